This is an optimization exercise on Yosys and OpenROAD, whose aim is small area and few clock cycles per item, not a production implementation.
At most, simulation tests tie the RTL to the original design; equivalence was not proved.
Order is by start time. A run may have started before the one above it ended, and the first run may already hold edits.
The series may have gaps, and a smaller design here may also do less where the tests do not look.
No functional check of the RTL was part of run 2.

`run.sh`:
```
#!/bin/bash
# synth_recipe.tcl (not shown) runs the flow's synth.tcl, then flattens the netlist and writes it again
# the make line also repeats each setting of config.mk as NAME=value (left out here)
make -C /OpenROAD-flow-scripts/flow DESIGN_CONFIG=/design/flow/config.mk WORK_HOME=/design/flow/orfs CLKGATE_MAP_FILE= SYNTH_SCRIPT=/design/flow/synth_recipe.tcl finish
```
`config.mk`:
```
export PLATFORM = sky130hd
export DESIGN_NAME = vs23_setmode
export DESIGN_NICKNAME = vs23_setmode
export VERILOG_FILES = /design/flow/design.v
export SDC_FILE = /design/flow/constraint.sdc
export NUM_CORES = 4
export LEC_CHECK = 0
export CAP_MARGIN = 20
export CORE_MARGIN = 2
export CORE_UTILIZATION = 40
export SLEW_MARGIN = 20
```
`constraint.sdc`:
```
create_clock -name core_clock -period 16.0 [get_ports {clk}]
set_input_delay 3.2000 -clock core_clock [delete_from_list [all_inputs] [get_ports {clk}]]
set_output_delay 3.2000 -clock core_clock [all_outputs]
set_load 0.01 [all_outputs]
```
`design.v`:
```
module vs23_setmode (
    input  wire        clk,
    input  wire        rst,             
    input  wire        cmd_valid,
    output wire        cmd_ready,
    input  wire [31:0] cmd_modesel,     
    output wire        tx_valid,
    input  wire        tx_ready,
    output wire        tx_reg,          
    output wire [19:0] tx_addr,         
    output wire [1:0]  tx_len,          
    output wire [31:0] tx_data,         
    output reg  [7:0]  err,
    output reg         mode_valid,
    output reg         std_pal,
    output reg         std_il,
    output reg  [7:0]  mode_index,
    output reg  [19:0] pitch,
    output reg  [19:0] base,
    output reg  [19:0] index_start,
    output reg  [15:0] total_lines,
    output reg  [15:0] line_len,
    output reg  [15:0] pic_start,
    output reg  [15:0] pic_end
);
    localparam [7:0] ERR_OK = 8'd0, ERR_ILLEGAL = 8'd1, ERR_BAD_MODE = 8'd3;
    localparam [19:0] REG_VIDEO_EN = 20'd0, REG_LINE_LEN = 20'd1, REG_INDEX_START = 20'd2,
                      REG_PIC_WINDOW = 20'd3, REG_CLK_DIV = 20'd4, REG_MICROCODE = 20'd5,
                      REG_LINE_COUNT = 20'd6;
    localparam [15:0] LEVEL_SYNC = 16'h0000, LEVEL_BLANK = 16'h0066;
    localparam [15:0] LEVEL_BURST_NTSC = 16'h0D66, LEVEL_BURST_PAL = 16'hDD66;
    localparam [3:0]  PLL_MULT = 4'd8;
    localparam [1:0] SY_NONE = 2'd0, SY_NORMAL = 2'd1, SY_SHORT = 2'd2, SY_LONG = 2'd3;
    reg [7:0] sel_idx;
    reg       sel_pal, sel_il;
    reg [15:0] t_L, t_H, t_nsync, t_ssync, t_lsync, t_smid, t_lmid;
    reg [15:0] t_burst_start, t_burst_end, t_blank_end;
    reg [15:0] t_total, t_p0, t_field1;
    reg [15:0] level_burst;
    always @(*) begin
        if (sel_pal) begin
            t_L = 16'd284; t_H = 16'd142;
            t_nsync = 16'd20; t_ssync = 16'd9; t_lsync = 16'd120;
            t_smid = 16'd152; t_lmid = 16'd263;
            t_burst_start = 16'd24; t_burst_end = 16'd34; t_blank_end = 16'd45;
            t_p0 = 16'd24;
            t_total   = sel_il ? 16'd625 : 16'd312;
            t_field1  = sel_il ? 16'd313 : 16'd0;
            level_burst = LEVEL_BURST_PAL;
        end else begin
            t_L = 16'd228; t_H = 16'd114;
            t_nsync = 16'd16; t_ssync = 16'd7; t_lsync = 16'd96;
            t_smid = 16'd122; t_lmid = 16'd211;
            t_burst_start = 16'd18; t_burst_end = 16'd27; t_blank_end = 16'd37;
            t_p0 = 16'd20;
            t_total   = sel_il ? 16'd525 : 16'd262;
            t_field1  = sel_il ? 16'd263 : 16'd0;
            level_burst = LEVEL_BURST_NTSC;
        end
    end
    reg [15:0] m_width, m_height, m_top, m_left;
    reg [7:0]  m_cpp, m_extra;
    always @(*) begin
        case ({sel_pal, sel_idx[1:0]})
            3'b0_00: begin m_width = 16'd320; m_height = 16'd200; m_top = 16'd20; m_left = 16'd16; m_cpp = 8'd4;  m_extra = 8'd0; end
            3'b0_01: begin m_width = 16'd256; m_height = 16'd224; m_top = 16'd8;  m_left = 16'd32; m_cpp = 8'd5;  m_extra = 8'd2; end
            3'b0_10: begin m_width = 16'd160; m_height = 16'd200; m_top = 16'd20; m_left = 16'd8;  m_cpp = 8'd8;  m_extra = 8'd4; end
            3'b1_00: begin m_width = 16'd320; m_height = 16'd240; m_top = 16'd24; m_left = 16'd40; m_cpp = 8'd5;  m_extra = 8'd0; end
            3'b1_01: begin m_width = 16'd256; m_height = 16'd256; m_top = 16'd16; m_left = 16'd48; m_cpp = 8'd6;  m_extra = 8'd2; end
            3'b1_10: begin m_width = 16'd160; m_height = 16'd256; m_top = 16'd16; m_left = 16'd20; m_cpp = 8'd10; m_extra = 8'd4; end
            default: begin m_width = 16'd0;   m_height = 16'd0;   m_top = 16'd0;  m_left = 16'd0;  m_cpp = 8'd0;  m_extra = 8'd0; end
        endcase
    end
    wire [3:0]  n_proto    = sel_il ? 4'd8 : 4'd4;
    wire [19:0] proto_bytes = 20'd2 * t_L * n_proto;
    wire [19:0] lay_index_start = (proto_bytes + 20'd3) & ~20'd3;
    wire [19:0] lay_base   = lay_index_start + 20'd3 * t_total;
    wire [19:0] lay_pitch  = {4'd0, m_width} + {12'd0, m_extra};
    wire [15:0] win_ps     = PLL_MULT * t_blank_end + m_left * m_cpp;
    wire [15:0] win_pe     = win_ps + m_width * m_cpp;
    localparam [2:0] S_IDLE = 3'd0, S_VEN0 = 3'd1, S_PROTO = 3'd2, S_INDEX = 3'd3,
                     S_REGS = 3'd4, S_DONE = 3'd5;
    reg [2:0]  state;
    reg [2:0]  k;           
    reg [15:0] i;           
    reg [15:0] n;           
    reg [2:0]  rj;          
    reg [19:0] addr;
    wire tx_fire = tx_valid && tx_ready;
    reg [1:0] sh_start, sh_mid;
    reg       sh_burst;
    always @(*) begin
        if (sel_il) begin
            case (k)
                3'd0: begin sh_start = SY_NORMAL; sh_mid = SY_NONE;  sh_burst = 1'b1;    end
                3'd1: begin sh_start = SY_NORMAL; sh_mid = SY_SHORT; sh_burst = sel_pal; end
                3'd2: begin sh_start = SY_SHORT;  sh_mid = SY_NONE;  sh_burst = sel_pal; end
                3'd3: begin sh_start = SY_SHORT;  sh_mid = SY_SHORT; sh_burst = 1'b0;    end
                3'd4: begin sh_start = SY_LONG;   sh_mid = SY_LONG;  sh_burst = 1'b0;    end
                3'd5: begin sh_start = SY_LONG;   sh_mid = SY_SHORT; sh_burst = 1'b0;    end
                3'd6: begin sh_start = SY_SHORT;  sh_mid = SY_LONG;  sh_burst = 1'b0;    end
                default: begin sh_start = SY_NORMAL; sh_mid = SY_NONE; sh_burst = 1'b0;  end
            endcase
        end else begin
            case (k[1:0])
                2'd0: begin sh_start = SY_NORMAL; sh_mid = SY_NONE;  sh_burst = 1'b1; end
                2'd1: begin sh_start = SY_SHORT;  sh_mid = SY_SHORT; sh_burst = 1'b0; end
                2'd2: begin sh_start = SY_LONG;   sh_mid = SY_LONG;  sh_burst = 1'b0; end
                default: begin sh_start = SY_LONG; sh_mid = SY_SHORT; sh_burst = 1'b0; end
            endcase
        end
    end
    reg [15:0] word;
    always @(*) begin
        word = LEVEL_BLANK;
        if (sh_start == SY_NORMAL && i < t_nsync) word = LEVEL_SYNC;
        if (sh_start == SY_SHORT  && i < t_ssync) word = LEVEL_SYNC;
        if (sh_start == SY_LONG   && i < t_lsync) word = LEVEL_SYNC;
        if (sh_mid == SY_SHORT && i >= t_H && i < t_smid) word = LEVEL_SYNC;
        if (sh_mid == SY_LONG  && i >= t_H && i < t_lmid) word = LEVEL_SYNC;
        if (sh_burst && i >= t_burst_start && i < t_burst_end) word = level_burst;
    end
    reg [2:0] recipe_k;
    always @(*) begin
        case ({sel_pal, sel_il})
            2'b00: begin    
                if      (n <= 16'd2) recipe_k = 3'd1;
                else if (n <= 16'd5) recipe_k = 3'd2;
                else if (n <= 16'd8) recipe_k = 3'd1;
                else                 recipe_k = 3'd0;
            end
            2'b01: begin    
                if      (n <= 16'd2)   recipe_k = 3'd3;
                else if (n <= 16'd5)   recipe_k = 3'd4;
                else if (n <= 16'd8)   recipe_k = 3'd3;
                else if (n <= 16'd261) recipe_k = 3'd0;
                else if (n <= 16'd262) recipe_k = 3'd1;
                else if (n <= 16'd264) recipe_k = 3'd3;
                else if (n <= 16'd265) recipe_k = 3'd6;
                else if (n <= 16'd267) recipe_k = 3'd4;
                else if (n <= 16'd268) recipe_k = 3'd5;
                else if (n <= 16'd270) recipe_k = 3'd3;
                else if (n <= 16'd271) recipe_k = 3'd2;
                else                   recipe_k = 3'd0;
            end
            2'b10: begin    
                if      (n <= 16'd1) recipe_k = 3'd1;
                else if (n <= 16'd3) recipe_k = 3'd2;
                else if (n <= 16'd4) recipe_k = 3'd3;
                else if (n <= 16'd6) recipe_k = 3'd1;
                else                 recipe_k = 3'd0;
            end
            default: begin  
                if      (n <= 16'd1)   recipe_k = 3'd3;
                else if (n <= 16'd3)   recipe_k = 3'd4;
                else if (n <= 16'd4)   recipe_k = 3'd5;
                else if (n <= 16'd6)   recipe_k = 3'd3;
                else if (n <= 16'd311) recipe_k = 3'd0;
                else if (n <= 16'd313) recipe_k = 3'd3;
                else if (n <= 16'd314) recipe_k = 3'd6;
                else if (n <= 16'd316) recipe_k = 3'd4;
                else if (n <= 16'd318) recipe_k = 3'd3;
                else if (n <= 16'd319) recipe_k = 3'd2;
                else if (n <= 16'd623) recipe_k = 3'd0;
                else                   recipe_k = 3'd1;
            end
        endcase
    end
    wire [15:0] pic_first0 = t_p0 + m_top;
    wire [15:0] pic_first1 = pic_first0 + t_field1;
    wire        in_field0  = (n >= pic_first0) && (n < pic_first0 + m_height);
    wire        in_field1  = sel_il && (n >= pic_first1) && (n < pic_first1 + m_height);
    wire [15:0] pic_row    = in_field0 ? (n - pic_first0) : (n - pic_first1);
    wire [19:0] pic_addr   = lay_base + lay_pitch * pic_row;
    wire [23:0] entry      = (in_field0 || in_field1) ? {1'b1, 3'd0, pic_addr}
                                                      : {1'b0, recipe_k, 20'd0};
    reg [19:0] reg_num;
    reg [31:0] reg_val;
    always @(*) begin
        case (rj)
            3'd0: begin reg_num = REG_INDEX_START; reg_val = {12'd0, lay_index_start}; end
            3'd1: begin reg_num = REG_LINE_LEN;    reg_val = {16'd0, t_L};             end
            3'd2: begin reg_num = REG_PIC_WINDOW;  reg_val = {win_pe, win_ps};         end
            3'd3: begin reg_num = REG_CLK_DIV;     reg_val = {24'd0, m_cpp};           end
            3'd4: begin reg_num = REG_MICROCODE;   reg_val = {22'd0, sel_il, sel_pal, sel_idx}; end
            3'd5: begin reg_num = REG_LINE_COUNT;  reg_val = {16'd0, t_total};         end
            default: begin reg_num = REG_VIDEO_EN; reg_val = 32'd1;                    end
        endcase
    end
    reg        o_reg;
    reg [19:0] o_addr;
    reg [1:0]  o_len;
    reg [31:0] o_data;
    always @(*) begin
        o_reg = 1'b0; o_addr = 20'd0; o_len = 2'd0; o_data = 32'd0;
        case (state)
            S_VEN0:  begin o_reg = 1'b1; o_addr = REG_VIDEO_EN; o_data = 32'd0; end
            S_PROTO: begin o_addr = addr; o_len = 2'd2; o_data = {16'd0, word}; end
            S_INDEX: begin o_addr = addr; o_len = 2'd3; o_data = {8'd0, entry}; end
            S_REGS:  begin o_reg = 1'b1; o_addr = reg_num; o_data = reg_val; end
            default: ;
        endcase
    end
    assign tx_valid  = (state == S_VEN0) || (state == S_PROTO) ||
                       (state == S_INDEX) || (state == S_REGS);
    assign tx_reg    = o_reg;
    assign tx_addr   = o_addr;
    assign tx_len    = o_len;
    assign tx_data   = o_data;
    assign cmd_ready = (state == S_IDLE);
    always @(posedge clk) begin
        if (rst) begin
            state       <= S_IDLE;
            err         <= ERR_OK;
            mode_valid  <= 1'b0;
            std_pal     <= 1'b0;
            std_il      <= 1'b0;
            mode_index  <= 8'd0;
            pitch       <= 20'd0;
            base        <= 20'd0;
            index_start <= 20'd0;
            total_lines <= 16'd0;
            line_len    <= 16'd0;
            pic_start   <= 16'd0;
            pic_end     <= 16'd0;
        end else begin
            case (state)
                S_IDLE: begin
                    if (cmd_valid) begin
                        sel_idx <= cmd_modesel[7:0];
                        sel_pal <= cmd_modesel[8];
                        sel_il  <= cmd_modesel[9];
                        if (cmd_modesel[31:10] != 22'd0) begin
                            err <= ERR_ILLEGAL;
                        end else if (cmd_modesel[7:0] >= 8'd3) begin
                            err <= ERR_BAD_MODE;
                        end else begin
                            state <= S_VEN0;
                        end
                    end
                end
                S_VEN0: begin
                    if (tx_fire) begin
                        state <= S_PROTO;
                        k     <= 3'd0;
                        i     <= 16'd0;
                        addr  <= 20'd0;
                    end
                end
                S_PROTO: begin
                    if (tx_fire) begin
                        addr <= addr + 20'd2;
                        if (i == t_L - 16'd1) begin
                            i <= 16'd0;
                            if ({1'b0, k} == n_proto - 4'd1) begin
                                state <= S_INDEX;
                                n     <= 16'd0;
                                addr  <= lay_index_start;
                            end else begin
                                k <= k + 3'd1;
                            end
                        end else begin
                            i <= i + 16'd1;
                        end
                    end
                end
                S_INDEX: begin
                    if (tx_fire) begin
                        addr <= addr + 20'd3;
                        if (n == t_total - 16'd1) begin
                            state <= S_REGS;
                            rj    <= 3'd0;
                        end else begin
                            n <= n + 16'd1;
                        end
                    end
                end
                S_REGS: begin
                    if (tx_fire) begin
                        if (rj == 3'd6) state <= S_DONE;
                        else            rj <= rj + 3'd1;
                    end
                end
                S_DONE: begin
                    err         <= ERR_OK;
                    mode_valid  <= 1'b1;
                    std_pal     <= sel_pal;
                    std_il      <= sel_il;
                    mode_index  <= sel_idx;
                    pitch       <= lay_pitch;
                    base        <= lay_base;
                    index_start <= lay_index_start;
                    total_lines <= t_total;
                    line_len    <= t_L;
                    pic_start   <= win_ps;
                    pic_end     <= win_pe;
                    state       <= S_IDLE;
                end
                default: state <= S_IDLE;
            endcase
        end
    end
endmodule
```
==> summary.md, run 1 <==
| Metric | Value |
|---|---|
| Worst Hold Class | `flip-flop to flip-flop` |
| WL/cell | `17.9 µm` |
| Setup violators final | `0` |
| Residual DRC | `0` |
| Synth top area share | `0.170` |
| Avg Synthesized Cell Area | `8.03 µm²` |
| Via density | `5.27` |
| Nets | `2350` |
| Commonest cells in the netlist | `nor2_1, inv_1, ha_1` |
| Maxcap violations | `0` |
| Unrepaired setup endpoints after global routing | `false` |
| Register area | `3260 µm²` |
| Critical-path top delay cell | `edfxtp_1` |
| Main area contributors after synthesis | `ha_1, edfxtp_1, fa_1` |
| Clock Root Buffer | `clkbuf_16` |
| Type of the worst setup path | `flip-flop to primary output` |
| Worst EP arrival | `11.26 ns` |
| Starting density of the core | `0.407` |
| Rel. slew slack | `0.292` |
| Final min period | `14.46 ns` |
| Crit path top cell by count | `fa_1` |
| Crit. Startpoint | `sel_idx[1]` |
| Num ports | `236` |
| Number of synthesized flops with an enable pin | `68` |
| Final hold violations | `0` |
| Multi-input logic area | `10500 µm²` |
| Clock buffer depth | `2` |
| Hpwl dp | `35600 µm` |
| Die outline width | `200 µm` |
| Post-CTS Hold Buffers | `0` |
| R2r setup slk | `8.71 ns` |
| Drt first pass iters | `6` |
| Worst-Skew Late Latency | `0.44 ns` |
| Crit path max-delay family | `adder cells` |
| Postcts setup bufs | `0` |
| Final cell count without fillers | `2551` |
| Clock sink total | `129` |
| Cts repair resizes | `0` |
| Crit-path max FO | `28` |
| Final slew viol count | `0` |
| Placed insts | `2519` |
| Worst min-delay path startpoint | `pic_end[5]` |
| Global route overflow | `0` |
| Fill cells | `3746` |
| Post-Route WL | `45700 µm` |
| CTS buffer count | `17` |
| Ant diodes | `0` |
| Top-count cell post-synth | `nor2_1` |
| Die ar. | `40000 µm²` |
| Measured slew at the worst slew-check pin | `1.06 ns` |
| CP endpoint kind | `primary output` |
| Netlist Area Pre-Place | `15300 µm²` |
| Rows | `71` |
| Main synth FF type | `edfxtp_1` |
| Final GP Congestion | `0.940` |
| Reg clk slew, reported paths | `0.06 ns` |
| CORE AREA | `37800 µm²` |
| First-pass GRT wire length | `72300 µm` |
| Vias in the first global route | `13300` |
| Post-route clock period utilization | `0.904` |
| IO Port Bufs | `172` |
| ANT nets after route | `0` |
| Critical path startpoint category | `flip-flop` |
| Post-synth top area cell | `ha_1` |
| Share of layout cells above drive strength 1 | `0.0343` |
| Area delta synth->final | `15.3%` |
| Register area share after synthesis | `0.213` |
| Skew final | `0.0124 ns` |
| Vias | `13500` |
| Buf/Inv on CP | `6` |
| Synthesized flop and latch total | `129` |
| Worst R2R Start | `sel_idx[1]` |
| CTS HTree Levels | `4` |
| Setup TNS Final | `0 ns` |
| Crit path required time | `12.80 ns` |
| Synth async-reset ratio | `0` |
| Antenna violations before repair | `0` |
| Synth Instances | `1912` |
| GRT Overall Usage | `0.233` |
| Ys Warns | `1` |
| Distinct cells, synth | `75` |
| CP max stage delay | `0.98 ns` |
| TritonCTS clock tree | `built` |
| 1st-iter DRT viols | `892` |
| Fmax | `69.2 MHz` |
| Outcome | `finished clean` |
| Largest net degree at the start of global routing | `62` |
| Die Y | `200 µm` |
==> layer usage <==
metal  global-route usage  routed length (µm)
met3               0.0398                2800
met2                0.384               21300
met5                    0                   0
met4               0.0853                1120
met1                0.307               20400
==> area by class of cell <==
class / count / share of cell area
multi-input combinational: 1455 / 0.595
sequential: 129 / 0.184
timing repair buffer: 188 / 0.104
inverter: 236 / 0.0501
tap: 511 / 0.0361
clock buffer: 18 / 0.0243
clock inverter: 14 / 0.00587
==> worst min-delay path: cells and delay by family (launching register included) <==
family / cells / cell delay [ns]
compound gates: 1 / 0.05
flops: 1 / 0.31
simple gates: 1 / 0.05
==> path summary, 6_finish.rpt <==
kind | endpoint | cells past startpoint
hold reg to reg | pic_end[5] | 2
hold / removal | pic_end[5] | 2
setup reg to reg | pic_end[12] | 22
setup / recovery | tx_data[19] | 38
==> cells by family after synthesis <==
logic type | Yosys count | synth area share
xor+xnor | 105 | 0.0613
other cells | 2 | 0.000489
mux | 5 | 0.00351
simple gates | 610 | 0.180
compound gates | 371 | 0.150
flops | 129 | 0.213
fa+ha+maj | 287 | 0.272
buf+inv | 403 | 0.120
==> layout by cell type (no fill, tap or decap), types with 16 or more instances in the layout <==
cell type / instances
nor2_1: 234
inv_1: 232
ha_1: 209
clkdlybuf4s50_1: 171
nand2_1: 162
a21oi_1: 135
o21ai_0: 80
fa_1: 78
conb_1: 77
edfxtp_1: 68
dfxtp_1: 61
xnor2_1: 54
xor2_1: 49
nand3_1: 46
nor3_1: 43
a211oi_1: 27
and2_1: 21
and3_1: 19
a21o_1: 17
clkbuf_16: 17
o22ai_1: 16
buf_4: 16
==> stage by stage <==
step	worst slack [ns]	hold slack (ns)	cell area [µm²]	util
finish	1.54	0.458	17700	0.469
global route	0.525	0.483	17700	0.469
global placement	2.32	0.445	17200	0.454
CTS	1.51	0.457	17700	0.469
floorplan	3.33	0.481	15600	-
detailed placement	2.04	0.449	17200	0.454
==> sequential cells by signal (all words and copies together), names as in the netlist, 4 cells and up <==
register,flops
pic_end,12
pitch,4
addr,20
mode_index,8
n,16
index_start,8
sel_idx,8
total_lines,5
pic_start,7
base,11
i,16
Testbench counts, summed over its fixed seeds: cycles 142,344, commands 72.
Power of run 1 is not shown: the default activity estimate is doubtful for this run.
==> run 2: changes to the inputs <==
==> design.v (replaced) <==
module vs23_setmode (
    input  wire        clk,
    input  wire        rst,             
    input  wire        cmd_valid,
    output wire        cmd_ready,
    input  wire [31:0] cmd_modesel,     
    output wire        tx_valid,
    input  wire        tx_ready,
    output wire        tx_reg,          
    output wire [19:0] tx_addr,         
    output wire [1:0]  tx_len,          
    output wire [31:0] tx_data,         
    output wire [7:0]  err,
    output wire        mode_valid,
    output wire        std_pal,
    output wire        std_il,
    output wire [7:0]  mode_index,
    output wire [19:0] pitch,
    output wire [19:0] base,
    output wire [19:0] index_start,
    output wire [15:0] total_lines,
    output wire [15:0] line_len,
    output wire [15:0] pic_start,
    output wire [15:0] pic_end
);
    function automatic lt10(input [9:0] a, input [9:0] K);
        integer b;
        reg r;
        begin
            r = 1'b0;
            for (b = 0; b < 10; b = b + 1)
                r = K[b] ? (~a[b] | r) : (~a[b] & r);
            lt10 = r;
        end
    endfunction
    reg [1:0] sel_idx;
    reg       sel_pal, sel_il;
    reg       mv;              
    reg [1:0] err_r;           
    reg [8:0]  c_L;
    reg [9:0]  c_total;
    reg [12:0] c_is;
    reg [12:0] c_base;
    always @(*) begin
        case ({sel_pal, sel_il})
            2'b00: begin c_L = 9'd228; c_total = 10'd262; c_is = 13'd1824; c_base = 13'd2610; end
            2'b01: begin c_L = 9'd228; c_total = 10'd525; c_is = 13'd3648; c_base = 13'd5223; end
            2'b10: begin c_L = 9'd284; c_total = 10'd312; c_is = 13'd2272; c_base = 13'd3208; end
            default: begin c_L = 9'd284; c_total = 10'd625; c_is = 13'd4544; c_base = 13'd6419; end
        endcase
    end
    reg [8:0]  c_pitch;
    reg [3:0]  c_cpp;
    reg [11:0] c_ps, c_pe;
    always @(*) begin
        case ({sel_pal, sel_idx})
            3'b0_00: begin c_pitch = 9'd320; c_cpp = 4'd4;  c_ps = 12'd360; c_pe = 12'd1640; end
            3'b0_01: begin c_pitch = 9'd258; c_cpp = 4'd5;  c_ps = 12'd456; c_pe = 12'd1736; end
            3'b0_10: begin c_pitch = 9'd164; c_cpp = 4'd8;  c_ps = 12'd360; c_pe = 12'd1640; end
            3'b1_00: begin c_pitch = 9'd320; c_cpp = 4'd5;  c_ps = 12'd560; c_pe = 12'd2160; end
            3'b1_01: begin c_pitch = 9'd258; c_cpp = 4'd6;  c_ps = 12'd648; c_pe = 12'd2184; end
            3'b1_10: begin c_pitch = 9'd164; c_cpp = 4'd10; c_ps = 12'd560; c_pe = 12'd2160; end
            default: begin c_pitch = 9'bx;   c_cpp = 4'bx;   c_ps = 12'bx;   c_pe = 12'bx;    end
        endcase
    end
    wire [8:0]  s_pitch = c_pitch & {9{mv}};
    wire [12:0] s_base  = c_base & {13{mv}};
    wire [12:0] s_is    = c_is & {13{mv}};
    wire [9:0]  s_total = c_total & {10{mv}};
    wire [8:0]  s_L     = c_L & {9{mv}};
    wire [11:0] s_ps    = c_ps & {12{mv}};
    wire [11:0] s_pe    = c_pe & {12{mv}};
    wire [3:0]  s_cpp   = c_cpp & {4{mv}};
    wire        s_pal   = sel_pal & mv;
    wire        s_il    = sel_il & mv;
    wire [1:0]  s_idx   = sel_idx & {2{mv}};
    assign err         = {6'd0, err_r};
    assign mode_valid  = mv;
    assign std_pal     = s_pal;
    assign std_il      = s_il;
    assign mode_index  = {6'd0, s_idx};
    assign pitch       = {11'd0, s_pitch};
    assign base        = {7'd0, s_base};
    assign index_start = {7'd0, s_is};
    assign total_lines = {6'd0, s_total};
    assign line_len    = {7'd0, s_L};
    assign pic_start   = {4'd0, s_ps};
    assign pic_end     = {4'd0, s_pe};
    localparam [2:0] S_IDLE = 3'd0, S_VEN0 = 3'd1, S_PROTO = 3'd2, S_INDEX = 3'd3, S_REGS = 3'd4;
    reg [2:0]  state;
    reg [9:0]  c;              
    reg [2:0]  k;              
    reg [12:0] addr;           
    reg [15:0] acc;            
    reg        pic;            
    wire st_idle  = (state == S_IDLE);
    wire st_proto = (state == S_PROTO);
    wire st_index = (state == S_INDEX);
    wire st_regs  = (state == S_REGS);
    wire cmd_ok = (cmd_modesel[31:10] == 22'd0) && (cmd_modesel[7:0] < 8'd3);
    assign cmd_ready = st_idle;
    assign tx_valid  = !st_idle || (cmd_valid && cmd_ok);
    wire fire = tx_valid && tx_ready;
    wire [9:0] i = c;
    wire lt_n = sel_pal ? lt10(i, 10'd20)  : lt10(i, 10'd16);
    wire lt_s = sel_pal ? lt10(i, 10'd9)   : lt10(i, 10'd7);
    wire lt_l = sel_pal ? lt10(i, 10'd120) : lt10(i, 10'd96);
    wire ge_h = sel_pal ? !lt10(i, 10'd142) : !lt10(i, 10'd114);
    wire lt_sm = sel_pal ? lt10(i, 10'd152) : lt10(i, 10'd122);
    wire lt_lm = sel_pal ? lt10(i, 10'd263) : lt10(i, 10'd211);
    wire in_b = sel_pal ? (!lt10(i, 10'd24) && lt10(i, 10'd34)) : (!lt10(i, 10'd18) && lt10(i, 10'd27));
    reg [1:0] sh_start, sh_mid;
    reg       sh_burst;
    always @(*) begin
        if (sel_il) begin
            case (k)
                3'd0: begin sh_start = 2'd1; sh_mid = 2'd0; sh_burst = 1'b1;    end
                3'd1: begin sh_start = 2'd1; sh_mid = 2'd2; sh_burst = sel_pal; end
                3'd2: begin sh_start = 2'd2; sh_mid = 2'd0; sh_burst = sel_pal; end
                3'd3: begin sh_start = 2'd2; sh_mid = 2'd2; sh_burst = 1'b0;    end
                3'd4: begin sh_start = 2'd3; sh_mid = 2'd3; sh_burst = 1'b0;    end
                3'd5: begin sh_start = 2'd3; sh_mid = 2'd2; sh_burst = 1'b0;    end
                3'd6: begin sh_start = 2'd2; sh_mid = 2'd3; sh_burst = 1'b0;    end
                default: begin sh_start = 2'd1; sh_mid = 2'd0; sh_burst = 1'b0; end
            endcase
        end else begin
            case (k[1:0])
                2'd0: begin sh_start = 2'd1; sh_mid = 2'd0; sh_burst = 1'b1; end
                2'd1: begin sh_start = 2'd2; sh_mid = 2'd2; sh_burst = 1'b0; end
                2'd2: begin sh_start = 2'd3; sh_mid = 2'd3; sh_burst = 1'b0; end
                default: begin sh_start = 2'd3; sh_mid = 2'd2; sh_burst = 1'b0; end
            endcase
        end
    end
    wire w_sync = (sh_start == 2'd1 && lt_n) || (sh_start == 2'd2 && lt_s) || (sh_start == 2'd3 && lt_l) ||
                  (sh_mid == 2'd2 && ge_h && lt_sm) || (sh_mid == 2'd3 && ge_h && lt_lm);
    wire w_burst = sh_burst && in_b;
    wire [15:0] word = w_burst ? {sel_pal, sel_pal, 1'b0, sel_pal, 12'hD66} : (w_sync ? 16'h0000 : 16'h0066);
    wire [9:0] n = c;
    localparam [191:0] RK_A = 192'hdd91b00000004b4890000036e48db000001252449;
    localparam [47:0]  RK_B = 48'h4dd933640000;
    localparam [23:0]  RK_C = 24'h4dc99b;
    wire [2:0] rk_a = RK_A[{sel_pal, sel_il, n[3:0]} * 3 +: 3];
    wire [2:0] rk_b = RK_B[n[3:0] * 3 +: 3];
    wire [2:0] rk_c = RK_C[n[2:0] * 3 +: 3];
    wire hi_a = (n[9:4] == 6'd0);
    wire hi_b = sel_il && !sel_pal && (n[9:4] == 6'b010000);
    wire hi_c = sel_il && sel_pal && (n[9:3] == 7'b0100111);
    wire hi_d = sel_il && sel_pal && (n == 10'd624);
    wire [2:0] rk = hi_a ? rk_a : hi_b ? rk_b : hi_c ? rk_c : {2'b00, hi_d};
    reg [9:0] P0, Q0, P1, Q1;
    always @(*) begin
        case ({sel_pal, sel_idx})
            3'b0_00: begin P0 = 10'd39; Q0 = 10'd239; P1 = 10'd302; Q1 = 10'd502; end
            3'b0_01: begin P0 = 10'd27; Q0 = 10'd251; P1 = 10'd290; Q1 = 10'd514; end
            3'b0_10: begin P0 = 10'd39; Q0 = 10'd239; P1 = 10'd302; Q1 = 10'd502; end
            3'b1_00: begin P0 = 10'd47; Q0 = 10'd287; P1 = 10'd360; Q1 = 10'd600; end
            3'b1_01: begin P0 = 10'd39; Q0 = 10'd295; P1 = 10'd352; Q1 = 10'd608; end
            3'b1_10: begin P0 = 10'd39; Q0 = 10'd295; P1 = 10'd352; Q1 = 10'd608; end
            default: begin P0 = 10'bx; Q0 = 10'bx; P1 = 10'bx; Q1 = 10'bx; end
        endcase
    end
    wire pic_set = (n == P0) || (sel_il && n == P1);
    wire pic_clr = (n == Q0) || (n == Q1);
    wire [23:0] entry = pic ? {7'b1000000, acc, sel_il} : {1'b0, rk, 20'd0};
    reg [31:0] reg_val;
    always @(*) begin
        case (addr[2:0])
            3'd2: reg_val = {19'd0, s_is};
            3'd1: reg_val = {23'd0, s_L};
            3'd3: reg_val = {4'd0, s_pe, 4'd0, s_ps};
            3'd4: reg_val = {28'd0, s_cpp};
            3'd5: reg_val = {22'd0, s_il, s_pal, 6'd0, s_idx};
            3'd6: reg_val = {22'd0, s_total};
            default: reg_val = 32'd1;
        endcase
    end
    reg [2:0] reg_next;
    always @(*) begin
        case (addr[2:0])
            3'd2: reg_next = 3'd1;
            3'd1: reg_next = 3'd3;
            3'd3: reg_next = 3'd4;
            3'd4: reg_next = 3'd5;
            3'd5: reg_next = 3'd6;
            default: reg_next = 3'd0;
        endcase
    end
    assign tx_reg  = !(st_proto || st_index);
    assign tx_len  = {st_proto || st_index, st_index};
    assign tx_addr = {7'd0, addr};
    assign tx_data = st_proto ? {16'd0, word} : st_index ? {8'd0, entry} : st_regs ? reg_val : 32'd0;
    wire last_w = sel_pal ? (i == 10'd283) : (i == 10'd227);
    wire last_k = sel_il ? (k == 3'd7) : (k[1:0] == 2'd3);
    reg last_n;
    always @(*) begin
        case ({sel_pal, sel_il})
            2'b00: last_n = (n == 10'd261);
            2'b01: last_n = (n == 10'd524);
            2'b10: last_n = (n == 10'd311);
            default: last_n = (n == 10'd624);
        endcase
    end
    always @(posedge clk) begin
        if (st_index && pic) begin
            if (fire) acc <= acc + {8'd0, s_pitch[8:1]};
        end else begin
            acc <= {4'd0, s_base[12:1]};
        end
    end
    always @(posedge clk) begin
        if (!st_index) pic <= 1'b0;
        else if (fire) begin
            if (pic_set) pic <= 1'b1;
            else if (pic_clr) pic <= 1'b0;
        end
    end
    always @(posedge clk) begin
        if (rst) begin
            state <= S_IDLE;
            mv    <= 1'b0;
            err_r <= 2'd0;
            addr  <= 13'd0;
        end else begin
            case (state)
                S_IDLE: begin
                    if (cmd_valid) begin
                        if (cmd_ok) begin
                            sel_idx <= cmd_modesel[1:0];
                            sel_pal <= cmd_modesel[8];
                            sel_il  <= cmd_modesel[9];
                            mv      <= 1'b1;
                            err_r   <= 2'd0;
                            c       <= 10'd0;
                            k       <= 3'd0;
                            state   <= tx_ready ? S_PROTO : S_VEN0;
                        end else begin
                            err_r   <= (cmd_modesel[31:10] != 22'd0) ? 2'b01 : 2'b11;
                        end
                    end
                end
                S_VEN0: begin
                    if (fire) state <= S_PROTO;
                end
                S_PROTO: begin
                    if (fire) begin
                        addr <= addr + 13'd2;
                        if (last_w) begin
                            c <= 10'd0;
                            k <= k + 3'd1;
                            if (last_k) state <= S_INDEX;
                        end else begin
                            c <= c + 10'd1;
                        end
                    end
                end
                S_INDEX: begin
                    if (fire) begin
                        c <= c + 10'd1;
                        if (last_n) begin
                            addr  <= 13'd2;
                            state <= S_REGS;
                        end else begin
                            addr <= addr + 13'd3;
                        end
                    end
                end
                S_REGS: begin
                    if (fire) begin
                        addr <= {10'd0, reg_next};
                        if (addr[2:0] == 3'd0) state <= S_IDLE;
                    end
                end
                default: state <= S_IDLE;
            endcase
        end
    end
endmodule
==> flow/run.sh (new file) <==
#!/bin/bash
# Standard layout with three changes:
#  - after the standard synthesis, the combinational logic between the
#    flip-flops is re-mapped by ABC for area (flip-flops kept as they are);
#  - ports are buffered with the smallest buffer (sky130_fd_sc_hd__buf_1);
#  - constant outputs share one tie cell instead of one tie cell each.
set -euo pipefail
here=$(pwd)
R=$here/orfs/results/$FLOW_PLATFORM/vs23_setmode/base
YOSYS=${YOSYS_EXE:-$FLOW_HOME/../tools/install/yosys/bin/yosys}
export BUFFER_PORTS_ARGS="-buffer_cell sky130_fd_sc_hd__buf_1"
export SKIP_REPAIR_TIE_FANOUT=1

# 1. standard synthesis
bash standard.sh synth > synth.log 2>&1
cp -p $R/1_2_yosys.v $R/1_2_yosys_std.v

# 2. re-map the logic between the flip-flops
RESYN_LIB=$FLOW_HOME/platforms/sky130hd/lib/sky130_fd_sc_hd__tt_025C_1v80.lib \
RESYN_DONT_USE="$(cat flow/dont_use.txt)" \
RESYN_IN=$R/1_2_yosys_std.v RESYN_TOP=$FLOW_TOP RESYN_ABC=$here/flow/resyn.abc \
RESYN_STAT=$here/resyn_stat.txt RESYN_OUT=$R/1_2_yosys_resyn.v \
  $YOSYS -c flow/resyn.tcl > resyn.log 2>&1
cp $R/1_2_yosys_resyn.v $R/1_2_yosys.v
rm -f $R/1_synth.odb $R/1_synth.sdc

# 3. the rest of the standard flow
bash standard.sh > standard.log 2>&1
==> flow/dont_use.txt (new file) <==
sky130_fd_sc_hd__probe_p_8
sky130_fd_sc_hd__probec_p_8
sky130_fd_sc_hd__lpflow_bleeder_1
sky130_fd_sc_hd__lpflow_clkbufkapwr_1
sky130_fd_sc_hd__lpflow_clkbufkapwr_16
sky130_fd_sc_hd__lpflow_clkbufkapwr_2
sky130_fd_sc_hd__lpflow_clkbufkapwr_4
sky130_fd_sc_hd__lpflow_clkbufkapwr_8
sky130_fd_sc_hd__lpflow_clkinvkapwr_1
sky130_fd_sc_hd__lpflow_clkinvkapwr_16
sky130_fd_sc_hd__lpflow_clkinvkapwr_2
sky130_fd_sc_hd__lpflow_clkinvkapwr_4
sky130_fd_sc_hd__lpflow_clkinvkapwr_8
sky130_fd_sc_hd__lpflow_decapkapwr_12
sky130_fd_sc_hd__lpflow_decapkapwr_3
sky130_fd_sc_hd__lpflow_decapkapwr_4
sky130_fd_sc_hd__lpflow_decapkapwr_6
sky130_fd_sc_hd__lpflow_decapkapwr_8
sky130_fd_sc_hd__lpflow_inputiso0n_1
sky130_fd_sc_hd__lpflow_inputiso0p_1
sky130_fd_sc_hd__lpflow_inputiso1n_1
sky130_fd_sc_hd__lpflow_inputiso1p_1
sky130_fd_sc_hd__lpflow_inputisolatch_1
sky130_fd_sc_hd__lpflow_isobufsrc_1
sky130_fd_sc_hd__lpflow_isobufsrc_16
sky130_fd_sc_hd__lpflow_isobufsrc_2
sky130_fd_sc_hd__lpflow_isobufsrc_4
sky130_fd_sc_hd__lpflow_isobufsrc_8
sky130_fd_sc_hd__lpflow_isobufsrckapwr_16
sky130_fd_sc_hd__lpflow_lsbuf_lh_hl_isowell_tap_1
sky130_fd_sc_hd__lpflow_lsbuf_lh_hl_isowell_tap_2
sky130_fd_sc_hd__lpflow_lsbuf_lh_hl_isowell_tap_4
sky130_fd_sc_hd__lpflow_lsbuf_lh_isowell_4
sky130_fd_sc_hd__lpflow_lsbuf_lh_isowell_tap_1
sky130_fd_sc_hd__lpflow_lsbuf_lh_isowell_tap_2
sky130_fd_sc_hd__lpflow_lsbuf_lh_isowell_tap_4
==> flow/resyn.abc (new file) <==
strash
&get -n
&deepsyn -T 60
&put
dch -f
amap
==> flow/resyn.tcl (new file) <==
# Re-map the combinational logic of the standard synthesis for area.
# Every flip-flop instance of the standard netlist is kept as it is (same
# name, same cell); only the gates between them are re-optimised by ABC.
set lib $::env(RESYN_LIB)
set dont_use $::env(RESYN_DONT_USE)
yosys read_liberty -ignore_miss_func $lib
yosys read_verilog $::env(RESYN_IN)
yosys hierarchy -top $::env(RESYN_TOP)
# keep sequential cells as instances
yosys setattr -mod -set keep_hierarchy 1 {sky130_fd_sc_hd__*df*} {sky130_fd_sc_hd__*dl*}
yosys flatten
yosys opt_clean -purge
set du {}
foreach c $dont_use { lappend du -dont_use $c }
yosys abc -script $::env(RESYN_ABC) -liberty $lib {*}$du
yosys opt_clean -purge
# flattening named wires after the cells' pins; drop those names
yosys rename -hide w:*.*
yosys hilomap -singleton -hicell sky130_fd_sc_hd__conb_1 HI -locell sky130_fd_sc_hd__conb_1 LO
yosys insbuf -buf sky130_fd_sc_hd__buf_4 A X
yosys opt_clean -purge
yosys select -module $::env(RESYN_TOP)
yosys tee -o $::env(RESYN_STAT) stat -liberty $lib
yosys write_verilog -noattr -nohex -nodec -selected $::env(RESYN_OUT)
==> standard.sh (new file) <==
#!/bin/bash
# synth_recipe.tcl (not shown) runs the flow's synth.tcl, then flattens the netlist and writes it again
# the make line also repeats each setting of config.mk as NAME=value (left out here)
make -C /OpenROAD-flow-scripts/flow DESIGN_CONFIG=/design/flow/config.mk WORK_HOME=/design/flow/orfs CLKGATE_MAP_FILE= SYNTH_SCRIPT=/design/flow/synth_recipe.tcl "${@:-finish}"
removed: run.sh
==> run 2 against run 1 <==
Design area fell by 74%. Wire length fell by 68%. Non-clock buffer count fell by 43. Global-route usage fell by 1.5 points. Sequential share of layout area rose by 11 points. Critical path type is now input pin to primary output. Worst setup slack improved by 6.3 ns. Register-to-register slack improved by 2.1 ns. Clock skew fell by 0.0040 ns. Die area fell by 68%. Cell count fell by 68%. Critical path depth fell by 31. Highest routed layer unchanged.
==> summary.md, run 2 <==
| Metric | Value |
|---|---|
| Outcome | `finished clean` |
| Ant diodes | `0 (unchanged)` |
| Antenna violations before repair | `0 (unchanged)` |
| Reg clk slew, reported paths | `0.07 ns (about the same)` |
| Multi-input logic area | `2090 µm² (-80%)` |
| Largest net degree at the start of global routing | `93 (+50%)` |
| Critical-path top delay cell | `or4_1` |
| Netlist Area Pre-Place | `4790 µm² (-69%)` |
| Clock buffer depth | `2 (unchanged)` |
| Postcts setup bufs | `0 (unchanged)` |
| Via density | `5.61 (+6.5%)` |
| Residual DRC | `0 (unchanged)` |
| Worst min-delay path startpoint | `addr[12]` |
| Measured slew at the worst slew-check pin | `0.812 ns (-0.246 ns)` |
| Nets | `720 (-69%)` |
| CP max stage delay | `0.56 ns (-0.42 ns)` |
| Post-Route WL | `14600 µm (-68%)` |
| Cts repair resizes | `0 (unchanged)` |
| Hpwl dp | `11400 µm (-68%)` |
| Maxcap violations | `0 (unchanged)` |
| Ys Warns | `1 (unchanged)` |
| Final min period | `8.19 ns (-6.27 ns)` |
| CTS HTree Levels | `2 (-2)` |
| Setup violators final | `0 (unchanged)` |
| Crit-path cells | `buf_1 > or4_1 > or4_1 > nor3_1 > nand2_1 > nand2_1 > buf_1` |
| Starting density of the core | `0.414 (+0.00795)` |
| Num ports | `236 (unchanged)` |
| Reg with most FFs | `acc` |
| GRT Overall Usage | `0.218 (-0.0147)` |
| Final slew viol count | `0 (unchanged)` |
| Type of the worst setup path | `input pin to primary output` |
| Worst EP arrival | `4.99 ns (-6.27 ns)` |
| Vias in the first global route | `4248 (-68%)` |
| CORE AREA | `11600 µm² (-69%)` |
| Final hold violations | `0 (unchanged)` |
| Most common cell after layout, fill and taps aside | `buf_1` |
| Most frequent cells in the layout | `buf_1, nor2_1, clkinv_1, nand2_1, nor3_1` |
| Util after Layout | `0.397 (-0.0711)` |
| Die Y | `113 µm (-43%)` |
| Rel. slew slack | `0.457 (+0.165)` |
| Clock sink total | `53 (-59%)` |
| IO Port Bufs | `143 (-17%)` |
| Worst Hold Class | `flip-flop to flip-flop` |
| ANT nets after route | `0 (unchanged)` |
| Crit path required time | `12.80 ns (about the same)` |
| Post-route clock period utilization | `0.512 (-0.392)` |
| CP endpoint kind | `primary output` |
| Critical path startpoint category | `input pin` |
| Post-CTS Hold Buffers | `0 (unchanged)` |
| TritonCTS clock tree | `built` |
| Setup TNS Final | `0 ns (unchanged)` |
| 1st-iter DRT viols | `368 (-59%)` |
| Crit. Startpoint | `cmd_modesel[28]` |
| Top Registers | `acc (16), addr (13), c (10)` |
| Share of layout cells above drive strength 1 | `0.0131 (-0.0212)` |
| Crit-path max FO | `4 (-86%)` |
| First-pass GRT wire length | `22400 µm (-69%)` |
| Area delta synth->final | `-4.10%` |
| Unrepaired setup endpoints after global routing | `false` |
| Drt first pass iters | `5 (-1)` |
| Worst R2R Start | `mv` |
| Vias | `4649 (-65%)` |
| WL/cell | `17.7 µm (-1.4%)` |
| Global route overflow | `0 (unchanged)` |
| Fmax | `122 MHz (+77%)` |
| Rows | `39 (-45%)` |
| Fill cells | `1258 (-66%)` |
| Worst-Skew Late Latency | `0.30 ns (-0.14 ns)` |
| Register area | `1350 µm² (-59%)` |
| CTS buffer count | `5 (-12)` |
| Die ar. | `12900 µm² (-68%)` |
| Die outline width | `113 µm (-43%)` |
| Clock Root Buffer | `clkbuf_16` |
| Synth Instances | `677 (-65%)` |
| Final GP Congestion | `0.936 (-0.40%)` |
| Number of flip-flops in the largest register | `16 (-20%)` |
| Avg Synthesized Cell Area | `7.08 µm² (-12%)` |
| Skew final | `0.00836 ns (-0.00400 ns)` |
[run 2: metal layers]
metal	part of all wire	GRT usage	routed length (µm)	vias to the layer above
li1	-	-	-	2222
met4	0.022	0.0821	318	0
met2	0.47	0.352	6800	239
met3	0.073	0.0335	1070	27
met5	0	0	0	-
met1	0.44	0.296	6430	2161
[run 2: final cells by class]
type,instances,area share
clock buffer,5,0.0272
inverter,74,0.0604
timing repair buffer,145,0.120
tap,143,0.0389
multi-input combinational,405,0.455
clock inverter,3,0.00463
sequential,53,0.294
[run 2: stage by stage]
step | cell area (µm²) | instances | setup WS, ns | hold slack [ns]
floorplan | 4790 | 677 | 8.12 | 0.437
global placement | 4450 | 820 | 7.84 | 0.449
detailed placement | 4450 | 820 | 7.78 | 0.454
CTS | 4600 | 828 | 7.78 | 0.466
global route | 4600 | 828 | 7.69 | 0.496
finish | 4600 | 828 | 7.81 | 0.466
[run 2: worst paths after layout]
kind,endpoint,slack [ns],depth (start not counted)
min,addr[12],0.47,1
max,tx_valid,7.81,7
max reg2reg,acc[15],10.86,23
min reg2reg,addr[12],0.47,1
[run 2: critical path: cells and delay by family]
kind	cells	cell delay, ns
and+or+nand+nor	5	1.57
buffers and inverters	2	0.23
Power of run 2 is not shown: the default activity estimate is doubtful for this run.
==> run 3: changes to the inputs <==
--- a/design.v
+++ b/design.v
@@ -35,7 +35,7 @@
     endfunction
     reg [1:0] sel_idx;
     reg       sel_pal, sel_il;
-    reg       mv;              
+    wire      mv = !(sel_idx[1] && sel_idx[0]);
     reg [1:0] err_r;           
     reg [8:0]  c_L;
     reg [9:0]  c_total;
@@ -86,17 +86,17 @@
     assign line_len    = {7'd0, s_L};
     assign pic_start   = {4'd0, s_ps};
     assign pic_end     = {4'd0, s_pe};
-    localparam [2:0] S_IDLE = 3'd0, S_VEN0 = 3'd1, S_PROTO = 3'd2, S_INDEX = 3'd3, S_REGS = 3'd4;
-    reg [2:0]  state;
+    localparam [1:0] S_IDLE = 2'd0, S_VEN0 = 2'd1, S_INDEX = 2'd2, S_REGS = 2'd3;
+    reg [3:0]  st;
     reg [9:0]  c;              
-    reg [2:0]  k;              
     reg [12:0] addr;           
     reg [15:0] acc;            
     reg        pic;            
-    wire st_idle  = (state == S_IDLE);
-    wire st_proto = (state == S_PROTO);
-    wire st_index = (state == S_INDEX);
-    wire st_regs  = (state == S_REGS);
+    wire [2:0] k = st[2:0];
+    wire st_proto = st[3];
+    wire st_idle  = !st[3] && (st[1:0] == S_IDLE);
+    wire st_index = !st[3] && (st[1:0] == S_INDEX);
+    wire st_regs  = !st[3] && (st[1:0] == S_REGS);
     wire cmd_ok = (cmd_modesel[31:10] == 22'd0) && (cmd_modesel[7:0] < 8'd3);
     assign cmd_ready = st_idle;
     assign tx_valid  = !st_idle || (cmd_valid && cmd_ok);
@@ -217,61 +217,57 @@
     end
     always @(posedge clk) begin
         if (rst) begin
-            state <= S_IDLE;
-            mv    <= 1'b0;
-            err_r <= 2'd0;
-            addr  <= 13'd0;
+            st      <= 4'd0;
+            sel_idx <= 2'd3;
+            err_r   <= 2'd0;
+            addr    <= 13'd0;
+        end else if (st_proto) begin
+            if (fire) begin
+                addr <= addr + 13'd2;
+                if (last_w) begin
+                    c <= 10'd0;
+                    if (last_k) st <= {2'b00, S_INDEX};
+                    else        st <= st + 4'd1;
+                end else begin
+                    c <= c + 10'd1;
+                end
+            end
         end else begin
-            case (state)
+            case (st[1:0])
                 S_IDLE: begin
                     if (cmd_valid) begin
                         if (cmd_ok) begin
                             sel_idx <= cmd_modesel[1:0];
                             sel_pal <= cmd_modesel[8];
                             sel_il  <= cmd_modesel[9];
-                            mv      <= 1'b1;
                             err_r   <= 2'd0;
                             c       <= 10'd0;
-                            k       <= 3'd0;
-                            state   <= tx_ready ? S_PROTO : S_VEN0;
+                            st      <= tx_ready ? 4'b1000 : {2'b00, S_VEN0};
                         end else begin
                             err_r   <= (cmd_modesel[31:10] != 22'd0) ? 2'b01 : 2'b11;
                         end
                     end
                 end
                 S_VEN0: begin
-                    if (fire) state <= S_PROTO;
-                end
-                S_PROTO: begin
-                    if (fire) begin
-                        addr <= addr + 13'd2;
-                        if (last_w) begin
-                            c <= 10'd0;
-                            k <= k + 3'd1;
-                            if (last_k) state <= S_INDEX;
-                        end else begin
-                            c <= c + 10'd1;
-                        end
-                    end
+                    if (fire) st <= 4'b1000;
                 end
                 S_INDEX: begin
                     if (fire) begin
                         c <= c + 10'd1;
                         if (last_n) begin
-                            addr  <= 13'd2;
-                            state <= S_REGS;
+                            addr <= 13'd2;
+                            st   <= {2'b00, S_REGS};
                         end else begin
                             addr <= addr + 13'd3;
                         end
                     end
                 end
-                S_REGS: begin
+                default: begin  
                     if (fire) begin
                         addr <= {10'd0, reg_next};
-                        if (addr[2:0] == 3'd0) state <= S_IDLE;
+                        if (addr[2:0] == 3'd0) st <= {2'b00, S_IDLE};
                     end
                 end
-                default: state <= S_IDLE;
             endcase
         end
     end
==> flow/resyn.abc (replaced) <==
strash
&get -n
&deepsyn -T 240
&put
dch -f
amap
--- a/flow/resyn.tcl
+++ b/flow/resyn.tcl
@@ -12,7 +12,7 @@
 yosys opt_clean -purge
 set du {}
 foreach c $dont_use { lappend du -dont_use $c }
-yosys abc -script $::env(RESYN_ABC) -liberty $lib {*}$du
+yosys abc -script $::env(RESYN_ABC) -liberty $lib {*}$du $::env(RESYN_TOP)
 yosys opt_clean -purge
 # flattening named wires after the cells' pins; drop those names
 yosys rename -hide w:*.*
==> run 3 against run 2 <==
Design area fell by 2.8%. Register-to-register slack improved by 0.53 ns. Worst setup slack got worse by 0.31 ns. Synthesized cell count fell by 1.2%. Sequential share of layout area fell by 1.6 points. Die area fell by 2.7%. Critical path depth rose by 3. Still clean. Clock skew fell by 0.0044 ns. Largest cell class unchanged. Critical endpoint unchanged. Hold slack improved by 0.0014 ns. Maximum frequency fell by 3.6%.
==> summary.md, run 3 <==
| Metric | Value |
|---|---|
| Number of flip-flops in the largest register | `16 (unchanged)` |
| 1st-iter DRT viols | `526 (+43%)` |
| Residual DRC | `0 (unchanged)` |
| Worst-Skew Late Latency | `0.29 ns (about the same)` |
| Skew final | `0.00395 ns (-0.00441 ns)` |
| Crit-path cells | `buf_1 > clkinv_1 > or4_1 > or4_1 > nor3_1 > nand4_1 > nor2_1 > nor2_1 > nand2_1 > buf_1` |
| Worst Hold Class | `flip-flop to flip-flop` |
| Final hold violations | `0 (unchanged)` |
| CTS HTree Levels | `2 (unchanged)` |
| Via density | `5.66 (+0.76%)` |
| Ant diodes | `0 (unchanged)` |
| Finished Cell Area | `4470 µm² (-2.8%)` |
| Share of layout cells above drive strength 1 | `0.0178 (+0.00467)` |
| Post-CTS Hold Buffers | `0 (unchanged)` |
| Setup TNS Final | `0 ns (unchanged)` |
| GRT Overall Usage | `0.234 (+0.0158)` |
| Rel. slew slack | `0.315 (-0.142)` |
| Type of the worst setup path | `input pin to primary output` |
| Antenna violations before repair | `0 (unchanged)` |
| Num ports | `236 (unchanged)` |
| Final GP Congestion | `0.963 (+2.9%)` |
| Unrepaired setup endpoints after global routing | `false` |
| CORE AREA | `11400 µm² (-1.3%)` |
| Netlist Area Pre-Place | `4660 µm² (-2.8%)` |
| Rows | `39 (unchanged)` |
| WL/cell | `18.5 µm (+4.6%)` |
| Global route overflow | `0 (unchanged)` |
| Avg Synthesized Cell Area | `6.97 µm² (-1.6%)` |
| Area delta synth->final | `-4.11% (about the same)` |
| Hpwl dp | `11700 µm (+3.3%)` |
| Clock Root Buffer | `clkbuf_16` |
| Final slew viol count | `0 (unchanged)` |
| Post-Route WL | `15100 µm (+3.2%)` |
| Most common cell after layout, fill and taps aside | `buf_1` |
| Clock sink total | `50 (-5.7%)` |
| Final min period | `8.50 ns (+0.310 ns)` |
| Multi-input logic area | `2080 µm² (-0.48%)` |
| Critical-path top delay cell | `or4_1` |
| Crit-path max FO | `4 (unchanged)` |
| Starting density of the core | `0.408 (-0.00630)` |
| Vias | `4622 (-0.58%)` |
| Crit path required time | `12.80 ns (about the same)` |
| CTS buffer count | `5 (unchanged)` |
| Nets | `709 (-1.5%)` |
| Most frequent cells in the layout | `buf_1, nor2_1, clkinv_1, nand2_1, o21ai_0` |
| Crit path max-delay family | `simple AND/OR/NAND/NOR gates` |
| Synth Instances | `669 (-1.2%)` |
| Die Y | `112 µm (-1.3%)` |
| Fmax | `118 MHz (-3.6%)` |
| Postcts setup bufs | `0 (unchanged)` |
| Reg clk slew, reported paths | `0.07 ns (about the same)` |
| Measured slew at the worst slew-check pin | `1.02 ns (+0.209 ns)` |
| Critical path startpoint category | `input pin` |
| Util after Layout | `0.391 (-0.00608)` |
| Setup violators final | `0 (unchanged)` |
| ANT nets after route | `0 (unchanged)` |
| CP max stage delay | `0.51 ns (-0.05 ns)` |
| Post-route clock period utilization | `0.531 (+0.0194)` |
| Top Registers | `acc (16), addr (13), c (10)` |
| IO Port Bufs | `143 (unchanged)` |
| Cell Area, Placed | `4320 µm² (-3.0%)` |
| Clock buffer depth | `2 (unchanged)` |
| Worst-case reg-to-reg path depth | `20 (-13%)` |
| Vias in the first global route | `4264 (+0.38%)` |
| Die outline width | `112 µm (-1.3%)` |
| Buf/Inv on CP | `3 (+1)` |
| Die ar. | `12500 µm² (-2.7%)` |
| TritonCTS clock tree | `built` |
| Ys Warns | `1 (unchanged)` |
| Cts repair resizes | `0 (unchanged)` |
| CP endpoint kind | `primary output` |
| Fill cells | `1251 (-0.56%)` |
| Outcome | `finished clean` |
| Worst EP arrival | `5.30 ns (+0.31 ns)` |
| Drt first pass iters | `5 (unchanged)` |
| WHS Path Cells | `1 (unchanged)` |
| Reg with most FFs | `acc` |
| Register area | `1240 µm² (-8.1%)` |
| Critical path depth | `10 (+3)` |
| First-pass GRT wire length | `23200 µm (+3.6%)` |
| Maxcap violations | `0 (unchanged)` |
| Largest net degree at the start of global routing | `93 (unchanged)` |
## run 3: metal layers
| layer | track usage | vias up | wire length (µm) |
|---|---|---|---|
| li1 | - | 2196 | - |
| met2 | 0.392 | 250 | 7250 |
| met5 | 0 | - | 0 |
| met3 | 0.0338 | 30 | 1100 |
| met1 | 0.306 | 2146 | 6260 |
| met4 | 0.0902 | 0 | 487 |
## run 3: path summary, 6_finish.rpt
path,start,to,slack [ns]
max reg2reg,sel_idx[0],acc[15],11.39
min reg2reg,acc[15],acc[15],0.47
min,acc[15],acc[15],0.47
max,cmd_valid,tx_valid,7.50
## run 3: worst register-to-register path: cells and delay by family (launching register included)
family          cells  cell delay (ns)
compound gates      3             0.57
simple gates       14             2.62
buf+inv             3             0.65
flops               1             0.67
## run 3: cell type report
type,instances,share of cell area
multi-input combinational,401,0.466
timing repair buffer,146,0.125
inverter,69,0.0580
clock buffer,6,0.0311
sequential,50,0.278
clock inverter,2,0.00252
tap,143,0.0400
## run 3: stage by stage
step           setup slack (ns)  hold WS [ns]  std cells
2_1_floorplan              7.86         0.437        669
3_3_place_gp               7.54         0.446        809
3_5_place_dp               7.50         0.456        809
4_1_cts                    7.49         0.469        817
5_1_grt                    7.22         0.502        817
6_report                   7.50         0.467        817
Testbench counts for the RTL of run 3, summed over its fixed seeds: cycles 142,200, commands 72.
Power of run 3 is not shown: the default activity estimate is doubtful for this run.
==> run 4: changes to the inputs <==
--- a/design.v
+++ b/design.v
@@ -91,7 +91,6 @@
     reg [9:0]  c;              
     reg [12:0] addr;           
     reg [15:0] acc;            
-    reg        pic;            
     wire [2:0] k = st[2:0];
     wire st_proto = st[3];
     wire st_idle  = !st[3] && (st[1:0] == S_IDLE);
@@ -101,7 +100,7 @@
     assign cmd_ready = st_idle;
     assign tx_valid  = !st_idle || (cmd_valid && cmd_ok);
     wire fire = tx_valid && tx_ready;
-    wire [9:0] i = c;
+    wire [9:0] i = {1'b0, c[8:0]};   
     wire lt_n = sel_pal ? lt10(i, 10'd20)  : lt10(i, 10'd16);
     wire lt_s = sel_pal ? lt10(i, 10'd9)   : lt10(i, 10'd7);
     wire lt_l = sel_pal ? lt10(i, 10'd120) : lt10(i, 10'd96);
@@ -146,7 +145,7 @@
     wire hi_a = (n[9:4] == 6'd0);
     wire hi_b = sel_il && !sel_pal && (n[9:4] == 6'b010000);
     wire hi_c = sel_il && sel_pal && (n[9:3] == 7'b0100111);
-    wire hi_d = sel_il && sel_pal && (n == 10'd624);
+    wire hi_d = sel_il && sel_pal && has1(n, 10'd624);
     wire [2:0] rk = hi_a ? rk_a : hi_b ? rk_b : hi_c ? rk_c : {2'b00, hi_d};
     reg [9:0] P0, Q0, P1, Q1;
     always @(*) begin
@@ -160,8 +159,10 @@
             default: begin P0 = 10'bx; Q0 = 10'bx; P1 = 10'bx; Q1 = 10'bx; end
         endcase
     end
-    wire pic_set = (n == P0) || (sel_il && n == P1);
-    wire pic_clr = (n == Q0) || (n == Q1);
+    reg [2:0] ph;
+    wire pic = ph[0];
+    wire [9:0] ev = ph[1] ? (ph[0] ? Q1 : P1) : (ph[0] ? Q0 : P0);
+    wire ph_step = has1(n, ev) && !ph[2] && !(ph[1:0] == 2'd2 && !sel_il);
     wire [23:0] entry = pic ? {7'b1000000, acc, sel_il} : {1'b0, rk, 20'd0};
     reg [31:0] reg_val;
     always @(*) begin
@@ -190,15 +191,18 @@
     assign tx_len  = {st_proto || st_index, st_index};
     assign tx_addr = {7'd0, addr};
     assign tx_data = st_proto ? {16'd0, word} : st_index ? {8'd0, entry} : st_regs ? reg_val : 32'd0;
-    wire last_w = sel_pal ? (i == 10'd283) : (i == 10'd227);
+    function automatic has1(input [9:0] a, input [9:0] K);
+        has1 = &(a | ~K);
+    endfunction
+    wire last_w = sel_pal ? has1(i, 10'd283) : has1(i, 10'd227);
     wire last_k = sel_il ? (k == 3'd7) : (k[1:0] == 2'd3);
     reg last_n;
     always @(*) begin
         case ({sel_pal, sel_il})
-            2'b00: last_n = (n == 10'd261);
-            2'b01: last_n = (n == 10'd524);
-            2'b10: last_n = (n == 10'd311);
-            default: last_n = (n == 10'd624);
+            2'b00: last_n = has1(n, 10'd261);
+            2'b01: last_n = has1(n, 10'd524);
+            2'b10: last_n = has1(n, 10'd311);
+            default: last_n = has1(n, 10'd624);
         endcase
     end
     always @(posedge clk) begin
@@ -209,11 +213,8 @@
         end
     end
     always @(posedge clk) begin
-        if (!st_index) pic <= 1'b0;
-        else if (fire) begin
-            if (pic_set) pic <= 1'b1;
-            else if (pic_clr) pic <= 1'b0;
-        end
+        if (!st_index) ph <= 3'd0;
+        else if (fire && ph_step) ph <= ph + 3'd1;
     end
     always @(posedge clk) begin
         if (rst) begin
==> run 4 against run 3 <==
Flip-flop and latch count rose by 2. Sequential share of layout area rose by 1.2 points. Register-to-register slack got worse by 0.18 ns. Non-clock buffer count up 1. Critical path type unchanged. Highest routed layer unchanged.
==> summary.md, run 4 <==
| Metric | Value |
|---|---|
| Worst min-delay path startpoint | `ph[2]` |
| Reg with most FFs | `acc` |
| Post-Route WL | `14200 µm (-6.1%)` |
| WHS Path Cells | `2 (+1)` |
| Postcts setup bufs | `0 (unchanged)` |
| Residual DRC | `0 (unchanged)` |
| Clock sink total | `52 (+4.0%)` |
| Vias | `4497 (-2.7%)` |
| Die outline width | `111 µm (-0.60%)` |
| Type of the worst setup path | `input pin to primary output` |
| Worst-Skew Late Latency | `0.31 ns (+0.02 ns)` |
| Worst-case reg-to-reg path depth | `22 (+10%)` |
| Met3 wire length | `1230 µm (+12%)` |
| CTS HTree Levels | `2 (unchanged)` |
| Die ar. | `12400 µm² (-1.2%)` |
| Setup violators final | `0 (unchanged)` |
| Global route overflow | `0 (unchanged)` |
| Register area | `1280 µm² (+3.2%)` |
| Antenna violations before repair | `0 (unchanged)` |
| 1st-iter DRT viols | `327 (-38%)` |
| Vias in the first global route | `4070 (-4.5%)` |
| R2r setup slk | `11.21 ns (-0.18 ns)` |
| Max Used Layer | `met4` |
| Most frequent cells in the layout | `buf_1, nor2_1, clkinv_1, nand2_1, nor3_1` |
| Nets | `692 (-2.4%)` |
| Final GP Congestion | `0.917 (-4.7%)` |
| Clock Root Buffer | `clkbuf_16` |
| CORE AREA | `11300 µm² (-0.85%)` |
| Crit path required time | `12.80 ns (about the same)` |
| Cts repair resizes | `0 (unchanged)` |
| Clock buffer depth | `2 (unchanged)` |
| IO Port Bufs | `143 (unchanged)` |
| Starting density of the core | `0.407 (-0.00157)` |
| Worst Hold Class | `flip-flop to flip-flop` |
| Crit-path max FO | `3 (-1)` |
| Cell Area, Placed | `4270 µm² (-1.2%)` |
| Reg clk slew, reported paths | `0.07 ns (about the same)` |
| Share of layout cells above drive strength 1 | `0.0198 (+0.00198)` |
| Finished Cell Area | `4420 µm² (-1.1%)` |
| WL/cell | `17.7 µm (-4.1%)` |
| Outcome | `finished clean` |
| DR WL met2 | `6510 µm (-10%)` |
| ANT nets after route | `0 (unchanged)` |
| TritonCTS clock tree | `built` |
| First-pass GRT wire length | `21800 µm (-5.8%)` |
| Drt first pass iters | `5 (unchanged)` |
| Multi-input logic area | `1980 µm² (-5.1%)` |
| Most common cell after layout, fill and taps aside | `buf_1` |
| Rows | `39 (unchanged)` |
| Avg Synthesized Cell Area | `7.07 µm² (+1.5%)` |
| Final min period | `8.13 ns (-0.365 ns)` |
| Fmax | `123 MHz (+4.5%)` |
| Worst EP arrival | `4.93 ns (-0.37 ns)` |
| Top Registers | `acc (16), addr (13), c (10)` |
| Hpwl dp | `11000 µm (-6.2%)` |
| Util after Layout | `0.390 (-0.000936)` |
| M1 WL | `6150 µm (-1.8%)` |
| Measured slew at the worst slew-check pin | `0.975 ns (-0.0459 ns)` |
| Setup TNS Final | `0 ns (unchanged)` |
| Worst R2R Start | `sel_idx[0]` |
| Hold slack | `0.452 ns (-0.0152 ns)` |
| Num ports | `236 (unchanged)` |
| Maxcap violations | `0 (unchanged)` |
| Post-CTS Hold Buffers | `0 (unchanged)` |
| Final slew viol count | `0 (unchanged)` |
| Worst r2r dst | `acc[15]` |
| Largest net degree at the start of global routing | `93 (unchanged)` |
| CTS buffer count | `5 (unchanged)` |
| Ant diodes | `0 (unchanged)` |
| Rel. slew slack | `0.346 (+0.0308)` |
| Post-route clock period utilization | `0.508 (-0.0228)` |
| Hold Crit Endpoint | `ph[2]` |
| Die Y | `111 µm (-0.60%)` |
| Critical path startpoint category | `input pin` |
| CP endpoint kind | `primary output` |
| Netlist Area Pre-Place | `4600 µm² (-1.2%)` |
| Unrepaired setup endpoints after global routing | `false` |
| Fill cells | `1220 (-2.5%)` |
| Via density | `5.62 (-0.64%)` |
| Synth Instances | `651 (-2.7%)` |
| Final hold violations | `0 (unchanged)` |
| Number of flip-flops in the largest register | `16 (unchanged)` |
| Skew final | `0.0114 ns (+0.00744 ns)` |
| Ys Warns | `1 (unchanged)` |
| Area delta synth->final | `-3.97%` |
| GRT Overall Usage | `0.218 (-0.0156)` |
==> run 4: metal layers <==
metal | global-route usage | up-vias
li1 | - | 2134
met1 | 0.299 | 2068
met2 | 0.358 | 262
met3 | 0.0366 | 33
met4 | 0.0568 | 0
met5 | 0 | -
==> run 4: worst max path at each step <==
stage	end	from	depth (start not counted)	slack, ns
finish	tx_valid	cmd_modesel[18]	8	7.87
global route	tx_valid	cmd_modesel[18]	8	7.72
CTS	tx_valid	cmd_modesel[18]	8	7.85
detailed placement	tx_valid	cmd_modesel[18]	8	7.85
global placement	tx_valid	cmd_modesel[18]	8	7.89
floorplan	tx_valid	cmd_modesel[18]	6	8.10
==> run 4: final cells by class <==
class | instances | area share
multi-input combinational | 379 | 0.447
sequential | 52 | 0.290
timing repair buffer | 147 | 0.128
inverter | 71 | 0.0603
tap | 143 | 0.0405
clock buffer | 5 | 0.0283
clock inverter | 3 | 0.00594
==> run 4: stage by stage <==
stage	worst slack [ns]	instances
2_1_floorplan	8.10	651
3_3_place_gp	7.89	792
3_5_place_dp	7.85	792
4_1_cts	7.85	800
5_1_grt	7.72	800
6_report	7.87	800
==> run 4: worst max-delay path, cell delays in order <==
cell and delay, ns:
buf_1 0.06, or4_1 0.50, or4_1 0.50, o21ai_0 0.22
nor2_1 0.10, nor2_1 0.14, clkinv_1 0.08, buf_1 0.12
Testbench counts for the RTL of run 4, summed over its fixed seeds: cycles 142,200, commands 72.
Power of run 4 is not shown: the default activity estimate is doubtful for this run.
==> run 5: changes to the inputs <==
--- a/design.v
+++ b/design.v
@@ -206,11 +206,14 @@
         endcase
     end
     always @(posedge clk) begin
-        if (st_index && pic) begin
-            if (fire) acc <= acc + {8'd0, s_pitch[8:1]};
-        end else begin
-            acc <= {4'd0, s_base[12:1]};
-        end
+        if (st_index && pic) acc <= acc + ({8'd0, s_pitch[8:1]} & {16{fire}});
+        else                 acc <= {4'd0, s_base[12:1]};
+    end
+    wire c_clr = (st_idle && cmd_valid && cmd_ok) || (st_proto && fire && last_w);
+    wire c_inc = fire && (st_proto || st_index);
+    always @(posedge clk) begin
+        if (c_clr) c <= 10'd0;
+        else       c <= c + {9'd0, c_inc};
     end
     always @(posedge clk) begin
         if (!st_index) ph <= 3'd0;
@@ -226,11 +229,8 @@
             if (fire) begin
                 addr <= addr + 13'd2;
                 if (last_w) begin
-                    c <= 10'd0;
                     if (last_k) st <= {2'b00, S_INDEX};
                     else        st <= st + 4'd1;
-                end else begin
-                    c <= c + 10'd1;
                 end
             end
         end else begin
@@ -242,7 +242,6 @@
                             sel_pal <= cmd_modesel[8];
                             sel_il  <= cmd_modesel[9];
                             err_r   <= 2'd0;
-                            c       <= 10'd0;
                             st      <= tx_ready ? 4'b1000 : {2'b00, S_VEN0};
                         end else begin
                             err_r   <= (cmd_modesel[31:10] != 22'd0) ? 2'b01 : 2'b11;
@@ -254,7 +253,6 @@
                 end
                 S_INDEX: begin
                     if (fire) begin
-                        c <= c + 10'd1;
                         if (last_n) begin
                             addr <= 13'd2;
                             st   <= {2'b00, S_REGS};
==> run 5 against run 4 <==
Non-clock buffer count unchanged. Wire length down 6.1%. Synthesized cell count up 4.1%. Via count down 2.3%. First-iteration DRC count down 9.8%. Clock skew down 0.0044 ns. Design area down 4.6%. Global-route usage up 0.19 points. Flip-flop and latch count unchanged.
==> summary.md, run 5 <==
| Metric | Value |
|---|---|
| Residual DRC | `0 (unchanged)` |
| Worst R2R Start | `sel_idx[0]` |
| Reg with most FFs | `acc` |
| Critical path startpoint category | `input pin` |
| Most common cell after layout, fill and taps aside | `buf_1` |
| Starting density of the core | `0.411 (+0.00475)` |
| Hold Crit Endpoint | `addr[12]` |
| Die ar. | `12000 µm² (-3.0%)` |
| Netlist Area Pre-Place | `4460 µm² (-3.1%)` |
| Post-CTS Hold Buffers | `0 (unchanged)` |
| Worst min-delay path startpoint | `addr[12]` |
| Clock buffer depth | `2 (unchanged)` |
| Ys Warns | `1 (unchanged)` |
| Area delta synth->final | `-5.39%` |
| Setup TNS Final | `0 ns (unchanged)` |
| Top Registers | `acc (16), addr (13), c (10)` |
| Largest net degree at the start of global routing | `93 (unchanged)` |
| Most frequent cells in the layout | `buf_1, nor2_1, clkinv_1, dfxtp_1, o21ai_0` |
| CORE AREA | `10800 µm² (-4.2%)` |
| Placed insts | `816 (+3.0%)` |
| Setup violators final | `0 (unchanged)` |
| Vias in the first global route | `3946 (-3.0%)` |
| Reg clk slew, reported paths | `0.10 ns (+0.03 ns)` |
| Vias | `4392 (-2.3%)` |
| Worst EP arrival | `5.42 ns (+0.49 ns)` |
| First-pass GRT wire length | `20500 µm (-6.0%)` |
| Worst r2r dst | `acc[15]` |
| TritonCTS clock tree | `built` |
| Drt first pass iters | `5 (unchanged)` |
| Worst Hold Class | `flip-flop to flip-flop` |
| Hpwl dp | `10600 µm (-4.2%)` |
| Fmax | `116 MHz (-5.6%)` |
| ANT nets after route | `0 (unchanged)` |
| Num ports | `236 (unchanged)` |
| Final cell count without fillers | `824 (+3.0%)` |
| Global route overflow | `0 (unchanged)` |
| Final GP Congestion | `0.911 (-0.73%)` |
| Via density | `5.33 (-5.2%)` |
| Cts repair resizes | `0 (unchanged)` |
| Avg Synthesized Cell Area | `6.58 µm² (-7.0%)` |
| Final min period | `8.62 ns (+0.486 ns)` |
| Measured slew at the worst slew-check pin | `0.798 ns (-0.177 ns)` |
| Rows | `38 (-2.6%)` |
| Skew final | `0.00697 ns (-0.00441 ns)` |
| Post-Route WL | `13300 µm (-6.1%)` |
| CTS buffer count | `5 (unchanged)` |
| Crit path required time | `12.80 ns (about the same)` |
| Final hold violations | `0 (unchanged)` |
| Clock sink total | `52 (unchanged)` |
| R2r setup slk | `10.36 ns (-0.85 ns)` |
| Outcome | `finished clean` |
| Postcts setup bufs | `0 (unchanged)` |
| Die Y | `110 µm (-1.5%)` |
| Synth Instances | `678 (+4.1%)` |
| Unrepaired setup endpoints after global routing | `false` |
| Final slew viol count | `0 (unchanged)` |
| Share of layout cells above drive strength 1 | `0.0161 (-0.00371)` |
| IO Port Bufs | `143 (unchanged)` |
| Antenna violations before repair | `0 (unchanged)` |
| WL/cell | `16.2 µm (-8.8%)` |
| 1st-iter DRT viols | `295 (-9.8%)` |
| GRT Overall Usage | `0.220 (+0.00186)` |
| Maxcap violations | `0 (unchanged)` |
| Worst-case reg-to-reg path depth | `22 (unchanged)` |
| Worst-Skew Late Latency | `0.32 ns (about the same)` |
| Crit-path max FO | `4 (+1)` |
| Rel. slew slack | `0.466 (+0.120)` |
| Nets | `719 (+3.9%)` |
| Type of the worst setup path | `input pin to primary output` |
| WHS Path Cells | `1 (-1)` |
| Die outline width | `110 µm (-1.5%)` |
| CTS HTree Levels | `2 (unchanged)` |
| Number of flip-flops in the largest register | `16 (unchanged)` |
| Post-route clock period utilization | `0.539 (+0.0304)` |
| CP endpoint kind | `primary output` |
| Ant diodes | `0 (unchanged)` |
| Clock Root Buffer | `clkbuf_8` |
==> run 5: cell count changes in the layout (fill, tap and decap cells not counted), moves of 5 or more <==
| cell | previous run | this run |
|---|---|---|
| o21ai_0 | 27 | 46 |
| a21oi_1 | 27 | 20 |
| or3_1 | 9 | 3 |
| dfxtp_1 | 28 | 50 |
| nor3_1 | 35 | 45 |
| edfxtp_1 | 24 | 2 |
| clkbuf_8 | 0 | 5 |
| or4_1 | 5 | 12 |
| or2_0 | 7 | 1 |
| a211oi_1 | 10 | 15 |
| nor2_1 | 127 | 139 |
| clkinv_1 | 71 | 78 |
| a31oi_1 | 11 | 5 |
==> run 5: metrics by stage <==
| stage | instance area (µm²) | setup WS [ns] | hold slack (ns) | util |
|---|---|---|---|---|
| finish | 4220 | 7.38 | 0.463 | 0.389 |
| global route | 4220 | 7.13 | 0.475 | 0.389 |
| CTS | 4220 | 7.35 | 0.463 | 0.389 |
| detailed placement | 4120 | 7.35 | 0.450 | 0.380 |
| global placement | 4120 | 7.51 | 0.441 | 0.380 |
| floorplan | 4460 | 7.85 | 0.423 | - |
==> run 5: worst max-delay path, cell delays in order <==
cell and delay, ns:
buf_1 0.07, clkinv_1 0.07, or4_1 0.51, or4_1 0.53
nor3_1 0.21, nand4_1 0.15, nor2_1 0.19, nor2_1 0.12
clkinv_1 0.07, nor2_1 0.05, clkinv_1 0.08, buf_1 0.15
==> run 5: how the worst max path moves through the flow <==
stage,depth (start not counted),startpoint,to
floorplan,10,cmd_valid,tx_valid
global placement,12,cmd_valid,tx_valid
CTS,12,cmd_valid,tx_valid
detailed placement,12,cmd_valid,tx_valid
global route,12,cmd_valid,tx_valid
finish,12,cmd_valid,tx_valid
==> run 5: cell type report <==
class | count | area, µm²
Clock buffer | 7 | 97.6
Multi-Input combinational cell | 399 | 2020
Clock inverter | 1 | 5.00
Inverter | 78 | 293
Tap cell | 140 | 175
Fill cell | 1245 | 6620
Timing Repair Buffer | 147 | 567
Sequential cell | 52 | 1060
==> run 5: metal layers <==
layer,track usage,up-vias,wire (µm)
met5,0,-,0
met4,0.0705,0,250
met3,0.0308,19,939
met2,0.357,197,6210
met1,0.301,2010,5920
li1,-,2166,-
Testbench counts for the RTL of run 5, summed over its fixed seeds: cycles 142,200, commands 72.
Power of run 5 is not shown: the default activity estimate is doubtful for this run.
==> run 6: changes to the inputs <==
==> flow/resyn.abc (replaced) <==
strash
&get -n
&deepsyn -T 20
&put
dch -f
amap
--- a/config.mk
+++ b/config.mk
@@ -8,4 +8,5 @@
 export CAP_MARGIN = 20
 export CORE_MARGIN = 2
 export CORE_UTILIZATION = 40
+export CTS_BUF_LIST = sky130_fd_sc_hd__clkbuf_8
 export SLEW_MARGIN = 20
==> run 6 against run 5 <==
Maximum frequency increased by 0.54%. Core utilization fell by 0.27 points. Wire length down 4.3%. First-iteration DRC count up 18%. Critical path type unchanged. Critical endpoint unchanged.
==> summary.md, run 6 <==
| Metric | Value |
|---|---|
| Outcome | `finished clean` |
| Starting density of the core | `0.411 (-0.000762)` |
| Drt first pass iters | `5 (unchanged)` |
| Crit path required time | `12.80 ns (about the same)` |
| Ant diodes | `0 (unchanged)` |
| CP endpoint kind | `primary output` |
| Setup TNS Final | `0 ns (unchanged)` |
| Ys Warns | `1 (unchanged)` |
| Area delta synth->final | `-5.88%` |
| Placed insts | `804 (-1.5%)` |
| WL/cell | `15.7 µm (-2.9%)` |
| Cts repair resizes | `0 (unchanged)` |
| Final hold violations | `0 (unchanged)` |
| Rel. slew slack | `0.368 (-0.0974)` |
| GRT Overall Usage | `0.209 (-0.0113)` |
| Post-route clock period utilization | `0.536 (-0.00289)` |
| Clock sink total | `52 (unchanged)` |
| Util after Layout | `0.386 (-0.00273)` |
| Crit-path cells | `buf_1 > clkinv_1 > or4_1 > or4_1 > nor3_1 > nand4_1 > nor2_1 > nor2_1 > clkinv_1 > nor2_1 > clkinv_1 > buf_1` |
| CTS buffer count | `5 (unchanged)` |
| Share of layout cells above drive strength 1 | `0.0164 (+0.000287)` |
| CTS HTree Levels | `2 (unchanged)` |
| Worst-Skew Late Latency | `0.32 ns (about the same)` |
| Rows | `38 (unchanged)` |
| CORE AREA | `10900 µm² (+0.44%)` |
| Most common cell after layout, fill and taps aside | `buf_1` |
| Unrepaired setup endpoints after global routing | `false` |
| CP endpoint | `tx_valid` |
| Skew final | `0.00989 ns (+0.00292 ns)` |
| Global route overflow | `0 (unchanged)` |
| Die Y | `110 µm (+0.12%)` |
| Critical-path top delay cell | `or4_1` |
| Clock buffer depth | `2 (unchanged)` |
| Number of flip-flops in the largest register | `16 (unchanged)` |
| Worst Hold Class | `flip-flop to flip-flop` |
| Fmax | `117 MHz (+0.54%)` |
| Num ports | `236 (unchanged)` |
| Final min period | `8.57 ns (-0.0462 ns)` |
| Postcts setup bufs | `0 (unchanged)` |
| Nets | `707 (-1.7%)` |
| Vias | `4370 (-0.50%)` |
| Post-CTS Hold Buffers | `0 (unchanged)` |
| IO Port Bufs | `143 (unchanged)` |
| Crit. Startpoint | `cmd_valid` |
| Final slew viol count | `0 (unchanged)` |
| Worst EP arrival | `5.37 ns (-0.05 ns)` |
| Reg with most FFs | `acc` |
| Worst R2R Start | `sel_idx[0]` |
| Type of the worst setup path | `input pin to primary output` |
| Reg clk slew, reported paths | `0.10 ns (about the same)` |
| Vias in the first global route | `3847 (-2.5%)` |
| Residual DRC | `0 (unchanged)` |
| Die ar. | `12000 µm² (+0.25%)` |
| Hold slack | `0.461 ns (-0.00224 ns)` |
| Die outline width | `110 µm (+0.12%)` |
| Setup violators final | `0 (unchanged)` |
| Most frequent cells in the layout | `buf_1, nor2_1, clkinv_1, dfxtp_1, nand2_1` |
| Via density | `5.38 (+0.97%)` |
| ANT nets after route | `0 (unchanged)` |
| Clock Root Buffer | `clkbuf_8` |
| CP max stage delay | `0.50 ns (-0.03 ns)` |
| First-pass GRT wire length | `19700 µm (-4.0%)` |
| Critical path startpoint category | `input pin` |
| Worst-case reg-to-reg path depth | `23 (+4.5%)` |
| Worst r2r dst | `acc[15]` |
| Largest net degree at the start of global routing | `93 (unchanged)` |
| Final GP Congestion | `0.895 (-1.7%)` |
| Post-Route WL | `12700 µm (-4.3%)` |
| Synth Instances | `668 (-1.5%)` |
| R2r setup slk | `11.47 ns (+1.11 ns)` |
| TritonCTS clock tree | `built` |
| Avg Synthesized Cell Area | `6.69 µm² (+1.8%)` |
| Netlist Area Pre-Place | `4470 µm² (+0.25%)` |
| 1st-iter DRT viols | `347 (+18%)` |
| Maxcap violations | `0 (unchanged)` |
| Antenna violations before repair | `0 (unchanged)` |
| Top Registers | `acc (16), addr (13), c (10)` |
| Final cell count without fillers | `812 (-1.5%)` |
| Crit-path max FO | `4 (unchanged)` |
| Measured slew at the worst slew-check pin | `0.944 ns (+0.145 ns)` |
| Hpwl dp | `10200 µm (-3.6%)` |
==> run 6: final cells by class <==
cell class | count | area, µm²
Tap cell | 140 | 175
Sequential cell | 52 | 1060
Clock buffer | 5 | 68.8
Timing Repair Buffer | 145 | 552
Fill cell | 1190 | 6680
Clock inverter | 3 | 18.8
Multi-Input combinational cell | 399 | 2080
Inverter | 68 | 255
==> run 6: worst min path at each step <==
| stage | cells past startpoint | startpoint | to |
|---|---|---|---|
| finish | 1 | acc[15] | acc[15] |
| global route | 1 | err_r[0] | err_r[0] |
| CTS | 1 | acc[15] | acc[15] |
| floorplan | 1 | acc[15] | acc[15] |
| detailed placement | 1 | acc[15] | acc[15] |
| global placement | 1 | acc[15] | acc[15] |
==> run 6: metrics by stage <==
stage | setup WS, ns | instance area, µm²
CTS | 7.40 | 4210
global route | 7.21 | 4210
floorplan | 7.85 | 4470
finish | 7.43 | 4210
detailed placement | 7.40 | 4120
global placement | 7.53 | 4120
==> run 6: worst max-delay path, delay by kind of cell <==
family / cells / cell delay, ns
buf+inv: 5 / 0.44
simple gates: 7 / 1.75
==> run 6: per-layer routing <==
layer,up-vias,share of wire,GRT usage
met2,175,0.47,0.332
met1,2016,0.44,0.281
met3,21,0.072,0.0409
met5,-,0,0
li1,2158,-,-
met4,0,0.021,0.0732
Power of run 6 is not shown: the default activity estimate is doubtful for this run.
==> run 7: changes to the inputs <==
--- a/flow/run.sh
+++ b/flow/run.sh
@@ -10,6 +10,7 @@
 YOSYS=${YOSYS_EXE:-$FLOW_HOME/../tools/install/yosys/bin/yosys}
 export BUFFER_PORTS_ARGS="-buffer_cell sky130_fd_sc_hd__buf_1"
 export SKIP_REPAIR_TIE_FANOUT=1
+export CTS_ARGS="-sink_clustering_enable -repair_clock_nets -dont_use_dummy_load -buf_list {sky130_fd_sc_hd__clkbuf_4 sky130_fd_sc_hd__clkbuf_8} -sink_clustering_size 8"
 
 # 1. standard synthesis
 bash standard.sh synth > synth.log 2>&1
--- a/config.mk
+++ b/config.mk
@@ -8,5 +8,4 @@
 export CAP_MARGIN = 20
 export CORE_MARGIN = 2
 export CORE_UTILIZATION = 40
-export CTS_BUF_LIST = sky130_fd_sc_hd__clkbuf_8
 export SLEW_MARGIN = 20
==> run 7 against run 6 <==
Count of clock-buffer cells in the layout did not move. Wire length is 0.35% lower. Hold slack lost 0.0015 ns. Synthesized cell count unchanged. Maximum frequency about the same. Largest cell class unchanged.
==> summary.md, run 7 <==
| Metric | Value |
|---|---|
| Outcome | `finished clean` |
| Rows | `38 (unchanged)` |
| Clock Root Buffer | `clkbuf_8` |
| CTS HTree Levels | `2 (unchanged)` |
| Worst Hold Class | `flip-flop to flip-flop` |
| CTS buffer count | `5 (unchanged)` |
| Busiest grt layer | `met2` |
| Type of the worst setup path | `input pin to primary output` |
| Final hold violations | `0 (unchanged)` |
| Critical-path top delay cell | `or4_1` |
| 1st-iter DRT viols | `325 (-6.3%)` |
| IO Port Bufs | `143 (unchanged)` |
| Reg with most FFs | `acc` |
| Crit-path cells | `buf_1 > clkinv_1 > or4_1 > or4_1 > nor3_1 > nand4_1 > nor2_1 > nor2_1 > clkinv_1 > nor2_1 > clkinv_1 > buf_1` |
| Final min period | `8.57 ns (+0.000110 ns)` |
| Maxcap violations | `0 (unchanged)` |
| Post-route clock period utilization | `0.536 (about the same)` |
| Share of layout cells above drive strength 1 | `0.0120 (-0.00441)` |
| Global routing met2 resource utilization | `0.333 (+0.00132)` |
| Post-CTS Hold Buffers | `0 (unchanged)` |
| Ys Warns | `1 (unchanged)` |
| Clock sink total | `52 (unchanged)` |
| GRT Overall Usage | `0.209 (about the same)` |
| Most common cell after layout, fill and taps aside | `buf_1` |
| Die outline width | `110 µm (unchanged)` |
| Residual DRC | `0 (unchanged)` |
| Drt first pass iters | `7 (+2)` |
| R2r setup slk | `11.39 ns (-0.08 ns)` |
| Vias | `4364 (-0.14%)` |
| Area delta synth->final | `-6.30%` |
| CP max stage delay | `0.50 ns (about the same)` |
| Nets | `707 (unchanged)` |
| Largest net degree at the start of global routing | `93 (unchanged)` |
| Die ar. | `12000 µm² (unchanged)` |
| Crit path max-delay family | `simple AND/OR/NAND/NOR gates` |
| Clock buffer depth | `2 (unchanged)` |
| Rel. slew slack | `0.372 (+0.00321)` |
| First-pass GRT wire length | `19700 µm (unchanged)` |
| Synth Instances | `668 (unchanged)` |
| Num ports | `236 (unchanged)` |
| Buf/Inv on CP | `5 (unchanged)` |
| Top Registers | `acc (16), addr (13), c (10)` |
| ANT nets after route | `0 (unchanged)` |
| Starting density of the core | `0.411 (unchanged)` |
| CP endpoint kind | `primary output` |
| Global route overflow | `0 (unchanged)` |
| Via density | `5.39 (+0.23%)` |
| Netlist Area Pre-Place | `4470 µm² (unchanged)` |
| Avg Synthesized Cell Area | `6.69 µm² (unchanged)` |
| Die Y | `110 µm (unchanged)` |
| Hpwl dp | `10200 µm (unchanged)` |
| Final GP Congestion | `0.895 (unchanged)` |
| TritonCTS clock tree | `built` |
| Unrepaired setup endpoints after global routing | `false` |
| WL/cell | `15.7 µm (about the same)` |
| Skew final | `0.0257 ns (+0.0159 ns)` |
| Post-Route WL | `12700 µm (-0.35%)` |
| Worst EP arrival | `5.37 ns (about the same)` |
| Most frequent cells in the layout | `buf_1, nor2_1, clkinv_1, dfxtp_1, nand2_1` |
| Cts repair resizes | `0 (unchanged)` |
| Ant diodes | `0 (unchanged)` |
| Crit path required time | `12.80 ns (about the same)` |
| Worst R2R Start | `sel_idx[0]` |
| Antenna violations before repair | `0 (unchanged)` |
| Fmax | `117 MHz (about the same)` |
| Measured slew at the worst slew-check pin | `0.939 ns (-0.00479 ns)` |
| Worst-Skew Late Latency | `0.32 ns (about the same)` |
| Final slew viol count | `0 (unchanged)` |
| Postcts setup bufs | `0 (unchanged)` |
| Worst r2r dst | `acc[15]` |
| Critical path depth | `12 (unchanged)` |
| Util after Layout | `0.385 (-0.00172)` |
| Reg clk slew, reported paths | `0.09 ns (about the same)` |
| Worst-case reg-to-reg path depth | `23 (unchanged)` |
| CP endpoint | `tx_valid` |
| Critical path startpoint category | `input pin` |
| Crit. Startpoint | `cmd_valid` |
| Met1 usage | `0.280 (-0.00107)` |
| CORE AREA | `10900 µm² (unchanged)` |
| Vias in the first global route | `3841 (-0.16%)` |
| Crit-path max FO | `4 (unchanged)` |
| Setup violators final | `0 (unchanged)` |
| Number of flip-flops in the largest register | `16 (unchanged)` |
| Setup TNS Final | `0 ns (unchanged)` |
| Met3 usage | `0.0409 (unchanged)` |
run 7: changes by cell type in the layout (fill, tap and decap cells not counted), sizes merged:
cell    delta
clkinv     -3
run 7: worst min path at each step:
stage                   from        to  slack (ns)  cells past startpoint
global placement     acc[15]   acc[15]        0.44                      1
finish               acc[15]   acc[15]        0.46                      1
floorplan            acc[15]   acc[15]        0.43                      1
global route        err_r[0]  err_r[0]        0.50                      1
CTS                  acc[15]   acc[15]        0.47                      1
detailed placement   acc[15]   acc[15]        0.45                      1
run 7: final cells by class:
cell class | count | area [µm²]
Clock buffer | 5 | 68.8
Fill cell | 1190 | 6700
Inverter | 68 | 255
Multi-Input combinational cell | 399 | 2080
Sequential cell | 52 | 1060
Tap cell | 140 | 175
Timing Repair Buffer | 145 | 552
run 7: routing by layer:
layer | wire (µm) | up-vias
met5 | 0 | -
met4 | 270 | 0
met3 | 942 | 21
met2 | 5940 | 193
met1 | 5550 | 1992
li1 | - | 2158
run 7: through the flow:
step / instance area, µm² / hold slack (ns) / setup slack (ns) / instances
final: 4190 / 0.459 / 7.43 / 809
after global routing: 4190 / 0.499 / 7.21 / 809
after CTS: 4190 / 0.467 / 7.40 / 809
after detailed placement: 4120 / 0.454 / 7.40 / 804
after global placement: 4120 / 0.442 / 7.53 / 804
after floorplan: 4470 / 0.429 / 7.85 / 668
Power of run 7 is not shown: the default activity estimate is doubtful for this run.
==> run 8: changes to the inputs <==
==> flow/run.sh (replaced) <==
#!/bin/bash
# Standard layout with four changes:
#  - after the standard synthesis, the combinational logic between the
#    flip-flops is re-mapped by ABC for area (flip-flops kept as they are);
#  - ports are buffered with the smallest buffer (sky130_fd_sc_hd__buf_1);
#  - constant outputs share one tie cell instead of one tie cell each;
#  - the clock tree uses clkbuf_8 buffers and no dummy loads.
set -euo pipefail
here=$(pwd)
R=$here/orfs/results/$FLOW_PLATFORM/vs23_setmode/base
YOSYS=${YOSYS_EXE:-$FLOW_HOME/../tools/install/yosys/bin/yosys}
export BUFFER_PORTS_ARGS="-buffer_cell sky130_fd_sc_hd__buf_1"
export SKIP_REPAIR_TIE_FANOUT=1
# clock tree: clkbuf_8 buffers (the default picks clkbuf_16), no dummy loads
export CTS_ARGS="-sink_clustering_enable -repair_clock_nets -dont_use_dummy_load -buf_list {sky130_fd_sc_hd__clkbuf_4 sky130_fd_sc_hd__clkbuf_8} -sink_clustering_size 8"

# 1. standard synthesis
bash standard.sh synth > synth.log 2>&1
cp -p $R/1_2_yosys.v $R/1_2_yosys_std.v

# 2. re-map the logic between the flip-flops
RESYN_LIB=$FLOW_HOME/platforms/sky130hd/lib/sky130_fd_sc_hd__tt_025C_1v80.lib \
RESYN_DONT_USE="$(cat flow/dont_use.txt)" \
RESYN_IN=$R/1_2_yosys_std.v RESYN_TOP=$FLOW_TOP \
RESYN_WORK=$here RESYN_SEEDS="0 1 2 3" RESYN_T=90 RESYN_LOG=$here/resyn_seeds.log \
RESYN_STAT=$here/resyn_stat.txt RESYN_OUT=$R/1_2_yosys_resyn.v \
  $YOSYS -c flow/resyn.tcl > resyn.log 2>&1
cp $R/1_2_yosys_resyn.v $R/1_2_yosys.v
rm -f $R/1_synth.odb $R/1_synth.sdc

# 3. the rest of the standard flow
bash standard.sh > standard.log 2>&1
==> flow/resyn.tcl (replaced) <==
# Re-map the combinational logic of the standard synthesis for area.
# Every flip-flop instance of the standard netlist is kept as it is (same
# name, same cell); only the gates between them are re-optimised by ABC.
# ABC's deep synthesis is run with a few random seeds; the smallest mapped
# result is kept.
yosys -import
set lib $::env(RESYN_LIB)
set dont_use $::env(RESYN_DONT_USE)
set top $::env(RESYN_TOP)
yosys read_liberty -ignore_miss_func $lib
yosys read_verilog $::env(RESYN_IN)
yosys hierarchy -top $top
# keep sequential cells as instances
yosys setattr -mod -set keep_hierarchy 1 {sky130_fd_sc_hd__*df*} {sky130_fd_sc_hd__*dl*}
yosys flatten
yosys opt_clean -purge
set du {}
foreach c $dont_use { lappend du -dont_use $c }
yosys design -save pre
set best 1e30
set log [open $::env(RESYN_LOG) w]
foreach seed $::env(RESYN_SEEDS) {
  yosys design -load pre
  set f [open $::env(RESYN_WORK)/resyn_$seed.abc w]
  puts $f "strash\n&get -n\n&deepsyn -T $::env(RESYN_T) -S $seed\n&put\ndch -f\namap"
  close $f
  yosys abc -script $::env(RESYN_WORK)/resyn_$seed.abc -liberty $lib {*}$du $top
  yosys opt_clean -purge
  set st [tee -q -s result.string stat -liberty $lib $top]
  set area 1e30
  regexp {Chip area for module '\\[^']*': ([0-9.]+)} $st -> area
  puts $log "seed $seed area $area"
  flush $log
  if {$area < $best} {
    set best $area
    yosys design -save best
  }
}
puts $log "best $best"
close $log
yosys design -load best
# flattening named wires after the cells' pins; drop those names
yosys rename -hide w:*.*
yosys hilomap -singleton -hicell sky130_fd_sc_hd__conb_1 HI -locell sky130_fd_sc_hd__conb_1 LO
yosys insbuf -buf sky130_fd_sc_hd__buf_4 A X
yosys opt_clean -purge
yosys select -module $top
yosys tee -o $::env(RESYN_STAT) stat -liberty $lib
yosys write_verilog -noattr -nohex -nodec -selected $::env(RESYN_OUT)
removed: flow/resyn.abc
==> run 8 against run 7 <==
Design area fell by 0.48%. Worst setup slack better by 0.032 ns. Via count rose by 3.5%. Sequential share of layout area increased by 0.12 points. Clock skew up 0.0021 ns. Synthesized cell count shrank 0.60%. Area after synthesis decreased by 0.28%. Non-clock buffer count unchanged. Count of clock-buffer cells in the layout is the same. First-iteration DRC count increased by 33%.
==> summary.md, run 8 <==
| Metric | Value |
|---|---|
| Starting density of the core | `0.411 (+0.000647)` |
| Register area | `1060 µm² (unchanged)` |
| Worst r2r dst | `acc[15]` |
| Vias | `4517 (+3.5%)` |
| Setup violators final | `0 (unchanged)` |
| Cts repair resizes | `0 (unchanged)` |
| Area delta synth->final | `-6.48%` |
| Antenna violations before repair | `0 (unchanged)` |
| WL/cell | `16.5 µm (+5.3%)` |
| Post-Route WL | `13300 µm (+4.8%)` |
| Worst Hold Class | `flip-flop to flip-flop` |
| CORE AREA | `10800 µm² (-0.44%)` |
| Reg with most FFs | `acc` |
| Hpwl dp | `10400 µm (+1.8%)` |
| Final min period | `8.54 ns (-0.0317 ns)` |
| Fill cells | `1223 (+2.8%)` |
| Die outline width | `110 µm (-0.14%)` |
| Share of layout cells above drive strength 1 | `0.0105 (-0.00143)` |
| Avg Synthesized Cell Area | `6.71 µm² (+0.32%)` |
| Final hold violations | `0 (unchanged)` |
| Netlist Area Pre-Place | `4460 µm² (-0.28%)` |
| Ys Warns | `1 (unchanged)` |
| Most common cell after layout, fill and taps aside | `buf_1` |
| Clock sink total | `52 (unchanged)` |
| Measured slew at the worst slew-check pin | `0.902 ns (-0.0375 ns)` |
| CTS HTree Levels | `2 (unchanged)` |
| Nets | `703 (-0.57%)` |
| Global route overflow | `0 (unchanged)` |
| IO Port Bufs | `143 (unchanged)` |
| Rows | `38 (unchanged)` |
| CTS buffer count | `5 (unchanged)` |
| Worst-case reg-to-reg path depth | `22 (-4.3%)` |
| Reg clk slew, reported paths | `0.09 ns (about the same)` |
| Final slew viol count | `0 (unchanged)` |
| Number of flip-flops in the largest register | `16 (unchanged)` |
| Die ar. | `12000 µm² (-0.27%)` |
| Num ports | `236 (unchanged)` |
| Top Registers | `acc (16), addr (13), c (10)` |
| Crit. Startpoint | `cmd_valid` |
| Most frequent cells in the layout | `buf_1, nor2_1, clkinv_1, dfxtp_1, nand2_1` |
| Largest net degree at the start of global routing | `93 (unchanged)` |
| Skew final | `0.0279 ns (+0.00215 ns)` |
| Maxcap violations | `0 (unchanged)` |
| GRT Overall Usage | `0.220 (+0.0112)` |
| R2r setup slk | `11.06 ns (-0.33 ns)` |
| TritonCTS clock tree | `built` |
| First-pass GRT wire length | `20600 µm (+4.8%)` |
| Via density | `5.61 (+4.0%)` |
| Clock Root Buffer | `clkbuf_8` |
| CP endpoint | `tx_valid` |
| Die Y | `110 µm (-0.14%)` |
| Ant diodes | `0 (unchanged)` |
| Critical path startpoint category | `input pin` |
| Fmax | `117 MHz (+0.37%)` |
| Crit path required time | `12.80 ns (about the same)` |
| Synth Instances | `664 (-0.60%)` |
| CP endpoint kind | `primary output` |
| Residual DRC | `0 (unchanged)` |
| ANT nets after route | `0 (unchanged)` |
| 1st-iter DRT viols | `432 (+33%)` |
| Crit-path max FO | `4 (unchanged)` |
| Worst-Skew Late Latency | `0.33 ns (about the same)` |
| Post-route clock period utilization | `0.534 (-0.00198)` |
| Final GP Congestion | `0.986 (+10%)` |
| Type of the worst setup path | `input pin to primary output` |
| Drt first pass iters | `6 (-1)` |
| Unrepaired setup endpoints after global routing | `false` |
| Worst R2R Start | `sel_idx[0]` |
| Worst EP arrival | `5.34 ns (-0.03 ns)` |
| Rel. slew slack | `0.397 (+0.0251)` |
| Pre-CTS setup slack | `7.41 ns (+0.00753 ns)` |
| Finished Cell Area | `4170 µm² (-0.48%)` |
| Post-CTS Hold Buffers | `0 (unchanged)` |
| Multi-input logic area | `2040 µm² (-1.9%)` |
| Fin worst setup slack | `7.46 ns (+0.0317 ns)` |
| Setup TNS Final | `0 ns (unchanged)` |
| Vias in the first global route | `4073 (+6.0%)` |
| Outcome | `finished clean` |
| Cell Area, Placed | `4100 µm² (-0.49%)` |
| Postcts setup bufs | `0 (unchanged)` |
| Clock buffer depth | `2 (unchanged)` |
| Hold slack | `0.469 ns (+0.00968 ns)` |
[run 8: cell types whose count changed in the layout (fill, tap and decap cells not counted), sizes merged, moves of 4 or more]
cell,change
or2,-4
nor2,-8
a211oi,+8
a31oi,-6
o22ai,+4
nand3,-7
clkinv,+5
a21oi,+6
[run 8: through the flow]
stage / instances / utilization
after global routing: 805 / 0.385
after floorplan: 664 / -
after CTS: 805 / 0.385
after global placement: 800 / 0.378
final: 805 / 0.385
after detailed placement: 800 / 0.378
[run 8: worst max-delay path, stage by stage]
cell      delay (ns)
buf_1           0.07
clkinv_1        0.07
or4_1           0.50
or4_1           0.51
nor3_1          0.22
nand4_1         0.15
nor2_1          0.18
nor2_1          0.11
clkinv_1        0.07
nor2_1          0.06
clkinv_1        0.05
buf_1           0.14
[run 8: worst min path at each step]
stage              from  depth (start not counted)  slack, ns  endpoint
4_1_cts         acc[15]                          1       0.47   acc[15]
2_1_floorplan   acc[15]                          1       0.43   acc[15]
3_5_place_dp    acc[15]                          1       0.46   acc[15]
6_report       addr[12]                          1       0.47  addr[12]
3_3_place_gp    acc[15]                          1       0.44   acc[15]
5_1_grt        addr[12]                          1       0.50  addr[12]
[run 8: routing by layer]
layer	wire length [µm]	GRT usage
met3	1260	0.0373
met1	5640	0.299
met4	340	0.0759
met2	6070	0.352
met5	0	0
[run 8: final cells by class]
class,instances,share of cell area
timing repair buffer,145,0.132
clock buffer,5,0.0165
multi-input combinational,390,0.489
sequential,52,0.255
tap,140,0.0420
inverter,73,0.0657
Power of run 8 is not shown: the default activity estimate is doubtful for this run.
==> run 9: changes to the inputs <==
--- a/design.v
+++ b/design.v
@@ -88,7 +88,7 @@
     assign pic_end     = {4'd0, s_pe};
     localparam [1:0] S_IDLE = 2'd0, S_VEN0 = 2'd1, S_INDEX = 2'd2, S_REGS = 2'd3;
     reg [3:0]  st;
-    reg [9:0]  c;              
+    reg [8:0]  c;              
     reg [12:0] addr;           
     reg [15:0] acc;            
     wire [2:0] k = st[2:0];
@@ -100,7 +100,7 @@
     assign cmd_ready = st_idle;
     assign tx_valid  = !st_idle || (cmd_valid && cmd_ok);
     wire fire = tx_valid && tx_ready;
-    wire [9:0] i = {1'b0, c[8:0]};   
+    wire [9:0] i = {1'b0, c};
     wire lt_n = sel_pal ? lt10(i, 10'd20)  : lt10(i, 10'd16);
     wire lt_s = sel_pal ? lt10(i, 10'd9)   : lt10(i, 10'd7);
     wire lt_l = sel_pal ? lt10(i, 10'd120) : lt10(i, 10'd96);
@@ -135,34 +135,30 @@
                   (sh_mid == 2'd2 && ge_h && lt_sm) || (sh_mid == 2'd3 && ge_h && lt_lm);
     wire w_burst = sh_burst && in_b;
     wire [15:0] word = w_burst ? {sel_pal, sel_pal, 1'b0, sel_pal, 12'hD66} : (w_sync ? 16'h0000 : 16'h0066);
-    wire [9:0] n = c;
-    localparam [191:0] RK_A = 192'hdd91b00000004b4890000036e48db000001252449;
-    localparam [47:0]  RK_B = 48'h4dd933640000;
-    localparam [23:0]  RK_C = 24'h4dc99b;
-    wire [2:0] rk_a = RK_A[{sel_pal, sel_il, n[3:0]} * 3 +: 3];
-    wire [2:0] rk_b = RK_B[n[3:0] * 3 +: 3];
-    wire [2:0] rk_c = RK_C[n[2:0] * 3 +: 3];
-    wire hi_a = (n[9:4] == 6'd0);
-    wire hi_b = sel_il && !sel_pal && (n[9:4] == 6'b010000);
-    wire hi_c = sel_il && sel_pal && (n[9:3] == 7'b0100111);
-    wire hi_d = sel_il && sel_pal && has1(n, 10'd624);
-    wire [2:0] rk = hi_a ? rk_a : hi_b ? rk_b : hi_c ? rk_c : {2'b00, hi_d};
-    reg [9:0] P0, Q0, P1, Q1;
+    wire [8:0] n = c;
+    reg        field;          
+    localparam [383:0] RK_A = 384'h9b9330000000000000000026ec99b0000000000000000000dd91b00000004b4890000036e48db000001252449;
+    wire [2:0] rk_a = RK_A[{field, sel_pal, sel_il, n[3:0]} * 3 +: 3];
+    wire fb = sel_il && !field && (sel_pal ? has1({1'b0, n}, 10'd312) : has1({1'b0, n}, 10'd262));
+    wire last_n = (field || !sel_il) && (sel_pal ? has1({1'b0, n}, 10'd311) : has1({1'b0, n}, 10'd261));
+    wire [2:0] rk = (n[8:4] == 5'd0) ? rk_a :
+                    fb ? {1'b0, sel_pal, 1'b1} :
+                    {2'b00, last_n && sel_pal && sel_il};
+    reg [8:0] P, Q;
     always @(*) begin
         case ({sel_pal, sel_idx})
-            3'b0_00: begin P0 = 10'd39; Q0 = 10'd239; P1 = 10'd302; Q1 = 10'd502; end
-            3'b0_01: begin P0 = 10'd27; Q0 = 10'd251; P1 = 10'd290; Q1 = 10'd514; end
-            3'b0_10: begin P0 = 10'd39; Q0 = 10'd239; P1 = 10'd302; Q1 = 10'd502; end
-            3'b1_00: begin P0 = 10'd47; Q0 = 10'd287; P1 = 10'd360; Q1 = 10'd600; end
-            3'b1_01: begin P0 = 10'd39; Q0 = 10'd295; P1 = 10'd352; Q1 = 10'd608; end
-            3'b1_10: begin P0 = 10'd39; Q0 = 10'd295; P1 = 10'd352; Q1 = 10'd608; end
-            default: begin P0 = 10'bx; Q0 = 10'bx; P1 = 10'bx; Q1 = 10'bx; end
-        endcase
-    end
-    reg [2:0] ph;
+            3'b0_00: begin P = 9'd39; Q = 9'd239; end
+            3'b0_01: begin P = 9'd27; Q = 9'd251; end
+            3'b0_10: begin P = 9'd39; Q = 9'd239; end
+            3'b1_00: begin P = 9'd47; Q = 9'd287; end
+            3'b1_01: begin P = 9'd39; Q = 9'd295; end
+            3'b1_10: begin P = 9'd39; Q = 9'd295; end
+            default: begin P = 9'bx;  Q = 9'bx;  end
+        endcase
+    end
+    reg [1:0] ph;
     wire pic = ph[0];
-    wire [9:0] ev = ph[1] ? (ph[0] ? Q1 : P1) : (ph[0] ? Q0 : P0);
-    wire ph_step = has1(n, ev) && !ph[2] && !(ph[1:0] == 2'd2 && !sel_il);
+    wire ph_step = has1({1'b0, n}, {1'b0, ph[0] ? Q : P}) && !ph[1];
     wire [23:0] entry = pic ? {7'b1000000, acc, sel_il} : {1'b0, rk, 20'd0};
     reg [31:0] reg_val;
     always @(*) begin
@@ -196,28 +192,26 @@
     endfunction
     wire last_w = sel_pal ? has1(i, 10'd283) : has1(i, 10'd227);
     wire last_k = sel_il ? (k == 3'd7) : (k[1:0] == 2'd3);
-    reg last_n;
-    always @(*) begin
-        case ({sel_pal, sel_il})
-            2'b00: last_n = has1(n, 10'd261);
-            2'b01: last_n = has1(n, 10'd524);
-            2'b10: last_n = has1(n, 10'd311);
-            default: last_n = has1(n, 10'd624);
-        endcase
-    end
     always @(posedge clk) begin
         if (st_index && pic) acc <= acc + ({8'd0, s_pitch[8:1]} & {16{fire}});
         else                 acc <= {4'd0, s_base[12:1]};
     end
-    wire c_clr = (st_idle && cmd_valid && cmd_ok) || (st_proto && fire && last_w);
+    wire c_clr = (st_idle && cmd_valid && cmd_ok) || (st_proto && fire && last_w) || (st_index && fire && fb);
     wire c_inc = fire && (st_proto || st_index);
     always @(posedge clk) begin
-        if (c_clr) c <= 10'd0;
-        else       c <= c + {9'd0, c_inc};
-    end
-    always @(posedge clk) begin
-        if (!st_index) ph <= 3'd0;
-        else if (fire && ph_step) ph <= ph + 3'd1;
+        if (c_clr) c <= 9'd0;
+        else       c <= c + {8'd0, c_inc};
+    end
+    always @(posedge clk) begin
+        if (!st_index) begin
+            ph    <= 2'd0;
+            field <= 1'b0;
+        end else if (fire && fb) begin
+            ph    <= 2'd0;
+            field <= 1'b1;
+        end else if (fire && ph_step) begin
+            ph    <= ph + 2'd1;
+        end
     end
     always @(posedge clk) begin
         if (rst) begin
==> run 9 against run 8 <==
Via count fell by 7.7%. Register-to-register slack better by 0.27 ns. Count of clock-buffer cells in the layout unchanged. Core utilization barely moved. Sequential share of layout area rose by 0.53 points. Non-clock buffer count is 2 lower. Die area is 3.1% lower. Clock skew is 0.016 ns lower. First-iteration DRC count is 47% lower.
==> summary.md, run 9 <==
| Metric | Value |
|---|---|
| Post-route clock period utilization | `0.553 (+0.0190)` |
| Synth Instances | `649 (-2.3%)` |
| Register area | `1040 µm² (-1.9%)` |
| Die Y | `108 µm (-1.5%)` |
| Cts repair resizes | `0 (unchanged)` |
| Rows | `37 (-2.6%)` |
| Util after Layout | `0.385 (about the same)` |
| Nets | `686 (-2.4%)` |
| Type of the worst setup path | `input pin to primary output` |
| Final GP Congestion | `0.927 (-6.0%)` |
| Reg clk slew, reported paths | `0.10 ns (about the same)` |
| WL/cell | `15.9 µm (-4.0%)` |
| Critical-path top delay cell | `nor4b_1` |
| Final slew viol count | `0 (unchanged)` |
| Drt first pass iters | `5 (-1)` |
| Largest net degree at the start of global routing | `93 (unchanged)` |
| Measured slew at the worst slew-check pin | `0.988 ns (+0.0869 ns)` |
| ANT nets after route | `0 (unchanged)` |
| Postcts setup bufs | `0 (unchanged)` |
| First-pass GRT wire length | `19200 µm (-7.1%)` |
| R2r setup slk | `11.33 ns (+0.27 ns)` |
| Residual DRC | `0 (unchanged)` |
| Ys Warns | `1 (unchanged)` |
| IO Port Bufs | `143 (unchanged)` |
| Cell Area, Placed | `3940 µm² (-3.9%)` |
| Maxcap violations | `0 (unchanged)` |
| CP endpoint kind | `primary output` |
| Post-Route WL | `12400 µm (-6.5%)` |
| Skew final | `0.0115 ns (-0.0164 ns)` |
| Netlist Area Pre-Place | `4320 µm² (-3.2%)` |
| Number of flip-flops in the largest register | `16 (unchanged)` |
| CORE AREA | `10400 µm² (-3.9%)` |
| TritonCTS clock tree | `built` |
| GRT Overall Usage | `0.206 (-0.0137)` |
| Vias | `4168 (-7.7%)` |
| Ant diodes | `0 (unchanged)` |
| Via density | `5.32 (-5.3%)` |
| Crit-path max FO | `5 (+1)` |
| Critical path startpoint category | `input pin` |
| Post-CTS Hold Buffers | `0 (unchanged)` |
| Avg Synthesized Cell Area | `6.65 µm² (-0.93%)` |
| Outcome | `finished clean` |
| Die outline width | `108 µm (-1.5%)` |
| Reg with most FFs | `acc` |
| Vias in the first global route | `3860 (-5.2%)` |
| Worst Hold Class | `flip-flop to flip-flop` |
| Num ports | `236 (unchanged)` |
| Most frequent cells in the layout | `buf_1, nor2_1, clkinv_1, dfxtp_1, nand2_1` |
| Antenna violations before repair | `0 (unchanged)` |
| Starting density of the core | `0.414 (+0.00317)` |
| Hpwl dp | `9830 µm (-5.1%)` |
| Worst-Skew Late Latency | `0.31 ns (-0.02 ns)` |
| Global route overflow | `0 (unchanged)` |
| CTS buffer count | `5 (unchanged)` |
| Setup TNS Final | `0 ns (unchanged)` |
| Finished Cell Area | `4010 µm² (-3.9%)` |
| Top Registers | `acc (16), addr (13), c (9)` |
| Clock Root Buffer | `clkbuf_8` |
| Setup violators final | `0 (unchanged)` |
| Multi-input logic area | `1920 µm² (-5.6%)` |
| 1st-iter DRT viols | `228 (-47%)` |
| Crit path max-delay family | `simple AND/OR/NAND/NOR gates` |
| Fmax | `113 MHz (-3.4%)` |
| Clock buffer depth | `2 (unchanged)` |
| Buf/Inv on CP | `4 (-1)` |
| Most common cell after layout, fill and taps aside | `buf_1` |
| Area delta synth->final | `-7.16%` |
| Crit path required time | `12.80 ns (about the same)` |
| Final min period | `8.85 ns (+0.304 ns)` |
| Crit-path cells | `buf_1 > clkinv_1 > or4_1 > or4_1 > nor3_1 > nand3_1 > nor4b_1 > nor2_1 > clkinv_1 > buf_1` |
| Die ar. | `11600 µm² (-3.1%)` |
| CP max stage delay | `0.72 ns (+0.21 ns)` |
| Worst EP arrival | `5.65 ns (+0.31 ns)` |
| Fill cells | `1162 (-5.0%)` |
| Clock sink total | `51 (-1.9%)` |
| Hold slack | `0.465 ns (-0.00360 ns)` |
| Rel. slew slack | `0.339 (-0.0582)` |
| Unrepaired setup endpoints after global routing | `false` |
| CTS HTree Levels | `2 (unchanged)` |
| Final hold violations | `0 (unchanged)` |
| Share of layout cells above drive strength 1 | `0.00772 (-0.00281)` |
[run 9: cell types whose count changed in the layout (fill, tap and decap cells not counted), moves of 3 or more]
cell / change
a211oi_1: -9
nor3_1: -6
nor2_1: +5
o221ai_1: -5
a21oi_1: +4
nand3_1: +4
o22ai_1: -4
nand2_1: +3
nand4_1: -3
nor4_1: +3
o311ai_0: +3
[run 9: through the flow]
| step | std cells | setup WS [ns] |
|---|---|---|
| after detailed placement | 779 | 7.16 |
| after global placement | 779 | 7.27 |
| after global routing | 784 | 6.87 |
| after floorplan | 649 | 7.63 |
| after CTS | 784 | 7.15 |
| final | 784 | 7.15 |
[run 9: layer usage]
metal,share of wire,global-route usage,vias to the layer above,wire [µm]
met5,0,0,-,0
met4,0.015,0.0522,0,191
met3,0.067,0.0321,14,835
met2,0.48,0.350,173,5930
met1,0.44,0.273,1928,5490
li1,-,-,2053,-
[run 9: area by class of cell]
cell class,instances,share of cell area
Sequential cell,51,0.260
Timing Repair Buffer,143,0.134
Multi-Input combinational cell,378,0.480
Inverter,71,0.0665
Tap cell,136,0.0425
Clock buffer,5,0.0172
[run 9: worst paths after layout]
| path | endpoint | cells after the start | from |
|---|---|---|---|
| setup / recovery | tx_valid | 10 | cmd_valid |
| hold / removal | acc[15] | 1 | acc[15] |
| setup reg to reg | acc[15] | 27 | sel_idx[0] |
| hold reg to reg | acc[15] | 1 | acc[15] |
[run 9: worst register-to-register path: cells and delay by family, from the launching register on]
family	cells	cell delay, ns
compound gates	3	0.26
simple gates	19	3.10
flops	1	0.43
buf+inv	5	0.79
Testbench counts for the RTL of run 9, summed over its fixed seeds: cycles 142,200, commands 72.
Power of run 9 is not shown: the default activity estimate is doubtful for this run.
==> run 10: changes to the inputs <==
--- a/flow/run.sh
+++ b/flow/run.sh
@@ -12,7 +12,7 @@
 export BUFFER_PORTS_ARGS="-buffer_cell sky130_fd_sc_hd__buf_1"
 export SKIP_REPAIR_TIE_FANOUT=1
 # clock tree: clkbuf_8 buffers (the default picks clkbuf_16), no dummy loads
-export CTS_ARGS="-sink_clustering_enable -repair_clock_nets -dont_use_dummy_load -buf_list {sky130_fd_sc_hd__clkbuf_4 sky130_fd_sc_hd__clkbuf_8} -sink_clustering_size 8"
+export CTS_ARGS="-sink_clustering_enable -repair_clock_nets -dont_use_dummy_load -buf_list {sky130_fd_sc_hd__clkbuf_16} -sink_clustering_size 64 -sink_clustering_max_diameter 500"
 
 # 1. standard synthesis
 bash standard.sh synth > synth.log 2>&1
@@ -22,7 +22,7 @@
 RESYN_LIB=$FLOW_HOME/platforms/sky130hd/lib/sky130_fd_sc_hd__tt_025C_1v80.lib \
 RESYN_DONT_USE="$(cat flow/dont_use.txt)" \
 RESYN_IN=$R/1_2_yosys_std.v RESYN_TOP=$FLOW_TOP \
-RESYN_WORK=$here RESYN_SEEDS="0 1 2 3" RESYN_T=90 RESYN_LOG=$here/resyn_seeds.log \
+RESYN_WORK=$here RESYN_SEEDS="0" RESYN_T=20 RESYN_LOG=$here/resyn_seeds.log \
 RESYN_STAT=$here/resyn_stat.txt RESYN_OUT=$R/1_2_yosys_resyn.v \
   $YOSYS -c flow/resyn.tcl > resyn.log 2>&1
 cp $R/1_2_yosys_resyn.v $R/1_2_yosys.v
==> run 10 against run 9 <==
Synthesized cell count unchanged. Sequential share of layout area decreased by 0.64 points. First-iteration DRC count grew 21%. Global-route usage is 0.48 points higher. Clock skew rose by 0.0044 ns. Area after synthesis rose by 0.41%. Count of clock-buffer cells in the layout unchanged. Flip-flop and latch count unchanged. Via count grew 0.96%. Largest cell class unchanged. Highest routed layer unchanged.
==> summary.md, run 10 <==
| Metric | Value |
|---|---|
| Netlist Area Pre-Place | `4330 µm² (+0.41%)` |
| Worst-case reg-to-reg path depth | `27 (unchanged)` |
| R2r setup slk | `11.38 ns (+0.05 ns)` |
| Worst EP arrival | `5.45 ns (-0.20 ns)` |
| Drt first pass iters | `5 (unchanged)` |
| Measured slew at the worst slew-check pin | `0.808 ns (-0.180 ns)` |
| Most common cell after layout, fill and taps aside | `buf_1` |
| Final min period | `8.65 ns (-0.197 ns)` |
| WHS Path Cells | `1 (unchanged)` |
| Die Y | `108 µm (+0.20%)` |
| Die outline width | `108 µm (+0.20%)` |
| CP endpoint kind | `primary output` |
| Num ports | `236 (unchanged)` |
| Register area | `1040 µm² (unchanged)` |
| Final hold violations | `0 (unchanged)` |
| Buf/Inv on CP | `3 (-1)` |
| Type of the worst setup path | `input pin to primary output` |
| Cts repair resizes | `0 (unchanged)` |
| CTS buffer count | `5 (unchanged)` |
| Worst R2R Start | `sel_idx[1]` |
| Reg with most FFs | `acc` |
| WL/cell | `15.9 µm (-0.11%)` |
| Largest net degree at the start of global routing | `93 (unchanged)` |
| IO Port Bufs | `143 (unchanged)` |
| Critical path startpoint category | `input pin` |
| GRT Overall Usage | `0.211 (+0.00479)` |
| CTS HTree Levels | `2 (unchanged)` |
| TritonCTS clock tree | `built` |
| Setup TNS Final | `0 ns (unchanged)` |
| Crit-path cells | `buf_1 > clkinv_1 > or4_1 > or4_1 > nor3_1 > nand3_1 > or4b_1 > nand2_1 > buf_1` |
| Post-route clock period utilization | `0.541 (-0.0123)` |
| Skew final | `0.0160 ns (+0.00444 ns)` |
| Area delta synth->final | `-5.20%` |
| Setup violators final | `0 (unchanged)` |
| Top Registers | `acc (16), addr (13), c (9)` |
| 1st-iter DRT viols | `275 (+21%)` |
| Fill cells | `1185 (+2.0%)` |
| Synth Instances | `649 (unchanged)` |
| Worst Hold Class | `flip-flop to flip-flop` |
| Residual DRC | `0 (unchanged)` |
| Maxcap violations | `0 (unchanged)` |
| Worst r2r dst | `acc[15]` |
| First-pass GRT wire length | `19400 µm (+1.3%)` |
| ANT nets after route | `0 (unchanged)` |
| Worst min-delay path startpoint | `acc[15]` |
| Antenna violations before repair | `0 (unchanged)` |
| Worst-Skew Late Latency | `0.29 ns (-0.02 ns)` |
| CORE AREA | `10700 µm² (+2.7%)` |
| Avg Synthesized Cell Area | `6.68 µm² (+0.41%)` |
| Crit path max-delay family | `simple AND/OR/NAND/NOR gates` |
| Postcts setup bufs | `0 (unchanged)` |
| Vias in the first global route | `3673 (-4.8%)` |
| Final GP Congestion | `0.950 (+2.5%)` |
| Starting density of the core | `0.405 (-0.00927)` |
| Hpwl dp | `9940 µm (+1.1%)` |
| Outcome | `finished clean` |
| Reg clk slew, reported paths | `0.06 ns (-0.04 ns)` |
| Post-Route WL | `12500 µm (+0.78%)` |
| Multi-input logic area | `1940 µm² (+0.72%)` |
| Unrepaired setup endpoints after global routing | `false` |
| Clock buffer depth | `2 (unchanged)` |
| Crit-path max FO | `4 (-1)` |
| Post-CTS Hold Buffers | `0 (unchanged)` |
| CP max stage delay | `0.59 ns (-0.13 ns)` |
| Via density | `5.32 (about the same)` |
| Clock sink total | `51 (unchanged)` |
| Critical-path top delay cell | `or4b_1` |
| Crit path required time | `12.80 ns (about the same)` |
| Hold Crit Endpoint | `acc[15]` |
| Ant diodes | `0 (unchanged)` |
| Ys Warns | `1 (unchanged)` |
| Vias | `4208 (+0.96%)` |
| Number of flip-flops in the largest register | `16 (unchanged)` |
| Fmax | `116 MHz (+2.3%)` |
| Clock Root Buffer | `clkbuf_16` |
| Final slew viol count | `0 (unchanged)` |
| Most frequent cells in the layout | `buf_1, nor2_1, clkinv_1, dfxtp_1, nand2_1` |
| Rel. slew slack | `0.459 (+0.121)` |
| Global route overflow | `0 (unchanged)` |
| Nets | `689 (+0.44%)` |
| Rows | `38 (+2.7%)` |
| Die ar. | `11700 µm² (+0.40%)` |
| Share of layout cells above drive strength 1 | `0.0123 (+0.00457)` |
run 10: how the worst max path moves through the flow:
stage          depth (start not counted)  startpoint  endpoint
2_1_floorplan                          7   cmd_valid  tx_valid
3_3_place_gp                           9   cmd_valid  tx_valid
3_5_place_dp                           9   cmd_valid  tx_valid
4_1_cts                                9   cmd_valid  tx_valid
5_1_grt                                9   cmd_valid  tx_valid
6_report                               9   cmd_valid  tx_valid
run 10: area by class of cell:
type / instances / area share
multi-input cells: 377 / 0.472
well taps: 140 / 0.0426
repair buffers: 146 / 0.136
clock buffers: 5 / 0.0305
inverters: 72 / 0.0658
flip-flops and latches: 51 / 0.253
run 10: metal layers:
layer	global-route usage	vias up	wire [µm]
li1	-	2064	-
met1	0.285	1920	5370
met2	0.353	198	5900
met3	0.0313	26	990
met4	0.0549	0	281
met5	0	-	0
run 10: worst register-to-register path: cells and delay by family (launching register included):
family | cells | cell delay (ns)
and+or+nand+nor | 19 | 2.95
buffers and inverters | 4 | 0.67
AOI/OAI and AO/OA | 4 | 0.49
DFF | 1 | 0.44
run 10: per-stage QoR:
step / instances / worst slack, ns / hold WS, ns / util / instance area [µm²]
final: 791 / 7.35 / 0.444 / 0.384 / 4110
after global routing: 791 / 7.23 / 0.468 / 0.384 / 4110
after CTS: 791 / 7.32 / 0.445 / 0.384 / 4110
after detailed placement: 786 / 7.32 / 0.436 / 0.372 / 3980
after global placement: 786 / 7.39 / 0.429 / 0.372 / 3980
after floorplan: 649 / 7.73 / 0.417 / - / 4330
Power of run 10 is not shown: the default activity estimate is doubtful for this run.
==> run 11: changes to the inputs <==
--- a/flow/run.sh
+++ b/flow/run.sh
@@ -12,7 +12,7 @@
 export BUFFER_PORTS_ARGS="-buffer_cell sky130_fd_sc_hd__buf_1"
 export SKIP_REPAIR_TIE_FANOUT=1
 # clock tree: clkbuf_8 buffers (the default picks clkbuf_16), no dummy loads
-export CTS_ARGS="-sink_clustering_enable -repair_clock_nets -dont_use_dummy_load -buf_list {sky130_fd_sc_hd__clkbuf_16} -sink_clustering_size 64 -sink_clustering_max_diameter 500"
+export CTS_ARGS="-sink_clustering_enable -repair_clock_nets -dont_use_dummy_load -buf_list {sky130_fd_sc_hd__clkbuf_8} -sink_clustering_size 30 -sink_clustering_max_diameter 500"
 
 # 1. standard synthesis
 bash standard.sh synth > synth.log 2>&1
==> run 11 against run 10 <==
Hold slack improved by 0.0032 ns. Worst setup slack improved by 0.0031 ns. Core utilization decreased by 0.53 points. Cell count unchanged. Synthesized cell count unchanged. Clock skew increased by 0.0041 ns. Area after synthesis unchanged. Largest cell class unchanged.
==> summary.md, run 11 <==
| Metric | Value |
|---|---|
| Post-CTS Hold Buffers | `0 (unchanged)` |
| Largest net degree at the start of global routing | `93 (unchanged)` |
| Type of the worst setup path | `input pin to primary output` |
| Ys Warns | `1 (unchanged)` |
| Synth Instances | `649 (unchanged)` |
| Unrepaired setup endpoints after global routing | `false` |
| CTS buffer count | `5 (unchanged)` |
| Crit path required time | `12.80 ns (about the same)` |
| Die Y | `108 µm (unchanged)` |
| Worst-Skew Late Latency | `0.31 ns (+0.02 ns)` |
| Die outline width | `108 µm (unchanged)` |
| ANT nets after route | `0 (unchanged)` |
| Cts repair resizes | `0 (unchanged)` |
| First-pass GRT wire length | `19400 µm (about the same)` |
| Final slew viol count | `0 (unchanged)` |
| Starting density of the core | `0.405 (unchanged)` |
| Postcts setup bufs | `0 (unchanged)` |
| Crit-path cells | `buf_1 > clkinv_1 > or4_1 > or4_1 > nor3_1 > nand3_1 > or4b_1 > nand2_1 > buf_1` |
| Outcome | `finished clean` |
| 1st-iter DRT viols | `293 (+6.5%)` |
| Worst Hold Class | `flip-flop to flip-flop` |
| Critical-path top delay cell | `or4b_1` |
| Placed insts | `786 (unchanged)` |
| Top Registers | `acc (16), addr (13), c (9)` |
| Clock buffer depth | `2 (unchanged)` |
| Skew final | `0.0201 ns (+0.00414 ns)` |
| Avg Synthesized Cell Area | `6.68 µm² (unchanged)` |
| Crit path max-delay family | `simple AND/OR/NAND/NOR gates` |
| Post-route clock period utilization | `0.540 (about the same)` |
| Antenna violations before repair | `0 (unchanged)` |
| Clock sink total | `51 (unchanged)` |
| Area delta synth->final | `-6.50%` |
| Vias | `4213 (+0.12%)` |
| IO Port Bufs | `143 (unchanged)` |
| Num ports | `236 (unchanged)` |
| Buf/Inv on CP | `3 (unchanged)` |
| Reg clk slew, reported paths | `0.08 ns (+0.02 ns)` |
| Global route overflow | `0 (unchanged)` |
| Rel. slew slack | `0.469 (+0.00996)` |
| Critical path startpoint category | `input pin` |
| Die ar. | `11700 µm² (unchanged)` |
| Ant diodes | `0 (unchanged)` |
| Crit-path max FO | `4 (unchanged)` |
| Fill cells | `1192 (+0.59%)` |
| Hpwl dp | `9940 µm (unchanged)` |
| Number of flip-flops in the largest register | `16 (unchanged)` |
| Final hold violations | `0 (unchanged)` |
| CP max stage delay | `0.59 ns (about the same)` |
| Final cell count without fillers | `791 (unchanged)` |
| Share of layout cells above drive strength 1 | `0.0123 (unchanged)` |
| Clock Root Buffer | `clkbuf_8` |
| Setup violators final | `0 (unchanged)` |
| Final min period | `8.65 ns (-0.00307 ns)` |
| GRT Overall Usage | `0.211 (+0.000252)` |
| Vias in the first global route | `3663 (-0.27%)` |
| Nets | `689 (unchanged)` |
| Reg with most FFs | `acc` |
| TritonCTS clock tree | `built` |
| Rows | `38 (unchanged)` |
| WL/cell | `15.9 µm (+0.15%)` |
| Drt first pass iters | `7 (+2)` |
| Via density | `5.33 (+0.12%)` |
| Residual DRC | `0 (unchanged)` |
| Post-Route WL | `12600 µm (+0.15%)` |
| Worst EP arrival | `5.45 ns (about the same)` |
| Setup TNS Final | `0 ns (unchanged)` |
| Fmax | `116 MHz (about the same)` |
| Maxcap violations | `0 (unchanged)` |
| CP endpoint kind | `primary output` |
| Most frequent cells in the layout | `buf_1, nor2_1, clkinv_1, dfxtp_1, nand2_1` |
| CORE AREA | `10700 µm² (unchanged)` |
| Most common cell after layout, fill and taps aside | `buf_1` |
| CTS HTree Levels | `2 (unchanged)` |
| Netlist Area Pre-Place | `4330 µm² (unchanged)` |
| Measured slew at the worst slew-check pin | `0.786 ns (-0.0222 ns)` |
| Final GP Congestion | `0.950 (unchanged)` |
-- run 11: final timing paths --
| check | startpoint | end | slack, ns | cells after the start |
|---|---|---|---|---|
| hold reg to reg | acc[15] | acc[15] | 0.45 | 1 |
| hold / removal | acc[15] | acc[15] | 0.45 | 1 |
| setup reg to reg | sel_idx[1] | acc[15] | 11.38 | 27 |
| setup / recovery | cmd_valid | tx_valid | 7.35 | 9 |
-- run 11: final cells by class --
| cell class | count | area, µm² | share of cell area |
|---|---|---|---|
| multi-input combinational | 377 | 1940 | 0.478 |
| timing repair buffer | 146 | 559 | 0.138 |
| clock buffer | 5 | 68.8 | 0.0170 |
| tap | 140 | 175 | 0.0432 |
| sequential | 51 | 1040 | 0.257 |
| inverter | 72 | 270 | 0.0667 |
-- run 11: routing by layer --
metal  GRT usage  vias up  share of wire
met5           0        -              0
li1            -     2068              -
met2       0.354      198           0.48
met4      0.0495        0          0.018
met1       0.287     1930           0.44
met3      0.0289       17          0.070
-- run 11: metrics by stage --
step	instance area, µm²	utilization	hold WS, ns	worst slack (ns)
2_1_floorplan	4330	-	0.417	7.73
6_report	4050	0.379	0.447	7.35
5_1_grt	4050	0.379	0.471	7.23
3_3_place_gp	3980	0.372	0.429	7.39
3_5_place_dp	3980	0.372	0.436	7.32
4_1_cts	4050	0.379	0.448	7.32
-- run 11: worst register-to-register path, delay by kind of cell (launching register included) --
kind | cells | cell delay (ns)
and+or+nand+nor | 19 | 2.92
buffers and inverters | 4 | 0.68
AOI/OAI and AO/OA | 4 | 0.48
DFF | 1 | 0.45
Power of run 11 is not shown: the default activity estimate is doubtful for this run.
==> run 12: changes to the inputs <==
--- a/flow/run.sh
+++ b/flow/run.sh
@@ -12,7 +12,7 @@
 export BUFFER_PORTS_ARGS="-buffer_cell sky130_fd_sc_hd__buf_1"
 export SKIP_REPAIR_TIE_FANOUT=1
 # clock tree: clkbuf_8 buffers (the default picks clkbuf_16), no dummy loads
-export CTS_ARGS="-sink_clustering_enable -repair_clock_nets -dont_use_dummy_load -buf_list {sky130_fd_sc_hd__clkbuf_8} -sink_clustering_size 30 -sink_clustering_max_diameter 500"
+export CTS_ARGS="-sink_clustering_enable -repair_clock_nets -dont_use_dummy_load -buf_list {sky130_fd_sc_hd__clkbuf_4 sky130_fd_sc_hd__clkbuf_8} -sink_clustering_size 8"
 
 # 1. standard synthesis
 bash standard.sh synth > synth.log 2>&1
--- a/config.mk
+++ b/config.mk
@@ -5,7 +5,7 @@
 export SDC_FILE = /design/flow/constraint.sdc
 export NUM_CORES = 4
 export LEC_CHECK = 0
-export CAP_MARGIN = 20
+export CAP_MARGIN = 0
 export CORE_MARGIN = 2
-export CORE_UTILIZATION = 40
-export SLEW_MARGIN = 20
+export CORE_UTILIZATION = 55
+export SLEW_MARGIN = 0
==> run 12 against run 11 <==
Count of clock-buffer cells in the layout stayed put. Critical path type unchanged. Still clean on timing, DRC and antenna. Largest cell class unchanged. Non-clock buffer count down 1. Cell count fell by 4.9%. Synthesized cell count did not move. Register-to-register slack better by 0.08 ns.
==> summary.md, run 12 <==
| Metric | Value |
|---|---|
| Most frequent cells in the layout | `buf_1, nor2_1, clkinv_1, dfxtp_1, nand2_1` |
| Crit-path max FO | `4 (unchanged)` |
| WHS Path Cells | `1 (unchanged)` |
| Ant diodes | `0 (unchanged)` |
| Number of flip-flops in the largest register | `16 (unchanged)` |
| Postcts setup bufs | `0 (unchanged)` |
| Critical path startpoint category | `input pin` |
| WL/cell | `16.2 µm (+2.2%)` |
| Reg with most FFs | `acc` |
| Worst-Skew Late Latency | `0.32 ns (about the same)` |
| Worst min-delay path startpoint | `acc[15]` |
| Clock Root Buffer | `clkbuf_8` |
| Hpwl dp | `9710 µm (-2.3%)` |
| Vias in the first global route | `3747 (+2.3%)` |
| CP max stage delay | `0.59 ns (about the same)` |
| ANT nets after route | `0 (unchanged)` |
| Fmax | `115 MHz (-0.40%)` |
| Worst EP arrival | `5.48 ns (+0.03 ns)` |
| Type of the worst setup path | `input pin to primary output` |
| Post-CTS Hold Buffers | `0 (unchanged)` |
| Setup violators final | `0 (unchanged)` |
| Outcome | `finished clean` |
| TritonCTS clock tree | `built` |
| IO Port Bufs | `143 (unchanged)` |
| Drt first pass iters | `5 (-2)` |
| Num ports | `236 (unchanged)` |
| Die outline width | `92.8 µm (-14%)` |
| Global route overflow | `0 (unchanged)` |
| Die ar. | `8610 µm² (-26%)` |
| Vias | `4261 (+1.1%)` |
| Worst R2R Start | `sel_idx[1]` |
| CORE AREA | `7690 µm² (-28%)` |
| Crit-path cells | `buf_1 > clkinv_1 > or4_1 > or4_1 > nor3_1 > nand3_1 > or4b_1 > nand2_1 > buf_1` |
| Clock sink total | `51 (unchanged)` |
| Most common cell after layout, fill and taps aside | `buf_1` |
| Antenna violations before repair | `0 (unchanged)` |
| Residual DRC | `0 (unchanged)` |
| Die Y | `92.8 µm (-14%)` |
| Rel. slew slack | `0.265 (-0.204)` |
| Setup TNS Final | `0 ns (unchanged)` |
| Starting density of the core | `0.564 (+0.159)` |
| Final hold violations | `0 (unchanged)` |
| Measured slew at the worst slew-check pin | `1.10 ns (+0.312 ns)` |
| Reg clk slew, reported paths | `0.08 ns (about the same)` |
| Unrepaired setup endpoints after global routing | `false` |
| Skew final | `0.0189 ns (-0.00116 ns)` |
| Rows | `32 (-16%)` |
| 1st-iter DRT viols | `211 (-28%)` |
| Largest net degree at the start of global routing | `93 (unchanged)` |
| Share of layout cells above drive strength 1 | `0.0108 (-0.00152)` |
| Nets | `688 (-0.15%)` |
| Final slew viol count | `0 (unchanged)` |
| GRT Overall Usage | `0.281 (+0.0696)` |
| CTS buffer count | `5 (unchanged)` |
| Worst-case reg-to-reg path depth | `27 (unchanged)` |
| CP endpoint kind | `primary output` |
| Post-Route WL | `12200 µm (-2.8%)` |
| Via density | `5.67 (+6.4%)` |
| Ys Warns | `1 (unchanged)` |
| Area delta synth->final | `-7.77%` |
| Post-route clock period utilization | `0.543 (+0.00219)` |
| Netlist Area Pre-Place | `4330 µm² (unchanged)` |
| Clock buffer depth | `2 (unchanged)` |
| CTS HTree Levels | `2 (unchanged)` |
| Crit. Startpoint | `cmd_valid` |
| First-pass GRT wire length | `19000 µm (-2.2%)` |
| Crit path required time | `12.80 ns (about the same)` |
| Avg Synthesized Cell Area | `6.68 µm² (unchanged)` |
| Final GP Congestion | `0.969 (+2.0%)` |
| Critical-path top delay cell | `or4b_1` |
| Top Registers | `acc (16), addr (13), c (9)` |
| Cts repair resizes | `0 (unchanged)` |
| Final min period | `8.68 ns (+0.0351 ns)` |
| Worst Hold Class | `flip-flop to flip-flop` |
| Maxcap violations | `0 (unchanged)` |
| Synth Instances | `649 (unchanged)` |
## run 12: area by class of cell
type                    count  area, µm²
fillers                   840       3690
multi-input cells         377       1940
flip-flops and latches     51       1040
repair buffers            145        552
inverters                  72        270
well taps                 102        128
clock buffers               5       68.8
## run 12: path summary, 6_finish.rpt
path	to	slack, ns
max	tx_valid	7.32
min	acc[15]	0.44
max reg2reg	acc[15]	11.46
min reg2reg	acc[15]	0.44
## run 12: stage by stage
stage / utilization / instance area, µm² / cells / worst slack, ns / hold slack (ns)
2_1_floorplan: - / 4330 / 649 / 7.73 / 0.417
3_3_place_gp: 0.511 / 3930 / 747 / 7.40 / 0.430
3_5_place_dp: 0.511 / 3930 / 747 / 7.30 / 0.429
4_1_cts: 0.520 / 4000 / 752 / 7.31 / 0.440
5_1_grt: 0.520 / 4000 / 752 / 7.16 / 0.478
6_report: 0.520 / 4000 / 752 / 7.32 / 0.438
## run 12: layer usage
layer	track usage	wire length, µm	share of wire
met5	0	0	0
met4	0.0993	329	0.027
met3	0.0350	887	0.073
met2	0.465	5730	0.47
met1	0.376	5260	0.43
## run 12: worst max-delay path, delay by kind of cell
family | cells | cell delay [ns]
buffers and inverters | 3 | 0.35
AND/OR/NAND/NOR | 6 | 1.93
Power of run 12 is not shown: the default activity estimate is doubtful for this run.
==> run 13: changes to the inputs <==
--- a/design.v
+++ b/design.v
@@ -63,16 +63,20 @@
             default: begin c_pitch = 9'bx;   c_cpp = 4'bx;   c_ps = 12'bx;   c_pe = 12'bx;    end
         endcase
     end
+    localparam [8:0]  NP_L     = 9'd228;
+    localparam [9:0]  NP_TOTAL = 10'd262;
+    localparam [12:0] NP_IS    = 13'd1824;
+    localparam [12:0] NP_BASE  = 13'd2610;
     wire [8:0]  s_pitch = c_pitch & {9{mv}};
-    wire [12:0] s_base  = c_base & {13{mv}};
-    wire [12:0] s_is    = c_is & {13{mv}};
-    wire [9:0]  s_total = c_total & {10{mv}};
-    wire [8:0]  s_L     = c_L & {9{mv}};
+    wire [12:0] s_base  = c_base & ({13{mv}} | ~NP_BASE);
+    wire [12:0] s_is    = c_is & ({13{mv}} | ~NP_IS);
+    wire [9:0]  s_total = c_total & ({10{mv}} | ~NP_TOTAL);
+    wire [8:0]  s_L     = c_L & ({9{mv}} | ~NP_L);
     wire [11:0] s_ps    = c_ps & {12{mv}};
     wire [11:0] s_pe    = c_pe & {12{mv}};
     wire [3:0]  s_cpp   = c_cpp & {4{mv}};
-    wire        s_pal   = sel_pal & mv;
-    wire        s_il    = sel_il & mv;
+    wire        s_pal   = sel_pal;
+    wire        s_il    = sel_il;
     wire [1:0]  s_idx   = sel_idx & {2{mv}};
     assign err         = {6'd0, err_r};
     assign mode_valid  = mv;
@@ -217,6 +221,8 @@
         if (rst) begin
             st      <= 4'd0;
             sel_idx <= 2'd3;
+            sel_pal <= 1'b0;
+            sel_il  <= 1'b0;
             err_r   <= 2'd0;
             addr    <= 13'd0;
         end else if (st_proto) begin
--- a/flow/run.sh
+++ b/flow/run.sh
@@ -22,7 +22,7 @@
 RESYN_LIB=$FLOW_HOME/platforms/sky130hd/lib/sky130_fd_sc_hd__tt_025C_1v80.lib \
 RESYN_DONT_USE="$(cat flow/dont_use.txt)" \
 RESYN_IN=$R/1_2_yosys_std.v RESYN_TOP=$FLOW_TOP \
-RESYN_WORK=$here RESYN_SEEDS="0" RESYN_T=20 RESYN_LOG=$here/resyn_seeds.log \
+RESYN_WORK=$here RESYN_SEEDS="0 1 2 3 4 5" RESYN_T=60 RESYN_LOG=$here/resyn_seeds.log \
 RESYN_STAT=$here/resyn_stat.txt RESYN_OUT=$R/1_2_yosys_resyn.v \
   $YOSYS -c flow/resyn.tcl > resyn.log 2>&1
 cp $R/1_2_yosys_resyn.v $R/1_2_yosys.v
--- a/config.mk
+++ b/config.mk
@@ -5,7 +5,7 @@
 export SDC_FILE = /design/flow/constraint.sdc
 export NUM_CORES = 4
 export LEC_CHECK = 0
-export CAP_MARGIN = 0
+export CAP_MARGIN = 20
 export CORE_MARGIN = 2
-export CORE_UTILIZATION = 55
-export SLEW_MARGIN = 0
+export CORE_UTILIZATION = 40
+export SLEW_MARGIN = 20
==> run 13 against run 12 <==
Register-to-register slack got worse by 0.16 ns. Sequential share of layout area shrank 0.32 points. Maximum frequency grew 4.6%. Design area shrank 0.72%. Global-route usage decreased by 6.7 points. Area after synthesis shrank 1.9%. Hold slack improved by 0.022 ns. Critical path type unchanged.
==> summary.md, run 13 <==
| Metric | Value |
|---|---|
| Unrepaired setup endpoints after global routing | `false` |
| Crit path required time | `12.80 ns (about the same)` |
| Area delta synth->final | `-6.65%` |
| Placed insts | `759 (+1.6%)` |
| Vias | `4220 (-0.96%)` |
| Hpwl dp | `9880 µm (+1.7%)` |
| Rel. slew slack | `0.428 (+0.163)` |
| Fin worst setup slack | `7.70 ns (+0.379 ns)` |
| Most frequent cells in the layout | `buf_1, nor2_1, clkinv_1, dfxtp_1` |
| Residual DRC | `0 (unchanged)` |
| CTS buffer count | `5 (unchanged)` |
| Share of layout cells above drive strength 1 | `0.0127 (+0.00197)` |
| GRT Overall Usage | `0.214 (-0.0671)` |
| Worst-Skew Late Latency | `0.31 ns (about the same)` |
| Global route overflow | `0 (unchanged)` |
| Worst min-delay path startpoint | `acc[15]` |
| Crit-path max FO | `3 (-1)` |
| Num ports | `236 (unchanged)` |
| Worst Hold Class | `flip-flop to flip-flop` |
| Multi-input logic area | `1920 µm² (-0.71%)` |
| Nets | `666 (-3.2%)` |
| Die Y | `107 µm (+15%)` |
| Critical path depth | `6 (-3)` |
| Critical-path top delay cell | `or4_1` |
| CTS HTree Levels | `2 (unchanged)` |
| Register area | `1020 µm² (-1.9%)` |
| Die ar. | `11500 µm² (+33%)` |
| Post-route clock period utilization | `0.519 (-0.0237)` |
| Drt first pass iters | `5 (unchanged)` |
| Ys Warns | `1 (unchanged)` |
| Type of the worst setup path | `input pin to primary output` |
| TritonCTS clock tree | `built` |
| Netlist Area Pre-Place | `4250 µm² (-1.9%)` |
| Outcome | `finished clean` |
| Avg Synthesized Cell Area | `6.80 µm² (+1.9%)` |
| Skew final | `0.0165 ns (-0.00242 ns)` |
| Synth Instances | `625 (-3.7%)` |
| Antenna violations before repair | `0 (unchanged)` |
| Finished Cell Area | `3970 µm² (-0.72%)` |
| Setup violators final | `0 (unchanged)` |
| Top Registers | `acc (16), addr (13), c (9)` |
| Final GP Congestion | `0.931 (-4.0%)` |
| Final hold violations | `0 (unchanged)` |
| Largest net degree at the start of global routing | `93 (unchanged)` |
| Reg clk slew, reported paths | `0.09 ns (about the same)` |
| CORE AREA | `10300 µm² (+34%)` |
| Critical path startpoint category | `input pin` |
| Crit path max-delay family | `simple AND/OR/NAND/NOR gates` |
| Setup TNS Final | `0 ns (unchanged)` |
| Starting density of the core | `0.412 (-0.152)` |
| 1st-iter DRT viols | `259 (+23%)` |
| WHS Path Cells | `1 (unchanged)` |
| Clock Root Buffer | `clkbuf_8` |
| Ant diodes | `0 (unchanged)` |
| Via density | `5.52 (-2.5%)` |
| Pre-CTS setup slack | `7.67 ns (+0.373 ns)` |
| Rows | `37 (+16%)` |
| Worst R2R Start | `sel_idx[0]` |
| Crit-path cells | `buf_1 > or4_1 > or4_1 > a2111oi_0 > or2_0 > buf_1` |
| Hold Crit Endpoint | `acc[15]` |
| Die outline width | `107 µm (+15%)` |
| CP max stage delay | `0.51 ns (-0.08 ns)` |
| Post-Route WL | `12700 µm (+3.8%)` |
| Cts repair resizes | `0 (unchanged)` |
| Final min period | `8.30 ns (-0.379 ns)` |
| Reg with most FFs | `acc` |
| Clock sink total | `51 (unchanged)` |
| Worst r2r dst | `acc[15]` |
| Most common cell after layout, fill and taps aside | `buf_1` |
| Vias in the first global route | `3786 (+1.0%)` |
| CP endpoint kind | `primary output` |
| Final cell count without fillers | `764 (+1.6%)` |
| WL/cell | `16.6 µm (+2.2%)` |
| Fmax | `120 MHz (+4.6%)` |
| Post-CTS Hold Buffers | `0 (unchanged)` |
| Fill cells | `1146 (+36%)` |
| Maxcap violations | `0 (unchanged)` |
| Clock buffer depth | `2 (unchanged)` |
| R2r setup slk | `11.30 ns (-0.16 ns)` |
| Worst EP arrival | `5.10 ns (-0.38 ns)` |
| ANT nets after route | `0 (unchanged)` |
| Number of flip-flops in the largest register | `16 (unchanged)` |
| Cell Area, Placed | `3900 µm² (-0.73%)` |
| Measured slew at the worst slew-check pin | `0.856 ns (-0.242 ns)` |
| Buf/Inv on CP | `2 (-1)` |
| Postcts setup bufs | `0 (unchanged)` |
| IO Port Bufs | `143 (unchanged)` |
| Worst-case reg-to-reg path depth | `23 (-15%)` |
| Final slew viol count | `0 (unchanged)` |
| First-pass GRT wire length | `19700 µm (+3.5%)` |
run 13: worst max-delay path by stage:
stage                          from        to
global placement    cmd_modesel[18]  tx_valid
finish              cmd_modesel[18]  tx_valid
global route        cmd_modesel[18]  tx_valid
CTS                 cmd_modesel[18]  tx_valid
detailed placement  cmd_modesel[18]  tx_valid
floorplan           cmd_modesel[18]  tx_valid
run 13: area by class of cell:
type                            count  share of cell area
Inverter                           60              0.0567
Tap cell                          136              0.0429
Multi-Input combinational cell    366               0.485
Sequential cell                    51               0.257
Timing Repair Buffer              146               0.141
Clock buffer                        5              0.0173
run 13: worst register-to-register path, cell delays in order, from the launching register on:
cell and delay (ns):
dfxtp_1 0.55, clkinv_1 0.38, nor2_1 0.37, clkinv_1 0.24, nor2_1 0.18, nand2_1 0.09
nand2_1 0.08, nand2_1 0.11, nor2_1 0.17, and3_1 0.21, a31oi_1 0.07, nor2_1 0.25
nand2_1 0.11, o22a_1 0.18, nand2_1 0.09, o21ai_0 0.12, nor2_1 0.19, and2_0 0.26
nand2_1 0.10, nor2_1 0.20, nand2_1 0.11, nor2_1 0.17, nand2_1 0.10, a221oi_1 0.28
run 13: layer usage:
layer	vias up	GRT usage	wire length [µm]
met1	1947	0.269	5410
met5	-	0	0
met3	32	0.0340	917
met4	0	0.0798	369
met2	224	0.366	5980
li1	2017	-	-
run 13: through the flow:
step / utilization / hold slack (ns)
after floorplan: - / 0.433
after global placement: 0.378 / 0.444
after detailed placement: 0.378 / 0.450
after CTS: 0.384 / 0.463
after global routing: 0.384 / 0.485
final: 0.384 / 0.460
Testbench counts for the RTL of run 13, summed over its fixed seeds: cycles 142,200, commands 72.
Power of run 13 is not shown: the default activity estimate is doubtful for this run.
==> run 14: changes to the inputs <==
--- a/design.v
+++ b/design.v
@@ -60,7 +60,8 @@
             3'b1_00: begin c_pitch = 9'd320; c_cpp = 4'd5;  c_ps = 12'd560; c_pe = 12'd2160; end
             3'b1_01: begin c_pitch = 9'd258; c_cpp = 4'd6;  c_ps = 12'd648; c_pe = 12'd2184; end
             3'b1_10: begin c_pitch = 9'd164; c_cpp = 4'd10; c_ps = 12'd560; c_pe = 12'd2160; end
-            default: begin c_pitch = 9'bx;   c_cpp = 4'bx;   c_ps = 12'bx;   c_pe = 12'bx;    end
+            3'b0_11: begin c_pitch = 9'd0;   c_cpp = 4'd0;   c_ps = 12'd0;   c_pe = 12'd0;    end
+            default: begin c_pitch = 9'd0;   c_cpp = 4'd2;   c_ps = 12'd512; c_pe = 12'd2048; end
         endcase
     end
     localparam [8:0]  NP_L     = 9'd228;
@@ -141,7 +142,7 @@
     wire [15:0] word = w_burst ? {sel_pal, sel_pal, 1'b0, sel_pal, 12'hD66} : (w_sync ? 16'h0000 : 16'h0066);
     wire [8:0] n = c;
     reg        field;          
-    localparam [383:0] RK_A = 384'h9b9330000000000000000026ec99b0000000000000000000dd91b00000004b4890000036e48db000001252449;
+    localparam [383:0] RK_A = 384'h9b93300000009b9330000026ec99b0000026ec99b0000000dd91b00000004b4890000036e48db000001252449;
     wire [2:0] rk_a = RK_A[{field, sel_pal, sel_il, n[3:0]} * 3 +: 3];
     wire fb = sel_il && !field && (sel_pal ? has1({1'b0, n}, 10'd312) : has1({1'b0, n}, 10'd262));
     wire last_n = (field || !sel_il) && (sel_pal ? has1({1'b0, n}, 10'd311) : has1({1'b0, n}, 10'd261));
--- a/flow/run.sh
+++ b/flow/run.sh
@@ -22,7 +22,7 @@
 RESYN_LIB=$FLOW_HOME/platforms/sky130hd/lib/sky130_fd_sc_hd__tt_025C_1v80.lib \
 RESYN_DONT_USE="$(cat flow/dont_use.txt)" \
 RESYN_IN=$R/1_2_yosys_std.v RESYN_TOP=$FLOW_TOP \
-RESYN_WORK=$here RESYN_SEEDS="0 1 2 3 4 5" RESYN_T=60 RESYN_LOG=$here/resyn_seeds.log \
+RESYN_WORK=$here RESYN_SEEDS="0 1 2 3 4 5 6 7 8 9 10 11" RESYN_T=30 RESYN_LOG=$here/resyn_seeds.log \
 RESYN_STAT=$here/resyn_stat.txt RESYN_OUT=$R/1_2_yosys_resyn.v \
   $YOSYS -c flow/resyn.tcl > resyn.log 2>&1
 cp $R/1_2_yosys_resyn.v $R/1_2_yosys.v
==> run 14 against run 13 <==
Still clean. Flip-flop and latch count is the same. Cell count grew 1.8%. Maximum frequency shrank 4.5%. Worst setup slack lost 0.39 ns. Sequential share of layout area shrank 0.13 points. Core utilization is essentially flat. Area after synthesis grew 0.47%. First-iteration DRC count grew 36%. Critical path depth grew 2. Via count grew 2.0%. Count of clock-buffer cells in the layout is the same. Highest routed layer unchanged.
==> summary.md, run 14 <==
| Metric | Value |
|---|---|
| Setup violators final | `0 (unchanged)` |
| TritonCTS clock tree | `built` |
| Hold Crit Endpoint | `acc[15]` |
| Post-CTS Hold Buffers | `0 (unchanged)` |
| Unrepaired setup endpoints after global routing | `false` |
| Residual DRC | `0 (unchanged)` |
| Cts repair resizes | `0 (unchanged)` |
| Share of layout cells above drive strength 1 | `0.0125 (-0.000278)` |
| Die Y | `107 µm (+0.23%)` |
| Rows | `37 (unchanged)` |
| Clock buffer depth | `2 (unchanged)` |
| Ant diodes | `0 (unchanged)` |
| Die ar. | `11500 µm² (+0.46%)` |
| Ys Warns | `1 (unchanged)` |
| Worst r2r dst | `acc[15]` |
| Netlist Area Pre-Place | `4270 µm² (+0.47%)` |
| Worst Hold Class | `flip-flop to flip-flop` |
| Clock sink total | `51 (unchanged)` |
| Outcome | `finished clean` |
| Die outline width | `107 µm (+0.23%)` |
| Setup TNS Final | `0 ns (unchanged)` |
| Global route overflow | `0 (unchanged)` |
| Postcts setup bufs | `0 (unchanged)` |
| CORE AREA | `10400 µm² (+0.45%)` |
| Post-route clock period utilization | `0.543 (+0.0244)` |
| Worst-Skew Late Latency | `0.31 ns (about the same)` |
| CP endpoint kind | `primary output` |
| Hpwl dp | `9670 µm (-2.1%)` |
| IO Port Bufs | `143 (unchanged)` |
| Area delta synth->final | `-6.62% (about the same)` |
| Final slew viol count | `0 (unchanged)` |
| Avg Synthesized Cell Area | `6.68 µm² (-1.7%)` |
| Crit path required time | `12.80 ns (about the same)` |
| CP max stage delay | `0.49 ns (-0.02 ns)` |
| Starting density of the core | `0.412 (about the same)` |
| CTS buffer count | `5 (unchanged)` |
| ANT nets after route | `0 (unchanged)` |
| Worst min-delay path startpoint | `acc[15]` |
| Via density | `5.53 (+0.16%)` |
| Vias in the first global route | `3844 (+1.5%)` |
| R2r setup slk | `10.97 ns (-0.33 ns)` |
| Worst R2R Start | `sel_idx[0]` |
| CTS HTree Levels | `2 (unchanged)` |
| 1st-iter DRT viols | `352 (+36%)` |
| Hold slack | `0.455 ns (-0.00512 ns)` |
| Clock Root Buffer | `clkbuf_8` |
| Measured slew at the worst slew-check pin | `0.990 ns (+0.134 ns)` |
| Worst-case reg-to-reg path depth | `21 (-8.7%)` |
| Drt first pass iters | `6 (+1)` |
| WL/cell | `15.9 µm (-3.9%)` |
| Fmax | `115 MHz (-4.5%)` |
| Nets | `680 (+2.1%)` |
| Crit-path cells | `buf_1 > or4_1 > or4_1 > or4_1 > nor4b_1 > nor2_1 > clkinv_1 > buf_1` |
| Top Registers | `acc (16), addr (13), c (9)` |
| WHS Path Cells | `1 (unchanged)` |
| Critical-path top delay cell | `or4_1` |
| Reg clk slew, reported paths | `0.10 ns (about the same)` |
| Critical path startpoint category | `input pin` |
| Rel. slew slack | `0.338 (-0.0907)` |
| First-pass GRT wire length | `19400 µm (-1.2%)` |
| Synth Instances | `639 (+2.2%)` |
| Final GP Congestion | `0.969 (+4.1%)` |
| Post-Route WL | `12400 µm (-2.2%)` |
| GRT Overall Usage | `0.211 (-0.00323)` |
| Worst EP arrival | `5.49 ns (+0.39 ns)` |
| Largest net degree at the start of global routing | `93 (unchanged)` |
| Type of the worst setup path | `input pin to primary output` |
| Antenna violations before repair | `0 (unchanged)` |
| Crit-path max FO | `3 (unchanged)` |
| Crit path top cell by count | `or4_1` |
| Final hold violations | `0 (unchanged)` |
| Crit. Startpoint | `cmd_modesel[25]` |
| Most common cell after layout, fill and taps aside | `buf_1` |
| Reg with most FFs | `acc` |
| Vias | `4304 (+2.0%)` |
| Num ports | `236 (unchanged)` |
| Final min period | `8.69 ns (+0.391 ns)` |
| Most frequent cells in the layout | `buf_1, nor2_1, clkinv_1, dfxtp_1, nand2_1` |
| Skew final | `0.0210 ns (+0.00445 ns)` |
| Maxcap violations | `0 (unchanged)` |
| Number of flip-flops in the largest register | `16 (unchanged)` |
==> run 14: changes by cell type in the layout (fill, tap and decap cells not counted), moves of 4 or more <==
cell	before	now
and3_1	10	2
clkinv_1	60	71
nor2_1	107	117
o21a_1	9	2
or3_1	8	2
nand2_1	38	42
nor3_1	31	38
or4_1	4	8
==> run 14: layer usage <==
layer	global-route usage	wire, µm	part of all wire
met4	0.0403	153	0.012
met2	0.363	5760	0.46
met5	0	0	0
met3	0.0387	1160	0.093
met1	0.277	5330	0.43
==> run 14: metrics by stage <==
| stage | utilization | setup slack (ns) | instances | instance area, µm² |
|---|---|---|---|---|
| 4_1_cts | 0.385 | 7.30 | 778 | 3990 |
| 3_3_place_gp | 0.378 | 7.36 | 773 | 3920 |
| 2_1_floorplan | - | 7.70 | 639 | 4270 |
| 6_report | 0.385 | 7.31 | 778 | 3990 |
| 3_5_place_dp | 0.378 | 7.31 | 773 | 3920 |
| 5_1_grt | 0.385 | 7.13 | 778 | 3990 |
==> run 14: final cells by class <==
type,count,area [µm²]
timing repair buffer,146,559
fill,1154,6380
tap,136,170
inverter,71,267
multi-input combinational,369,1900
clock buffer,5,68.8
sequential,51,1020
==> run 14: how the worst max path moves through the flow <==
stage | endpoint | slack, ns | cells past startpoint
after floorplan | tx_valid | 7.70 | 6
after detailed placement | tx_valid | 7.31 | 8
after global routing | tx_valid | 7.13 | 8
after CTS | tx_valid | 7.30 | 8
after global placement | tx_valid | 7.36 | 8
final | tx_valid | 7.31 | 8
==> run 14: critical path, delay by kind of cell <==
kind / cells / cell delay (ns)
buffers and inverters: 3 / 0.34
AND/OR/NAND/NOR: 5 / 1.95
Testbench counts for the RTL of run 14, summed over its fixed seeds: cycles 142,200, commands 72.
Power of run 14 is not shown: the default activity estimate is doubtful for this run.
==> run 15: changes to the inputs <==
--- a/design.v
+++ b/design.v
@@ -32,6 +32,9 @@
                 r = K[b] ? (~a[b] | r) : (~a[b] & r);
             lt10 = r;
         end
+    endfunction
+    function automatic has1(input [9:0] a, input [9:0] K);
+        has1 = &(a | ~K);
     endfunction
     reg [1:0] sel_idx;
     reg       sel_pal, sel_il;
@@ -192,9 +195,6 @@
     assign tx_len  = {st_proto || st_index, st_index};
     assign tx_addr = {7'd0, addr};
     assign tx_data = st_proto ? {16'd0, word} : st_index ? {8'd0, entry} : st_regs ? reg_val : 32'd0;
-    function automatic has1(input [9:0] a, input [9:0] K);
-        has1 = &(a | ~K);
-    endfunction
     wire last_w = sel_pal ? has1(i, 10'd283) : has1(i, 10'd227);
     wire last_k = sel_il ? (k == 3'd7) : (k[1:0] == 2'd3);
     always @(posedge clk) begin
--- a/flow/run.sh
+++ b/flow/run.sh
@@ -22,7 +22,7 @@
 RESYN_LIB=$FLOW_HOME/platforms/sky130hd/lib/sky130_fd_sc_hd__tt_025C_1v80.lib \
 RESYN_DONT_USE="$(cat flow/dont_use.txt)" \
 RESYN_IN=$R/1_2_yosys_std.v RESYN_TOP=$FLOW_TOP \
-RESYN_WORK=$here RESYN_SEEDS="0 1 2 3 4 5 6 7 8 9 10 11" RESYN_T=30 RESYN_LOG=$here/resyn_seeds.log \
+RESYN_WORK=$here RESYN_SEEDS="0 1 2 3 4 5 6 7 8 9" RESYN_T=60 RESYN_LOG=$here/resyn_seeds.log \
 RESYN_STAT=$here/resyn_stat.txt RESYN_OUT=$R/1_2_yosys_resyn.v \
   $YOSYS -c flow/resyn.tcl > resyn.log 2>&1
 cp $R/1_2_yosys_resyn.v $R/1_2_yosys.v
==> run 15 against run 14 <==
Area after synthesis fell by 0.38%. Non-clock buffer count fell by 1. Clock skew fell by 0.0033 ns. Via count fell by 3.7%. Wire length rose by 1.9%. Register-to-register slack improved by 0.68 ns. Worst setup slack improved by 0.071 ns. Core utilization fell by 0.058 points. First-iteration DRC count fell by 24%. Flip-flop and latch count did not move.
==> summary.md, run 15 <==
| Metric | Value |
|---|---|
| Worst Hold Class | `flip-flop to flip-flop` |
| Final hold violations | `0 (unchanged)` |
| Most frequent cells in the layout | `buf_1, nor2_1, clkinv_1, dfxtp_1, nand2_1` |
| Synth Instances | `627 (-1.9%)` |
| Rel. slew slack | `0.482 (+0.144)` |
| Drt first pass iters | `5 (-1)` |
| Final cell count without fillers | `765 (-1.7%)` |
| Ant diodes | `0 (unchanged)` |
| Post-route clock period utilization | `0.539 (-0.00443)` |
| Ys Warns | `1 (unchanged)` |
| Die Y | `107 µm (-0.19%)` |
| Critical path startpoint category | `input pin` |
| Worst R2R Start | `sel_idx[1]` |
| Die ar. | `11500 µm² (-0.37%)` |
| Unrepaired setup endpoints after global routing | `false` |
| Clock buffer depth | `2 (unchanged)` |
| Crit-path max FO | `3 (unchanged)` |
| Setup violators final | `0 (unchanged)` |
| 1st-iter DRT viols | `267 (-24%)` |
| Fmax | `116 MHz (+0.82%)` |
| Crit path required time | `12.80 ns (about the same)` |
| CTS HTree Levels | `2 (unchanged)` |
| ANT nets after route | `0 (unchanged)` |
| Maxcap violations | `0 (unchanged)` |
| Reg with most FFs | `acc` |
| Type of the worst setup path | `input pin to primary output` |
| Clock sink total | `51 (unchanged)` |
| Global route overflow | `0 (unchanged)` |
| Fill cells | `1163 (+0.78%)` |
| Cts repair resizes | `0 (unchanged)` |
| Hpwl dp | `9950 µm (+2.9%)` |
| CP endpoint kind | `primary output` |
| Setup TNS Final | `0 ns (unchanged)` |
| Post-Route WL | `12600 µm (+1.9%)` |
| Vias in the first global route | `3894 (+1.3%)` |
| Measured slew at the worst slew-check pin | `0.774 ns (-0.216 ns)` |
| Residual DRC | `0 (unchanged)` |
| Worst EP arrival | `5.42 ns (-0.07 ns)` |
| Die outline width | `107 µm (-0.19%)` |
| Finished Cell Area | `3970 µm² (-0.60%)` |
| Area delta synth->final | `-6.82%` |
| Skew final | `0.0177 ns (-0.00329 ns)` |
| Register area | `1020 µm² (unchanged)` |
| Most common cell after layout, fill and taps aside | `buf_1` |
| Avg Synthesized Cell Area | `6.79 µm² (+1.5%)` |
| Largest net degree at the start of global routing | `93 (unchanged)` |
| Multi-input logic area | `1900 µm² (-0.26%)` |
| Worst-case reg-to-reg path depth | `19 (-9.5%)` |
| Clock Root Buffer | `clkbuf_8` |
| WL/cell | `16.5 µm (+3.6%)` |
| First-pass GRT wire length | `19600 µm (+0.78%)` |
| Reg clk slew, reported paths | `0.09 ns (about the same)` |
| Worst-Skew Late Latency | `0.31 ns (about the same)` |
| Rows | `37 (unchanged)` |
| Hold slack | `0.475 ns (+0.0196 ns)` |
| Netlist Area Pre-Place | `4260 µm² (-0.38%)` |
| CP endpoint | `tx_valid` |
| GRT Overall Usage | `0.216 (+0.00516)` |
| R2r setup slk | `11.65 ns (+0.68 ns)` |
| Via density | `5.42 (-2.1%)` |
| Share of layout cells above drive strength 1 | `0.0111 (-0.00133)` |
| Crit. Startpoint | `cmd_modesel[25]` |
| Outcome | `finished clean` |
| Final GP Congestion | `0.917 (-5.3%)` |
| TritonCTS clock tree | `built` |
| CORE AREA | `10300 µm² (-0.45%)` |
| Placed insts | `760 (-1.7%)` |
| CTS buffer count | `5 (unchanged)` |
| Num ports | `236 (unchanged)` |
| Cell Area, Placed | `3900 µm² (-0.61%)` |
| Post-CTS Hold Buffers | `0 (unchanged)` |
| IO Port Bufs | `143 (unchanged)` |
| Postcts setup bufs | `0 (unchanged)` |
| Final slew viol count | `0 (unchanged)` |
| Antenna violations before repair | `0 (unchanged)` |
| Worst r2r dst | `acc[15]` |
| Top Registers | `acc (16), addr (13), c (9)` |
| Vias | `4143 (-3.7%)` |
| Starting density of the core | `0.412 (about the same)` |
| Nets | `667 (-1.9%)` |
| Final min period | `8.62 ns (-0.0709 ns)` |
| Number of flip-flops in the largest register | `16 (unchanged)` |
run 15: cell count changes in the layout (fill, tap and decap cells not counted), moves of 4 or more:
| cell | before | now |
|---|---|---|
| and3_1 | 2 | 11 |
| nor3_1 | 38 | 29 |
| o21ai_0 | 36 | 28 |
| nand2_1 | 42 | 37 |
| nor2_1 | 117 | 112 |
| o32ai_1 | 4 | 9 |
| a21oi_1 | 27 | 31 |
| a31oi_1 | 8 | 12 |
| or3_1 | 2 | 6 |
run 15: how the worst min path moves through the flow:
| stage | from | end | slack, ns | depth (start not counted) |
|---|---|---|---|---|
| 2_1_floorplan | addr[12] | addr[12] | 0.42 | 1 |
| 3_3_place_gp | acc[15] | acc[15] | 0.45 | 1 |
| 3_5_place_dp | acc[12] | acc[12] | 0.46 | 1 |
| 4_1_cts | acc[15] | acc[15] | 0.47 | 1 |
| 5_1_grt | acc[13] | acc[13] | 0.49 | 2 |
| 6_report | acc[13] | acc[13] | 0.47 | 2 |
run 15: critical path, cell delays in order:
cell and delay, ns:
buf_1 0.06, or4_1 0.49, or4_1 0.38, or4_1 0.42
nor4b_1 0.48, nor2_1 0.12, clkinv_1 0.10, buf_1 0.16
run 15: cell type report:
type / instances / area share
Clock buffer: 5 / 0.0174
Inverter: 68 / 0.0644
Multi-Input combinational cell: 360 / 0.479
Sequential cell: 51 / 0.257
Tap cell: 136 / 0.0429
Timing Repair Buffer: 145 / 0.139
run 15: stage by stage:
step / util / worst slack, ns
finish: 0.384 / 7.38
CTS: 0.384 / 7.40
detailed placement: 0.377 / 7.41
global placement: 0.377 / 7.44
global route: 0.384 / 7.18
floorplan: - / 7.72
run 15: layer usage:
layer  routed length, µm  GRT usage
met1                5290      0.269
met2                6080      0.372
met3                 963     0.0407
met4                 296     0.0724
met5                   0          0
Testbench counts for the RTL of run 15, summed over its fixed seeds: cycles 142,200, commands 72.
Power of run 15 is not shown: the default activity estimate is doubtful for this run.
==> run 16: changes to the inputs <==
--- a/flow/run.sh
+++ b/flow/run.sh
@@ -22,7 +22,7 @@
 RESYN_LIB=$FLOW_HOME/platforms/sky130hd/lib/sky130_fd_sc_hd__tt_025C_1v80.lib \
 RESYN_DONT_USE="$(cat flow/dont_use.txt)" \
 RESYN_IN=$R/1_2_yosys_std.v RESYN_TOP=$FLOW_TOP \
-RESYN_WORK=$here RESYN_SEEDS="0 1 2 3 4 5 6 7 8 9" RESYN_T=60 RESYN_LOG=$here/resyn_seeds.log \
+RESYN_WORK=$here RESYN_SEEDS="0 t0 1 t1 2 t2 3 t3 4 t4 5 t5" RESYN_T=50 RESYN_LOG=$here/resyn_seeds.log \
 RESYN_STAT=$here/resyn_stat.txt RESYN_OUT=$R/1_2_yosys_resyn.v \
   $YOSYS -c flow/resyn.tcl > resyn.log 2>&1
 cp $R/1_2_yosys_resyn.v $R/1_2_yosys.v
--- a/flow/resyn.tcl
+++ b/flow/resyn.tcl
@@ -1,8 +1,8 @@
 # Re-map the combinational logic of the standard synthesis for area.
 # Every flip-flop instance of the standard netlist is kept as it is (same
 # name, same cell); only the gates between them are re-optimised by ABC.
-# ABC's deep synthesis is run with a few random seeds; the smallest mapped
-# result is kept.
+# ABC's deep synthesis is run with a few random seeds (with and without
+# two-input LUTs); the smallest mapped result is kept.
 yosys -import
 set lib $::env(RESYN_LIB)
 set dont_use $::env(RESYN_DONT_USE)
@@ -22,7 +22,11 @@
 foreach seed $::env(RESYN_SEEDS) {
   yosys design -load pre
   set f [open $::env(RESYN_WORK)/resyn_$seed.abc w]
-  puts $f "strash\n&get -n\n&deepsyn -T $::env(RESYN_T) -S $seed\n&put\ndch -f\namap"
+  # a seed written tN runs deep synthesis with two-input LUTs (-t), seed N
+  set opt ""
+  set sn $seed
+  if {[string index $seed 0] eq "t"} { set opt " -t"; set sn [string range $seed 1 end] }
+  puts $f "strash\n&get -n\n&deepsyn -T $::env(RESYN_T) -S $sn$opt\n&put\ndch -f\namap"
   close $f
   yosys abc -script $::env(RESYN_WORK)/resyn_$seed.abc -liberty $lib {*}$du $top
   yosys opt_clean -purge
==> run 16 against run 15 <==
Non-clock buffer count increased by 2. Clock skew down 0.0032 ns. Largest cell class unchanged. Maximum frequency is 0.41% higher. First-iteration DRC count increased by 34%. Synthesized cell count increased by 0.16%. Sequential share of layout area fell by 0.073 points. Critical path depth stayed put.
==> summary.md, run 16 <==
| Metric | Value |
|---|---|
| Area delta synth->final | `-6.53%` |
| Clock Root Buffer | `clkbuf_8` |
| Cts repair resizes | `0 (unchanged)` |
| Die Y | `107 µm (about the same)` |
| Worst min-delay path startpoint | `acc[15]` |
| Reg with most FFs | `acc` |
| Most common cell after layout, fill and taps aside | `buf_1` |
| Maxcap violations | `0 (unchanged)` |
| Outcome | `finished clean` |
| Final cell count without fillers | `768 (+0.39%)` |
| Measured slew at the worst slew-check pin | `0.868 ns (+0.0939 ns)` |
| Worst Hold Class | `flip-flop to flip-flop` |
| IO Port Bufs | `143 (unchanged)` |
| Type of the worst setup path | `input pin to primary output` |
| Worst-Skew Late Latency | `0.31 ns (about the same)` |
| Drt first pass iters | `5 (unchanged)` |
| Rows | `37 (unchanged)` |
| CORE AREA | `10300 µm² (unchanged)` |
| Final min period | `8.59 ns (-0.0353 ns)` |
| Antenna violations before repair | `0 (unchanged)` |
| Number of flip-flops in the largest register | `16 (unchanged)` |
| Worst-case reg-to-reg path depth | `21 (+2)` |
| Worst EP arrival | `5.39 ns (-0.03 ns)` |
| Residual DRC | `0 (unchanged)` |
| Unrepaired setup endpoints after global routing | `false` |
| Via density | `5.40 (-0.20%)` |
| Fmax | `116 MHz (+0.41%)` |
| Critical path startpoint category | `input pin` |
| Crit-path max FO | `3 (unchanged)` |
| Nets | `670 (+0.45%)` |
| Worst R2R Start | `sel_idx[0]` |
| Synth Instances | `628 (+0.16%)` |
| Rel. slew slack | `0.417 (-0.0651)` |
| First-pass GRT wire length | `18600 µm (-5.1%)` |
| Hold Crit Endpoint | `acc[15]` |
| Placed insts | `762 (+0.26%)` |
| Reg clk slew, reported paths | `0.09 ns (about the same)` |
| WL/cell | `15.1 µm (-8.4%)` |
| Final GP Congestion | `1.00 (+9.1%)` |
| Final hold violations | `0 (unchanged)` |
| Crit path top cell by count | `or4_1` |
| Clock buffer depth | `2 (unchanged)` |
| Finished Cell Area | `3980 µm² (+0.28%)` |
| Setup TNS Final | `0 ns (unchanged)` |
| Post-Route WL | `11600 µm (-8.1%)` |
| Skew final | `0.0145 ns (-0.00319 ns)` |
| Post-CTS Hold Buffers | `0 (unchanged)` |
| Worst r2r dst | `acc[15]` |
| Starting density of the core | `0.412 (about the same)` |
| Largest net degree at the start of global routing | `93 (unchanged)` |
| Clock sink total | `51 (unchanged)` |
| Top Registers | `acc (16), addr (13), c (9)` |
| ANT nets after route | `0 (unchanged)` |
| Global route overflow | `0 (unchanged)` |
| Netlist Area Pre-Place | `4250 µm² (about the same)` |
| Share of layout cells above drive strength 1 | `0.0142 (+0.00311)` |
| Vias | `4151 (+0.19%)` |
| Crit-path cells | `buf_1 > or4_1 > or4_1 > or4_1 > nor4b_1 > nor2_1 > clkinv_1 > buf_1` |
| Die outline width | `107 µm (about the same)` |
| CP max stage delay | `0.49 ns (about the same)` |
| Postcts setup bufs | `0 (unchanged)` |
| Vias in the first global route | `3784 (-2.8%)` |
| Avg Synthesized Cell Area | `6.77 µm² (-0.19%)` |
| CP endpoint kind | `primary output` |
| Setup violators final | `0 (unchanged)` |
| R2r setup slk | `11.76 ns (+0.11 ns)` |
| GRT Overall Usage | `0.200 (-0.0157)` |
| Ant diodes | `0 (unchanged)` |
| TritonCTS clock tree | `built` |
| Fill cells | `1121 (-3.6%)` |
| Num ports | `236 (unchanged)` |
| Post-route clock period utilization | `0.537 (-0.00221)` |
| Final slew viol count | `0 (unchanged)` |
| Die ar. | `11500 µm² (about the same)` |
| 1st-iter DRT viols | `358 (+34%)` |
| Ys Warns | `1 (unchanged)` |
| WHS Path Cells | `1 (-1)` |
| Cell Area, Placed | `3900 µm² (+0.16%)` |
| CTS HTree Levels | `2 (unchanged)` |
| CTS buffer count | `5 (unchanged)` |
| Hpwl dp | `8960 µm (-10%)` |
| Critical-path top delay cell | `or4_1` |
| Crit path required time | `12.80 ns (about the same)` |
| Most frequent cells in the layout | `buf_1, nor2_1, clkinv_1, dfxtp_1, nand2_1` |
==> run 16: worst max path at each step <==
stage / end / slack [ns] / depth (start not counted) / from
final: tx_valid / 7.41 / 8 / cmd_modesel[25]
after global routing: tx_valid / 7.28 / 8 / cmd_modesel[25]
after CTS: tx_valid / 7.41 / 8 / cmd_modesel[25]
after detailed placement: tx_valid / 7.41 / 8 / cmd_modesel[25]
after global placement: tx_valid / 7.53 / 8 / cmd_modesel[25]
after floorplan: tx_valid / 7.83 / 6 / cmd_modesel[25]
==> run 16: critical path, delay by kind of cell <==
family	cells	cell delay (ns)
buffers and inverters	3	0.33
and+or+nand+nor	5	1.84
==> run 16: final cells by class <==
class | count | area (µm²) | area share
Timing Repair Buffer | 147 | 564 | 0.142
Multi-Input combinational cell | 365 | 1910 | 0.481
Clock buffer | 5 | 68.8 | 0.0173
Sequential cell | 51 | 1020 | 0.257
Inverter | 64 | 240 | 0.0604
Tap cell | 136 | 170 | 0.0428
==> run 16: per-stage QoR <==
stage | util | setup WS (ns) | hold slack (ns)
2_1_floorplan | - | 7.83 | 0.433
3_3_place_gp | 0.378 | 7.53 | 0.444
3_5_place_dp | 0.378 | 7.41 | 0.457
4_1_cts | 0.385 | 7.41 | 0.474
5_1_grt | 0.385 | 7.28 | 0.495
6_report | 0.385 | 7.41 | 0.466
==> run 16: metal layers <==
layer | part of all wire | vias to the layer above | GRT usage | wire, µm
met1 | 0.43 | 1919 | 0.269 | 5040
met2 | 0.46 | 195 | 0.330 | 5350
met5 | 0 | - | 0 | 0
met4 | 0.016 | 0 | 0.0557 | 181
met3 | 0.089 | 18 | 0.0328 | 1030
li1 | - | 2019 | - | -
Power of run 16 is not shown: the default activity estimate is doubtful for this run.

-- afterwards: timing with drivers on the ports --
How much do the figures lean on ideal ports? The routed layouts below were timed once more, with nothing changed but the port constraints. Step 1: set_driving_cell puts a clkbuf_16 on clk and a buf_2 on each other input, an assumption about the parent block. Step 2 adds t to the input delays and takes it off the output delays; t is the mean of the earliest and latest rising clock arrival at the registers after step 1. Input paths then give back, and output paths get back, about the clock's delay inside the block. Three values: ideal, step 1, step 2; two values: the first two.
run | shift t [ns] | setup WS [ns] | hold WS [ns] | latest minus earliest clock arrival (ns)
run 1 | 0.485 | 1.544 / 1.493 / 1.978 | 0.458 / 0.458 / 0.458 | 0.015 / 0.015
run 2 | 0.336 | 7.811 / 7.792 / 7.792 | 0.466 / 0.466 / 0.466 | 0.009 / 0.009
run 3 | 0.333 | 7.501 / 7.478 / 7.478 | 0.467 / 0.467 / 0.467 | 0.004 / 0.004
run 4 | 0.338 | 7.866 / 7.843 / 7.843 | 0.452 / 0.452 / 0.452 | 0.011 / 0.011
run 5 | 0.347 | 7.380 / 7.355 / 7.355 | 0.463 / 0.463 / 0.463 | 0.007 / 0.007
run 6 | 0.347 | 7.426 / 7.404 / 7.404 | 0.461 / 0.461 / 0.461 | 0.010 / 0.010
run 7 | 0.338 | 7.426 / 7.404 / 7.404 | 0.459 / 0.459 / 0.459 | 0.026 / 0.026
run 8 | 0.348 | 7.458 / 7.437 / 7.437 | 0.469 / 0.469 / 0.469 | 0.029 / 0.028
run 9 | 0.333 | 7.154 / 7.129 / 7.129 | 0.465 / 0.465 / 0.465 | 0.011 / 0.012
run 10 | 0.323 | 7.351 / 7.325 / 7.325 | 0.444 / 0.444 / 0.444 | 0.016 / 0.016
run 11 | 0.332 | 7.354 / 7.328 / 7.328 | 0.447 / 0.447 / 0.447 | 0.021 / 0.020
run 12 | 0.342 | 7.319 / 7.293 / 7.293 | 0.438 / 0.438 / 0.438 | 0.019 / 0.019
run 13 | 0.336 | 7.698 / 7.674 / 7.674 | 0.460 / 0.460 / 0.460 | 0.017 / 0.017
run 14 | 0.331 | 7.307 / 7.281 / 7.281 | 0.455 / 0.455 / 0.455 | 0.021 / 0.021
run 15 | 0.335 | 7.378 / 7.355 / 7.355 | 0.475 / 0.475 / 0.475 | 0.018 / 0.018
run 16 | 0.336 | 7.413 / 7.391 / 7.391 | 0.466 / 0.466 / 0.466 | 0.014 / 0.015
After both steps every run listed still meets setup and hold.
